This design comes from an exercise in tuning for small area, a short achievable clock period and few clock cycles on the open sky130 flow, not from production work. In this exercise RTL edits were held to simulation tests only and were not proved equivalent to the original. Runs are listed by start time; runs that overlapped did not see each other's results, and the first one shown may already differ from the original design. Some runs may be left out. An edit can pass the tests and still lose a function that they never use.

<file path="flow/config.mk">
export PLATFORM = sky130hd
export DESIGN_NAME = csx_core
export DESIGN_NICKNAME = csx_core
export VERILOG_FILES = /design/flow/design.v
export SDC_FILE = /design/flow/constraint.sdc
export NUM_CORES = 4
export LEC_CHECK = 0
export CAP_MARGIN = 20
export CORE_MARGIN = 2
export CORE_UTILIZATION = 40
export PLACE_DENSITY = 0.6
export SLEW_MARGIN = 20
</file>
<file path="flow/constraint.sdc">
create_clock -name core_clock -period 200.0 [get_ports {clk}]
set_input_delay 40.0000 -clock core_clock [delete_from_list [all_inputs] [get_ports {clk}]]
set_output_delay 40.0000 -clock core_clock [all_outputs]
set_load 0.01 [all_outputs]
</file>
<file path="flow/design.v">
module csx_core (
    input  wire        clk,
    input  wire        rst,       
    input  wire        req,
    input  wire        we,
    input  wire [7:0]  sel,
    input  wire [15:0] wdata,
    output wire        ack,
    output wire [15:0] rdata
);
    reg [7:0]  txt [0:33];
    reg [5:0]  tlen;
    reg [7:0]  buff [0:17];
    reg [7:0]  sum;
    reg [10:0] status;            
    reg [7:0]  f_gap, f_outl, f_red, f_green, f_blue, f_alpha;
    reg [6:0]  f_splitdist;
    reg        f_recoil;
    reg [7:0]  f_fgap;
    reg [2:0]  f_color;
    reg        f_drawoutl;
    reg [3:0]  f_inner, f_outer, f_ratio;
    reg [7:0]  f_thick;
    reg [2:0]  f_style;
    reg        f_dot, f_guwv, f_usealpha, f_t;
    reg [12:0] f_size;
    reg        ack_r;
    reg [12:0] rdata_r;
    assign ack   = ack_r;
    assign rdata = {3'b000, rdata_r};
    localparam [3:0] S_IDLE = 4'd0,
                     S_PACK = 4'd1,
                     S_CKG  = 4'd2,
                     S_B2T  = 4'd3,
                     S_CLRB = 4'd4,
                     S_MAC  = 4'd5,
                     S_CKV  = 4'd6,
                     S_UNPK = 4'd7,
                     S_MACH = 4'd8;
    localparam [7:0] SEL_TLEN   = 8'h22,
                     SEL_SUM    = 8'h48,
                     SEL_STATUS = 8'h70,
                     SEL_CMD    = 8'h71;
    localparam [2:0] E_FORMAT = 3'd1,
                     E_CODE   = 3'd2,
                     E_RANGE  = 3'd3,
                     E_ILLCMD = 3'd4;
    reg [3:0] state;
    reg       composite;         
    reg [5:0] cnt;               
    wire idle    = (state == S_IDLE);
    wire first   = idle && req && !ack_r;         
    wire is_cmd  = first && we && (sel == SEL_CMD);
    wire host_wr = first && we && (sel != SEL_CMD);
    wire [7:0] isel  = (state == S_B2T) ? (8'h30 + {3'd0, cnt[5:1]}) : {2'b00, cnt};
    wire [7:0] rsel  = idle ? sel : isel;
    wire [7:0] rboff = rsel - 8'h30;
    reg  [12:0] rmux;
    always @* begin
        rmux = 13'd0;
        if (rsel <= 8'h21)
            rmux = {5'd0, txt[rsel[5:0]]};
        else if (rsel == SEL_TLEN)
            rmux = {7'd0, tlen};
        else if (rsel >= 8'h30 && rsel <= 8'h41)
            rmux = {5'd0, buff[rboff[4:0]]};
        else begin
            case (rsel)
            SEL_SUM:    rmux = {5'd0, sum};
            8'h50:      rmux = {5'd0, f_gap};
            8'h51:      rmux = {5'd0, f_outl};
            8'h52:      rmux = {5'd0, f_red};
            8'h53:      rmux = {5'd0, f_green};
            8'h54:      rmux = {5'd0, f_blue};
            8'h55:      rmux = {5'd0, f_alpha};
            8'h56:      rmux = {6'd0, f_splitdist};
            8'h57:      rmux = {12'd0, f_recoil};
            8'h58:      rmux = {5'd0, f_fgap};
            8'h59:      rmux = {10'd0, f_color};
            8'h5A:      rmux = {12'd0, f_drawoutl};
            8'h5B:      rmux = {9'd0, f_inner};
            8'h5C:      rmux = {9'd0, f_outer};
            8'h5D:      rmux = {9'd0, f_ratio};
            8'h5E:      rmux = {5'd0, f_thick};
            8'h5F:      rmux = {10'd0, f_style};
            8'h60:      rmux = {12'd0, f_dot};
            8'h61:      rmux = {12'd0, f_guwv};
            8'h62:      rmux = {12'd0, f_usealpha};
            8'h63:      rmux = {12'd0, f_t};
            8'h64:      rmux = f_size;
            SEL_STATUS: rmux = {2'd0, status};
            default:    rmux = 13'd0;
            endcase
        end
    end
    function [6:0] aidx;     
        input [7:0] c;
        begin
            if (c >= 8'h41 && c <= 8'h5A)      aidx = {1'b1, c[5:0] - 6'h01};
            else if (c >= 8'h61 && c <= 8'h7A) aidx = {1'b1, c[5:0] - 6'h21 + 6'd26};
            else if (c >= 8'h30 && c <= 8'h39) aidx = {1'b1, c[5:0] - 6'h30 + 6'd52};
            else                               aidx = 7'd0;
        end
    endfunction
    function [7:0] achar;
        input [5:0] d;
        begin
            if (d < 6'd26)      achar = 8'h41 + {2'b00, d};
            else if (d < 6'd52) achar = 8'h61 + {2'b00, d - 6'd26};
            else                achar = 8'h30 + {2'b00, d - 6'd52};
        end
    endfunction
    function [5:0] ppos;
        input [4:0] k;
        begin
            ppos = 6'd5 + {1'b0, k} + {1'b0, k / 5'd5};
        end
    endfunction
    localparam [199:0] KEY_2P144 = {
        8'h43, 8'h49, 8'h7A, 8'h74, 8'h58, 8'hB2, 8'h4D, 8'h52, 8'h47, 8'h48,
        8'h45, 8'h45, 8'h54, 8'h63, 8'h62, 8'h47, 8'h5A, 8'h76, 8'h4F, 8'h61,
        8'hB7, 8'h45, 8'h62, 8'h6D, 8'h51};
    reg         wf_text;
    reg [199:0] keys;
    reg [6:0]   chk_idx;
    reg [7:0]   ch;
    integer     p;
    always @* begin
        wf_text = (tlen == 6'd34) &&
                  (txt[0] == 8'h43) && (txt[1] == 8'h53) &&
                  (txt[2] == 8'h47) && (txt[3] == 8'h4F);
        for (p = 0; p < 5; p = p + 1)
            if (txt[4 + 6 * p] != 8'h2D) wf_text = 1'b0;
        for (p = 0; p < 25; p = p + 1) begin
            ch = txt[5 + p + p / 5];
            chk_idx = aidx(ch);
            if (!chk_idx[6]) wf_text = 1'b0;
            keys[8 * p +: 8] = {(ch[7:4] == 4'h3), ch[6:0]};
        end
    end
    wire t2b_ovf = (keys >= KEY_2P144);
    wire [6:0]   cur_digit = aidx(rmux[7:0]);
    wire [5:0]   d1        = cur_digit[5:0] + 6'd1;
    wire [143:0] bufv;
    genvar gi;
    generate
        for (gi = 0; gi < 18; gi = gi + 1) begin : g_bufv
            assign bufv[143 - 8 * gi -: 8] = buff[gi];
        end
    endgenerate
    reg  [5:0]  mac_s;
    reg         mac_c;
    wire [71:0] lo_a = {bufv[65:0], d1};
    wire [71:0] lo_b = {~bufv[70:0], 1'b1};
    wire [71:0] hi_a = {bufv[137:72], mac_s};
    wire [71:0] hi_b = ~{bufv[142:72], mac_s[5]};
    reg  [71:0] lo_s, hi_s;
    reg  [72:0] lo_c, hi_c;
    integer     m;
    always @* begin
        lo_c[0] = 1'b0;
        hi_c[0] = mac_c;
        for (m = 0; m < 72; m = m + 1) begin
            lo_s[m]   = lo_a[m] ^ lo_b[m] ^ lo_c[m];
            lo_c[m+1] = (lo_a[m] & lo_b[m]) | (lo_a[m] & lo_c[m]) | (lo_b[m] & lo_c[m]);
            hi_s[m]   = hi_a[m] ^ hi_b[m] ^ hi_c[m];
            hi_c[m+1] = (hi_a[m] & hi_b[m]) | (hi_a[m] & hi_c[m]) | (hi_b[m] & hi_c[m]);
        end
    end
    wire [143:0] mac = {hi_s, lo_s};
    wire       mac_last = (cnt == 6'd5);
    wire [5:0] cnt_dn   = (cnt == 6'd29 || cnt == 6'd23 || cnt == 6'd17 || cnt == 6'd11)
                          ? cnt - 6'd2 : cnt - 6'd1;
    wire [3:0] nib   = cnt[0] ? rmux[3:0] : rmux[7:4];
    wire       b2t_first = (cnt == 6'd0);
    wire       b2t_last  = (cnt == 6'd35);
    reg  [5:0] dg [0:24];
    reg        cy, co;
    integer    k, st;
    always @* begin
        for (k = 0; k < 25; k = k + 1)
            dg[k] = b2t_first ? 6'd0 : txt[5 + k + k / 5][5:0];
        for (st = 3; st >= 0; st = st - 1) begin
            cy = nib[st];
            for (k = 0; k < 25; k = k + 1) begin
                co    = dg[k][5] | (&dg[k][4:0]);
                dg[k] = {dg[k][4:0] + {4'd0, co}, cy};
                cy    = co;
            end
        end
    end
    function [15:0] csa;     
        input [7:0] a, b, c;
        begin
            csa[15:8] = a ^ b ^ c;
            csa[7:0]  = {(a[6:0] & b[6:0]) | (a[6:0] & c[6:0]) | (b[6:0] & c[6:0]), 1'b0};
        end
    endfunction
    wire [15:0] k1 = csa(buff[1],  buff[2],  buff[3]);
    wire [15:0] k2 = csa(buff[4],  buff[5],  buff[6]);
    wire [15:0] k3 = csa(buff[7],  buff[8],  buff[9]);
    wire [15:0] k4 = csa(buff[10], buff[11], buff[12]);
    wire [15:0] k5 = csa(buff[13], buff[14], buff[15]);
    wire [15:0] k6 = csa(k1[15:8], k1[7:0], k2[15:8]);
    wire [15:0] k7 = csa(k2[7:0],  k3[15:8], k3[7:0]);
    wire [15:0] k8 = csa(k4[15:8], k4[7:0], k5[15:8]);
    wire [15:0] k9 = csa(k6[15:8], k6[7:0], k7[15:8]);
    wire [15:0] ka = csa(k7[7:0],  k8[15:8], k8[7:0]);
    wire [15:0] kb = csa(k9[15:8], k9[7:0], ka[15:8]);
    wire [15:0] kc = csa(kb[15:8], kb[7:0], ka[7:0]);
    wire [15:0] kd = csa(kc[15:8], kc[7:0], k5[7:0]);
    wire [15:0] ke = csa(kd[15:8], kd[7:0], buff[16]);
    wire [15:0] kf = csa(ke[15:8], ke[7:0], buff[17]);
    wire [7:0]  ck15 = kd[15:8] + kd[7:0];
    wire [7:0]  ck17 = kf[15:8] + kf[7:0];
    function [6:0] range_check;    
        input [7:0] outl;
        input [3:0] inner, outer, ratio;
        input [7:0] thick;
        input [2:0] style;
        begin
            if (outl > 8'd6)         range_check = {1'b1, 1'b1, 5'd1};
            else if (inner > 4'd10)  range_check = {1'b1, 1'b1, 5'd11};
            else if (outer < 4'd3)   range_check = {1'b1, 1'b0, 5'd12};
            else if (outer > 4'd10)  range_check = {1'b1, 1'b1, 5'd12};
            else if (ratio > 4'd10)  range_check = {1'b1, 1'b1, 5'd13};
            else if (thick > 8'd63)  range_check = {1'b1, 1'b1, 5'd14};
            else if (style > 3'd5)   range_check = {1'b1, 1'b1, 5'd15};
            else                     range_check = 7'd0;
        end
    endfunction
    wire [6:0] unpk_chk = range_check(buff[3], buff[10][7:4], buff[11][3:0],
                                      buff[11][7:4], buff[12], buff[13][3:1]);
    wire [6:0] pack_chk = range_check(f_outl, f_inner, f_outer, f_ratio,
                                      f_thick, f_style);
    wire [7:0] cw   = wdata[7:0];
    wire       done = ack_r && req;       
    integer i;
    always @(posedge clk) begin
        rdata_r <= rmux;
        if (rst) begin
            state  <= S_IDLE;
            status <= 11'd0;
            ack_r  <= 1'b0;
        end else begin
            if (done) ack_r <= 1'b0;
            case (state)
            S_IDLE: begin
                if (first && !is_cmd) ack_r <= 1'b1;
                if (host_wr) begin
                    for (i = 0; i < 34; i = i + 1)
                        if (sel == i) txt[i] <= wdata[7:0];
                    for (i = 0; i < 18; i = i + 1)
                        if (sel == 8'h30 + i) buff[i] <= wdata[7:0];
                    if (sel == SEL_TLEN) tlen <= wdata[5:0];
                    begin
                        case (sel)
                        8'h50: f_gap       <= wdata[7:0];
                        8'h51: f_outl      <= wdata[7:0];
                        8'h52: f_red       <= wdata[7:0];
                        8'h53: f_green     <= wdata[7:0];
                        8'h54: f_blue      <= wdata[7:0];
                        8'h55: f_alpha     <= wdata[7:0];
                        8'h56: f_splitdist <= wdata[6:0];
                        8'h57: f_recoil    <= wdata[0];
                        8'h58: f_fgap      <= wdata[7:0];
                        8'h59: f_color     <= wdata[2:0];
                        8'h5A: f_drawoutl  <= wdata[0];
                        8'h5B: f_inner     <= wdata[3:0];
                        8'h5C: f_outer     <= wdata[3:0];
                        8'h5D: f_ratio     <= wdata[3:0];
                        8'h5E: f_thick     <= wdata[7:0];
                        8'h5F: f_style     <= wdata[2:0];
                        8'h60: f_dot       <= wdata[0];
                        8'h61: f_guwv      <= wdata[0];
                        8'h62: f_usealpha  <= wdata[0];
                        8'h63: f_t         <= wdata[0];
                        8'h64: f_size      <= wdata[12:0];
                        default: ;
                        endcase
                    end
                end
                if (is_cmd) begin
                    composite <= (cw == 8'h04) || (cw == 8'h08);
                    ack_r     <= 1'b1;          
                    if (status[2:0] != 3'd0) begin
                        if (cw == 8'h09) status <= 11'd0;
                    end else begin
                        case (cw)
                        8'h01, 8'h04: begin
                            if (!wf_text)
                                status <= {8'd0, E_FORMAT};
                            else if (t2b_ovf)
                                status <= {6'd0, 2'd1, E_CODE};
                            else begin
                                state <= S_CLRB;
                                ack_r <= 1'b0;
                            end
                        end
                        8'h02: state <= S_CKV;
                        8'h03: state <= S_UNPK;
                        8'h05, 8'h08: begin
                            if (pack_chk[6])
                                status <= {pack_chk[5], pack_chk[4:0], 2'd0, E_RANGE};
                            else begin
                                state <= S_PACK;
                                ack_r <= (cw == 8'h05);
                            end
                        end
                        8'h06: state <= S_CKG;
                        8'h07: begin
                            state <= S_B2T;
                            ack_r <= 1'b0;
                        end
                        8'h09:   status <= 11'd0;
                        default: status <= {8'd0, E_ILLCMD};
                        endcase
                    end
                    cnt <= 6'd0;
                end
            end
            S_PACK: begin
                buff[0]  <= 8'h00;
                buff[1]  <= 8'h01;
                buff[2]  <= f_gap;
                buff[3]  <= f_outl;
                buff[4]  <= f_red;
                buff[5]  <= f_green;
                buff[6]  <= f_blue;
                buff[7]  <= f_alpha;
                buff[8]  <= {f_recoil, f_splitdist};
                buff[9]  <= f_fgap;
                buff[10] <= {f_inner, f_drawoutl, f_color};
                buff[11] <= {f_ratio, f_outer};
                buff[12] <= f_thick;
                buff[13] <= {f_t, f_usealpha, f_guwv, f_dot, f_style, 1'b0};
                buff[14] <= f_size[7:0];
                buff[15] <= {3'b000, f_size[12:8]};
                buff[16] <= 8'h00;
                buff[17] <= 8'h00;
                state    <= composite ? S_CKG : S_IDLE;
            end
            S_CKG: begin
                sum     <= ck17;
                buff[0] <= ck17;
                state   <= composite ? S_B2T : S_IDLE;
                cnt     <= 6'd0;
            end
            S_B2T: begin
                for (k = 0; k < 25; k = k + 1)
                    txt[5 + k + k / 5] <= b2t_last ? achar(dg[k]) : {2'b00, dg[k]};
                if (b2t_first) begin
                    txt[0] <= 8'h43;
                    txt[1] <= 8'h53;
                    txt[2] <= 8'h47;
                    txt[3] <= 8'h4F;
                    for (i = 0; i < 5; i = i + 1)
                        txt[4 + 6 * i] <= 8'h2D;
                    tlen <= 6'd34;
                end
                cnt <= cnt + 6'd1;
                if (cnt == 6'd34) ack_r <= 1'b1;
                if (b2t_last) state <= S_IDLE;
            end
            S_CLRB: begin
                for (i = 0; i < 18; i = i + 1)
                    buff[i] <= 8'h00;
                mac_s <= 6'd0;
                mac_c <= 1'b1;
                cnt   <= 6'd33;
                state <= S_MAC;
            end
            S_MAC: begin
                for (i = 0; i < 18; i = i + 1)
                    buff[i] <= mac[143 - 8 * i -: 8];
                mac_s <= bufv[71:66];
                mac_c <= lo_c[72];
                cnt   <= cnt_dn;
                if (mac_last) begin
                    state <= S_MACH;
                    if (!composite) ack_r <= 1'b1;
                end
            end
            S_MACH: begin
                for (i = 0; i < 9; i = i + 1)
                    buff[i] <= mac[143 - 8 * i -: 8];
                if (composite) begin
                    state <= S_CKV;
                    ack_r <= 1'b1;
                end else
                    state <= S_IDLE;
            end
            S_CKV: begin
                sum <= ck15;
                if (buff[0] != ck15) begin
                    status <= {6'd0, 2'd2, E_CODE};
                end else if (composite) begin
                    if (unpk_chk[6])
                        status <= {unpk_chk[5], unpk_chk[4:0], 2'd0, E_RANGE};
                    else begin
                        f_gap       <= buff[2];
                        f_outl      <= buff[3];
                        f_red       <= buff[4];
                        f_green     <= buff[5];
                        f_blue      <= buff[6];
                        f_alpha     <= buff[7];
                        f_splitdist <= buff[8][6:0];
                        f_recoil    <= buff[8][7];
                        f_fgap      <= buff[9];
                        f_color     <= buff[10][2:0];
                        f_drawoutl  <= buff[10][3];
                        f_inner     <= buff[10][7:4];
                        f_outer     <= buff[11][3:0];
                        f_ratio     <= buff[11][7:4];
                        f_thick     <= buff[12];
                        f_style     <= buff[13][3:1];
                        f_dot       <= buff[13][4];
                        f_guwv      <= buff[13][5];
                        f_usealpha  <= buff[13][6];
                        f_t         <= buff[13][7];
                        f_size      <= {buff[15][4:0], buff[14]};
                    end
                end
                state <= S_IDLE;
            end
            S_UNPK: begin
                if (unpk_chk[6]) begin
                    status <= {unpk_chk[5], unpk_chk[4:0], 2'd0, E_RANGE};
                end else begin
                    f_gap       <= buff[2];
                    f_outl      <= buff[3];
                    f_red       <= buff[4];
                    f_green     <= buff[5];
                    f_blue      <= buff[6];
                    f_alpha     <= buff[7];
                    f_splitdist <= buff[8][6:0];
                    f_recoil    <= buff[8][7];
                    f_fgap      <= buff[9];
                    f_color     <= buff[10][2:0];
                    f_drawoutl  <= buff[10][3];
                    f_inner     <= buff[10][7:4];
                    f_outer     <= buff[11][3:0];
                    f_ratio     <= buff[11][7:4];
                    f_thick     <= buff[12];
                    f_style     <= buff[13][3:1];
                    f_dot       <= buff[13][4];
                    f_guwv      <= buff[13][5];
                    f_usealpha  <= buff[13][6];
                    f_t         <= buff[13][7];
                    f_size      <= {buff[15][4:0], buff[14]};
                end
                state <= S_IDLE;
            end
            default: state <= S_IDLE;
            endcase
        end
    end
endmodule
</file>
<file path="flow/run.sh">
#!/bin/bash
# synth_recipe.tcl (not shown) runs the flow's synth.tcl, then flattens the netlist and writes it again
# the make line also repeats each setting of config.mk as NAME=value (left out here)
make -C /OpenROAD-flow-scripts/flow DESIGN_CONFIG=/design/flow/config.mk WORK_HOME=/design/flow/orfs CLKGATE_MAP_FILE= SYNTH_SCRIPT=/design/flow/synth_recipe.tcl finish
</file>
==> summary.md, run 1 <==
| Metric | Value |
|---|---|
| Htree depth | 3 |
| Cell mode on critical path | fa_1 |
| Synth Register Bits | 581 |
| Reg2reg end | buff[9][7] |
| Post-DP HPWL | approximately 200000 um |
| Main synth FF type | edfxtp_1 |
| CP startpoint kind | primary input |
| CP Data Required Time | approximately 200 ns |
| Number of enable flip-flop cells after synthesis | approximately 550 |
| Initial core utilization | around two fifths |
| HP Start | status[9] |
| Max-slew headroom | 11.9% |
| Non-Filler Instances | 8485 |
| Cells on worst reg2reg path | 94 |
| Slowest Stage Delay on Critical Path | about 0.84 ns |
| Worst-Skew Late Latency | 0.68 ns |
| Post-synth top area share | 28.0% |
| Worst min-delay path class | reg2reg |
| Avg Inst Size Synth | 8.95 sq um |
| Cts bufs inserted | 71 |
| CP max stage cell | clkdlybuf4s50_1 |
| Clock buffer depth | 3 |
| Final TNS setup | 0 ns |
| Antenna violations before repair | 15 |
| Ratio of cells with drive above 1 in the final layout | 5.61% |
| Cell with the most instances after synthesis | nand2_1 |
| Die Wd | 388 um |
| Area occupied by multi-input gates | 0.0392 sq mm |
| DP Cell Count | around 8300 |
| Slew Limit Fails | 0 |
| I/O Pins | 45 |
| Leading area contributor after synthesis | edfxtp_1 |
| Post-CTS Resized | 0 |
| Clock Skew | 0.0331 ns |
| DR vias | 56300 |
| Flop-to-flop setup slack | 164.47 ns |
| Worst Path Arrival | 74.31 ns |
| WL/cell | 31.2 um |
| Maximum clock rate | 13.5 MHz |
| Final WL | 265000 um |
| Sequential Area | approximately 0.017 sq mm |
| Largest net degree at the start of global routing | 93 |
| Post-DRT Antenna Nets | 0 |
| Vias in the first global route | 53300 |
| Vias/cell | between 6 and 7 |
| Setup Buffers After CTS | 0 |
| Synth async-reset ratio | 0% |
| Fin. Hold Viols | 0 |
| Area Growth Syn to Fin | 8.22% |
| CTS tree | done |
| Root buffer cell | clkbuf_16 |
| Initial DRC Count | 7973 |
| Total GRT Usage | about a third |
| # nets final | about 7200 |
| Hold Path End | status[9] |
| CTS Hold Bufs | 0 |
| Worst R2R Start | state[1] |
| Mapped Cells | 6608 |
| Vert. Die Dim | 388 um |
| Outcome | timing/DRC/antenna clean |
| Max-Cap Viols | 0 |
| Yosys warning total | 4 |
| Final GP Congestion | roughly 1.1 |
| WS Path Type | in2reg |
| Mapped Area | 0.0591 sq mm |
| Yosys cell types | 115 |
| FILL cells | 14300 |
| RSZ-0062 raised after global routing | false |
| Top post-synthesis cells by area | edfxtp_1 28%, ha_1 9.8%, fa_1 7.9% |
| Row count | 141 |
| Final Cycle Share | 36.9% |
| Clk slew on worst S/H paths | 0.06 ns |
| DRC violations left | 0 |
| CTS Sinks | about 580 |
| Grt ovf | 0 |
| Sequential area share after synthesis | between 20 and 30% |
| Placeable Area | 0.147 sq mm |
| Largest fanout on the critical path | 44 |
| Worst Hold Path Cells | 1 |
| Final min period | between 70 and 80 ns |
| Die area | 0.151 sq mm |
| Worst Tran Pin Value | 1.32 ns |
| IO buf count | 38 |
| Synth top cells by count | 643 x nand2_1, 552 x edfxtp_1, 464 x ha_1, 432 x nor2_1, 422 x o21ai_0 |
| Nature of the critical path endpoint | register |
| Drt pass-1 iters | 6 |
| First-pass GRT wire length | 378000 um |
| Endpoints failing setup | 0 |
-- state kept, by name (all words and copies together), names as in the netlist, 6 cells and up --
signal,count
f_size,13
rdata_r,13
f_splitdist,7
cnt,6
f_red,8
buff,144
f_green,8
f_blue,8
sum,8
f_fgap,8
tlen,6
f_gap,8
f_outl,8
f_alpha,8
status,11
mac_s,6
txt,272
f_thick,8
-- cells by family after synthesis --
family	Yosys count	synth area share [%]
simple gates	2005	16.6
compound gates	1962	22.3
buf+inv	746	5.03
fa+ha+maj	698	17.7
flops	581	29.0
xor+xnor	578	8.56
mux	37	0.684
other cells	1	0.00634
-- through the flow --
stage | util (%) | hold WS, ns | setup WS (ns) | instance area (sq um)
final | 43.4 | 0.468 | 126.16 | 64000
after global routing | 43.4 | 0.502 | 125.48 | 64000
after floorplan | - | 0.430 | 130.16 | 59100
after CTS | 43.4 | 0.466 | 126.63 | 63900
after detailed placement | 41.8 | 0.451 | 126.06 | 61600
after global placement | 41.8 | 0.454 | 126.24 | 61500
-- how the worst max path moves through the flow --
stage,startpoint,to,slack [ns],cells after the start
3_5_place_dp,sel[1],buff[9][7],126.06,95
4_1_cts,sel[1],buff[9][7],126.63,95
3_3_place_gp,sel[1],buff[9][7],126.24,95
2_1_floorplan,sel[1],buff[9][7],130.16,95
5_1_grt,sel[0],buff[9][7],125.48,95
6_report,sel[3],buff[9][7],126.16,94
-- cells in the final DEF, fill, tap and decap left out, types with 52 or more instances in the layout --
cell,synthesis,layout
a21o_1,143,143
xor2_1,300,300
and4_1,62,62
xnor2_1,278,278
ha_1,464,464
nand4_1,52,52
fa_1,234,234
buf_4,20,117
o21ai_0,422,419
clkbuf_16,0,74
a22oi_1,185,185
o22ai_1,56,56
a21oi_1,402,401
nand2_1,643,640
a221o_1,62,62
nor3_1,131,127
nand2b_1,59,59
edfxtp_1,552,552
and2_1,102,101
and3_1,65,63
nor2_1,432,418
o211ai_1,63,63
nand3_1,242,241
inv_1,391,391
a31oi_1,124,124
-- cell type report --
class | instances | area share (%)
Multi-Input combinational cell | 5283 | 61.3
Sequential cell | 581 | 26.8
Tap cell | 1930 | 3.77
Clock buffer | 91 | 3.03
Inverter | 397 | 2.34
Timing Repair Buffer | 158 | 2.02
Clock inverter | 37 | 0.683
Antenna cell | 8 | 0.0313
-- routing by layer --
metal  global-route usage [%]  vias up  share of wire [%]
met3                     9.87      911                 12
li1                         -    24200                  -
met4                     21.4       18                7.6
met2                     50.5     3552                 42
met5                    0.447        -              0.070
met1                     43.6    27600                 39
-- critical path, delay by kind of cell --
family / cells / cell delay [ns]
buf+inv: 5 / 1.83
simple gates: 9 / 2.70
compound gates: 10 / 2.62
fa+ha+maj: 70 / 27.04
Testbench counts, summed over its fixed seeds: cycles 18,816.
Power of run 1 is not shown: the default activity estimate is doubtful for this run.
==> inputs of run 2 (changes only) <==
==> flow/design.v (replaced) <==
module csx_core (
    input  wire        clk,
    input  wire        rst,       
    input  wire        req,
    input  wire        we,
    input  wire [7:0]  sel,
    input  wire [15:0] wdata,
    output wire        ack,
    output wire [15:0] rdata
);
    reg [7:0]  sum;
    reg [10:0] status;            
    reg [7:0]  t00;    
    reg [7:0]  t01;    
    reg [7:0]  t02;    
    reg [7:0]  t03;    
    reg [7:0]  t04;    
    reg [7:0]  t05;    
    reg [7:0]  t06;    
    reg [7:0]  t07;    
    reg [7:0]  t08;    
    reg [7:0]  t09;    
    reg [7:0]  t10;    
    reg [7:0]  t11;    
    reg [7:0]  t12;    
    reg [7:0]  t13;    
    reg [7:0]  t14;    
    reg [7:0]  t15;    
    reg [7:0]  t16;    
    reg [7:0]  t17;    
    reg [7:0]  t18;    
    reg [7:0]  t19;    
    reg [7:0]  t20;    
    reg [7:0]  t21;    
    reg [7:0]  t22;    
    reg [7:0]  t23;    
    reg [7:0]  t24;    
    reg [7:0]  t25;    
    reg [7:0]  t26;    
    reg [7:0]  t27;    
    reg [7:0]  t28;    
    reg [7:0]  t29;    
    reg [7:0]  t30;    
    reg [7:0]  t31;    
    reg [7:0]  t32;    
    reg [7:0]  t33;    
    reg [5:0]  tlen;
    reg [7:0]  b00;    
    reg [7:0]  b01;    
    reg [7:0]  b02;    
    reg [7:0]  b03;    
    reg [7:0]  b04;    
    reg [7:0]  b05;    
    reg [7:0]  b06;    
    reg [7:0]  b07;    
    reg [7:0]  b08;    
    reg [7:0]  b09;    
    reg [7:0]  b10;    
    reg [7:0]  b11;    
    reg [7:0]  b12;    
    reg [7:0]  b13;    
    reg [7:0]  b14;    
    reg [7:0]  b15;    
    reg [7:0]  b16;    
    reg [7:0]  b17;    
    reg [7:0] f_gap;
    reg [7:0] f_outl;
    reg [7:0] f_red;
    reg [7:0] f_green;
    reg [7:0] f_blue;
    reg [7:0] f_alpha;
    reg [6:0] f_splitdist;
    reg        f_recoil;
    reg [7:0] f_fgap;
    reg [2:0] f_color;
    reg        f_drawoutl;
    reg [3:0] f_inner;
    reg [3:0] f_outer;
    reg [3:0] f_ratio;
    reg [7:0] f_thick;
    reg [2:0] f_style;
    reg        f_dot;
    reg        f_guwv;
    reg        f_usealpha;
    reg        f_t;
    reg [12:0] f_size;
    reg        ack_r;
    reg [12:0] rdata_r;
    reg        rtxt_r;           
    assign ack = ack_r;
    localparam [3:0] S_IDLE = 4'd0,
                     S_PACK = 4'd1,
                     S_CKG  = 4'd2,
                     S_B2T  = 4'd3,
                     S_CLRB = 4'd4,
                     S_MAC  = 4'd5,
                     S_CKV  = 4'd6,
                     S_UNPK = 4'd7,
                     S_MACH = 4'd8,
                     S_B2P  = 4'd9;
    localparam [2:0] E_FORMAT = 3'd1,
                     E_CODE   = 3'd2,
                     E_RANGE  = 3'd3,
                     E_ILLCMD = 3'd4;
    reg [3:0] state;
    reg       composite;         
    reg [5:0] cnt;               
    reg [5:0] fetch_r;           
    wire idle   = (state == S_IDLE);
    wire first  = idle && req && !ack_r;         
    wire hw     = first && we;                   
    wire is_cmd = hw && (sel == 8'h71);
    wire b2t_first = (cnt == 6'd1);
    wire b2t_last  = (cnt == 6'd36);
    wire [7:0] isel = (state == S_B2T || state == S_B2P) ? (8'h30 + {3'd0, cnt[5:1]})
                                                         : {2'b00, cnt};
    wire [7:0] rsel = idle ? sel : isel;
    reg  [12:0] rmux;
    always @* begin
        case (rsel)
        8'h00: rmux = {5'd0, t00};
        8'h01: rmux = {5'd0, t01};
        8'h02: rmux = {5'd0, t02};
        8'h03: rmux = {5'd0, t03};
        8'h04: rmux = {5'd0, t04};
        8'h05: rmux = {5'd0, t05};
        8'h06: rmux = {5'd0, t06};
        8'h07: rmux = {5'd0, t07};
        8'h08: rmux = {5'd0, t08};
        8'h09: rmux = {5'd0, t09};
        8'h0A: rmux = {5'd0, t10};
        8'h0B: rmux = {5'd0, t11};
        8'h0C: rmux = {5'd0, t12};
        8'h0D: rmux = {5'd0, t13};
        8'h0E: rmux = {5'd0, t14};
        8'h0F: rmux = {5'd0, t15};
        8'h10: rmux = {5'd0, t16};
        8'h11: rmux = {5'd0, t17};
        8'h12: rmux = {5'd0, t18};
        8'h13: rmux = {5'd0, t19};
        8'h14: rmux = {5'd0, t20};
        8'h15: rmux = {5'd0, t21};
        8'h16: rmux = {5'd0, t22};
        8'h17: rmux = {5'd0, t23};
        8'h18: rmux = {5'd0, t24};
        8'h19: rmux = {5'd0, t25};
        8'h1A: rmux = {5'd0, t26};
        8'h1B: rmux = {5'd0, t27};
        8'h1C: rmux = {5'd0, t28};
        8'h1D: rmux = {5'd0, t29};
        8'h1E: rmux = {5'd0, t30};
        8'h1F: rmux = {5'd0, t31};
        8'h20: rmux = {5'd0, t32};
        8'h21: rmux = {5'd0, t33};
        8'h22: rmux = {7'd0, tlen};
        8'h30: rmux = {5'd0, b00};
        8'h31: rmux = {5'd0, b01};
        8'h32: rmux = {5'd0, b02};
        8'h33: rmux = {5'd0, b03};
        8'h34: rmux = {5'd0, b04};
        8'h35: rmux = {5'd0, b05};
        8'h36: rmux = {5'd0, b06};
        8'h37: rmux = {5'd0, b07};
        8'h38: rmux = {5'd0, b08};
        8'h39: rmux = {5'd0, b09};
        8'h3A: rmux = {5'd0, b10};
        8'h3B: rmux = {5'd0, b11};
        8'h3C: rmux = {5'd0, b12};
        8'h3D: rmux = {5'd0, b13};
        8'h3E: rmux = {5'd0, b14};
        8'h3F: rmux = {5'd0, b15};
        8'h40: rmux = {5'd0, b16};
        8'h41: rmux = {5'd0, b17};
        8'h48: rmux = {5'd0, sum};
        8'h50: rmux = {5'd0, f_gap};
        8'h51: rmux = {5'd0, f_outl};
        8'h52: rmux = {5'd0, f_red};
        8'h53: rmux = {5'd0, f_green};
        8'h54: rmux = {5'd0, f_blue};
        8'h55: rmux = {5'd0, f_alpha};
        8'h56: rmux = {6'd0, f_splitdist};
        8'h57: rmux = {12'd0, f_recoil};
        8'h58: rmux = {5'd0, f_fgap};
        8'h59: rmux = {10'd0, f_color};
        8'h5A: rmux = {12'd0, f_drawoutl};
        8'h5B: rmux = {9'd0, f_inner};
        8'h5C: rmux = {9'd0, f_outer};
        8'h5D: rmux = {9'd0, f_ratio};
        8'h5E: rmux = {5'd0, f_thick};
        8'h5F: rmux = {10'd0, f_style};
        8'h60: rmux = {12'd0, f_dot};
        8'h61: rmux = {12'd0, f_guwv};
        8'h62: rmux = {12'd0, f_usealpha};
        8'h63: rmux = {12'd0, f_t};
        8'h64: rmux = f_size;
        8'h70: rmux = {2'd0, status};
        default: rmux = 13'd0;
        endcase
    end
    wire [7:0] txt_wd, rd_txt;
    csx_tcenc u_tcenc (.i(wdata[7:0]), .o(txt_wd));
    csx_tcdec u_tcdec (.i(rdata_r[7:0]), .o(rd_txt));
    assign rdata = rtxt_r ? {8'd0, rd_txt} : {3'b000, rdata_r};
    localparam [149:0] DIG_2P144 = {6'd2, 6'd8, 6'd51, 6'd45, 6'd23, 6'd54, 6'd12, 6'd17, 6'd6, 6'd7, 6'd4, 6'd4, 6'd19, 6'd28, 6'd27, 6'd6, 6'd25, 6'd47, 6'd14, 6'd26, 6'd59, 6'd4, 6'd27, 6'd38, 6'd16};
    wire [149:0] digits = {t33[5:0], t32[5:0], t31[5:0], t30[5:0], t29[5:0], t27[5:0], t26[5:0], t25[5:0], t24[5:0], t23[5:0], t21[5:0], t20[5:0], t19[5:0], t18[5:0], t17[5:0], t15[5:0], t14[5:0], t13[5:0], t12[5:0], t11[5:0], t09[5:0], t08[5:0], t07[5:0], t06[5:0], t05[5:0]};
    wire wf_text = (tlen == 6'd34) &&
        (t00 == 8'h02) && (t01 == 8'h12) && (t02 == 8'h06) && (t03 == 8'h0E) && (t04 == 8'h74) && (t10 == 8'h74) && (t16 == 8'h74) && (t22 == 8'h74) && (t28 == 8'h74) &&
        (t05[7:6] == 2'b00) && (t05[5:1] != 5'h1F) &&
        (t06[7:6] == 2'b00) && (t06[5:1] != 5'h1F) &&
        (t07[7:6] == 2'b00) && (t07[5:1] != 5'h1F) &&
        (t08[7:6] == 2'b00) && (t08[5:1] != 5'h1F) &&
        (t09[7:6] == 2'b00) && (t09[5:1] != 5'h1F) &&
        (t11[7:6] == 2'b00) && (t11[5:1] != 5'h1F) &&
        (t12[7:6] == 2'b00) && (t12[5:1] != 5'h1F) &&
        (t13[7:6] == 2'b00) && (t13[5:1] != 5'h1F) &&
        (t14[7:6] == 2'b00) && (t14[5:1] != 5'h1F) &&
        (t15[7:6] == 2'b00) && (t15[5:1] != 5'h1F) &&
        (t17[7:6] == 2'b00) && (t17[5:1] != 5'h1F) &&
        (t18[7:6] == 2'b00) && (t18[5:1] != 5'h1F) &&
        (t19[7:6] == 2'b00) && (t19[5:1] != 5'h1F) &&
        (t20[7:6] == 2'b00) && (t20[5:1] != 5'h1F) &&
        (t21[7:6] == 2'b00) && (t21[5:1] != 5'h1F) &&
        (t23[7:6] == 2'b00) && (t23[5:1] != 5'h1F) &&
        (t24[7:6] == 2'b00) && (t24[5:1] != 5'h1F) &&
        (t25[7:6] == 2'b00) && (t25[5:1] != 5'h1F) &&
        (t26[7:6] == 2'b00) && (t26[5:1] != 5'h1F) &&
        (t27[7:6] == 2'b00) && (t27[5:1] != 5'h1F) &&
        (t29[7:6] == 2'b00) && (t29[5:1] != 5'h1F) &&
        (t30[7:6] == 2'b00) && (t30[5:1] != 5'h1F) &&
        (t31[7:6] == 2'b00) && (t31[5:1] != 5'h1F) &&
        (t32[7:6] == 2'b00) && (t32[5:1] != 5'h1F) &&
        (t33[7:6] == 2'b00) && (t33[5:1] != 5'h1F) &&
        1'b1;
    wire t2b_ovf = (digits >= DIG_2P144);
    wire [143:0] bufv = {b00, b01, b02, b03, b04, b05, b06, b07, b08, b09, b10, b11, b12, b13, b14, b15, b16, b17};
    wire [149:0] dg_in = {t33[5:0], t32[5:0], t31[5:0], t30[5:0], t29[5:0], t27[5:0], t26[5:0], t25[5:0], t24[5:0], t23[5:0], t21[5:0], t20[5:0], t19[5:0], t18[5:0], t17[5:0], t15[5:0], t14[5:0], t13[5:0], t12[5:0], t11[5:0], t09[5:0], t08[5:0], t07[5:0], t06[5:0], t05[5:0]} & {150{!b2t_first}};
    wire [5:0]  d1 = fetch_r + 6'd1;
    reg  [5:0]  mac_s;
    reg         mac_c;
    wire [71:0] lo_a = {bufv[65:0], d1};
    wire [71:0] lo_b = {~bufv[70:0], 1'b1};
    wire [71:0] hi_a = {bufv[137:72], mac_s};
    wire [71:0] hi_b = ~{bufv[142:72], mac_s[5]};
    reg  [71:0] lo_s, hi_s;
    reg  [72:0] lo_c, hi_c;
    integer     m;
    always @* begin
        lo_c[0] = 1'b0;
        hi_c[0] = mac_c;
        for (m = 0; m < 72; m = m + 1) begin
            lo_s[m]   = lo_a[m] ^ lo_b[m] ^ lo_c[m];
            lo_c[m+1] = (lo_a[m] & lo_b[m]) | (lo_a[m] & lo_c[m]) | (lo_b[m] & lo_c[m]);
            hi_s[m]   = hi_a[m] ^ hi_b[m] ^ hi_c[m];
            hi_c[m+1] = (hi_a[m] & hi_b[m]) | (hi_a[m] & hi_c[m]) | (hi_b[m] & hi_c[m]);
        end
    end
    wire [143:0] mac = {hi_s, lo_s};
    wire       mac_last = (cnt == 6'd4);    
    wire [5:0] cnt_dn   = (cnt == 6'd29 || cnt == 6'd23 || cnt == 6'd17 || cnt == 6'd11)
                          ? cnt - 6'd2 : cnt - 6'd1;
    wire [3:0]   nib = fetch_r[3:0];
    reg  [149:0] dg;
    reg  [5:0]   dk;
    reg          cy, co;
    integer      k, st;
    always @* begin
        dg = dg_in;
        for (st = 3; st >= 0; st = st - 1) begin
            cy = nib[st];
            for (k = 0; k < 25; k = k + 1) begin
                dk = dg[6 * k +: 6];
                co = dk[5] | (&dk[4:0]);
                dg[6 * k +: 6] = {dk[4:0] + {4'd0, co}, cy};
                cy = co;
            end
        end
    end
    function [15:0] csa;     
        input [7:0] a, b, c;
        begin
            csa[15:8] = a ^ b ^ c;
            csa[7:0]  = {(a[6:0] & b[6:0]) | (a[6:0] & c[6:0]) | (b[6:0] & c[6:0]), 1'b0};
        end
    endfunction
    wire [15:0] k1 = csa(b01, b02, b03);
    wire [15:0] k2 = csa(b04, b05, b06);
    wire [15:0] k3 = csa(b07, b08, b09);
    wire [15:0] k4 = csa(b10, b11, b12);
    wire [15:0] k5 = csa(b13, b14, b15);
    wire [15:0] k6 = csa(k1[15:8], k1[7:0], k2[15:8]);
    wire [15:0] k7 = csa(k2[7:0],  k3[15:8], k3[7:0]);
    wire [15:0] k8 = csa(k4[15:8], k4[7:0], k5[15:8]);
    wire [15:0] k9 = csa(k6[15:8], k6[7:0], k7[15:8]);
    wire [15:0] ka = csa(k7[7:0],  k8[15:8], k8[7:0]);
    wire [15:0] kb = csa(k9[15:8], k9[7:0], ka[15:8]);
    wire [15:0] kc = csa(kb[15:8], kb[7:0], ka[7:0]);
    wire [15:0] kd = csa(kc[15:8], kc[7:0], k5[7:0]);
    wire [15:0] ke = csa(kd[15:8], kd[7:0], b16);
    wire [15:0] kf = csa(ke[15:8], ke[7:0], b17);
    wire [7:0]  ck15 = kd[15:8] + kd[7:0];
    wire [7:0]  ck17 = kf[15:8] + kf[7:0];
    function [6:0] range_check;    
        input [7:0] outl;
        input [3:0] inner, outer, ratio;
        input [7:0] thick;
        input [2:0] style;
        begin
            if (outl > 8'd6)         range_check = {1'b1, 1'b1, 5'd1};
            else if (inner > 4'd10)  range_check = {1'b1, 1'b1, 5'd11};
            else if (outer < 4'd3)   range_check = {1'b1, 1'b0, 5'd12};
            else if (outer > 4'd10)  range_check = {1'b1, 1'b1, 5'd12};
            else if (ratio > 4'd10)  range_check = {1'b1, 1'b1, 5'd13};
            else if (thick > 8'd63)  range_check = {1'b1, 1'b1, 5'd14};
            else if (style > 3'd5)   range_check = {1'b1, 1'b1, 5'd15};
            else                     range_check = 7'd0;
        end
    endfunction
    wire [6:0] unpk_chk = range_check(b03, b10[7:4], b11[3:0], b11[7:4], b12, b13[3:1]);
    wire [6:0] pack_chk = range_check(f_outl, f_inner, f_outer, f_ratio, f_thick, f_style);
    wire [7:0] cw      = wdata[7:0];
    wire       done    = ack_r && req;       
    wire       ckv_ok  = (b00 == ck15);
    wire       unpk_wr = !unpk_chk[6] &&
                         ((state == S_UNPK) || (state == S_CKV && composite && ckv_ok));
    wire       pack_wr = (state == S_PACK);
    wire       ckg_wr  = (state == S_CKG);
    wire       clr_wr  = (state == S_CLRB);
    wire       mac_lo  = (state == S_MAC);
    wire       mac_hi  = (state == S_MAC) || (state == S_MACH);
    wire       b2t_wr  = (state == S_B2T);
    always @(posedge clk) begin
        rdata_r <= rmux;
        rtxt_r  <= (rsel <= 8'h21);
        if (state == S_CKG)
            fetch_r <= {2'b00, ck17[7:4]};
        else if (state == S_B2T || state == S_B2P)
            fetch_r <= {2'b00, cnt[0] ? rmux[3:0] : rmux[7:4]};
        else
            fetch_r <= rmux[5:0];
        if (rst) begin
            state  <= S_IDLE;
            status <= 11'd0;
            ack_r  <= 1'b0;
        end else begin
            if (done) ack_r <= 1'b0;
            case (state)
            S_IDLE: begin
                if (first && !is_cmd) ack_r <= 1'b1;
                if (is_cmd) begin
                    composite <= (cw == 8'h04) || (cw == 8'h08);
                    ack_r     <= 1'b1;          
                    cnt       <= 6'd0;
                    if (status[2:0] != 3'd0) begin
                        if (cw == 8'h09) status <= 11'd0;
                    end else begin
                        case (cw)
                        8'h01, 8'h04: begin
                            if (!wf_text)
                                status <= {8'd0, E_FORMAT};
                            else if (t2b_ovf)
                                status <= {6'd0, 2'd1, E_CODE};
                            else begin
                                state <= S_CLRB;
                                ack_r <= 1'b0;
                                cnt   <= 6'd33;
                            end
                        end
                        8'h02: state <= S_CKV;
                        8'h03: state <= S_UNPK;
                        8'h05, 8'h08: begin
                            if (pack_chk[6])
                                status <= {pack_chk[5], pack_chk[4:0], 2'd0, E_RANGE};
                            else begin
                                state <= S_PACK;
                                ack_r <= (cw == 8'h05);
                            end
                        end
                        8'h06: state <= S_CKG;
                        8'h07: begin
                            state <= S_B2P;
                            ack_r <= 1'b0;
                        end
                        8'h09:   status <= 11'd0;
                        default: status <= {8'd0, E_ILLCMD};
                        endcase
                    end
                end
            end
            S_PACK: state <= composite ? S_CKG : S_IDLE;
            S_CKG: begin
                state <= composite ? S_B2T : S_IDLE;
                cnt   <= 6'd1;
            end
            S_B2P: begin
                state <= S_B2T;
                cnt   <= 6'd1;
            end
            S_B2T: begin
                cnt <= cnt + 6'd1;
                if (cnt == 6'd35) ack_r <= 1'b1;
                if (b2t_last) state <= S_IDLE;
            end
            S_CLRB: begin
                mac_s <= 6'd0;
                mac_c <= 1'b1;
                cnt   <= cnt_dn;
                state <= S_MAC;
            end
            S_MAC: begin
                mac_s <= bufv[71:66];
                mac_c <= lo_c[72];
                cnt   <= cnt_dn;
                if (mac_last) begin
                    state <= S_MACH;
                    if (!composite) ack_r <= 1'b1;
                end
            end
            S_MACH: begin
                if (composite) begin
                    state <= S_CKV;
                    ack_r <= 1'b1;
                end else
                    state <= S_IDLE;
            end
            S_CKV: begin
                if (!ckv_ok)
                    status <= {6'd0, 2'd2, E_CODE};
                else if (composite && unpk_chk[6])
                    status <= {unpk_chk[5], unpk_chk[4:0], 2'd0, E_RANGE};
                state <= S_IDLE;
            end
            S_UNPK: begin
                if (unpk_chk[6])
                    status <= {unpk_chk[5], unpk_chk[4:0], 2'd0, E_RANGE};
                state <= S_IDLE;
            end
            default: state <= S_IDLE;
            endcase
        end
    end
    always @(posedge clk) begin
        if (state == S_CKG)      sum <= ck17;
        else if (state == S_CKV) sum <= ck15;
        if (hw && sel == 8'h22)       tlen <= wdata[5:0];
        else if (b2t_wr && b2t_first) tlen <= 6'd34;
    end
    always @(posedge clk)
        if (hw && sel == 8'h00) t00 <= txt_wd;
        else if (b2t_wr && b2t_first) t00 <= 8'h02;    
    always @(posedge clk)
        if (hw && sel == 8'h01) t01 <= txt_wd;
        else if (b2t_wr && b2t_first) t01 <= 8'h12;    
    always @(posedge clk)
        if (hw && sel == 8'h02) t02 <= txt_wd;
        else if (b2t_wr && b2t_first) t02 <= 8'h06;    
    always @(posedge clk)
        if (hw && sel == 8'h03) t03 <= txt_wd;
        else if (b2t_wr && b2t_first) t03 <= 8'h0E;    
    always @(posedge clk)
        if (hw && sel == 8'h04) t04 <= txt_wd;
        else if (b2t_wr && b2t_first) t04 <= 8'h74;    
    always @(posedge clk)
        if (hw && sel == 8'h05) t05 <= txt_wd;
        else if (b2t_wr) t05 <= {2'b00, dg[5:0]};
    always @(posedge clk)
        if (hw && sel == 8'h06) t06 <= txt_wd;
        else if (b2t_wr) t06 <= {2'b00, dg[11:6]};
    always @(posedge clk)
        if (hw && sel == 8'h07) t07 <= txt_wd;
        else if (b2t_wr) t07 <= {2'b00, dg[17:12]};
    always @(posedge clk)
        if (hw && sel == 8'h08) t08 <= txt_wd;
        else if (b2t_wr) t08 <= {2'b00, dg[23:18]};
    always @(posedge clk)
        if (hw && sel == 8'h09) t09 <= txt_wd;
        else if (b2t_wr) t09 <= {2'b00, dg[29:24]};
    always @(posedge clk)
        if (hw && sel == 8'h0A) t10 <= txt_wd;
        else if (b2t_wr && b2t_first) t10 <= 8'h74;    
    always @(posedge clk)
        if (hw && sel == 8'h0B) t11 <= txt_wd;
        else if (b2t_wr) t11 <= {2'b00, dg[35:30]};
    always @(posedge clk)
        if (hw && sel == 8'h0C) t12 <= txt_wd;
        else if (b2t_wr) t12 <= {2'b00, dg[41:36]};
    always @(posedge clk)
        if (hw && sel == 8'h0D) t13 <= txt_wd;
        else if (b2t_wr) t13 <= {2'b00, dg[47:42]};
    always @(posedge clk)
        if (hw && sel == 8'h0E) t14 <= txt_wd;
        else if (b2t_wr) t14 <= {2'b00, dg[53:48]};
    always @(posedge clk)
        if (hw && sel == 8'h0F) t15 <= txt_wd;
        else if (b2t_wr) t15 <= {2'b00, dg[59:54]};
    always @(posedge clk)
        if (hw && sel == 8'h10) t16 <= txt_wd;
        else if (b2t_wr && b2t_first) t16 <= 8'h74;    
    always @(posedge clk)
        if (hw && sel == 8'h11) t17 <= txt_wd;
        else if (b2t_wr) t17 <= {2'b00, dg[65:60]};
    always @(posedge clk)
        if (hw && sel == 8'h12) t18 <= txt_wd;
        else if (b2t_wr) t18 <= {2'b00, dg[71:66]};
    always @(posedge clk)
        if (hw && sel == 8'h13) t19 <= txt_wd;
        else if (b2t_wr) t19 <= {2'b00, dg[77:72]};
    always @(posedge clk)
        if (hw && sel == 8'h14) t20 <= txt_wd;
        else if (b2t_wr) t20 <= {2'b00, dg[83:78]};
    always @(posedge clk)
        if (hw && sel == 8'h15) t21 <= txt_wd;
        else if (b2t_wr) t21 <= {2'b00, dg[89:84]};
    always @(posedge clk)
        if (hw && sel == 8'h16) t22 <= txt_wd;
        else if (b2t_wr && b2t_first) t22 <= 8'h74;    
    always @(posedge clk)
        if (hw && sel == 8'h17) t23 <= txt_wd;
        else if (b2t_wr) t23 <= {2'b00, dg[95:90]};
    always @(posedge clk)
        if (hw && sel == 8'h18) t24 <= txt_wd;
        else if (b2t_wr) t24 <= {2'b00, dg[101:96]};
    always @(posedge clk)
        if (hw && sel == 8'h19) t25 <= txt_wd;
        else if (b2t_wr) t25 <= {2'b00, dg[107:102]};
    always @(posedge clk)
        if (hw && sel == 8'h1A) t26 <= txt_wd;
        else if (b2t_wr) t26 <= {2'b00, dg[113:108]};
    always @(posedge clk)
        if (hw && sel == 8'h1B) t27 <= txt_wd;
        else if (b2t_wr) t27 <= {2'b00, dg[119:114]};
    always @(posedge clk)
        if (hw && sel == 8'h1C) t28 <= txt_wd;
        else if (b2t_wr && b2t_first) t28 <= 8'h74;    
    always @(posedge clk)
        if (hw && sel == 8'h1D) t29 <= txt_wd;
        else if (b2t_wr) t29 <= {2'b00, dg[125:120]};
    always @(posedge clk)
        if (hw && sel == 8'h1E) t30 <= txt_wd;
        else if (b2t_wr) t30 <= {2'b00, dg[131:126]};
    always @(posedge clk)
        if (hw && sel == 8'h1F) t31 <= txt_wd;
        else if (b2t_wr) t31 <= {2'b00, dg[137:132]};
    always @(posedge clk)
        if (hw && sel == 8'h20) t32 <= txt_wd;
        else if (b2t_wr) t32 <= {2'b00, dg[143:138]};
    always @(posedge clk)
        if (hw && sel == 8'h21) t33 <= txt_wd;
        else if (b2t_wr) t33 <= {2'b00, dg[149:144]};
    always @(posedge clk)
        if (mac_hi) b00 <= mac[143:136];
        else if (pack_wr) b00 <= 8'h00;
        else if (ckg_wr) b00 <= ck17;
        else if (clr_wr) b00 <= 8'h00;
        else if (hw && sel == 8'h30) b00 <= wdata[7:0];
    always @(posedge clk)
        if (mac_hi) b01 <= mac[135:128];
        else if (pack_wr) b01 <= 8'h01;
        else if (clr_wr) b01 <= 8'h00;
        else if (hw && sel == 8'h31) b01 <= wdata[7:0];
    always @(posedge clk)
        if (mac_hi) b02 <= mac[127:120];
        else if (pack_wr) b02 <= f_gap;
        else if (clr_wr) b02 <= 8'h00;
        else if (hw && sel == 8'h32) b02 <= wdata[7:0];
    always @(posedge clk)
        if (mac_hi) b03 <= mac[119:112];
        else if (pack_wr) b03 <= f_outl;
        else if (clr_wr) b03 <= 8'h00;
        else if (hw && sel == 8'h33) b03 <= wdata[7:0];
    always @(posedge clk)
        if (mac_hi) b04 <= mac[111:104];
        else if (pack_wr) b04 <= f_red;
        else if (clr_wr) b04 <= 8'h00;
        else if (hw && sel == 8'h34) b04 <= wdata[7:0];
    always @(posedge clk)
        if (mac_hi) b05 <= mac[103:96];
        else if (pack_wr) b05 <= f_green;
        else if (clr_wr) b05 <= 8'h00;
        else if (hw && sel == 8'h35) b05 <= wdata[7:0];
    always @(posedge clk)
        if (mac_hi) b06 <= mac[95:88];
        else if (pack_wr) b06 <= f_blue;
        else if (clr_wr) b06 <= 8'h00;
        else if (hw && sel == 8'h36) b06 <= wdata[7:0];
    always @(posedge clk)
        if (mac_hi) b07 <= mac[87:80];
        else if (pack_wr) b07 <= f_alpha;
        else if (clr_wr) b07 <= 8'h00;
        else if (hw && sel == 8'h37) b07 <= wdata[7:0];
    always @(posedge clk)
        if (mac_hi) b08 <= mac[79:72];
        else if (pack_wr) b08 <= {f_recoil, f_splitdist};
        else if (clr_wr) b08 <= 8'h00;
        else if (hw && sel == 8'h38) b08 <= wdata[7:0];
    always @(posedge clk)
        if (mac_lo) b09 <= mac[71:64];
        else if (pack_wr) b09 <= f_fgap;
        else if (clr_wr) b09 <= 8'h00;
        else if (hw && sel == 8'h39) b09 <= wdata[7:0];
    always @(posedge clk)
        if (mac_lo) b10 <= mac[63:56];
        else if (pack_wr) b10 <= {f_inner, f_drawoutl, f_color};
        else if (clr_wr) b10 <= 8'h00;
        else if (hw && sel == 8'h3A) b10 <= wdata[7:0];
    always @(posedge clk)
        if (mac_lo) b11 <= mac[55:48];
        else if (pack_wr) b11 <= {f_ratio, f_outer};
        else if (clr_wr) b11 <= 8'h00;
        else if (hw && sel == 8'h3B) b11 <= wdata[7:0];
    always @(posedge clk)
        if (mac_lo) b12 <= mac[47:40];
        else if (pack_wr) b12 <= f_thick;
        else if (clr_wr) b12 <= 8'h00;
        else if (hw && sel == 8'h3C) b12 <= wdata[7:0];
    always @(posedge clk)
        if (mac_lo) b13 <= mac[39:32];
        else if (pack_wr) b13 <= {f_t, f_usealpha, f_guwv, f_dot, f_style, 1'b0};
        else if (clr_wr) b13 <= 8'h00;
        else if (hw && sel == 8'h3D) b13 <= wdata[7:0];
    always @(posedge clk)
        if (mac_lo) b14 <= mac[31:24];
        else if (pack_wr) b14 <= f_size[7:0];
        else if (clr_wr) b14 <= 8'h00;
        else if (hw && sel == 8'h3E) b14 <= wdata[7:0];
    always @(posedge clk)
        if (mac_lo) b15 <= mac[23:16];
        else if (pack_wr) b15 <= {3'b000, f_size[12:8]};
        else if (clr_wr) b15 <= 8'h00;
        else if (hw && sel == 8'h3F) b15 <= wdata[7:0];
    always @(posedge clk)
        if (mac_lo) b16 <= mac[15:8];
        else if (pack_wr) b16 <= 8'h00;
        else if (clr_wr) b16 <= 8'h00;
        else if (hw && sel == 8'h40) b16 <= wdata[7:0];
    always @(posedge clk)
        if (mac_lo) b17 <= mac[7:0];
        else if (pack_wr) b17 <= 8'h00;
        else if (clr_wr) b17 <= 8'h00;
        else if (hw && sel == 8'h41) b17 <= wdata[7:0];
    always @(posedge clk)
        if (hw && sel == 8'h50) f_gap <= wdata[7:0];
        else if (unpk_wr) f_gap <= b02;
    always @(posedge clk)
        if (hw && sel == 8'h51) f_outl <= wdata[7:0];
        else if (unpk_wr) f_outl <= b03;
    always @(posedge clk)
        if (hw && sel == 8'h52) f_red <= wdata[7:0];
        else if (unpk_wr) f_red <= b04;
    always @(posedge clk)
        if (hw && sel == 8'h53) f_green <= wdata[7:0];
        else if (unpk_wr) f_green <= b05;
    always @(posedge clk)
        if (hw && sel == 8'h54) f_blue <= wdata[7:0];
        else if (unpk_wr) f_blue <= b06;
    always @(posedge clk)
        if (hw && sel == 8'h55) f_alpha <= wdata[7:0];
        else if (unpk_wr) f_alpha <= b07;
    always @(posedge clk)
        if (hw && sel == 8'h56) f_splitdist <= wdata[6:0];
        else if (unpk_wr) f_splitdist <= b08[6:0];
    always @(posedge clk)
        if (hw && sel == 8'h57) f_recoil <= wdata[0];
        else if (unpk_wr) f_recoil <= b08[7];
    always @(posedge clk)
        if (hw && sel == 8'h58) f_fgap <= wdata[7:0];
        else if (unpk_wr) f_fgap <= b09;
    always @(posedge clk)
        if (hw && sel == 8'h59) f_color <= wdata[2:0];
        else if (unpk_wr) f_color <= b10[2:0];
    always @(posedge clk)
        if (hw && sel == 8'h5A) f_drawoutl <= wdata[0];
        else if (unpk_wr) f_drawoutl <= b10[3];
    always @(posedge clk)
        if (hw && sel == 8'h5B) f_inner <= wdata[3:0];
        else if (unpk_wr) f_inner <= b10[7:4];
    always @(posedge clk)
        if (hw && sel == 8'h5C) f_outer <= wdata[3:0];
        else if (unpk_wr) f_outer <= b11[3:0];
    always @(posedge clk)
        if (hw && sel == 8'h5D) f_ratio <= wdata[3:0];
        else if (unpk_wr) f_ratio <= b11[7:4];
    always @(posedge clk)
        if (hw && sel == 8'h5E) f_thick <= wdata[7:0];
        else if (unpk_wr) f_thick <= b12;
    always @(posedge clk)
        if (hw && sel == 8'h5F) f_style <= wdata[2:0];
        else if (unpk_wr) f_style <= b13[3:1];
    always @(posedge clk)
        if (hw && sel == 8'h60) f_dot <= wdata[0];
        else if (unpk_wr) f_dot <= b13[4];
    always @(posedge clk)
        if (hw && sel == 8'h61) f_guwv <= wdata[0];
        else if (unpk_wr) f_guwv <= b13[5];
    always @(posedge clk)
        if (hw && sel == 8'h62) f_usealpha <= wdata[0];
        else if (unpk_wr) f_usealpha <= b13[6];
    always @(posedge clk)
        if (hw && sel == 8'h63) f_t <= wdata[0];
        else if (unpk_wr) f_t <= b13[7];
    always @(posedge clk)
        if (hw && sel == 8'h64) f_size <= wdata[12:0];
        else if (unpk_wr) f_size <= {b15[4:0], b14};
endmodule
module csx_tcenc (i, o);
  input wire [7:0] i;
  output wire [7:0] o;
  wire _000_;
  wire _001_;
  wire _002_;
  wire _003_;
  wire _004_;
  wire _005_;
  wire _006_;
  wire _007_;
  wire _008_;
  wire _009_;
  wire _010_;
  wire _011_;
  wire _012_;
  wire _013_;
  wire _014_;
  wire _015_;
  wire _016_;
  wire _017_;
  wire _018_;
  wire _019_;
  wire _020_;
  wire _021_;
  wire _022_;
  wire _023_;
  wire _024_;
  wire _025_;
  wire _026_;
  wire _027_;
  wire _028_;
  wire _029_;
  wire _030_;
  wire _031_;
  wire _032_;
  wire _033_;
  wire _034_;
  wire _035_;
  wire _036_;
  wire _037_;
  wire _038_;
  wire _039_;
  wire _040_;
  wire _041_;
  wire _042_;
  wire _043_;
  wire _044_;
  wire _045_;
  wire _046_;
  wire _047_;
  wire _048_;
  wire _049_;
  wire _050_;
  wire _051_;
  wire _052_;
  wire _053_;
  wire _054_;
  wire _055_;
  wire _056_;
  wire _057_;
  wire _058_;
  wire _059_;
  wire _060_;
  assign _000_ = ~i[1];
  assign _001_ = ~(i[0] | i[2] | i[3] | i[4]);
  assign _002_ = ~i[6];
  assign _003_ = ~(i[0] | i[2]);
  assign _004_ = ~i[2];
  assign _005_ = ~i[3];
  assign _006_ = ~((_000_ & _004_) | _005_);
  assign _007_ = ~(i[4] & _006_);
  assign _008_ = ~(_003_ | _007_);
  assign _009_ = ~((_000_ & _001_) | _002_ | i[7] | _008_);
  assign _010_ = ~((_000_ | _004_) & _006_);
  assign _011_ = ~((i[4] & i[5] & _010_) | i[7]);
  assign _012_ = ~(i[6] | _011_);
  assign o[6] = ~(_009_ | _012_);
  assign _013_ = ~(~i[7] & _002_);
  assign _014_ = ~i[5];
  assign _015_ = ~(i[1] | i[0]);
  assign _016_ = ~i[4];
  assign _017_ = ~(_005_ | _016_);
  assign _018_ = ~(i[2] & _017_);
  assign _019_ = ~i[0];
  assign _020_ = ~(_000_ | _019_ | _017_);
  assign _021_ = ~(_019_ | i[6] | _020_);
  assign _022_ = ~(_015_ | _020_);
  assign _023_ = ~(_002_ | _022_);
  assign _024_ = ~((i[0] & _002_) | i[1] | _018_);
  assign _025_ = ~((_018_ & _021_) | _023_ | _024_);
  assign _026_ = ~(i[5] | _001_);
  assign _027_ = ~(_019_ & _002_);
  assign _028_ = ~(i[4] | _014_ | _015_);
  assign _029_ = ~((_016_ & i[5]) | i[1]);
  assign _030_ = ~(_028_ | _029_);
  assign _031_ = ~((_017_ | _027_) & _014_);
  assign _032_ = ~((_027_ | _030_) & _031_);
  assign _033_ = ~(_025_ & _032_);
  assign _034_ = ~((_025_ | _026_) & _033_);
  assign _035_ = ~(_000_ | _019_);
  assign _036_ = ~_034_;
  assign _037_ = ~((_019_ | _002_) & _018_);
  assign _038_ = ~((_014_ & _027_ & _037_) | i[7]);
  assign _039_ = ~((_015_ | _034_) & (_035_ | _036_) & _038_);
  assign _040_ = ~(_014_ & _039_);
  assign _041_ = ~((_004_ | _039_) & _009_ & _040_);
  assign _042_ = ~(i[3] | i[4] | _041_);
  assign o[5] = ~((_007_ | _013_) & (_014_ | _042_));
  assign _043_ = ~(_007_ | _013_);
  assign _044_ = ~(i[5] | _035_);
  assign _045_ = ~(_004_ | _044_);
  assign _046_ = ~(_028_ | _045_);
  assign _047_ = ~(_013_ | _046_);
  assign _048_ = ~(i[4] | _047_);
  assign _049_ = ~(_005_ | _048_);
  assign _050_ = ~((i[4] & _041_) | _042_ | _049_);
  assign o[4] = ~((_014_ & _043_) | _050_);
  assign _051_ = ~((_013_ | _046_) & _041_);
  assign _052_ = ~(_016_ | _014_ | _013_);
  assign _053_ = ~_052_;
  assign _054_ = ~((_003_ | _053_) & (_043_ | _051_) & i[3]);
  assign o[3] = ((i[3] | _051_) & _054_);
  assign _055_ = ~(_005_ | _000_);
  assign _056_ = ~((_004_ | _053_ | _055_) & (i[2] | _052_));
  assign _057_ = ~(_039_ | _056_);
  assign o[2] = ~((_039_ & _056_) | _057_);
  assign _058_ = ~(_038_ & _036_);
  assign o[1] = ~((_000_ | _038_) & _058_);
  assign _059_ = ~((_019_ | _002_) & _027_);
  assign _060_ = ~(o[6] & _059_);
  assign o[0] = ~((o[6] | _059_) & _060_);
  assign o[7] = i[7];
endmodule
module csx_tcdec (i, o);
  input wire [7:0] i;
  output wire [7:0] o;
  wire _000_;
  wire _001_;
  wire _002_;
  wire _003_;
  wire _004_;
  wire _005_;
  wire _006_;
  wire _007_;
  wire _008_;
  wire _009_;
  wire _010_;
  wire _011_;
  wire _012_;
  wire _013_;
  wire _014_;
  wire _015_;
  wire _016_;
  wire _017_;
  wire _018_;
  wire _019_;
  wire _020_;
  wire _021_;
  wire _022_;
  wire _023_;
  wire _024_;
  wire _025_;
  wire _026_;
  wire _027_;
  wire _028_;
  wire _029_;
  wire _030_;
  wire _031_;
  wire _032_;
  wire _033_;
  wire _034_;
  wire _035_;
  wire _036_;
  wire _037_;
  wire _038_;
  wire _039_;
  wire _040_;
  wire _041_;
  wire _042_;
  wire _043_;
  wire _044_;
  wire _045_;
  wire _046_;
  wire _047_;
  wire _048_;
  wire _049_;
  wire _050_;
  wire _051_;
  wire _052_;
  wire _053_;
  wire _054_;
  wire _055_;
  assign _000_ = ~i[3];
  assign _001_ = ~i[4];
  assign _002_ = ~(i[2] | i[1] | i[0]);
  assign _003_ = ~(~i[7] & i[6]);
  assign _004_ = ~i[0];
  assign _005_ = ~i[1];
  assign _006_ = ~(_004_ | _005_);
  assign _007_ = ~(i[2] | _006_);
  assign _008_ = ~(_000_ | _001_ | _007_);
  assign _009_ = ~((_000_ & _001_ & _002_) | _003_ | _008_);
  assign _010_ = ~(i[4] & i[5]);
  assign _011_ = ~i[2];
  assign _012_ = ~(i[6] | i[7]);
  assign _013_ = ~((_011_ | _010_) & _012_);
  assign _014_ = ~_013_;
  assign _015_ = ~((_000_ | _010_) & _014_);
  assign _016_ = ~_015_;
  assign _017_ = ~(i[6] | _016_);
  assign o[6] = ~(_009_ | _017_);
  assign _018_ = ~i[5];
  assign _019_ = ~(_000_ | _001_);
  assign _020_ = ~((i[2] | i[1] | i[5]) & _019_ & _014_);
  assign _021_ = ~(_011_ | _005_);
  assign _022_ = ~(i[0] & _021_);
  assign _023_ = ~((i[5] | _002_) & _022_ & _009_);
  assign _024_ = ~(i[3] | i[4] | _023_);
  assign o[5] = ~((_018_ & _020_) | _024_);
  assign _025_ = ~_020_;
  assign _026_ = ~((_018_ & _022_) | _013_ | _002_);
  assign _027_ = ~((i[3] & _026_) | _024_);
  assign _028_ = ~((i[3] | _023_) & i[4]);
  assign o[4] = ~((_018_ & _025_) | (_027_ & _028_));
  assign _029_ = ~(_026_ | ~_023_);
  assign _030_ = ~(i[3] | _029_);
  assign _031_ = ~((i[3] & _029_) | _030_);
  assign o[3] = ~((_003_ | _010_) & (_025_ | _031_));
  assign _032_ = ~(_018_ | _019_);
  assign _033_ = ~_032_;
  assign _034_ = ~((_004_ | _032_) & (i[0] | _033_) & _009_);
  assign _035_ = ~_034_;
  assign _036_ = ~(_013_ & _021_);
  assign _037_ = ~(_023_ & _036_);
  assign _038_ = ~(i[0] | i[1]);
  assign _039_ = ~(i[5] & _038_);
  assign _040_ = ~((_007_ | _021_) & _032_);
  assign _041_ = ~(_037_ & _039_ & _040_);
  assign _042_ = ~(_038_ | _006_);
  assign _043_ = ~(_004_ | o[5]);
  assign _044_ = ~((_004_ & o[5]) | _043_);
  assign _045_ = ~(_042_ | _044_);
  assign _046_ = ~(_011_ & o[6]);
  assign _047_ = ~(i[2] & _045_);
  assign _048_ = ~((_045_ | _046_) & _014_ & _047_);
  assign o[2] = ~((_011_ | _012_ | _035_) & _041_ & _048_);
  assign _049_ = ~(_015_ | _044_);
  assign _050_ = ~(_005_ & _049_);
  assign _051_ = ~((_005_ | _049_) & _050_);
  assign _052_ = ~(_011_ | _010_);
  assign _053_ = ~((_052_ | _034_) & _051_);
  assign o[1] = ~((_034_ | _051_) & _053_);
  assign _054_ = ~(_009_ | _016_);
  assign _055_ = ~(i[0] & _054_);
  assign o[0] = ~((i[0] | _054_) & _055_);
  assign o[7] = i[7];
endmodule
==> run 2 against run 1 <==
Effect of this change: setup slack better by 28 ns; still clean; design area is 17% lower; die area is 19% lower; synthesized cell count is 24% lower; synthesized area is 19% lower; count of clock-buffer cells in the layout is 2 higher.
==> summary.md, run 2 <==
| Metric | Value |
|---|---|
| Largest net degree at the start of global routing | 73 (was 93) |
| Synth async-reset ratio | 0% (unchanged) |
| Sequential area share after synthesis | 36.3% (was 29.0%) |
| Post-DRT Antenna Nets | 0 (unchanged) |
| Row count | 126 (was 141) |
| Mapped Area | 0.0477 sq mm (was 0.0591 sq mm) |
| Yosys cell types | 96 (was 115) |
| Sequential Area | 0.0173 sq mm (was 0.0172 sq mm) |
| Nature of the critical path endpoint | register (unchanged) |
| Top Registers | f_size (13), rdata_r (13), status (10) (was txt (272), buff (144)) |
| Root buffer cell | clkbuf_16 (unchanged) |
| DRC violations left | 0 (unchanged) |
| Crit path from | sel[2] (was sel[3]) |
| Vias/cell | 6.82 (was 6.63) |
| Cell with the most instances after synthesis | nand2_1 (unchanged) |
| Mapped Cells | 5046 (was 6608) |
| Worst Path Arrival | 46.31 ns (was 74.31 ns) |
| Area Growth Syn to Fin | 10.9% (was 8.22%) |
| Maximum clock rate | 21.8 MHz (was 13.5 MHz) |
| Clock Skew | 0.0234 ns (was 0.0331 ns) |
| Die Wd | 349 um (was 388 um) |
| Grt ovf | 0 (unchanged) |
| Htree depth | 3 (unchanged) |
| Outcome | timing/DRC/antenna clean (unchanged) |
| Slew Limit Fails | 0 (unchanged) |
| Endpoints failing setup | 0 (unchanged) |
| CTS Sinks | 587 (was 581) |
| Ratio of cells with drive above 1 in the final layout | 8.49% (was 5.61%) |
| WL/cell | 42.1 um (was 31.2 um) |
| Top post-synthesis cells by area | edfxtp_1 35%, fa_1 9.8%, ha_1 6.2% (was edfxtp_1 28%, ha_1 9.8%, fa_1 7.9%) |
| Setup Buffers After CTS | 0 (unchanged) |
| Avg Inst Size Synth | 9.44 sq um (was 8.95 sq um) |
| Vias in the first global route | 42800 (was 53300) |
| Main synth FF type | edfxtp_1 (unchanged) |
| Final TNS setup | 0 ns (unchanged) |
| Die area | 0.122 sq mm (was 0.151 sq mm) |
| Post-DP HPWL | 222000 um (was 204000 um) |
| Yosys warning total | 1 (was 4) |
| CTS tree | done (unchanged) |
| IO buf count | 38 (unchanged) |
| Final WL | 281000 um (was 265000 um) |
| Commonest non-fill, non-tap cells in the layout | 706 x nand2_1, 552 x edfxtp_1, 351 x nor2_1, 311 x o21ai_0, 301 x nand3_1 (was 640 x nand2_1, 552 x edfxtp_1, 464 x ha_1, 419 x o21ai_0, 418 x nor2_1) |
| Area occupied by multi-input gates | 0.0288 sq mm (was 0.0392 sq mm) |
| # nets final | 5552 (was 7218) |
| I/O Pins | 45 (unchanged) |
| Final GP Congestion | 1.09 (about the same) |
| Worst Tran Pin Value | 1.32 ns (about the same) |
| Final Cycle Share | 22.9% (was 36.9%) |
| WS Path Type | in2reg (unchanged) |
| RSZ-0062 raised after global routing | false (unchanged) |
| CP Data Required Time | 200.46 ns (was 200.47 ns) |
| Initial core utilization | 40.4% (was 40.1%) |
| Total GRT Usage | 45.5% (was 34.1%) |
| Post-CTS Resized | 0 (unchanged) |
| Fin. Hold Viols | 0 (unchanged) |
| Largest fanout on the critical path | 17 (was 44) |
| Final min period | 45.85 ns (was 73.84 ns) |
| CP startpoint kind | primary input (unchanged) |
| DR vias | 45500 (was 56300) |
| Worst min-delay path class | reg2reg (unchanged) |
| Clk slew on worst S/H paths | 0.06 ns (about the same) |
| Antenna violations before repair | 40 (was 15) |
| FILL cells | 11500 (was 14300) |
| Number of enable flip-flop cells after synthesis | 552 (unchanged) |
| Max-Cap Viols | 0 (unchanged) |
| Cts bufs inserted | 74 (was 71) |
| Vert. Die Dim | 349 um (was 388 um) |
| Synth Register Bits | 587 (was 581) |
| Drt pass-1 iters | 6 (unchanged) |
| Placeable Area | 0.118 sq mm (was 0.147 sq mm) |
| Leading area contributor after synthesis | edfxtp_1 (unchanged) |
| Clock buffer depth | 3 (unchanged) |
| Post-synth top area share | 34.8% (was 28.0%) |
| HP Start | status[8] (was status[9]) |
| Initial DRC Count | 6583 (was 7973) |
| Commonest non-fill, non-tap cell in the layout | nand2_1 (unchanged) |
| First-pass GRT wire length | 375000 um (was 378000 um) |
| Max-slew headroom | 11.2% (was 11.9%) |
| Synth top cells by count | 707 x nand2_1, 552 x edfxtp_1, 358 x nor2_1, 315 x o21ai_0, 302 x nand3_1 (was 643 x nand2_1, 552 x edfxtp_1, 464 x ha_1, 432 x nor2_1, 422 x o21ai_0) |
| CTS Hold Bufs | 0 (unchanged) |
| Worst R2R Start | b08[0] (was state[1]) |
| Worst-Skew Late Latency | 0.68 ns (about the same) |
-- run 2: changes by cell type after synthesis, sizes merged, moves of 62 or more --
cell / previous run / this run
a21oi: 407 / 154
ha: 464 / 235
inv: 393 / 255
xor2: 300 / 167
o21ai: 448 / 326
a21o: 143 / 23
a22oi: 186 / 77
a31oi: 124 / 24
xnor2: 278 / 200
nor2: 434 / 359
nand2: 645 / 707
-- run 2: cell families after synthesis --
group	Yosys count	share of synthesized area [%]
AND/OR/NAND/NOR	1950	19.7
AO/OA/AOI/OAI	1085	15.4
flip-flops	587	36.3
buffers and inverters	515	4.16
adder cells (fa/ha/maj)	470	16.0
XOR/XNOR	372	6.98
multiplexers	66	1.54
other	1	0.00787
-- run 2: critical path: stages --
cell and delay (ns):
clkdlybuf4s50_1 1.14, nor2b_1 0.28, o22ai_1 0.94, nor2_2 0.32, buf_4 0.40, nand2_1 0.23, o22ai_1 0.14, nor4_1 0.95
nand4_1 0.57, nor4_2 0.99, a221oi_1 0.31
-- run 2: area by class of cell --
cell class,instances,share of cell area (%)
Multi-Input combinational cell,3946,54.5
Sequential cell,587,32.7
Clock buffer,93,3.81
Tap cell,1536,3.64
Timing Repair Buffer,189,2.84
Inverter,257,1.82
Clock inverter,38,0.606
Antenna cell,23,0.109
-- run 2: metrics by stage --
stage | area (sq um) | std cells | utilization, % | hold WS, ns | worst slack [ns]
5_1_grt | 52800 | 6649 | 44.7 | 0.493 | 154.53
4_1_cts | 52800 | 6646 | 44.7 | 0.464 | 154.49
3_5_place_dp | 50500 | 6515 | 42.7 | 0.456 | 153.79
3_3_place_gp | 50500 | 6515 | 42.7 | 0.446 | 153.77
2_1_floorplan | 47700 | 5048 | - | 0.432 | 156.47
6_report | 52900 | 6669 | 44.8 | 0.465 | 154.15
-- run 2: routing by layer --
metal / share of wire (%) / track usage, % / vias to the layer above
li1: - / - / 18600
met1: 37 / 56.6 / 22800
met2: 42 / 67.2 / 3193
met3: 10 / 11.4 / 880
met4: 9.8 / 36.5 / 18
met5: 0.039 / 0.0800 / -
-- run 2: worst paths after layout --
path,cells past startpoint,slack (ns),to
min reg2reg,2,0.47,status[8]
min,2,0.47,status[8]
max,11,154.15,fetch_r[2]
max reg2reg,73,170.23,b00[7]
Testbench counts for the RTL of run 2, summed over its fixed seeds: cycles 18,816.
Power of run 2 is not shown: the default activity estimate is doubtful for this run.
==> inputs of run 3 (changes only) <==
--- a/flow/design.v
+++ b/flow/design.v
@@ -328,6 +328,7 @@
     wire       mac_lo  = (state == S_MAC);
     wire       mac_hi  = (state == S_MAC) || (state == S_MACH);
     wire       b2t_wr  = (state == S_B2T);
+    wire [7:0] bbus    = clr_wr ? 8'h00 : ckg_wr ? ck17 : wdata[7:0];
     always @(posedge clk) begin
         rdata_r <= rmux;
         rtxt_r  <= (rsel <= 8'h21);
@@ -549,94 +550,75 @@
     always @(posedge clk)
         if (mac_hi) b00 <= mac[143:136];
         else if (pack_wr) b00 <= 8'h00;
-        else if (ckg_wr) b00 <= ck17;
-        else if (clr_wr) b00 <= 8'h00;
-        else if (hw && sel == 8'h30) b00 <= wdata[7:0];
+        else if (clr_wr || ckg_wr || (hw && sel == 8'h30)) b00 <= bbus;
     always @(posedge clk)
         if (mac_hi) b01 <= mac[135:128];
         else if (pack_wr) b01 <= 8'h01;
-        else if (clr_wr) b01 <= 8'h00;
-        else if (hw && sel == 8'h31) b01 <= wdata[7:0];
+        else if (clr_wr || (hw && sel == 8'h31)) b01 <= bbus;
     always @(posedge clk)
         if (mac_hi) b02 <= mac[127:120];
         else if (pack_wr) b02 <= f_gap;
-        else if (clr_wr) b02 <= 8'h00;
-        else if (hw && sel == 8'h32) b02 <= wdata[7:0];
+        else if (clr_wr || (hw && sel == 8'h32)) b02 <= bbus;
     always @(posedge clk)
         if (mac_hi) b03 <= mac[119:112];
         else if (pack_wr) b03 <= f_outl;
-        else if (clr_wr) b03 <= 8'h00;
-        else if (hw && sel == 8'h33) b03 <= wdata[7:0];
+        else if (clr_wr || (hw && sel == 8'h33)) b03 <= bbus;
     always @(posedge clk)
         if (mac_hi) b04 <= mac[111:104];
         else if (pack_wr) b04 <= f_red;
-        else if (clr_wr) b04 <= 8'h00;
-        else if (hw && sel == 8'h34) b04 <= wdata[7:0];
+        else if (clr_wr || (hw && sel == 8'h34)) b04 <= bbus;
     always @(posedge clk)
         if (mac_hi) b05 <= mac[103:96];
         else if (pack_wr) b05 <= f_green;
-        else if (clr_wr) b05 <= 8'h00;
-        else if (hw && sel == 8'h35) b05 <= wdata[7:0];
+        else if (clr_wr || (hw && sel == 8'h35)) b05 <= bbus;
     always @(posedge clk)
         if (mac_hi) b06 <= mac[95:88];
         else if (pack_wr) b06 <= f_blue;
-        else if (clr_wr) b06 <= 8'h00;
-        else if (hw && sel == 8'h36) b06 <= wdata[7:0];
+        else if (clr_wr || (hw && sel == 8'h36)) b06 <= bbus;
     always @(posedge clk)
         if (mac_hi) b07 <= mac[87:80];
         else if (pack_wr) b07 <= f_alpha;
-        else if (clr_wr) b07 <= 8'h00;
-        else if (hw && sel == 8'h37) b07 <= wdata[7:0];
+        else if (clr_wr || (hw && sel == 8'h37)) b07 <= bbus;
     always @(posedge clk)
         if (mac_hi) b08 <= mac[79:72];
         else if (pack_wr) b08 <= {f_recoil, f_splitdist};
-        else if (clr_wr) b08 <= 8'h00;
-        else if (hw && sel == 8'h38) b08 <= wdata[7:0];
+        else if (clr_wr || (hw && sel == 8'h38)) b08 <= bbus;
     always @(posedge clk)
         if (mac_lo) b09 <= mac[71:64];
         else if (pack_wr) b09 <= f_fgap;
-        else if (clr_wr) b09 <= 8'h00;
-        else if (hw && sel == 8'h39) b09 <= wdata[7:0];
+        else if (clr_wr || (hw && sel == 8'h39)) b09 <= bbus;
     always @(posedge clk)
         if (mac_lo) b10 <= mac[63:56];
         else if (pack_wr) b10 <= {f_inner, f_drawoutl, f_color};
-        else if (clr_wr) b10 <= 8'h00;
-        else if (hw && sel == 8'h3A) b10 <= wdata[7:0];
+        else if (clr_wr || (hw && sel == 8'h3A)) b10 <= bbus;
     always @(posedge clk)
         if (mac_lo) b11 <= mac[55:48];
         else if (pack_wr) b11 <= {f_ratio, f_outer};
-        else if (clr_wr) b11 <= 8'h00;
-        else if (hw && sel == 8'h3B) b11 <= wdata[7:0];
+        else if (clr_wr || (hw && sel == 8'h3B)) b11 <= bbus;
     always @(posedge clk)
         if (mac_lo) b12 <= mac[47:40];
         else if (pack_wr) b12 <= f_thick;
-        else if (clr_wr) b12 <= 8'h00;
-        else if (hw && sel == 8'h3C) b12 <= wdata[7:0];
+        else if (clr_wr || (hw && sel == 8'h3C)) b12 <= bbus;
     always @(posedge clk)
         if (mac_lo) b13 <= mac[39:32];
         else if (pack_wr) b13 <= {f_t, f_usealpha, f_guwv, f_dot, f_style, 1'b0};
-        else if (clr_wr) b13 <= 8'h00;
-        else if (hw && sel == 8'h3D) b13 <= wdata[7:0];
+        else if (clr_wr || (hw && sel == 8'h3D)) b13 <= bbus;
     always @(posedge clk)
         if (mac_lo) b14 <= mac[31:24];
         else if (pack_wr) b14 <= f_size[7:0];
-        else if (clr_wr) b14 <= 8'h00;
-        else if (hw && sel == 8'h3E) b14 <= wdata[7:0];
+        else if (clr_wr || (hw && sel == 8'h3E)) b14 <= bbus;
     always @(posedge clk)
         if (mac_lo) b15 <= mac[23:16];
         else if (pack_wr) b15 <= {3'b000, f_size[12:8]};
-        else if (clr_wr) b15 <= 8'h00;
-        else if (hw && sel == 8'h3F) b15 <= wdata[7:0];
+        else if (clr_wr || (hw && sel == 8'h3F)) b15 <= bbus;
     always @(posedge clk)
         if (mac_lo) b16 <= mac[15:8];
         else if (pack_wr) b16 <= 8'h00;
-        else if (clr_wr) b16 <= 8'h00;
-        else if (hw && sel == 8'h40) b16 <= wdata[7:0];
+        else if (clr_wr || (hw && sel == 8'h40)) b16 <= bbus;
     always @(posedge clk)
         if (mac_lo) b17 <= mac[7:0];
         else if (pack_wr) b17 <= 8'h00;
-        else if (clr_wr) b17 <= 8'h00;
-        else if (hw && sel == 8'h41) b17 <= wdata[7:0];
+        else if (clr_wr || (hw && sel == 8'h41)) b17 <= bbus;
     always @(posedge clk)
         if (hw && sel == 8'h50) f_gap <= wdata[7:0];
         else if (unpk_wr) f_gap <= b02;
==> run 3 against run 2 <==
Effect of this change: design area grew 0.81%; critical endpoint unchanged; utilization shrank 0.17 points; routed wire length shrank 2.1%; clock skew shrank 0.00074 ns; still clean on timing, DRC and antenna; critical path depth grew 2; count of clock-buffer cells in the layout grew 7; critical path type unchanged.
==> summary.md, run 3 <==
| Metric | Value |
|---|---|
| Outcome | timing/DRC/antenna clean (unchanged) |
| Setup Buffers After CTS | 0 (unchanged) |
| Worst Path Arrival | 45.45 ns (was 46.31 ns) |
| RSZ-0062 raised after global routing | false (unchanged) |
| CTS tree | done (unchanged) |
| Root buffer cell | clkbuf_16 (unchanged) |
| Design Area, Final | 0.0533 sq mm (was 0.0529 sq mm) |
| Mapped Area | 0.0480 sq mm (was 0.0477 sq mm) |
| Mapped Cells | 5084 (was 5046) |
| Vias/cell | 6.88 (was 6.82) |
| Clk slew on worst S/H paths | 0.06 ns (about the same) |
| Initial core utilization | 40.2% (was 40.4%) |
| HP Start | status[10] (was status[8]) |
| Worst-Skew Late Latency | 0.70 ns (was 0.68 ns) |
| CTS Sinks | 587 (unchanged) |
| Synth top cells by count | 592 x nand2_1, 552 x edfxtp_1, 439 x nor2_1, 291 x o21ai_0, 280 x nand3_1 (was 707 x nand2_1, 552 x edfxtp_1, 358 x nor2_1, 315 x o21ai_0, 302 x nand3_1) |
| Max-slew headroom | 8.90% (was 11.2%) |
| Number of enable flip-flop cells after synthesis | 552 (unchanged) |
| Sequential area share after synthesis | 36.0% (was 36.3%) |
| CTS Hold Bufs | 0 (unchanged) |
| WL/cell | 40.6 um (was 42.1 um) |
| Final WL | 275000 um (was 281000 um) |
| Post-CTS Resized | 0 (unchanged) |
| Yosys cell types | 100 (was 96) |
| Final TNS setup | 0 ns (unchanged) |
| # nets final | 5566 (was 5552) |
| Row count | 127 (was 126) |
| I/O Pins | 45 (unchanged) |
| First-pass GRT wire length | 368000 um (was 375000 um) |
| Die Wd | 350 um (was 349 um) |
| Final Cycle Share | 22.4% (was 22.9%) |
| Clock buffer depth | 3 (unchanged) |
| Max-Cap Viols | 0 (unchanged) |
| DP Cell Count | 6601 (was 6515) |
| Met2 usage | 63.0% (was 67.2%) |
| Largest net degree at the start of global routing | 75 (was 73) |
| Synth async-reset ratio | 0% (unchanged) |
| Die area | 0.123 sq mm (was 0.122 sq mm) |
| Worst Tran Pin Value | 1.35 ns (was 1.32 ns) |
| Cell with the most instances after synthesis | nand2_1 (unchanged) |
| Fin. Hold Viols | 0 (unchanged) |
| Crit path from | sel[0] (was sel[2]) |
| Worst min-delay path class | reg2reg (unchanged) |
| WS Path Type | in2reg (unchanged) |
| Antenna violations before repair | 44 (was 40) |
| Drt pass-1 iters | 9 (was 6) |
| Slew Limit Fails | 0 (unchanged) |
| Main synth FF type | edfxtp_1 (unchanged) |
| DRC violations left | 0 (unchanged) |
| Htree depth | 3 (unchanged) |
| Initial DRC Count | 7526 (was 6583) |
| Top post-synthesis cells by area | edfxtp_1 35%, fa_1 9.8%, ha_1 6.1% (was edfxtp_1 35%, fa_1 9.8%, ha_1 6.2%) |
| Cts bufs inserted | 76 (was 74) |
| Avg Inst Size Synth | 9.44 sq um (about the same) |
| Busiest grt layer | met2 (unchanged) |
| Endpoints failing setup | 0 (unchanged) |
| M3 GR Usage | 16.4% (was 11.4%) |
| Commonest non-fill, non-tap cell in the layout | nand2_1 (unchanged) |
| Vert. Die Dim | 350 um (was 349 um) |
| Total GRT Usage | 44.1% (was 45.5%) |
| Maximum clock rate | 22.3 MHz (was 21.8 MHz) |
| Non-Filler Instances | 6769 (was 6669) |
| Placed inst area | 0.0506 sq mm (was 0.0505 sq mm) |
| Post-synth top area share | 34.5% (was 34.8%) |
| Worst R2R Start | mac_s[5] (was b08[0]) |
| IO buf count | 38 (unchanged) |
| Nature of the critical path endpoint | register (unchanged) |
| Post-DRT Antenna Nets | 0 (unchanged) |
| Leading area contributor after synthesis | edfxtp_1 (unchanged) |
| Vias in the first global route | 43200 (was 42800) |
| Post-DP HPWL | 214000 um (was 222000 um) |
| CP startpoint kind | primary input (unchanged) |
| Clock Skew | 0.0227 ns (was 0.0234 ns) |
| Ratio of cells with drive above 1 in the final layout | 7.86% (was 8.49%) |
| Placeable Area | 0.119 sq mm (was 0.118 sq mm) |
| Commonest non-fill, non-tap cells in the layout | 592 x nand2_1, 552 x edfxtp_1, 432 x nor2_1, 279 x nand3_1, 276 x o21ai_0 (was 706 x nand2_1, 552 x edfxtp_1, 351 x nor2_1, 311 x o21ai_0, 301 x nand3_1) |
| Grt ovf | 0 (unchanged) |
| Final core utilization | 44.6% (was 44.8%) |
| Met1 Usage GRT | 53.6% (was 56.6%) |
| CP Data Required Time | 200.55 ns (was 200.46 ns) |
| Final GP Congestion | 1.13 (was 1.09) |
| Synth Register Bits | 587 (unchanged) |
| DR vias | 46600 (was 45500) |
| Area Growth Syn to Fin | 11.0% (was 10.9%) |
| Yosys warning total | 1 (unchanged) |
| Top Registers | f_size (13), rdata_r (13), status (10) (unchanged) |
| Largest fanout on the critical path | 26 (was 17) |
| Final min period | 44.90 ns (was 45.85 ns) |
run 3: changes by cell type in the layout (fill, tap and decap cells not counted), moves of 20 or more:
cell      delta
o32ai_1     -23
nor3_1      +42
o211ai_1    -31
o21ai_0     -35
xnor2_1     -23
a21oi_1     +38
nand3_1     -22
a211oi_1    +29
nor2_1      +81
nand2_1    -114
mux2i_1     +20
run 3: per-layer routing:
layer  vias to the layer above  routed length, um
li1                      18800                  -
met1                     23200             101000
met2                      3495             113000
met3                      1029              35100
met4                        38              25800
met5                         -                306
run 3: path summary, 6_finish.rpt:
check	endpoint	slack (ns)	depth (start not counted)
setup reg to reg	b00[7]	170.44	76
hold reg to reg	rdata_r[10]	0.48	1
hold / removal	rdata_r[10]	0.48	1
setup / recovery	fetch_r[2]	155.10	13
run 3: area by class of cell:
| cell class | count | area, sq um |
|---|---|---|
| clock inverter | 36 | 464 |
| fill | 11600 | 66200 |
| multi-input combinational | 3972 | 29000 |
| timing repair buffer | 172 | 1380 |
| antenna | 30 | 75.1 |
| sequential | 587 | 17300 |
| inverter | 260 | 976 |
| clock buffer | 100 | 2100 |
| tap | 1612 | 2020 |
run 3: logic make-up after synthesis:
group           count (synthesis)  synth area share, %
mux                            72                 1.62
fa+ha+maj                     472                 15.9
buf+inv                       527                 4.30
compound gates               1110                 15.7
xor+xnor                      366                 6.78
other cells                     1              0.00781
simple gates                 1949                 19.6
flops                         587                 36.0
run 3: per-stage QoR:
| stage | setup WS, ns | hold slack (ns) |
|---|---|---|
| floorplan | 156.56 | 0.432 |
| global placement | 154.84 | 0.478 |
| detailed placement | 154.87 | 0.479 |
| CTS | 155.56 | 0.487 |
| global route | 155.49 | 0.514 |
| finish | 155.10 | 0.476 |
run 3: critical path: stages:
cell             delay [ns]
clkdlybuf4s50_1        0.71
inv_1                  0.27
nor2_1                 0.13
a21oi_4                0.16
buf_4                  0.54
nor2_2                 0.12
buf_4                  0.35
a32oi_1                0.74
nand3_1                0.13
a2111oi_0              1.00
nand4_1                0.70
nor3_1                 0.45
o31ai_1                0.10
Testbench counts for the RTL of run 3, summed over its fixed seeds: cycles 18,816.
Power of run 3 is not shown: the default activity estimate is doubtful for this run.
==> inputs of run 4 (changes only) <==
--- a/flow/config.mk
+++ b/flow/config.mk
@@ -5,8 +5,8 @@
 export SDC_FILE = /design/flow/constraint.sdc
 export NUM_CORES = 4
 export LEC_CHECK = 0
-export CAP_MARGIN = 20
+export CAP_MARGIN = 60
 export CORE_MARGIN = 2
 export CORE_UTILIZATION = 40
 export PLACE_DENSITY = 0.6
-export SLEW_MARGIN = 20
+export SLEW_MARGIN = 60
==> run 4 against run 3 <==
Effect of this change: still clean; sequential cell count unchanged; utilization grew 0.96 points; count of clock-buffer cells in the layout grew 1; routed wire length up 0.23%; non-clock buffer count increased by 63; critical path depth increased by 3; first-iteration DRC count decreased by 1.4%; synthesized cell count unchanged.
==> summary.md, run 4 <==
| Metric | Value |
|---|---|
| Met2 usage | 62.5% (was 63.0%) |
| Area Growth Syn to Fin | 13.4% (was 11.0%) |
| Synth Register Bits | 587 (unchanged) |
| Largest net degree at the start of global routing | 75 (unchanged) |
| Number of enable flip-flop cells after synthesis | 552 (unchanged) |
| Worst min-delay path class | reg2reg (unchanged) |
| WS Path Type | in2reg (unchanged) |
| Critical path's top delay family | buffers and inverters (was compound AO/OA/AOI/OAI gates) |
| Commonest non-fill, non-tap cell in the layout | nand2_1 (unchanged) |
| Final GP Congestion | 1.13 (unchanged) |
| Top post-synthesis cells by area | edfxtp_1 35%, fa_1 9.8%, ha_1 6.1% (unchanged) |
| Final Cycle Share | 22.0% (was 22.4%) |
| Die area | 0.123 sq mm (unchanged) |
| Drt pass-1 iters | 8 (was 9) |
| Worst Hold Path Cells | 1 (unchanged) |
| Yosys warning total | 1 (unchanged) |
| Final TNS setup | 0 ns (unchanged) |
| Cell with the most instances after synthesis | nand2_1 (unchanged) |
| Initial DRC Count | 7420 (was 7526) |
| Post-CTS Resized | 0 (unchanged) |
| First-pass GRT wire length | 369000 um (was 368000 um) |
| Fin. Hold Viols | 0 (unchanged) |
| CTS Sinks | 587 (unchanged) |
| Setup Buffers After CTS | 0 (unchanged) |
| Slew Limit Fails | 0 (unchanged) |
| Worst-Skew Late Latency | 0.70 ns (about the same) |
| M3 GR Usage | 15.7% (was 16.4%) |
| Largest family of logic cells by synthesized area | simple AND/OR/NAND/NOR gates (unchanged) |
| Post-DP HPWL | 215000 um (was 214000 um) |
| Busiest grt layer | met2 (unchanged) |
| Vias in the first global route | 43400 (was 43200) |
| CTS Hold Bufs | 0 (unchanged) |
| Clk slew on worst S/H paths | 0.06 ns (about the same) |
| Main synth FF type | edfxtp_1 (unchanged) |
| Post-synth top area share | 34.5% (unchanged) |
| Max-Cap Viols | 0 (unchanged) |
| CP endpoint | t25[4] (was fetch_r[2]) |
| Vias/cell | 6.82 (was 6.88) |
| Critical path buffers and inverters | 5 (was 4) |
| IO buf count | 38 (unchanged) |
| Top Registers | f_size (13), rdata_r (13), status (10) (unchanged) |
| WL/cell | 40.4 um (was 40.6 um) |
| Endpoints failing setup | 0 (unchanged) |
| Sequential area share after synthesis | 36.0% (unchanged) |
| Slowest Stage Delay on Critical Path | 0.58 ns (was 1.00 ns) |
| Leading area contributor after synthesis | edfxtp_1 (unchanged) |
| Critical path depth | 16 (was 13) |
| CTS tree | done (unchanged) |
| Simple-gate share of the synthesized area | 19.6% (unchanged) |
| Worst R2R Start | mac_s[5] (unchanged) |
| Antenna violations before repair | 38 (was 44) |
| Post-synthesis compound-gate area fraction | 15.7% (unchanged) |
| Synth async-reset ratio | 0% (unchanged) |
| CP startpoint kind | primary input (unchanged) |
| Mux cell area share after synthesis | 1.62% (unchanged) |
| Clock Skew | 0.0409 ns (was 0.0227 ns) |
| Mapped Area | 0.0480 sq mm (unchanged) |
| Cts bufs inserted | 75 (was 76) |
| Largest fanout on the critical path | 30 (was 26) |
| Outcome | timing/DRC/antenna clean (unchanged) |
| Crit-path cells | clkdlybuf4s50_1 -> buf_4 -> inv_2 -> buf_4 -> ha_1 -> mux2_2 -> a32oi_1 -> or4_1 -> o2111a_1 -> o21ai_1 -> mux2i_1 -> nor3_1 -> mux2i_1 -> nand2_1 -> buf_6 -> o21ai_0 (was clkdlybuf4s50_1 -> inv_1 -> nor2_1 -> a21oi_4 -> buf_4 -> nor2_2 -> buf_4 -> a32oi_1 -> nand3_1 -> a2111oi_0 -> nand4_1 -> nor3_1 -> o31ai_1) |
| Worst Path Arrival | 44.58 ns (was 45.45 ns) |
| XOR/XNOR Fraction of Synth Area | 6.78% (unchanged) |
| Maximum clock rate | 22.7 MHz (was 22.3 MHz) |
| Flop-to-flop setup slack | 170.53 ns (was 170.44 ns) |
| Commonest non-fill, non-tap cells in the layout | 567 x nand2_1, 552 x edfxtp_1, 410 x nor2_1, 270 x nand3_1, 268 x o21ai_0 (was 592 x nand2_1, 552 x edfxtp_1, 432 x nor2_1, 279 x nand3_1, 276 x o21ai_0) |
| Die Wd | 350 um (unchanged) |
| I/O Pins | 45 (unchanged) |
| Ratio of cells with drive above 1 in the final layout | 11.7% (was 7.86%) |
| Clock buffer depth | 3 (unchanged) |
| Final core utilization | 45.6% (was 44.6%) |
| Synth top cells by count | 592 x nand2_1, 552 x edfxtp_1, 439 x nor2_1, 291 x o21ai_0, 280 x nand3_1 (unchanged) |
| Met1 Usage GRT | 54.5% (was 53.6%) |
| Final min period | 44.09 ns (was 44.90 ns) |
| Row count | 127 (unchanged) |
| Grt ovf | 0 (unchanged) |
| Non-Filler Instances | 6823 (was 6769) |
| Worst Tran Pin Value | 0.702 ns (was 1.35 ns) |
| Nature of the critical path endpoint | register (unchanged) |
| Cells on worst reg2reg path | 76 (unchanged) |
| DP Cell Count | 6652 (was 6601) |
| Final WL | 276000 um (was 275000 um) |
| Post-DRT Antenna Nets | 0 (unchanged) |
| Reg2reg end | b00[7] (unchanged) |
| CP Data Required Time | 200.50 ns (was 200.55 ns) |
| Htree depth | 3 (unchanged) |
| # nets final | 5628 (was 5566) |
| Root buffer cell | clkbuf_16 (unchanged) |
| Initial core utilization | 40.2% (unchanged) |
| Vert. Die Dim | 350 um (unchanged) |
| Yosys cell types | 100 (unchanged) |
| RSZ-0062 raised after global routing | false (unchanged) |
| Max-slew headroom | 53.2% (was 8.90%) |
| DR vias | 46600 (about the same) |
| CP max stage cell | or4_1 (was a2111oi_0) |
| Placeable Area | 0.119 sq mm (unchanged) |
| Crit path from | wdata[0] (was sel[0]) |
| DRC violations left | 0 (unchanged) |
| Final hold slack | 0.485 ns (was 0.476 ns) |
| Post-synthesis adder-cell area fraction | 15.9% (unchanged) |
| Avg Inst Size Synth | 9.44 sq um (unchanged) |
| Total GRT Usage | 44.2% (was 44.1%) |
| Mapped Cells | 5084 (unchanged) |
==> run 4: through the flow <==
stage                     setup WS (ns)  instance area, sq um
after floorplan                  156.56                 48000
final                            155.91                 54400
after detailed placement         155.38                 51800
after CTS                        156.07                 54100
after global placement           154.84                 50600
after global routing             155.80                 54400
==> run 4: cells by family (layout without fill, tap and decap cells) <==
group | Yosys count | count (layout)
buf+inv | 527 | 631
simple gates | 1949 | 1949
other cells | 1 | 24
flops | 587 | 587
compound gates | 1110 | 1110
fa+ha+maj | 472 | 472
mux | 72 | 72
xor+xnor | 366 | 366
==> run 4: layout make-up <==
class,instances,area [sq um]
multi-input combinational,3972,29800
tap,1612,2020
fill,11400,65100
sequential,587,17300
timing repair buffer,235,1950
clock inverter,35,299
clock buffer,101,2030
inverter,260,976
antenna,21,52.6
==> run 4: layer usage <==
| layer | share of wire [%] | wire length, um | vias to the layer above |
|---|---|---|---|
| li1 | - | - | 18900 |
| met1 | 37 | 102000 | 23000 |
| met2 | 40 | 112000 | 3529 |
| met3 | 13 | 36000 | 1078 |
| met4 | 9.6 | 26400 | 24 |
| met5 | 0.058 | 159 | - |
==> run 4: how the worst min path moves through the flow <==
stage | from | slack [ns] | endpoint
finish | status[10] | 0.48 | rdata_r[10]
global route | status[4] | 0.52 | status[4]
CTS | status[10] | 0.49 | rdata_r[10]
detailed placement | status[10] | 0.48 | rdata_r[10]
global placement | status[10] | 0.48 | rdata_r[10]
floorplan | status[3] | 0.43 | status[3]
Power of run 4 is not shown: the default activity estimate is doubtful for this run.
==> inputs of run 5 (changes only) <==
--- a/flow/design.v
+++ b/flow/design.v
@@ -105,11 +105,13 @@
     reg [3:0] state;
     reg       composite;         
     reg [5:0] cnt;               
-    reg [5:0] fetch_r;           
+    reg [7:0] fetch_r;           
     wire idle   = (state == S_IDLE);
     wire first  = idle && req && !ack_r;         
     wire hw     = first && we;                   
     wire is_cmd = hw && (sel == 8'h71);
+    reg  [7:0] wd_r;
+    wire tw     = ack_r && req && we && idle;
     wire b2t_first = (cnt == 6'd1);
     wire b2t_last  = (cnt == 6'd36);
     wire [7:0] isel = (state == S_B2T || state == S_B2P) ? (8'h30 + {3'd0, cnt[5:1]})
@@ -198,7 +200,7 @@
         endcase
     end
     wire [7:0] txt_wd, rd_txt;
-    csx_tcenc u_tcenc (.i(wdata[7:0]), .o(txt_wd));
+    csx_tcenc u_tcenc (.i(wd_r), .o(txt_wd));
     csx_tcdec u_tcdec (.i(rdata_r[7:0]), .o(rd_txt));
     assign rdata = rtxt_r ? {8'd0, rd_txt} : {3'b000, rdata_r};
     localparam [149:0] DIG_2P144 = {6'd2, 6'd8, 6'd51, 6'd45, 6'd23, 6'd54, 6'd12, 6'd17, 6'd6, 6'd7, 6'd4, 6'd4, 6'd19, 6'd28, 6'd27, 6'd6, 6'd25, 6'd47, 6'd14, 6'd26, 6'd59, 6'd4, 6'd27, 6'd38, 6'd16};
@@ -234,7 +236,7 @@
     wire t2b_ovf = (digits >= DIG_2P144);
     wire [143:0] bufv = {b00, b01, b02, b03, b04, b05, b06, b07, b08, b09, b10, b11, b12, b13, b14, b15, b16, b17};
     wire [149:0] dg_in = {t33[5:0], t32[5:0], t31[5:0], t30[5:0], t29[5:0], t27[5:0], t26[5:0], t25[5:0], t24[5:0], t23[5:0], t21[5:0], t20[5:0], t19[5:0], t18[5:0], t17[5:0], t15[5:0], t14[5:0], t13[5:0], t12[5:0], t11[5:0], t09[5:0], t08[5:0], t07[5:0], t06[5:0], t05[5:0]} & {150{!b2t_first}};
-    wire [5:0]  d1 = fetch_r + 6'd1;
+    wire [5:0]  d1 = fetch_r[5:0] + 6'd1;
     reg  [5:0]  mac_s;
     reg         mac_c;
     wire [71:0] lo_a = {bufv[65:0], d1};
@@ -258,7 +260,7 @@
     wire       mac_last = (cnt == 6'd4);    
     wire [5:0] cnt_dn   = (cnt == 6'd29 || cnt == 6'd23 || cnt == 6'd17 || cnt == 6'd11)
                           ? cnt - 6'd2 : cnt - 6'd1;
-    wire [3:0]   nib = fetch_r[3:0];
+    wire [3:0]   nib = cnt[0] ? fetch_r[7:4] : fetch_r[3:0];
     reg  [149:0] dg;
     reg  [5:0]   dk;
     reg          cy, co;
@@ -267,12 +269,13 @@
         dg = dg_in;
         for (st = 3; st >= 0; st = st - 1) begin
             cy = nib[st];
-            for (k = 0; k < 25; k = k + 1) begin
+            for (k = 0; k < 24; k = k + 1) begin
                 dk = dg[6 * k +: 6];
                 co = dk[5] | (&dk[4:0]);
                 dg[6 * k +: 6] = {dk[4:0] + {4'd0, co}, cy};
                 cy = co;
             end
+            dg[149:144] = {4'd0, dg[144], cy};
         end
     end
     function [15:0] csa;     
@@ -332,12 +335,8 @@
     always @(posedge clk) begin
         rdata_r <= rmux;
         rtxt_r  <= (rsel <= 8'h21);
-        if (state == S_CKG)
-            fetch_r <= {2'b00, ck17[7:4]};
-        else if (state == S_B2T || state == S_B2P)
-            fetch_r <= {2'b00, cnt[0] ? rmux[3:0] : rmux[7:4]};
-        else
-            fetch_r <= rmux[5:0];
+        fetch_r <= (state == S_CKG) ? ck17 : rmux[7:0];
+        wd_r    <= wdata[7:0];
         if (rst) begin
             state  <= S_IDLE;
             status <= 11'd0;
@@ -446,106 +445,106 @@
         else if (b2t_wr && b2t_first) tlen <= 6'd34;
     end
     always @(posedge clk)
-        if (hw && sel == 8'h00) t00 <= txt_wd;
+        if (tw && sel == 8'h00) t00 <= txt_wd;
         else if (b2t_wr && b2t_first) t00 <= 8'h02;    
     always @(posedge clk)
-        if (hw && sel == 8'h01) t01 <= txt_wd;
+        if (tw && sel == 8'h01) t01 <= txt_wd;
         else if (b2t_wr && b2t_first) t01 <= 8'h12;    
     always @(posedge clk)
-        if (hw && sel == 8'h02) t02 <= txt_wd;
+        if (tw && sel == 8'h02) t02 <= txt_wd;
         else if (b2t_wr && b2t_first) t02 <= 8'h06;    
     always @(posedge clk)
-        if (hw && sel == 8'h03) t03 <= txt_wd;
+        if (tw && sel == 8'h03) t03 <= txt_wd;
         else if (b2t_wr && b2t_first) t03 <= 8'h0E;    
     always @(posedge clk)
-        if (hw && sel == 8'h04) t04 <= txt_wd;
+        if (tw && sel == 8'h04) t04 <= txt_wd;
         else if (b2t_wr && b2t_first) t04 <= 8'h74;    
     always @(posedge clk)
-        if (hw && sel == 8'h05) t05 <= txt_wd;
+        if (tw && sel == 8'h05) t05 <= txt_wd;
         else if (b2t_wr) t05 <= {2'b00, dg[5:0]};
     always @(posedge clk)
-        if (hw && sel == 8'h06) t06 <= txt_wd;
+        if (tw && sel == 8'h06) t06 <= txt_wd;
         else if (b2t_wr) t06 <= {2'b00, dg[11:6]};
     always @(posedge clk)
-        if (hw && sel == 8'h07) t07 <= txt_wd;
+        if (tw && sel == 8'h07) t07 <= txt_wd;
         else if (b2t_wr) t07 <= {2'b00, dg[17:12]};
     always @(posedge clk)
-        if (hw && sel == 8'h08) t08 <= txt_wd;
+        if (tw && sel == 8'h08) t08 <= txt_wd;
         else if (b2t_wr) t08 <= {2'b00, dg[23:18]};
     always @(posedge clk)
-        if (hw && sel == 8'h09) t09 <= txt_wd;
+        if (tw && sel == 8'h09) t09 <= txt_wd;
         else if (b2t_wr) t09 <= {2'b00, dg[29:24]};
     always @(posedge clk)
-        if (hw && sel == 8'h0A) t10 <= txt_wd;
+        if (tw && sel == 8'h0A) t10 <= txt_wd;
         else if (b2t_wr && b2t_first) t10 <= 8'h74;    
     always @(posedge clk)
-        if (hw && sel == 8'h0B) t11 <= txt_wd;
+        if (tw && sel == 8'h0B) t11 <= txt_wd;
         else if (b2t_wr) t11 <= {2'b00, dg[35:30]};
     always @(posedge clk)
-        if (hw && sel == 8'h0C) t12 <= txt_wd;
+        if (tw && sel == 8'h0C) t12 <= txt_wd;
         else if (b2t_wr) t12 <= {2'b00, dg[41:36]};
     always @(posedge clk)
-        if (hw && sel == 8'h0D) t13 <= txt_wd;
+        if (tw && sel == 8'h0D) t13 <= txt_wd;
         else if (b2t_wr) t13 <= {2'b00, dg[47:42]};
     always @(posedge clk)
-        if (hw && sel == 8'h0E) t14 <= txt_wd;
+        if (tw && sel == 8'h0E) t14 <= txt_wd;
         else if (b2t_wr) t14 <= {2'b00, dg[53:48]};
     always @(posedge clk)
-        if (hw && sel == 8'h0F) t15 <= txt_wd;
+        if (tw && sel == 8'h0F) t15 <= txt_wd;
         else if (b2t_wr) t15 <= {2'b00, dg[59:54]};
     always @(posedge clk)
-        if (hw && sel == 8'h10) t16 <= txt_wd;
+        if (tw && sel == 8'h10) t16 <= txt_wd;
         else if (b2t_wr && b2t_first) t16 <= 8'h74;    
     always @(posedge clk)
-        if (hw && sel == 8'h11) t17 <= txt_wd;
+        if (tw && sel == 8'h11) t17 <= txt_wd;
         else if (b2t_wr) t17 <= {2'b00, dg[65:60]};
     always @(posedge clk)
-        if (hw && sel == 8'h12) t18 <= txt_wd;
+        if (tw && sel == 8'h12) t18 <= txt_wd;
         else if (b2t_wr) t18 <= {2'b00, dg[71:66]};
     always @(posedge clk)
-        if (hw && sel == 8'h13) t19 <= txt_wd;
+        if (tw && sel == 8'h13) t19 <= txt_wd;
         else if (b2t_wr) t19 <= {2'b00, dg[77:72]};
     always @(posedge clk)
-        if (hw && sel == 8'h14) t20 <= txt_wd;
+        if (tw && sel == 8'h14) t20 <= txt_wd;
         else if (b2t_wr) t20 <= {2'b00, dg[83:78]};
     always @(posedge clk)
-        if (hw && sel == 8'h15) t21 <= txt_wd;
+        if (tw && sel == 8'h15) t21 <= txt_wd;
         else if (b2t_wr) t21 <= {2'b00, dg[89:84]};
     always @(posedge clk)
-        if (hw && sel == 8'h16) t22 <= txt_wd;
+        if (tw && sel == 8'h16) t22 <= txt_wd;
         else if (b2t_wr && b2t_first) t22 <= 8'h74;    
     always @(posedge clk)
-        if (hw && sel == 8'h17) t23 <= txt_wd;
+        if (tw && sel == 8'h17) t23 <= txt_wd;
         else if (b2t_wr) t23 <= {2'b00, dg[95:90]};
     always @(posedge clk)
-        if (hw && sel == 8'h18) t24 <= txt_wd;
+        if (tw && sel == 8'h18) t24 <= txt_wd;
         else if (b2t_wr) t24 <= {2'b00, dg[101:96]};
     always @(posedge clk)
-        if (hw && sel == 8'h19) t25 <= txt_wd;
+        if (tw && sel == 8'h19) t25 <= txt_wd;
         else if (b2t_wr) t25 <= {2'b00, dg[107:102]};
     always @(posedge clk)
-        if (hw && sel == 8'h1A) t26 <= txt_wd;
+        if (tw && sel == 8'h1A) t26 <= txt_wd;
         else if (b2t_wr) t26 <= {2'b00, dg[113:108]};
     always @(posedge clk)
-        if (hw && sel == 8'h1B) t27 <= txt_wd;
+        if (tw && sel == 8'h1B) t27 <= txt_wd;
         else if (b2t_wr) t27 <= {2'b00, dg[119:114]};
     always @(posedge clk)
-        if (hw && sel == 8'h1C) t28 <= txt_wd;
+        if (tw && sel == 8'h1C) t28 <= txt_wd;
         else if (b2t_wr && b2t_first) t28 <= 8'h74;    
     always @(posedge clk)
-        if (hw && sel == 8'h1D) t29 <= txt_wd;
+        if (tw && sel == 8'h1D) t29 <= txt_wd;
         else if (b2t_wr) t29 <= {2'b00, dg[125:120]};
     always @(posedge clk)
-        if (hw && sel == 8'h1E) t30 <= txt_wd;
+        if (tw && sel == 8'h1E) t30 <= txt_wd;
         else if (b2t_wr) t30 <= {2'b00, dg[131:126]};
     always @(posedge clk)
-        if (hw && sel == 8'h1F) t31 <= txt_wd;
+        if (tw && sel == 8'h1F) t31 <= txt_wd;
         else if (b2t_wr) t31 <= {2'b00, dg[137:132]};
     always @(posedge clk)
-        if (hw && sel == 8'h20) t32 <= txt_wd;
+        if (tw && sel == 8'h20) t32 <= txt_wd;
         else if (b2t_wr) t32 <= {2'b00, dg[143:138]};
     always @(posedge clk)
-        if (hw && sel == 8'h21) t33 <= txt_wd;
+        if (tw && sel == 8'h21) t33 <= txt_wd;
         else if (b2t_wr) t33 <= {2'b00, dg[149:144]};
     always @(posedge clk)
         if (mac_hi) b00 <= mac[143:136];
==> run 5 against run 4 <==
Effect of this change: still clean; synthesized area is 1.1% higher; die area is 1.1% higher; non-clock buffer count is 8 higher; sequential cell count is 10 higher; first-iteration DRC count is 7.7% lower; sequential share of layout area is 0.13 points higher; largest cell class unchanged.
==> summary.md, run 5 <==
| Metric | Value |
|---|---|
| Outcome | timing/DRC/antenna clean (unchanged) |
| Mapped Area | 0.0485 sq mm (was 0.0480 sq mm) |
| Vert. Die Dim | 352 um (was 350 um) |
| Largest family of logic cells by synthesized area | simple AND/OR/NAND/NOR gates (unchanged) |
| CTS Hold Bufs | 0 (unchanged) |
| Vias in the first global route | 42900 (was 43400) |
| RSZ-0062 raised after global routing | false (unchanged) |
| Number of enable flip-flop cells after synthesis | 552 (unchanged) |
| Slowest Stage Delay on Critical Path | 0.54 ns (was 0.58 ns) |
| Top Registers | f_size (13), rdata_r (13), status (10) (unchanged) |
| Crit path from | rdata_r[0] (was wdata[0]) |
| Largest fanout on the critical path | 11 (was 30) |
| Root buffer cell | clkbuf_16 (unchanged) |
| Main synth FF type | edfxtp_1 (unchanged) |
| Worst-Skew Late Latency | 0.73 ns (was 0.70 ns) |
| Clk slew on worst S/H paths | 0.06 ns (about the same) |
| Post-DP HPWL | 209000 um (was 215000 um) |
| Post-synth top area share | 34.2% (was 34.5%) |
| DR WL met3 | 32400 um (was 36000 um) |
| Met2 routed WL | 110000 um (was 112000 um) |
| Post-synthesis compound-gate area fraction | 15.2% (was 15.7%) |
| Total GRT Usage | 42.1% (was 44.2%) |
| Nature of the critical path endpoint | output pin (was register) |
| Commonest non-fill, non-tap cells in the layout | 552 x edfxtp_1, 535 x nand2_1, 336 x nor2_1, 322 x nand3_1, 263 x inv_1 (was 567 x nand2_1, 552 x edfxtp_1, 410 x nor2_1, 270 x nand3_1, 268 x o21ai_0) |
| Setup Buffers After CTS | 0 (unchanged) |
| Post-synthesis adder-cell area fraction | 15.5% (was 15.9%) |
| Worst Path Arrival | 3.90 ns (was 44.58 ns) |
| Cell with the most instances after synthesis | nand2_1 (unchanged) |
| Drt pass-1 iters | 9 (was 8) |
| Slew Limit Fails | 0 (unchanged) |
| Commonest non-fill, non-tap cell in the layout | edfxtp_1 (was nand2_1) |
| Sequential area share after synthesis | 36.0% (about the same) |
| Clock Skew | 0.0365 ns (was 0.0409 ns) |
| Grt ovf | 0 (unchanged) |
| Yosys warning total | 1 (unchanged) |
| Largest net degree at the start of global routing | 75 (unchanged) |
| Fin. Hold Viols | 0 (unchanged) |
| HP Start | status[8] (was status[10]) |
| Critical path buffers and inverters | 1 (was 5) |
| M1 wire length | 99300 um (was 102000 um) |
| Critical path's top delay family | compound AO/OA/AOI/OAI gates (was buffers and inverters) |
| Top post-synthesis cells by area | edfxtp_1 34%, fa_1 9.7%, ha_1 5.8% (was edfxtp_1 35%, fa_1 9.8%, ha_1 6.1%) |
| CP startpoint kind | register (was primary input) |
| Ratio of cells with drive above 1 in the final layout | 13.5% (was 11.7%) |
| # nets final | 5535 (was 5628) |
| Synth Register Bits | 597 (was 587) |
| WS Path Type | reg2out (was in2reg) |
| CP max stage cell | clkdlybuf4s50_1 (was or4_1) |
| DR vias | 45900 (was 46600) |
| Final WL | 267000 um (was 276000 um) |
| XOR/XNOR Fraction of Synth Area | 6.62% (was 6.78%) |
| IO buf count | 38 (unchanged) |
| Worst min-delay path class | reg2reg (unchanged) |
| Clock buffer depth | 3 (unchanged) |
| Mapped Cells | 5015 (was 5084) |
| Die area | 0.124 sq mm (was 0.123 sq mm) |
| CTS Sinks | 597 (was 587) |
| Vias/cell | 6.81 (was 6.82) |
| CTS tree | done (unchanged) |
| Max-Cap Viols | 0 (unchanged) |
| Top sig layer | met5 (unchanged) |
| Area Growth Syn to Fin | 13.0% (was 13.4%) |
| Avg Inst Size Synth | 9.68 sq um (was 9.44 sq um) |
| Placeable Area | 0.120 sq mm (was 0.119 sq mm) |
| Maximum clock rate | 22.8 MHz (was 22.7 MHz) |
| Endpoints failing setup | 0 (unchanged) |
| DRC violations left | 0 (unchanged) |
| First-pass GRT wire length | 362000 um (was 369000 um) |
| Simple-gate share of the synthesized area | 19.0% (was 19.6%) |
| Initial core utilization | 40.4% (was 40.2%) |
| Synth top cells by count | 558 x nand2_1, 552 x edfxtp_1, 369 x nor2_1, 325 x nand3_1, 264 x inv_1 (was 592 x nand2_1, 552 x edfxtp_1, 439 x nor2_1, 291 x o21ai_0, 280 x nand3_1) |
| Htree depth | 3 (unchanged) |
| Final min period | 43.90 ns (was 44.09 ns) |
| Row count | 127 (unchanged) |
| Post-CTS Resized | 0 (unchanged) |
| WL/cell | 39.7 um (was 40.4 um) |
| Final GP Congestion | 1.11 (was 1.13) |
| CP Data Required Time | 160.00 ns (was 200.50 ns) |
| Crit-path cells | ha_1 -> nor2_1 -> o221a_2 -> a21boi_1 -> a2bb2oi_1 -> xnor2_1 -> nor2_1 -> mux2_2 -> o22ai_1 -> a22o_1 -> clkdlybuf4s50_1 (was clkdlybuf4s50_1 -> buf_4 -> inv_2 -> buf_4 -> ha_1 -> mux2_2 -> a32oi_1 -> or4_1 -> o2111a_1 -> o21ai_1 -> mux2i_1 -> nor3_1 -> mux2i_1 -> nand2_1 -> buf_6 -> o21ai_0) |
| Cell mode on critical path | nor2_1 |
| Cts bufs inserted | 75 (unchanged) |
| Final Cycle Share | 22.0% (about the same) |
| Worst R2R Start | mac_s[5] (unchanged) |
| I/O Pins | 45 (unchanged) |
| Mux cell area share after synthesis | 3.07% (was 1.62%) |
| Die Wd | 352 um (was 350 um) |
| Post-DRT Antenna Nets | 0 (unchanged) |
| Worst Tran Pin Value | 0.710 ns (was 0.702 ns) |
| Initial DRC Count | 6851 (was 7420) |
| Leading area contributor after synthesis | edfxtp_1 (unchanged) |
| Max-slew headroom | 52.7% (was 53.2%) |
| Yosys cell types | 109 (was 100) |
| Final TNS setup | 0 ns (unchanged) |
| Antenna violations before repair | 41 (was 38) |
| Synth async-reset ratio | 0% (unchanged) |
-- run 5: changes by cell type in the layout (fill, tap and decap cells not counted), sizes merged, moves of 12 or more --
cell / before / now
mux2: 44 / 117
o21ai: 301 / 234
nor3: 118 / 95
o211ai: 75 / 92
nor2b: 15 / 28
nand3: 281 / 325
mux2i: 28 / 16
nor2: 440 / 373
o22ai: 26 / 44
a21oi: 191 / 129
and3: 110 / 97
nand2: 592 / 558
-- run 5: area by class of cell --
cell class                      count  area [sq um]
Tap cell                         1612          2020
Fill cell                       11700         65300
Sequential cell                   597         17500
Antenna cell                       19          47.5
Inverter                          265           997
Clock buffer                       89          2010
Clock inverter                     45           354
Multi-Input combinational cell   3865         29900
Timing Repair Buffer              243          2020
-- run 5: worst min-delay path: cells and delay by family (launching register included) --
| family | cells | cell delay [ns] |
|---|---|---|
| AOI/OAI and AO/OA | 1 | 0.05 |
| buffers and inverters | 1 | 0.06 |
| DFF | 1 | 0.31 |
-- run 5: path summary, 6_finish.rpt --
kind / to / slack [ns] / cells after the start
worst max-delay path: rdata[2] / 156.10 / 11
worst min-delay path: status[8] / 0.48 / 2
worst max register to register: b00[7] / 170.44 / 76
worst min register to register: status[8] / 0.48 / 2
-- run 5: per-stage QoR --
| stage | area (sq um) | worst slack, ns | utilization (%) | hold slack [ns] | cells |
|---|---|---|---|---|---|
| global route | 54800 | 155.78 | 45.6 | 0.490 | 6717 |
| floorplan | 48500 | 157.56 | - | 0.431 | 5017 |
| finish | 54900 | 156.10 | 45.7 | 0.478 | 6735 |
| detailed placement | 52100 | 155.93 | 43.4 | 0.466 | 6567 |
| global placement | 51000 | 155.15 | 42.5 | 0.453 | 6513 |
| CTS | 54500 | 156.10 | 45.3 | 0.477 | 6701 |
-- run 5: per-layer routing --
layer | vias to the layer above | global-route usage, %
met5 | - | 0
met4 | 30 | 32.5
met3 | 942 | 13.6
met2 | 3325 | 60.3
met1 | 22900 | 52.4
li1 | 18700 | -
-- run 5: kinds of logic after synthesis --
kind of cell / after synthesis
compound gates: 1039
xor+xnor: 357
fa+ha+maj: 463
buf+inv: 555
flops: 597
mux: 133
other cells: 1
simple gates: 1870
Testbench counts for the RTL of run 5, summed over its fixed seeds: cycles 18,816.
Power of run 5 is not shown: the default activity estimate is doubtful for this run.
==> inputs of run 6 (changes only) <==
--- a/flow/design.v
+++ b/flow/design.v
@@ -201,6 +201,9 @@
     end
     wire [7:0] txt_wd, rd_txt;
     csx_tcenc u_tcenc (.i(wd_r), .o(txt_wd));
+    wire       txt_clr = (state == S_PACK && composite) || (state == S_B2P);
+    wire [7:0] fixc    = (cnt == 6'd1) ? 8'h02 : (cnt == 6'd2) ? 8'h12 : (cnt == 6'd3) ? 8'h06 : (cnt == 6'd4) ? 8'h0E : 8'h74;
+    wire [7:0] tbus    = txt_clr ? 8'h00 : b2t_wr ? fixc : txt_wd;
     csx_tcdec u_tcdec (.i(rdata_r[7:0]), .o(rd_txt));
     assign rdata = rtxt_r ? {8'd0, rd_txt} : {3'b000, rdata_r};
     localparam [149:0] DIG_2P144 = {6'd2, 6'd8, 6'd51, 6'd45, 6'd23, 6'd54, 6'd12, 6'd17, 6'd6, 6'd7, 6'd4, 6'd4, 6'd19, 6'd28, 6'd27, 6'd6, 6'd25, 6'd47, 6'd14, 6'd26, 6'd59, 6'd4, 6'd27, 6'd38, 6'd16};
@@ -235,11 +238,10 @@
         1'b1;
     wire t2b_ovf = (digits >= DIG_2P144);
     wire [143:0] bufv = {b00, b01, b02, b03, b04, b05, b06, b07, b08, b09, b10, b11, b12, b13, b14, b15, b16, b17};
-    wire [149:0] dg_in = {t33[5:0], t32[5:0], t31[5:0], t30[5:0], t29[5:0], t27[5:0], t26[5:0], t25[5:0], t24[5:0], t23[5:0], t21[5:0], t20[5:0], t19[5:0], t18[5:0], t17[5:0], t15[5:0], t14[5:0], t13[5:0], t12[5:0], t11[5:0], t09[5:0], t08[5:0], t07[5:0], t06[5:0], t05[5:0]} & {150{!b2t_first}};
-    wire [5:0]  d1 = fetch_r[5:0] + 6'd1;
+    wire [149:0] dg_in = {t33[5:0], t32[5:0], t31[5:0], t30[5:0], t29[5:0], t27[5:0], t26[5:0], t25[5:0], t24[5:0], t23[5:0], t21[5:0], t20[5:0], t19[5:0], t18[5:0], t17[5:0], t15[5:0], t14[5:0], t13[5:0], t12[5:0], t11[5:0], t09[5:0], t08[5:0], t07[5:0], t06[5:0], t05[5:0]};
     reg  [5:0]  mac_s;
     reg         mac_c;
-    wire [71:0] lo_a = {bufv[65:0], d1};
+    wire [71:0] lo_a = {bufv[65:0], fetch_r[5:0]};    
     wire [71:0] lo_b = {~bufv[70:0], 1'b1};
     wire [71:0] hi_a = {bufv[137:72], mac_s};
     wire [71:0] hi_b = ~{bufv[142:72], mac_s[5]};
@@ -247,7 +249,7 @@
     reg  [72:0] lo_c, hi_c;
     integer     m;
     always @* begin
-        lo_c[0] = 1'b0;
+        lo_c[0] = 1'b1;
         hi_c[0] = mac_c;
         for (m = 0; m < 72; m = m + 1) begin
             lo_s[m]   = lo_a[m] ^ lo_b[m] ^ lo_c[m];
@@ -445,106 +447,97 @@
         else if (b2t_wr && b2t_first) tlen <= 6'd34;
     end
     always @(posedge clk)
-        if (tw && sel == 8'h00) t00 <= txt_wd;
-        else if (b2t_wr && b2t_first) t00 <= 8'h02;    
+        if ((tw && sel == 8'h00) || (b2t_wr && cnt == 6'd1)) t00 <= tbus;    
     always @(posedge clk)
-        if (tw && sel == 8'h01) t01 <= txt_wd;
-        else if (b2t_wr && b2t_first) t01 <= 8'h12;    
+        if ((tw && sel == 8'h01) || (b2t_wr && cnt == 6'd2)) t01 <= tbus;    
     always @(posedge clk)
-        if (tw && sel == 8'h02) t02 <= txt_wd;
-        else if (b2t_wr && b2t_first) t02 <= 8'h06;    
+        if ((tw && sel == 8'h02) || (b2t_wr && cnt == 6'd3)) t02 <= tbus;    
     always @(posedge clk)
-        if (tw && sel == 8'h03) t03 <= txt_wd;
-        else if (b2t_wr && b2t_first) t03 <= 8'h0E;    
+        if ((tw && sel == 8'h03) || (b2t_wr && cnt == 6'd4)) t03 <= tbus;    
     always @(posedge clk)
-        if (tw && sel == 8'h04) t04 <= txt_wd;
-        else if (b2t_wr && b2t_first) t04 <= 8'h74;    
+        if ((tw && sel == 8'h04) || (b2t_wr && cnt == 6'd5)) t04 <= tbus;    
     always @(posedge clk)
-        if (tw && sel == 8'h05) t05 <= txt_wd;
+        if ((tw && sel == 8'h05) || txt_clr) t05 <= tbus;
         else if (b2t_wr) t05 <= {2'b00, dg[5:0]};
     always @(posedge clk)
-        if (tw && sel == 8'h06) t06 <= txt_wd;
+        if ((tw && sel == 8'h06) || txt_clr) t06 <= tbus;
         else if (b2t_wr) t06 <= {2'b00, dg[11:6]};
     always @(posedge clk)
-        if (tw && sel == 8'h07) t07 <= txt_wd;
+        if ((tw && sel == 8'h07) || txt_clr) t07 <= tbus;
         else if (b2t_wr) t07 <= {2'b00, dg[17:12]};
     always @(posedge clk)
-        if (tw && sel == 8'h08) t08 <= txt_wd;
+        if ((tw && sel == 8'h08) || txt_clr) t08 <= tbus;
         else if (b2t_wr) t08 <= {2'b00, dg[23:18]};
     always @(posedge clk)
-        if (tw && sel == 8'h09) t09 <= txt_wd;
+        if ((tw && sel == 8'h09) || txt_clr) t09 <= tbus;
         else if (b2t_wr) t09 <= {2'b00, dg[29:24]};
     always @(posedge clk)
-        if (tw && sel == 8'h0A) t10 <= txt_wd;
-        else if (b2t_wr && b2t_first) t10 <= 8'h74;    
+        if ((tw && sel == 8'h0A) || (b2t_wr && cnt == 6'd5)) t10 <= tbus;    
     always @(posedge clk)
-        if (tw && sel == 8'h0B) t11 <= txt_wd;
+        if ((tw && sel == 8'h0B) || txt_clr) t11 <= tbus;
         else if (b2t_wr) t11 <= {2'b00, dg[35:30]};
     always @(posedge clk)
-        if (tw && sel == 8'h0C) t12 <= txt_wd;
+        if ((tw && sel == 8'h0C) || txt_clr) t12 <= tbus;
         else if (b2t_wr) t12 <= {2'b00, dg[41:36]};
     always @(posedge clk)
-        if (tw && sel == 8'h0D) t13 <= txt_wd;
+        if ((tw && sel == 8'h0D) || txt_clr) t13 <= tbus;
         else if (b2t_wr) t13 <= {2'b00, dg[47:42]};
     always @(posedge clk)
-        if (tw && sel == 8'h0E) t14 <= txt_wd;
+        if ((tw && sel == 8'h0E) || txt_clr) t14 <= tbus;
         else if (b2t_wr) t14 <= {2'b00, dg[53:48]};
     always @(posedge clk)
-        if (tw && sel == 8'h0F) t15 <= txt_wd;
+        if ((tw && sel == 8'h0F) || txt_clr) t15 <= tbus;
         else if (b2t_wr) t15 <= {2'b00, dg[59:54]};
     always @(posedge clk)
-        if (tw && sel == 8'h10) t16 <= txt_wd;
-        else if (b2t_wr && b2t_first) t16 <= 8'h74;    
+        if ((tw && sel == 8'h10) || (b2t_wr && cnt == 6'd5)) t16 <= tbus;    
     always @(posedge clk)
-        if (tw && sel == 8'h11) t17 <= txt_wd;
+        if ((tw && sel == 8'h11) || txt_clr) t17 <= tbus;
         else if (b2t_wr) t17 <= {2'b00, dg[65:60]};
     always @(posedge clk)
-        if (tw && sel == 8'h12) t18 <= txt_wd;
+        if ((tw && sel == 8'h12) || txt_clr) t18 <= tbus;
         else if (b2t_wr) t18 <= {2'b00, dg[71:66]};
     always @(posedge clk)
-        if (tw && sel == 8'h13) t19 <= txt_wd;
+        if ((tw && sel == 8'h13) || txt_clr) t19 <= tbus;
         else if (b2t_wr) t19 <= {2'b00, dg[77:72]};
     always @(posedge clk)
-        if (tw && sel == 8'h14) t20 <= txt_wd;
+        if ((tw && sel == 8'h14) || txt_clr) t20 <= tbus;
         else if (b2t_wr) t20 <= {2'b00, dg[83:78]};
     always @(posedge clk)
-        if (tw && sel == 8'h15) t21 <= txt_wd;
+        if ((tw && sel == 8'h15) || txt_clr) t21 <= tbus;
         else if (b2t_wr) t21 <= {2'b00, dg[89:84]};
     always @(posedge clk)
-        if (tw && sel == 8'h16) t22 <= txt_wd;
-        else if (b2t_wr && b2t_first) t22 <= 8'h74;    
+        if ((tw && sel == 8'h16) || (b2t_wr && cnt == 6'd5)) t22 <= tbus;    
     always @(posedge clk)
-        if (tw && sel == 8'h17) t23 <= txt_wd;
+        if ((tw && sel == 8'h17) || txt_clr) t23 <= tbus;
         else if (b2t_wr) t23 <= {2'b00, dg[95:90]};
     always @(posedge clk)
-        if (tw && sel == 8'h18) t24 <= txt_wd;
+        if ((tw && sel == 8'h18) || txt_clr) t24 <= tbus;
         else if (b2t_wr) t24 <= {2'b00, dg[101:96]};
     always @(posedge clk)
-        if (tw && sel == 8'h19) t25 <= txt_wd;
+        if ((tw && sel == 8'h19) || txt_clr) t25 <= tbus;
         else if (b2t_wr) t25 <= {2'b00, dg[107:102]};
     always @(posedge clk)
-        if (tw && sel == 8'h1A) t26 <= txt_wd;
+        if ((tw && sel == 8'h1A) || txt_clr) t26 <= tbus;
         else if (b2t_wr) t26 <= {2'b00, dg[113:108]};
     always @(posedge clk)
-        if (tw && sel == 8'h1B) t27 <= txt_wd;
+        if ((tw && sel == 8'h1B) || txt_clr) t27 <= tbus;
         else if (b2t_wr) t27 <= {2'b00, dg[119:114]};
     always @(posedge clk)
-        if (tw && sel == 8'h1C) t28 <= txt_wd;
-        else if (b2t_wr && b2t_first) t28 <= 8'h74;    
+        if ((tw && sel == 8'h1C) || (b2t_wr && cnt == 6'd5)) t28 <= tbus;    
     always @(posedge clk)
-        if (tw && sel == 8'h1D) t29 <= txt_wd;
+        if ((tw && sel == 8'h1D) || txt_clr) t29 <= tbus;
         else if (b2t_wr) t29 <= {2'b00, dg[125:120]};
     always @(posedge clk)
-        if (tw && sel == 8'h1E) t30 <= txt_wd;
+        if ((tw && sel == 8'h1E) || txt_clr) t30 <= tbus;
         else if (b2t_wr) t30 <= {2'b00, dg[131:126]};
     always @(posedge clk)
-        if (tw && sel == 8'h1F) t31 <= txt_wd;
+        if ((tw && sel == 8'h1F) || txt_clr) t31 <= tbus;
         else if (b2t_wr) t31 <= {2'b00, dg[137:132]};
     always @(posedge clk)
-        if (tw && sel == 8'h20) t32 <= txt_wd;
+        if ((tw && sel == 8'h20) || txt_clr) t32 <= tbus;
         else if (b2t_wr) t32 <= {2'b00, dg[143:138]};
     always @(posedge clk)
-        if (tw && sel == 8'h21) t33 <= txt_wd;
+        if ((tw && sel == 8'h21) || txt_clr) t33 <= tbus;
         else if (b2t_wr) t33 <= {2'b00, dg[149:144]};
     always @(posedge clk)
         if (mac_hi) b00 <= mac[143:136];
--- a/flow/config.mk
+++ b/flow/config.mk
@@ -5,8 +5,8 @@
 export SDC_FILE = /design/flow/constraint.sdc
 export NUM_CORES = 4
 export LEC_CHECK = 0
-export CAP_MARGIN = 60
+export CAP_MARGIN = 20
 export CORE_MARGIN = 2
 export CORE_UTILIZATION = 40
 export PLACE_DENSITY = 0.6
-export SLEW_MARGIN = 60
+export SLEW_MARGIN = 20
==> run 6 against run 5 <==
Effect of this change: first-iteration DRC count down 1.6%; design area decreased by 5.7%; synthesized cell count down 4.0%; hold slack improved by 0.034 ns; count of clock-buffer cells in the layout increased by 14; die area is 3.7% lower; clock skew is 0.0084 ns lower; register-to-register slack barely moved; critical path depth shrank 1.
==> summary.md, run 6 <==
| Metric | Value |
|---|---|
| Outcome | timing/DRC/antenna clean (unchanged) |
| Final WL | 264000 um (was 267000 um) |
| Die Wd | 346 um (was 352 um) |
| Nature of the critical path endpoint | register (was output pin) |
| Initial core utilization | 40.3% (was 40.4%) |
| WS Path Type | in2reg (was reg2out) |
| WL/cell | 41.0 um (was 39.7 um) |
| FILL cells | 11300 (was 11700) |
| Critical path buffers and inverters | 1 (unchanged) |
| Drt pass-1 iters | 6 (was 9) |
| Mapped Area | 0.0467 sq mm (was 0.0485 sq mm) |
| Root buffer cell | clkbuf_16 (unchanged) |
| CTS Sinks | 597 (unchanged) |
| Crit-path cells | clkdlybuf4s50_1 -> or3_4 -> nand4b_1 -> nand2_2 -> a22oi_1 -> o22ai_1 -> a221oi_1 -> nand4_1 -> or4_1 -> mux2_2 (was ha_1 -> nor2_1 -> o221a_2 -> a21boi_1 -> a2bb2oi_1 -> xnor2_1 -> nor2_1 -> mux2_2 -> o22ai_1 -> a22o_1 -> clkdlybuf4s50_1) |
| Grt ovf | 0 (unchanged) |
| Main synth FF type | edfxtp_1 (unchanged) |
| Endpoints failing setup | 0 (unchanged) |
| Row count | 125 (was 127) |
| Slowest Stage Delay on Critical Path | 1.19 ns (was 0.54 ns) |
| Top post-synthesis cells by area | edfxtp_1 35%, fa_1 10%, ha_1 6.1% (was edfxtp_1 34%, fa_1 9.7%, ha_1 5.8%) |
| Worst min-delay path class | reg2reg (unchanged) |
| I/O Pins | 45 (unchanged) |
| RSZ-0062 raised after global routing | false (unchanged) |
| Cts bufs inserted | 75 (unchanged) |
| Largest net degree at the start of global routing | 75 (unchanged) |
| Clock buffer depth | 3 (unchanged) |
| Largest fanout on the critical path | 18 (was 11) |
| Clk slew on worst S/H paths | 0.06 ns (about the same) |
| Worst Tran Pin Value | 1.32 ns (was 0.710 ns) |
| Synth top cells by count | 613 x nand2_1, 552 x edfxtp_1, 358 x o21ai_0, 341 x nand3_1, 267 x inv_1 (was 558 x nand2_1, 552 x edfxtp_1, 369 x nor2_1, 325 x nand3_1, 264 x inv_1) |
| Die area | 0.120 sq mm (was 0.124 sq mm) |
| Antenna violations before repair | 40 (was 41) |
| Commonest non-fill, non-tap cell in the layout | nand2_1 (was edfxtp_1) |
| Total GRT Usage | 43.3% (was 42.1%) |
| Area Growth Syn to Fin | 10.7% (was 13.0%) |
| CP startpoint kind | primary input (was register) |
| Avg Inst Size Synth | 9.71 sq um (was 9.68 sq um) |
| Max-slew headroom | 11.7% (was 52.7%) |
| Mapped Cells | 4814 (was 5015) |
| Synth Register Bits | 597 (unchanged) |
| Post-synth top area share | 35.5% (was 34.2%) |
| Worst-Skew Late Latency | 0.68 ns (was 0.73 ns) |
| Vert. Die Dim | 346 um (was 352 um) |
| Yosys cell types | 97 (was 109) |
| Final min period | 44.72 ns (was 43.90 ns) |
| Vias in the first global route | 41400 (was 42900) |
| DR vias | 44000 (was 45900) |
| Setup Buffers After CTS | 0 (unchanged) |
| Fin. Hold Viols | 0 (unchanged) |
| Clock Skew | 0.0281 ns (was 0.0365 ns) |
| Slew Limit Fails | 0 (unchanged) |
| Initial DRC Count | 6742 (was 6851) |
| Maximum clock rate | 22.4 MHz (was 22.8 MHz) |
| Synth async-reset ratio | 0% (unchanged) |
| Final TNS setup | 0 ns (unchanged) |
| First-pass GRT wire length | 355000 um (was 362000 um) |
| Commonest non-fill, non-tap cells in the layout | 612 x nand2_1, 552 x edfxtp_1, 344 x o21ai_0, 341 x nand3_1, 267 x inv_1 (was 552 x edfxtp_1, 535 x nand2_1, 336 x nor2_1, 322 x nand3_1, 263 x inv_1) |
| CP max stage cell | a22oi_1 (was clkdlybuf4s50_1) |
| Htree depth | 3 (unchanged) |
| CTS tree | done (unchanged) |
| Final GP Congestion | 1.10 (was 1.11) |
| Final Cycle Share | 22.4% (was 22.0%) |
| # nets final | 5327 (was 5535) |
| Ratio of cells with drive above 1 in the final layout | 7.89% (was 13.5%) |
| DRC violations left | 0 (unchanged) |
| Critical path's top delay family | simple AND/OR/NAND/NOR gates (was compound AO/OA/AOI/OAI gates) |
| Post-CTS Resized | 0 (unchanged) |
| Placeable Area | 0.116 sq mm (was 0.120 sq mm) |
| Cell with the most instances after synthesis | nand2_1 (unchanged) |
| Top Registers | f_size (13), rdata_r (13), status (10) (unchanged) |
| IO buf count | 38 (unchanged) |
| CP Data Required Time | 200.56 ns (was 160.00 ns) |
| Number of enable flip-flop cells after synthesis | 552 (unchanged) |
| CTS Hold Bufs | 0 (unchanged) |
| Leading area contributor after synthesis | edfxtp_1 (unchanged) |
| Yosys warning total | 1 (unchanged) |
| Post-DRT Antenna Nets | 0 (unchanged) |
| Max-Cap Viols | 0 (unchanged) |
| Vias/cell | 6.83 (was 6.81) |
| Post-DP HPWL | 208000 um (was 209000 um) |
| Worst Path Arrival | 45.29 ns (was 3.90 ns) |
| Sequential area share after synthesis | 37.4% (was 36.0%) |
==> run 6: layout make-up <==
| type | instances | area (sq um) | share of cell area (%) |
|---|---|---|---|
| Antenna cell | 19 | 47.5 | 0.0919 |
| Inverter | 267 | 1000 | 1.94 |
| Multi-Input combinational cell | 3728 | 27600 | 53.3 |
| Sequential cell | 597 | 17500 | 33.8 |
| Tap cell | 1524 | 1910 | 3.69 |
| Clock inverter | 32 | 317 | 0.612 |
| Clock buffer | 103 | 2070 | 4.01 |
| Timing Repair Buffer | 168 | 1340 | 2.59 |
==> run 6: worst paths after layout <==
kind | from | end | slack, ns | cells after the start
min | status[8] | status[8] | 0.51 | 2
max | sel[4] | fetch_r[2] | 155.28 | 10
min reg2reg | status[8] | status[8] | 0.51 | 2
max reg2reg | b17[0] | b09[7] | 170.44 | 73
==> run 6: worst min-delay path: stages, from the launching register on <==
cell     delay [ns]
dfxtp_1        0.34
mux2i_1        0.07
nor2_1         0.07
==> run 6: per-layer routing <==
metal  GRT usage [%]  share of wire, %  up-vias
met5               0              0.12        -
met4            33.1               9.5       38
met3            12.5                11      938
met2            64.7                43     3186
met1            52.7                36    21900
li1                -                 -    17900
==> run 6: cell families (layout without fill, tap and decap cells) <==
kind of cell,after synthesis,after routing,synth area share (%)
XOR/XNOR,351,351,6.67
other,1,22,0.00803
AND/OR/NAND/NOR,1720,1720,18.0
flip-flops,597,597,37.4
adder cells (fa/ha/maj),464,464,16.2
buffers and inverters,491,570,4.18
multiplexers,67,67,1.60
AO/OA/AOI/OAI,1123,1123,16.0
==> run 6: through the flow <==
stage | util, % | setup WS (ns) | hold WS [ns] | area, sq um | std cells
finish | 44.6 | 155.28 | 0.512 | 51700 | 6438
global route | 44.5 | 155.45 | 0.541 | 51700 | 6419
CTS | 44.5 | 155.59 | 0.516 | 51700 | 6419
detailed placement | 42.5 | 154.88 | 0.497 | 49300 | 6284
global placement | 42.5 | 154.49 | 0.481 | 49300 | 6283
floorplan | - | 157.56 | 0.441 | 46700 | 4816
Testbench counts for the RTL of run 6, summed over its fixed seeds: cycles 18,816.
Power of run 6 is not shown: the default activity estimate is doubtful for this run.
==> inputs of run 7 (changes only) <==
--- a/flow/config.mk
+++ b/flow/config.mk
@@ -5,6 +5,7 @@
 export SDC_FILE = /design/flow/constraint.sdc
 export NUM_CORES = 4
 export LEC_CHECK = 0
+export ABC_AREA = 1
 export CAP_MARGIN = 20
 export CORE_MARGIN = 2
 export CORE_UTILIZATION = 40
==> run 7 against run 6 <==
Effect of this change: critical path depth rose by 5; via count rose by 1.3%; routed wire length fell by 11%; maximum frequency rose by 1.7%; non-clock buffer count fell by 69; synthesized cell count rose by 23%; synthesized area rose by 2.2%; setup slack improved by 0.75 ns; first-iteration DRC count fell by 11%; die area rose by 2.2%; still clean.
==> summary.md, run 7 <==
| Metric | Value |
|---|---|
| Outcome | timing/DRC/antenna clean (unchanged) |
| Setup Buffers After CTS | 0 (unchanged) |
| First-pass GRT wire length | 323000 um (was 355000 um) |
| Vert. Die Dim | 350 um (was 346 um) |
| Top Registers | f_size (13), rdata_r (13), status (10) (unchanged) |
| Fin. Hold Viols | 0 (unchanged) |
| DR vias | 44600 (was 44000) |
| Sequential area share after synthesis | 36.6% (was 37.4%) |
| Clk slew on worst S/H paths | 0.06 ns (about the same) |
| Yosys warning total | 1 (unchanged) |
| Antenna violations before repair | 14 (was 40) |
| Max-slew headroom | 18.2% (was 11.7%) |
| Drt pass-1 iters | 8 (was 6) |
| Crit path from | sel[5] (was sel[4]) |
| Grt ovf | 0 (unchanged) |
| Die area | 0.122 sq mm (was 0.120 sq mm) |
| Cells on worst reg2reg path | 74 (was 73) |
| Post-DRT Antenna Nets | 0 (unchanged) |
| # nets final | 6423 (was 5327) |
| Final GP Congestion | 1.08 (was 1.10) |
| Commonest non-fill, non-tap cells in the layout | 1535 x nand2_1, 675 x inv_1, 593 x nor2_1, 552 x edfxtp_1, 509 x nand3_1 (was 612 x nand2_1, 552 x edfxtp_1, 344 x o21ai_0, 341 x nand3_1, 267 x inv_1) |
| Clock buffer depth | 3 (unchanged) |
| CTS Hold Bufs | 0 (unchanged) |
| Worst min-delay path class | reg2reg (unchanged) |
| DRC violations left | 0 (unchanged) |
| Ratio of cells with drive above 1 in the final layout | 5.07% (was 7.89%) |
| Met1 Usage GRT | 47.7% (was 52.7%) |
| Worst Path Arrival | 44.55 ns (was 45.29 ns) |
| Die Wd | 350 um (was 346 um) |
| Post-CTS Resized | 0 (unchanged) |
| Maximum clock rate | 22.7 MHz (was 22.4 MHz) |
| Worst-Skew Late Latency | 0.69 ns (was 0.68 ns) |
| Cts bufs inserted | 76 (was 75) |
| Root buffer cell | clkbuf_16 (unchanged) |
| Avg Inst Size Synth | 8.08 sq um (was 9.71 sq um) |
| Area Growth Syn to Fin | 9.45% (was 10.7%) |
| FILL cells | 12000 (was 11300) |
| Area occupied by multi-input gates | 0.0271 sq mm (was 0.0276 sq mm) |
| WL/cell | 31.2 um (was 41.0 um) |
| Initial DRC Count | 5976 (was 6742) |
| RSZ-0062 raised after global routing | false (unchanged) |
| WS Path Type | in2reg (unchanged) |
| CP startpoint kind | primary input (unchanged) |
| Number of enable flip-flop cells after synthesis | 552 (unchanged) |
| Nature of the critical path endpoint | register (unchanged) |
| I/O Pins | 45 (unchanged) |
| CTS Sinks | 597 (unchanged) |
| Synth Register Bits | 597 (unchanged) |
| Total GRT Usage | 38.1% (was 43.3%) |
| Synth async-reset ratio | 0% (unchanged) |
| Final min period | 43.98 ns (was 44.72 ns) |
| CP endpoint | fetch_r[7] (was fetch_r[2]) |
| Largest fanout on the critical path | 42 (was 18) |
| Final TNS setup | 0 ns (unchanged) |
| M3 GR Usage | 8.53% (was 12.5%) |
| Cell with the most instances after synthesis | nand2_1 (unchanged) |
| Placeable Area | 0.118 sq mm (was 0.116 sq mm) |
| Post-DP HPWL | 188000 um (was 208000 um) |
| Met2 usage | 58.7% (was 64.7%) |
| Top post-synthesis cells by area | edfxtp_1 35%, nand2_1 12%, fa_1 9.8% (was edfxtp_1 35%, fa_1 10%, ha_1 6.1%) |
| Leading area contributor after synthesis | edfxtp_1 (unchanged) |
| Flop-to-flop setup slack | 170.26 ns (was 170.44 ns) |
| Endpoints failing setup | 0 (unchanged) |
| Post-synth top area share | 34.7% (was 35.5%) |
| Final Cycle Share | 22.0% (was 22.4%) |
| Final WL | 235000 um (was 264000 um) |
| Vias in the first global route | 42200 (was 41400) |
| Sequential Area | 0.0175 sq mm (about the same) |
| Row count | 126 (was 125) |
| Clock Skew | 0.0310 ns (was 0.0281 ns) |
| Initial core utilization | 40.4% (was 40.3%) |
| Commonest non-fill, non-tap cell in the layout | nand2_1 (unchanged) |
| Htree depth | 3 (unchanged) |
| Slew Limit Fails | 0 (unchanged) |
| Synth top cells by count | 1537 x nand2_1, 676 x inv_1, 601 x nor2_1, 552 x edfxtp_1, 509 x nand3_1 (was 613 x nand2_1, 552 x edfxtp_1, 358 x o21ai_0, 341 x nand3_1, 267 x inv_1) |
| Vias/cell | 5.91 (was 6.83) |
| Main synth FF type | edfxtp_1 (unchanged) |
| Largest net degree at the start of global routing | 70 (was 75) |
| CTS tree | done (unchanged) |
| Worst R2R Start | b17[0] (unchanged) |
| IO buf count | 38 (unchanged) |
| Max-Cap Viols | 0 (unchanged) |
| Worst Tran Pin Value | 1.21 ns (was 1.32 ns) |
| Busiest grt layer | met2 (unchanged) |
| Yosys cell types | 68 (was 97) |
| Mapped Cells | 5910 (was 4814) |
| CP Data Required Time | 200.57 ns (was 200.56 ns) |
| Mapped Area | 0.0478 sq mm (was 0.0467 sq mm) |
| Reg2reg end | b09[7] (unchanged) |
run 7: cell types whose count changed in the layout (fill, tap and decap cells not counted), sizes merged, moves of 43 or more:
cell	before	now
nor2	262	648
xor2	210	167
o21ai	361	444
a22oi	115	35
nand2	613	1553
mux2	57	0
a21oi	139	95
nand3	341	512
buf	133	61
a211oi	49	2
inv	271	700
a21o	47	0
run 7: how the worst min path moves through the flow:
| stage | startpoint | end | cells after the start |
|---|---|---|---|
| after global placement | status[4] | status[4] | 2 |
| after detailed placement | status[4] | status[4] | 2 |
| after global routing | status[4] | status[4] | 2 |
| after CTS | status[4] | status[4] | 2 |
| after floorplan | status[4] | status[4] | 2 |
| final | status[4] | status[4] | 2 |
run 7: layout make-up:
type | instances | area share [%]
multi-input combinational | 4460 | 51.8
antenna | 5 | 0.0239
clock buffer | 100 | 3.91
sequential | 597 | 33.4
tap | 1536 | 3.68
timing repair buffer | 99 | 1.60
inverter | 699 | 5.02
clock inverter | 39 | 0.570
run 7: logic make-up (layout without fill, tap and decap cells):
| family | count (synthesis) | count (layout) | share of synthesized area, % |
|---|---|---|---|
| xor gates and xnor gates | 302 | 302 | 5.54 |
| DFF | 597 | 597 | 36.6 |
| and+or+nand+nor | 2973 | 2973 | 26.5 |
| adders and majority gates | 462 | 462 | 15.8 |
| AOI/OAI and AO/OA | 720 | 720 | 8.64 |
| other | 1 | 8 | 0.00785 |
| buffers and inverters | 855 | 937 | 6.91 |
run 7: per-layer routing:
metal / up-vias / share of wire [%]
met5: - / 0.053
met1: 21500 / 38
li1: 19700 / -
met3: 685 / 10
met2: 2586 / 44
met4: 18 / 8.3
run 7: metrics by stage:
| step | std cells | hold slack (ns) | utilization, % | cell area (sq um) | worst slack (ns) |
|---|---|---|---|---|---|
| floorplan | 5912 | 0.433 | - | 47800 | 157.95 |
| global placement | 7391 | 0.472 | 42.2 | 49900 | 155.60 |
| detailed placement | 7391 | 0.471 | 42.2 | 49900 | 155.70 |
| CTS | 7530 | 0.486 | 44.2 | 52300 | 156.22 |
| global route | 7531 | 0.519 | 44.2 | 52300 | 155.87 |
| finish | 7535 | 0.492 | 44.2 | 52300 | 156.02 |
run 7: critical path: stages:
cell and delay (ns):
clkdlybuf4s50_1 0.72, inv_1 0.17, o21ai_1 0.35, inv_1 0.18, nand2_2 0.19, nor2_4 0.03, buf_4 0.35, nand3_1 0.45
o21ai_0 0.56, nor2_1 0.54, nand2_1 0.10, nor2_1 0.36, nand4_1 0.33, nand2_1 0.14, nand2_1 0.05
Power of run 7 is not shown: the default activity estimate is doubtful for this run.
==> inputs of run 8 (changes only) <==
==> flow/config.mk (replaced) <==
export PLATFORM = sky130hd
export DESIGN_NAME = csx_core
export DESIGN_NICKNAME = csx_core
export VERILOG_FILES = /design/flow/design.v
export SDC_FILE = /design/flow/constraint.sdc
export NUM_CORES = 4
export LEC_CHECK = 0
export CAP_MARGIN = 20
export CORE_MARGIN = 2
export CORE_UTILIZATION = 65
export PLACE_DENSITY = 0.8
export SLEW_MARGIN = 20
==> run 8 against run 7 <==
Effect of this change: still clean; hold slack improved by 0.034 ns; routed wire length increased by 0.15%; die area decreased by 39%; utilization increased by 27 points; global-route usage increased by 25 points; cell count decreased by 22%; design area decreased by 2.9%; first-iteration DRC count increased by 74%; synthesized cell count decreased by 19%; critical path type unchanged.
==> summary.md, run 8 <==
| Metric | Value |
|---|---|
| Outcome | timing/DRC/antenna clean (unchanged) |
| Final min period | 44.89 ns (was 43.98 ns) |
| M3 GR Usage | 38.1% (was 8.53%) |
| DRC violations left | 0 (unchanged) |
| Top post-synthesis cells by area | edfxtp_1 35%, fa_1 10%, ha_1 6.1% (was edfxtp_1 35%, nand2_1 12%, fa_1 9.8%) |
| Worst Tran Pin Value | 1.37 ns (was 1.21 ns) |
| Crit path from | sel[0] (was sel[5]) |
| First-pass GRT wire length | 328000 um (was 323000 um) |
| FILL cells | 5042 (was 12000) |
| Worst min-delay path class | reg2reg (unchanged) |
| Synth top cells by count | 613 x nand2_1, 552 x edfxtp_1, 358 x o21ai_0, 341 x nand3_1, 267 x inv_1 (was 1537 x nand2_1, 676 x inv_1, 601 x nor2_1, 552 x edfxtp_1, 509 x nand3_1) |
| CP Data Required Time | 200.45 ns (was 200.57 ns) |
| CTS tree | done (unchanged) |
| Nature of the critical path endpoint | register (unchanged) |
| Final TNS setup | 0 ns (unchanged) |
| Clock Skew | 0.0453 ns (was 0.0310 ns) |
| Post-synth top area share | 35.5% (was 34.7%) |
| Yosys cell types | 97 (was 68) |
| CTS Hold Bufs | 0 (unchanged) |
| Vert. Die Dim | 272 um (was 350 um) |
| DR vias | 47500 (was 44600) |
| Final hold slack | 0.526 ns (was 0.492 ns) |
| IO buf count | 38 (unchanged) |
| Sequential area share after synthesis | 37.4% (was 36.6%) |
| Main synth FF type | edfxtp_1 (unchanged) |
| Clk slew on worst S/H paths | 0.07 ns (was 0.06 ns) |
| Synth Register Bits | 597 (unchanged) |
| Grt ovf | 0 (unchanged) |
| Largest net degree at the start of global routing | 72 (was 70) |
| Final GP Congestion | 1.26 (was 1.08) |
| Busiest grt layer | met2 (unchanged) |
| Post-DP HPWL | 173000 um (was 188000 um) |
| Maximum clock rate | 22.3 MHz (was 22.7 MHz) |
| Vias/cell | 8.12 (was 5.91) |
| Total GRT Usage | 63.2% (was 38.1%) |
| RSZ-0062 raised after global routing | false (unchanged) |
| Setup Buffers After CTS | 0 (unchanged) |
| Mapped Cells | 4814 (was 5910) |
| Placed inst area | 0.0483 sq mm (was 0.0499 sq mm) |
| Commonest non-fill, non-tap cell in the layout | nand2_1 (unchanged) |
| Area Growth Syn to Fin | 8.62% (was 9.45%) |
| Top Registers | f_size (13), rdata_r (13), status (10) (unchanged) |
| Yosys warning total | 1 (unchanged) |
| Worst-Skew Late Latency | 0.67 ns (was 0.69 ns) |
| Ratio of cells with drive above 1 in the final layout | 7.01% (was 5.07%) |
| WL/cell | 40.2 um (was 31.2 um) |
| Area occupied by multi-input gates | 0.0275 sq mm (was 0.0271 sq mm) |
| HP Start | f_size[12] (was status[4]) |
| Slew Limit Fails | 0 (unchanged) |
| Design Area, Final | 0.0508 sq mm (was 0.0523 sq mm) |
| WS Path Type | in2reg (unchanged) |
| Number of enable flip-flop cells after synthesis | 552 (unchanged) |
| Vias in the first global route | 44400 (was 42200) |
| Leading area contributor after synthesis | edfxtp_1 (unchanged) |
| Htree depth | 3 (unchanged) |
| Commonest non-fill, non-tap cells in the layout | 612 x nand2_1, 552 x edfxtp_1, 348 x o21ai_0, 341 x nand3_1, 267 x inv_1 (was 1535 x nand2_1, 675 x inv_1, 593 x nor2_1, 552 x edfxtp_1, 509 x nand3_1) |
| Largest fanout on the critical path | 34 (was 42) |
| Initial core utilization | 65.5% (was 40.4%) |
| Row count | 98 (was 126) |
| Final WL | 235000 um (about the same) |
| Sequential Area | 0.0175 sq mm (unchanged) |
| Avg Inst Size Synth | 9.71 sq um (was 8.08 sq um) |
| Endpoints failing setup | 0 (unchanged) |
| Drt pass-1 iters | 17 (was 8) |
| # nets final | 5302 (was 6423) |
| Worst R2R Start | b17[0] (unchanged) |
| Clock buffer depth | 3 (unchanged) |
| Post-CTS Resized | 0 (unchanged) |
| Placeable Area | 0.0714 sq mm (was 0.118 sq mm) |
| Synth async-reset ratio | 0% (unchanged) |
| Final Cycle Share | 22.4% (was 22.0%) |
| Post-DRT Antenna Nets | 0 (unchanged) |
| I/O Pins | 45 (unchanged) |
| Initial DRC Count | 10400 (was 5976) |
| Met1 Usage GRT | 68.4% (was 47.7%) |
| Cell with the most instances after synthesis | nand2_1 (unchanged) |
| CTS Sinks | 597 (unchanged) |
| Max-slew headroom | 7.20% (was 18.2%) |
| Die area | 0.0740 sq mm (was 0.122 sq mm) |
| Met2 usage | 85.4% (was 58.7%) |
| Max-Cap Viols | 0 (unchanged) |
| Antenna violations before repair | 47 (was 14) |
| Cts bufs inserted | 69 (was 76) |
| Die Wd | 272 um (was 350 um) |
| Flop-to-flop setup slack | 170.17 ns (was 170.26 ns) |
| Root buffer cell | clkbuf_16 (unchanged) |
| Fin. Hold Viols | 0 (unchanged) |
| Worst Path Arrival | 45.34 ns (was 44.55 ns) |
| CP startpoint kind | primary input (unchanged) |
| Mapped Area | 0.0467 sq mm (was 0.0478 sq mm) |
==> run 8: cell count changes in the layout (fill, tap and decap cells not counted), sizes merged, moves of 41 or more <==
cell / delta
o21ai: -83
nor2: -386
xor2: +43
a22oi: +80
a21o: +47
a211oi: +47
nand2: -940
inv: -430
and3: +41
nand3: -171
mux2: +57
buf: +48
a21oi: +44
nand4: -41
==> run 8: layer usage <==
metal	wire [um]	up-vias
met1	70100	22100
met5	633	-
met2	90200	5597
met4	29700	32
li1	-	17900
met3	44500	1908
==> run 8: final cells by class <==
cell class	instances	area share, %
diodes	40	0.197
clock buffers	89	3.76
clock inverters	32	0.703
inverters	267	1.97
multi-input cells	3728	54.2
flip-flops and latches	597	34.4
well taps	950	2.34
repair buffers	149	2.37
==> run 8: worst max-delay path: stages <==
cell and delay [ns]:
clkdlybuf4s50_1 1.00, nand2b_1 0.48, nand2_1 0.13, o31ai_1 0.26, nor2_2 0.03, buf_4 0.36
nand3_1 0.50, o21ai_0 0.20, a311oi_1 0.63, nand4_1 0.26, nor4_1 1.14, nand2_1 0.28
==> run 8: cell families (layout without fill, tap and decap cells) <==
kind of cell,Yosys count,in the layout,synth area share (%)
and+or+nand+nor,1720,1720,18.0
AOI/OAI and AO/OA,1123,1123,16.0
DFF,597,597,37.4
muxes,67,67,1.60
other,1,43,0.00803
xor gates and xnor gates,351,351,6.67
buffers and inverters,491,537,4.18
adders and majority gates,464,464,16.2
==> run 8: per-stage QoR <==
stage / util [%] / std cells / setup WS, ns
floorplan: - / 4816 / 157.56
global placement: 67.7 / 5687 / 155.16
detailed placement: 67.7 / 5688 / 155.19
CTS: 70.9 / 5809 / 155.83
global route: 71.0 / 5820 / 155.60
finish: 71.1 / 5852 / 155.11
==> run 8: final timing paths <==
| check | endpoint | cells after the start |
|---|---|---|
| max | rdata_r[6] | 12 |
| max reg2reg | b09[7] | 73 |
| min | rdata_r[12] | 1 |
| min reg2reg | rdata_r[12] | 1 |
Power of run 8 is not shown: the default activity estimate is doubtful for this run.
==> inputs of run 9 (changes only) <==
--- a/flow/config.mk
+++ b/flow/config.mk
@@ -5,8 +5,10 @@
 export SDC_FILE = /design/flow/constraint.sdc
 export NUM_CORES = 4
 export LEC_CHECK = 0
+export ABC_AREA = 1
 export CAP_MARGIN = 20
 export CORE_MARGIN = 2
-export CORE_UTILIZATION = 65
-export PLACE_DENSITY = 0.8
+export CORE_UTILIZATION = 40
+export CTS_BUF_LIST = sky130_fd_sc_hd__clkbuf_4 sky130_fd_sc_hd__clkbuf_8
+export PLACE_DENSITY = 0.6
 export SLEW_MARGIN = 20
==> run 9 against run 8 <==
Effect of this change: routed wire length about the same; critical path depth unchanged; synthesized cell count increased by 23%; die area increased by 65%; cell count increased by 30%; still clean on timing, DRC and antenna; critical path type is now reg2out; critical endpoint is now rdata[2]; maximum frequency increased by 1.8%; setup slack improved by 0.81 ns.
==> summary.md, run 9 <==
| Metric | Value |
|---|---|
| Post-synth top area share | 34.7% (was 35.5%) |
| First-pass GRT wire length | 323000 um (was 328000 um) |
| Post-CTS Resized | 0 (unchanged) |
| Post-DRT Antenna Nets | 0 (unchanged) |
| I/O Pins | 45 (unchanged) |
| Worst Tran Pin Value | 1.21 ns (was 1.37 ns) |
| Clk slew on worst S/H paths | 0.06 ns (was 0.07 ns) |
| Area Growth Syn to Fin | 9.60% (was 8.62%) |
| Final core utilization | 44.3% (was 71.1%) |
| Ratio of cells with drive above 1 in the final layout | 6.34% (was 7.01%) |
| Row count | 126 (was 98) |
| Total GRT Usage | 38.2% (was 63.2%) |
| Synth async-reset ratio | 0% (unchanged) |
| Mapped Cells | 5910 (was 4814) |
| Cell with the most instances after synthesis | nand2_1 (unchanged) |
| XOR/XNOR Fraction of Synth Area | 5.54% (was 6.67%) |
| Clock buffer depth | 3 (unchanged) |
| Top post-synthesis cells by area | edfxtp_1 35%, nand2_1 12%, fa_1 9.8% (was edfxtp_1 35%, fa_1 10%, ha_1 6.1%) |
| Post-synthesis adder-cell area fraction | 15.8% (was 16.2%) |
| WS Path Type | reg2out (was in2reg) |
| Final Cycle Share | 22.0% (was 22.4%) |
| Area occupied by multi-input gates | 0.0271 sq mm (was 0.0275 sq mm) |
| M3 GR Usage | 8.78% (was 38.1%) |
| Sequential area share after synthesis | 36.6% (was 37.4%) |
| Htree depth | 3 (unchanged) |
| Mapped Area | 0.0478 sq mm (was 0.0467 sq mm) |
| Mux cell area share after synthesis | 0% (was 1.60%) |
| Die Wd | 350 um (was 272 um) |
| CP Data Required Time | 160.00 ns (was 200.45 ns) |
| Worst Path Arrival | 4.08 ns (was 45.34 ns) |
| Slowest Stage Delay on Critical Path | 0.58 ns (was 1.14 ns) |
| Initial DRC Count | 5802 (was 10400) |
| Worst R2R Start | b08[0] (was b17[0]) |
| Die area | 0.122 sq mm (was 0.0740 sq mm) |
| Yosys cell types | 68 (was 97) |
| Vias in the first global route | 42700 (was 44400) |
| Placeable Area | 0.118 sq mm (was 0.0714 sq mm) |
| FILL cells | 12000 (was 5042) |
| CP startpoint kind | register (was primary input) |
| Number of enable flip-flop cells after synthesis | 552 (unchanged) |
| Yosys warning total | 1 (unchanged) |
| Largest fanout on the critical path | 9 (was 34) |
| Crit path from | rdata_r[2] (was sel[0]) |
| Slew Limit Fails | 0 (unchanged) |
| WL/cell | 30.9 um (was 40.2 um) |
| Crit-path cells | inv_1 -> nand3_1 -> nor3_1 -> nor3_1 -> nand4_1 -> o21ai_0 -> xor2_1 -> or2_2 -> a21oi_1 -> o21ai_0 -> a31oi_1 -> clkdlybuf4s50_1 (was clkdlybuf4s50_1 -> nand2b_1 -> nand2_1 -> o31ai_1 -> nor2_2 -> buf_4 -> nand3_1 -> o21ai_0 -> a311oi_1 -> nand4_1 -> nor4_1 -> nand2_1) |
| Outcome | timing/DRC/antenna clean (unchanged) |
| Initial core utilization | 40.4% (was 65.5%) |
| Final min period | 44.08 ns (was 44.89 ns) |
| Post-DP HPWL | 188000 um (was 173000 um) |
| CP max stage cell | clkdlybuf4s50_1 (was nor4_1) |
| CTS Hold Bufs | 0 (unchanged) |
| Simple-gate share of the synthesized area | 26.5% (was 18.0%) |
| DRC violations left | 0 (unchanged) |
| Commonest non-fill, non-tap cell in the layout | nand2_1 (unchanged) |
| Root buffer cell | clkbuf_8 (was clkbuf_16) |
| RSZ-0062 raised after global routing | false (unchanged) |
| HP Start | status[4] (was f_size[12]) |
| Final WL | 235000 um (about the same) |
| Synth top cells by count | 1537 x nand2_1, 676 x inv_1, 601 x nor2_1, 552 x edfxtp_1, 509 x nand3_1 (was 613 x nand2_1, 552 x edfxtp_1, 358 x o21ai_0, 341 x nand3_1, 267 x inv_1) |
| Largest family of logic cells by synthesized area | simple AND/OR/NAND/NOR gates (unchanged) |
| Top Registers | f_size (13), rdata_r (13), status (10) (unchanged) |
| Commonest non-fill, non-tap cells in the layout | 1535 x nand2_1, 675 x inv_1, 593 x nor2_1, 552 x edfxtp_1, 509 x nand3_1 (was 612 x nand2_1, 552 x edfxtp_1, 348 x o21ai_0, 341 x nand3_1, 267 x inv_1) |
| Placed inst area | 0.0499 sq mm (was 0.0483 sq mm) |
| Largest net degree at the start of global routing | 70 (was 72) |
| Drt pass-1 iters | 6 (was 17) |
| IO buf count | 38 (unchanged) |
| Cts bufs inserted | 116 (was 69) |
| Maximum clock rate | 22.7 MHz (was 22.3 MHz) |
| Nature of the critical path endpoint | output pin (was register) |
| Clock Skew | 0.0851 ns (was 0.0453 ns) |
| CTS Sinks | 597 (unchanged) |
| Final GP Congestion | 1.08 (was 1.26) |
| Met2 usage | 58.7% (was 85.4%) |
| DR vias | 45000 (was 47500) |
| Max-slew headroom | 18.2% (was 7.20%) |
| Post-synthesis compound-gate area fraction | 8.64% (was 16.0%) |
| Vert. Die Dim | 350 um (was 272 um) |
| Sequential Area | 0.0175 sq mm (unchanged) |
| Fin. Hold Viols | 0 (unchanged) |
| Worst-Skew Late Latency | 0.92 ns (was 0.67 ns) |
| Setup Buffers After CTS | 0 (unchanged) |
| Leading area contributor after synthesis | edfxtp_1 (unchanged) |
| Worst min-delay path class | reg2reg (unchanged) |
| Endpoints failing setup | 0 (unchanged) |
| # nets final | 6463 (was 5302) |
| Antenna violations before repair | 24 (was 47) |
| Max-Cap Viols | 0 (unchanged) |
| Design Area, Final | 0.0523 sq mm (was 0.0508 sq mm) |
| Vias/cell | 5.91 (was 8.12) |
| Grt ovf | 0 (unchanged) |
| Main synth FF type | edfxtp_1 (unchanged) |
| CTS tree | done (unchanged) |
| Synth Register Bits | 597 (unchanged) |
| Final TNS setup | 0 ns (unchanged) |
| Met1 Usage GRT | 47.5% (was 68.4%) |
| Busiest grt layer | met2 (unchanged) |
| Avg Inst Size Synth | 8.08 sq um (was 9.71 sq um) |
| Final hold slack | 0.486 ns (was 0.526 ns) |
run 9: cell types whose count changed after synthesis, moves of 56 or more:
cell,change
nand3_1,+168
inv_1,+409
clkbuf_1,-60
nor2_1,+340
nand2_1,+924
mux2_2,-56
a22oi_1,-80
run 9: path summary, 6_finish.rpt:
| path | end | slack (ns) | depth (start not counted) |
|---|---|---|---|
| worst max-delay path | rdata[2] | 155.92 | 12 |
| worst min register to register | status[4] | 0.49 | 2 |
| worst min-delay path | status[4] | 0.49 | 2 |
| worst max register to register | b00[7] | 170.21 | 73 |
run 9: critical path, delay by kind of cell (launching register included):
| kind | cells | cell delay [ns] |
|---|---|---|
| xor+xnor | 1 | 0.14 |
| buf+inv | 2 | 0.70 |
| compound gates | 4 | 0.67 |
| flops | 1 | 0.49 |
| simple gates | 5 | 1.19 |
run 9: per-stage QoR:
| stage | instances | setup slack, ns |
|---|---|---|
| finish | 7616 | 155.92 |
| global route | 7610 | 155.65 |
| CTS | 7605 | 155.99 |
| detailed placement | 7391 | 155.70 |
| global placement | 7391 | 155.60 |
| floorplan | 5912 | 157.95 |
run 9: cells by family (layout without fill, tap and decap cells):
| logic type | Yosys count | count (layout) |
|---|---|---|
| and+or+nand+nor | 2973 | 2973 |
| buffers and inverters | 855 | 1012 |
| AOI/OAI and AO/OA | 720 | 720 |
| DFF | 597 | 597 |
| adders and majority gates | 462 | 462 |
| xor gates and xnor gates | 302 | 302 |
| other | 1 | 14 |
run 9: metal layers:
| layer | part of all wire [%] | up-vias |
|---|---|---|
| met2 | 44 | 2712 |
| met5 | 0.065 | - |
| met3 | 9.9 | 724 |
| met4 | 8.5 | 24 |
| li1 | - | 19800 |
| met1 | 38 | 21700 |
run 9: area by class of cell:
type / instances / share of cell area (%)
diodes: 11 / 0.0526
clock buffers: 161 / 3.87
clock inverters: 53 / 0.708
inverters: 699 / 5.02
multi-input cells: 4460 / 51.7
flip-flops and latches: 597 / 33.4
well taps: 1536 / 3.67
repair buffers: 99 / 1.60
Power of run 9 is not shown: the default activity estimate is doubtful for this run.
==> inputs of run 10 (changes only) <==
--- a/flow/config.mk
+++ b/flow/config.mk
@@ -8,7 +8,6 @@
 export ABC_AREA = 1
 export CAP_MARGIN = 20
 export CORE_MARGIN = 2
-export CORE_UTILIZATION = 40
-export CTS_BUF_LIST = sky130_fd_sc_hd__clkbuf_4 sky130_fd_sc_hd__clkbuf_8
-export PLACE_DENSITY = 0.6
+export CORE_UTILIZATION = 50
+export PLACE_DENSITY = 0.65
 export SLEW_MARGIN = 20
==> run 10 against run 9 <==
Effect of this change: register-to-register slack lost 0.04 ns; cell count decreased by 4.6%; synthesized area is the same; routed wire length is 2.1% lower; synthesized cell count did not move; clock skew is 0.047 ns lower; maximum frequency grew 0.50%; non-clock buffer count up 3; design area fell by 0.66%; first-iteration DRC count is 16% higher; critical path type is now in2reg; sequential cell count is the same; still clean.
==> summary.md, run 10 <==
| Metric | Value |
|---|---|
| Outcome | timing/DRC/antenna clean (unchanged) |
| Total GRT Usage | 46.5% (was 38.2%) |
| Avg Inst Size Synth | 8.08 sq um (unchanged) |
| Vias/cell | 6.27 (was 5.91) |
| Number of enable flip-flop cells after synthesis | 552 (unchanged) |
| Area occupied by multi-input gates | 0.0270 sq mm (was 0.0271 sq mm) |
| Crit-path cells | clkdlybuf4s50_1 -> inv_1 -> o21ai_1 -> inv_1 -> nand2_2 -> nor2_4 -> buf_4 -> inv_2 -> nor2_1 -> nand2_1 -> nand2_1 -> nor2_1 -> nand2_1 -> nor2_1 -> nand3_1 -> or2_1 (was inv_1 -> nand3_1 -> nor3_1 -> nor3_1 -> nand4_1 -> o21ai_0 -> xor2_1 -> or2_2 -> a21oi_1 -> o21ai_0 -> a31oi_1 -> clkdlybuf4s50_1) |
| Final TNS setup | 0 ns (unchanged) |
| Htree depth | 3 (unchanged) |
| CTS Hold Bufs | 0 (unchanged) |
| Clock Skew | 0.0379 ns (was 0.0851 ns) |
| Placeable Area | 0.0949 sq mm (was 0.118 sq mm) |
| Max-slew headroom | 16.7% (was 18.2%) |
| Post-DP HPWL | 183000 um (was 188000 um) |
| Post-synthesis compound-gate area fraction | 8.64% (unchanged) |
| Final setup margin | 156.14 ns (was 155.92 ns) |
| Final Cycle Share | 21.9% (was 22.0%) |
| Commonest non-fill, non-tap cell in the layout | nand2_1 (unchanged) |
| Post-CTS Resized | 0 (unchanged) |
| Largest fanout on the critical path | 42 (was 9) |
| DR vias | 45600 (was 45000) |
| Die area | 0.0980 sq mm (was 0.122 sq mm) |
| Antenna violations before repair | 14 (was 24) |
| CTS Sinks | 597 (unchanged) |
| Initial core utilization | 50.3% (was 40.4%) |
| Clk slew on worst S/H paths | 0.06 ns (about the same) |
| CP Data Required Time | 200.55 ns (was 160.00 ns) |
| Fin. Hold Viols | 0 (unchanged) |
| Largest net degree at the start of global routing | 73 (was 70) |
| Clock buffer depth | 3 (unchanged) |
| Area Growth Syn to Fin | 8.88% (was 9.60%) |
| Mux cell area share after synthesis | 0% (unchanged) |
| Slowest Stage Delay on Critical Path | 0.76 ns (was 0.58 ns) |
| Sequential Area | 0.0175 sq mm (unchanged) |
| Synth Register Bits | 597 (unchanged) |
| Vias in the first global route | 43100 (was 42700) |
| Cts bufs inserted | 75 (was 116) |
| Worst R2R Start | mac_s[5] (was b08[0]) |
| Placed inst area | 0.0496 sq mm (was 0.0499 sq mm) |
| CTS tree | done (unchanged) |
| RSZ-0062 raised after global routing | false (unchanged) |
| Slew Limit Fails | 0 (unchanged) |
| Nature of the critical path endpoint | register (was output pin) |
| Post-synth top area share | 34.7% (unchanged) |
| Worst Path Arrival | 44.41 ns (was 4.08 ns) |
| Endpoints failing setup | 0 (unchanged) |
| Worst Tran Pin Value | 1.24 ns (was 1.21 ns) |
| CP startpoint kind | primary input (was register) |
| Top post-synthesis cells by area | edfxtp_1 35%, nand2_1 12%, fa_1 9.8% (unchanged) |
| HP Start | status[4] (unchanged) |
| Reg2reg end | b00[7] (unchanged) |
| Setup WS pre-CTS | 155.72 ns (was 155.70 ns) |
| # nets final | 6425 (was 6463) |
| Final WL | 230000 um (was 235000 um) |
| Flop-to-flop setup slack | 170.17 ns (was 170.21 ns) |
| Max-Cap Viols | 0 (unchanged) |
| Worst Hold Path Cells | 2 (unchanged) |
| Drt pass-1 iters | 6 (unchanged) |
| Maximum clock rate | 22.8 MHz (was 22.7 MHz) |
| CP max stage cell | clkdlybuf4s50_1 (unchanged) |
| Root buffer cell | clkbuf_16 (was clkbuf_8) |
| Top Registers | f_size (13), rdata_r (13), status (10) (unchanged) |
| Setup Buffers After CTS | 0 (unchanged) |
| Critical path buffers and inverters | 5 (was 2) |
| Simple-gate share of the synthesized area | 26.5% (unchanged) |
| WS Path Type | in2reg (was reg2out) |
| Mapped Cells | 5910 (unchanged) |
| Synth async-reset ratio | 0% (unchanged) |
| WL/cell | 31.7 um (was 30.9 um) |
| Hold Path End | status[4] (unchanged) |
| Ratio of cells with drive above 1 in the final layout | 4.99% (was 6.34%) |
| Synth top cells by count | 1537 x nand2_1, 676 x inv_1, 601 x nor2_1, 552 x edfxtp_1, 509 x nand3_1 (unchanged) |
| Vert. Die Dim | 313 um (was 350 um) |
| Leading area contributor after synthesis | edfxtp_1 (unchanged) |
| IO buf count | 38 (unchanged) |
| Design Area, Final | 0.0520 sq mm (was 0.0523 sq mm) |
| Yosys warning total | 1 (unchanged) |
| Largest family of logic cells by synthesized area | simple AND/OR/NAND/NOR gates (unchanged) |
| XOR/XNOR Fraction of Synth Area | 5.54% (unchanged) |
| Post-synthesis adder-cell area fraction | 15.8% (unchanged) |
| Critical path's top delay family | simple AND/OR/NAND/NOR gates (unchanged) |
| Worst min-delay path class | reg2reg (unchanged) |
| Final GP Congestion | 1.11 (was 1.08) |
| Commonest non-fill, non-tap cells in the layout | 1537 x nand2_1, 676 x inv_1, 595 x nor2_1, 552 x edfxtp_1, 509 x nand3_1 (was 1535 x nand2_1, 675 x inv_1, 593 x nor2_1, 552 x edfxtp_1, 509 x nand3_1) |
| Worst-Skew Late Latency | 0.68 ns (was 0.92 ns) |
| DRC violations left | 0 (unchanged) |
| Grt ovf | 0 (unchanged) |
| Sequential area share after synthesis | 36.6% (unchanged) |
| Final min period | 43.86 ns (was 44.08 ns) |
| Die Wd | 313 um (was 350 um) |
| FILL cells | 9120 (was 12000) |
| Cell with the most instances after synthesis | nand2_1 (unchanged) |
| Mapped Area | 0.0478 sq mm (unchanged) |
| I/O Pins | 45 (unchanged) |
| Yosys cell types | 68 (unchanged) |
| Main synth FF type | edfxtp_1 (unchanged) |
| First-pass GRT wire length | 319000 um (was 323000 um) |
| Initial DRC Count | 6747 (was 5802) |
| Post-DRT Antenna Nets | 0 (unchanged) |
| Row count | 113 (was 126) |
| Cells on worst reg2reg path | 76 (was 73) |
-- run 10: cell counts after synthesis --
Identical to the previous run, type by type.
-- run 10: layer usage --
metal  vias to the layer above  GRT usage (%)  share of wire [%]
met1                     21900           57.9                 37
li1                      19700              -                  -
met4                         4           35.6                9.4
met2                      3145           70.7                 43
met3                       743           10.4                 11
met5                         -              0              0.010
-- run 10: final cells by class --
cell class              count  share of cell area, %
multi-input cells        4460                   52.0
flip-flops and latches    597                   33.6
inverters                 699                   5.05
clock buffers              98                   3.92
well taps                1265                   3.04
repair buffers            102                   1.66
clock inverters            39                  0.686
diodes                      7                 0.0337
-- run 10: worst max-delay path by stage --
stage	start	endpoint	cells after the start
floorplan	rdata_r[0]	rdata[2]	11
global placement	sel[5]	rdata_r[2]	16
detailed placement	sel[5]	rdata_r[2]	16
CTS	rdata_r[2]	rdata[1]	14
global route	rdata_r[2]	rdata[1]	14
finish	sel[5]	rdata_r[2]	16
-- run 10: cells by family (layout without fill, tap and decap cells) --
kind of cell / count (synthesis) / in the layout
flops: 597 / 597
compound gates: 720 / 720
xor+xnor: 302 / 302
other cells: 1 / 10
fa+ha+maj: 462 / 462
simple gates: 2973 / 2973
buf+inv: 855 / 938
-- run 10: worst reg2reg max path: cells and delay by family, from the launching register on --
kind / cells / cell delay [ns]
AOI/OAI and AO/OA: 1 / 0.08
DFF: 1 / 0.36
buffers and inverters: 2 / 0.17
adders and majority gates: 71 / 28.59
xor gates and xnor gates: 2 / 0.33
-- run 10: through the flow --
step	std cells	hold WS [ns]	util (%)
finish	7267	0.494	54.8
global route	7261	0.520	54.8
CTS	7260	0.480	54.8
detailed placement	7123	0.465	52.3
global placement	7123	0.465	52.3
floorplan	5912	0.433	-
Power of run 10 is not shown: the default activity estimate is doubtful for this run.

## afterwards: timing with drivers on the ports
How much do the figures lean on ideal ports? The routed layouts below were timed once more, with nothing changed but the port constraints. Step 1 assumes that a clkbuf_16 drives the clock port and a buf_2 every other input. Step 2 adds t to the input delays and takes it off the output delays; t is the mean of the earliest and latest rising clock arrival at the registers after step 1. Input paths then give back, and output paths get back, about the clock's delay inside the block. Slacks: ideal / step 1 / step 2; pairs: ideal / step 1.
run | shift t [ns] | setup WS [ns] | hold WS [ns] | worst setup path at the end | clock arrival spread, ns
run 1 | 0.738 | 126.163 / 126.204 / 125.466 | 0.468 / 0.468 / 0.468 | input to register | 0.033 / 0.034
run 2 | 0.744 | 154.145 / 154.197 / 153.453 | 0.465 / 0.465 / 0.465 | input to register | 0.027 / 0.027
run 3 | 0.762 | 155.103 / 155.154 / 154.393 | 0.476 / 0.476 / 0.476 | input to register | 0.027 / 0.027
run 4 | 0.752 | 155.914 / 155.960 / 155.208 | 0.485 / 0.485 / 0.485 | input to register | 0.041 / 0.042
run 5 | 0.786 | 156.099 / 156.024 / 155.752 | 0.478 / 0.478 / 0.478 | input to register | 0.036 / 0.037
run 6 | 0.752 | 155.275 / 155.337 / 154.584 | 0.512 / 0.512 / 0.512 | input to register | 0.031 / 0.031
run 7 | 0.756 | 156.022 / 156.037 / 155.281 | 0.492 / 0.492 / 0.492 | input to register | 0.033 / 0.033
run 8 | 0.726 | 155.108 / 155.155 / 154.430 | 0.526 / 0.526 / 0.526 | input to register | 0.049 / 0.049
run 9 | 0.944 | 155.921 / 155.850 / 155.495 | 0.486 / 0.486 / 0.486 | input to register | 0.085 / 0.085
run 10 | 0.733 | 156.140 / 156.188 / 155.455 | 0.494 / 0.494 / 0.494 | input to register | 0.038 / 0.038
After both steps every run listed still meets setup and hold. For run 7, which loses most, drivers alone change the setup slack by +0.015 ns; drivers and shift together by -0.741 ns.
